What follows belongs to an exercise in optimizing a design on an open flow for small area, a short achievable clock period and few clock cycles; a production flow would make more cautious choices. RTL that was checked went through simulation tests only; none was proved equivalent to the original. The runs stand in the order in which they began. Some may have run side by side, so a run need not build on the results above it, and the first need not be the original design. Not every run is shown, and edits may drop behaviour that the tests do not exercise. For runs 3 and 4, only the layout was checked, not whether the RTL still works. Power is estimated from default activity; no workload was simulated.

<file path="design/flow/design.v">
module erpc_codec (
    input  wire        clk,
    input  wire        rst,
    input  wire        cmd_valid,
    output wire        cmd_ready,
    input  wire [7:0]  cmd_op,
    input  wire [8:0]  cmd_service,
    input  wire [7:0]  cmd_request,
    input  wire [2:0]  cmd_msg_type,
    input  wire [31:0] cmd_sequence,
    input  wire [15:0] cmd_f_len,
    input  wire [15:0] cmd_f_crc,
    input  wire [7:0]  cmd_byte,
    input  wire [15:0] cmd_len,
    input  wire        in_valid,
    output wire        in_ready,
    input  wire [31:0] in_data,
    output reg         done,
    output reg  [3:0]  status,
    output reg  [15:0] crc_out,
    output reg  [63:0] out_bytes,
    output reg  [3:0]  consumed,
    output reg  [8:0]  o_service,
    output reg  [7:0]  o_request,
    output reg  [2:0]  o_msg_type,
    output reg  [31:0] o_sequence,
    output reg  [15:0] o_len,
    output reg  [15:0] o_crc
);
    localparam [7:0] OP_CRC_INIT   = 8'h10;
    localparam [7:0] OP_CRC_UPD    = 8'h11;
    localparam [7:0] OP_CRC_READ   = 8'h12;
    localparam [7:0] OP_CRC16      = 8'h13;
    localparam [7:0] OP_HDR_ENC    = 8'h20;
    localparam [7:0] OP_HDR_DEC    = 8'h21;
    localparam [7:0] OP_HDR_BUILD  = 8'h22;
    localparam [7:0] OP_HDR_MATCH  = 8'h23;
    localparam [7:0] OP_FRM_FROMPL = 8'h30;
    localparam [7:0] OP_FRM_ENC    = 8'h31;
    localparam [7:0] OP_FRM_DEC    = 8'h32;
    localparam [7:0] OP_FRM_CHECK  = 8'h33;
    localparam [3:0] ST_OK           = 4'd0;
    localparam [3:0] ST_PARSING      = 4'd1;
    localparam [3:0] ST_CRC_MISMATCH = 4'd2;
    localparam [3:0] ST_NOT_OURS     = 4'd4;
    localparam [3:0] ST_NEED_MORE    = 4'd8;
    localparam [3:0] ST_REFUSED      = 4'd15;
    localparam [15:0] CRC_INIT = 16'hEF4A;
    localparam [15:0] CRC_POLY = 16'h1021;
    localparam [2:0] MT_REPLY   = 3'd2;
    localparam [2:0] MT_UNKNOWN = 3'd4;
    localparam [8:0] SVC_UNKNOWN = 9'h100;
    function [15:0] crc_byte;
        input [15:0] c;
        input [7:0]  b;
        integer i;
        reg [15:0] r;
        begin
            r = c ^ {b, 8'h00};
            for (i = 0; i < 8; i = i + 1)
                r = r[15] ? ((r << 1) ^ CRC_POLY) : (r << 1);
            crc_byte = r;
        end
    endfunction
    function svc_known;
        input [7:0] b;
        begin
            svc_known = (b >= 8'h01) && (b <= 8'h0F);
        end
    endfunction
    function [8:0] svc_of_byte;
        input [7:0] b;
        begin
            svc_of_byte = svc_known(b) ? {1'b0, b} : SVC_UNKNOWN;
        end
    endfunction
    function [2:0] mt_of_byte;
        input [7:0] b;
        begin
            mt_of_byte = (b < 8'h04) ? b[2:0] : MT_UNKNOWN;
        end
    endfunction
    localparam [1:0] S_IDLE = 2'd0;
    localparam [1:0] S_DATA = 2'd1;
    localparam [1:0] S_DONE = 2'd2;
    reg [1:0]  state;
    reg [15:0] crc;           
    reg [7:0]  op_q;          
    reg [8:0]  svc_q;         
    reg [7:0]  req_q;
    reg [15:0] fcrc_q;        
    reg [15:0] len_q;         
    reg [15:0] left_q;        
    reg [23:0] word0_q;       
    assign cmd_ready = (state == S_IDLE);
    assign in_ready  = (state == S_DATA);
    wire cmd_fire = cmd_valid && cmd_ready;
    wire in_fire  = in_valid && in_ready;
    wire svc_ok   = !cmd_service[8] && svc_known(cmd_service[7:0]);
    wire mt_ok    = (cmd_msg_type < 3'd4);
    reg [15:0] cmd_nbytes;
    always @(*) begin
        case (cmd_op)
            OP_CRC16, OP_FRM_FROMPL, OP_FRM_CHECK:
                cmd_nbytes = cmd_len;
            OP_HDR_DEC:
                cmd_nbytes = (cmd_len >= 16'd8) ? 16'd8 : 16'd0;
            OP_HDR_MATCH:
                cmd_nbytes = (svc_ok && cmd_len >= 16'd8) ? 16'd8 : 16'd0;
            OP_FRM_DEC:
                cmd_nbytes = (cmd_len >= 16'd4) ? 16'd4 : 16'd0;
            default:
                cmd_nbytes = 16'd0;
        endcase
    end
    wire [15:0] crc_b1 = crc_byte(crc,    in_data[7:0]);
    wire [15:0] crc_b2 = crc_byte(crc_b1, in_data[15:8]);
    wire [15:0] crc_b3 = crc_byte(crc_b2, in_data[23:16]);
    wire [15:0] crc_b4 = crc_byte(crc_b3, in_data[31:24]);
    reg  [15:0] crc_beat;
    always @(*) begin
        case (left_q)
            16'd1:   crc_beat = crc_b1;
            16'd2:   crc_beat = crc_b2;
            16'd3:   crc_beat = crc_b3;
            default: crc_beat = crc_b4;
        endcase
    end
    wire last_beat = (left_q <= 16'd4);
    reg [31:0] in_data_q;
    always @(posedge clk) begin
        if (in_fire)
            in_data_q <= in_data;
    end
    always @(posedge clk) begin
        if (rst) begin
            state  <= S_IDLE;
            crc    <= CRC_INIT;
            status <= ST_OK;
            done   <= 1'b0;
        end else begin
            done <= 1'b0;
            case (state)
                S_IDLE: begin
                    if (cmd_fire) begin
                        op_q   <= cmd_op;
                        svc_q  <= cmd_service;
                        req_q  <= cmd_request;
                        fcrc_q <= cmd_f_crc;
                        len_q  <= cmd_len;
                        left_q <= cmd_nbytes;
                        case (cmd_op)
                            OP_CRC_INIT: begin
                                crc    <= CRC_INIT;
                                status <= ST_OK;
                            end
                            OP_CRC_UPD: begin
                                crc    <= crc_byte(crc, cmd_byte);
                                status <= ST_OK;
                            end
                            OP_CRC_READ: begin
                                crc_out <= crc;
                                status  <= ST_OK;
                            end
                            OP_CRC16, OP_FRM_FROMPL, OP_FRM_CHECK: begin
                                crc <= CRC_INIT;
                            end
                            OP_HDR_ENC: begin
                                if (svc_ok && mt_ok) begin
                                    out_bytes <= {cmd_sequence, 8'h01, cmd_service[7:0],
                                                  cmd_request, 5'd0, cmd_msg_type};
                                    status    <= ST_OK;
                                end else begin
                                    status    <= ST_REFUSED;
                                end
                            end
                            OP_HDR_BUILD: begin
                                if (svc_ok) begin
                                    out_bytes <= {cmd_sequence, 8'h01, cmd_service[7:0],
                                                  cmd_request, 8'h00};
                                    status    <= ST_OK;
                                end else begin
                                    status    <= ST_REFUSED;
                                end
                            end
                            OP_HDR_DEC: begin
                                if (cmd_len < 16'd8) begin
                                    consumed <= 4'd0;
                                    status   <= ST_NEED_MORE;
                                end
                            end
                            OP_HDR_MATCH: begin
                                if (!svc_ok) begin
                                    status   <= ST_REFUSED;
                                end else if (cmd_len < 16'd8) begin
                                    consumed <= 4'd0;
                                    status   <= ST_PARSING;
                                end
                            end
                            OP_FRM_ENC: begin
                                out_bytes[31:0] <= {cmd_f_crc, cmd_f_len};
                                status          <= ST_OK;
                            end
                            OP_FRM_DEC: begin
                                if (cmd_len < 16'd4) begin
                                    consumed <= 4'd0;
                                    status   <= ST_NEED_MORE;
                                end
                            end
                            default: begin
                                status <= ST_REFUSED;
                            end
                        endcase
                        state <= (cmd_nbytes != 16'd0) ? S_DATA : S_DONE;
                    end
                end
                S_DATA: begin
                    if (in_fire) begin
                        left_q <= last_beat ? 16'd0 : (left_q - 16'd4);
                        case (op_q)
                            OP_CRC16, OP_FRM_FROMPL, OP_FRM_CHECK:
                                crc <= crc_beat;
                            OP_HDR_DEC, OP_HDR_MATCH:
                                if (!last_beat)
                                    word0_q <= in_data[23:0];
                            OP_FRM_DEC: ;
                            default: ;
                        endcase
                        if (last_beat)
                            state <= S_DONE;
                    end
                end
                S_DONE: begin
                    case (op_q)
                        OP_CRC16: begin
                            crc_out <= crc;
                            status  <= ST_OK;
                        end
                        OP_FRM_FROMPL: begin
                            o_len  <= len_q;
                            o_crc  <= crc;
                            status <= ST_OK;
                        end
                        OP_FRM_CHECK: begin
                            status <= (crc == fcrc_q) ? ST_OK : ST_CRC_MISMATCH;
                        end
                        OP_HDR_DEC: begin
                            if (len_q >= 16'd8) begin
                                o_msg_type <= mt_of_byte(word0_q[7:0]);
                                o_request  <= word0_q[15:8];
                                o_service  <= svc_of_byte(word0_q[23:16]);
                                o_sequence <= in_data_q;
                                consumed   <= 4'd8;
                                status     <= ST_OK;
                            end
                        end
                        OP_HDR_MATCH: begin
                            if (svc_q[8] == 1'b0 && svc_known(svc_q[7:0]) && len_q >= 16'd8) begin
                                if (word0_q[7:0] == 8'h02 &&
                                    word0_q[23:16] == svc_q[7:0] &&
                                    word0_q[15:8] == req_q) begin
                                    o_msg_type <= MT_REPLY;
                                    o_request  <= word0_q[15:8];
                                    o_service  <= {1'b0, word0_q[23:16]};
                                    o_sequence <= in_data_q;
                                    consumed   <= 4'd8;
                                    status     <= ST_OK;
                                end else begin
                                    consumed   <= 4'd0;
                                    status     <= ST_NOT_OURS;
                                end
                            end
                        end
                        OP_FRM_DEC: begin
                            if (len_q >= 16'd4) begin
                                o_len    <= in_data_q[15:0];
                                o_crc    <= in_data_q[31:16];
                                consumed <= 4'd4;
                                status   <= ST_OK;
                            end
                        end
                        default: ;
                    endcase
                    done  <= 1'b1;
                    state <= S_IDLE;
                end
                default: state <= S_IDLE;
            endcase
        end
    end
endmodule
</file>
<file path="design/flow/run.sh">
#!/bin/bash
# synth_recipe.tcl (not shown) runs the flow's synth.tcl, then flattens the netlist and writes it again
# the make line also repeats each setting of config.mk as NAME=value (left out here)
make -C /OpenROAD-flow-scripts/flow DESIGN_CONFIG=/design/flow/config.mk WORK_HOME=/design/flow/orfs CLKGATE_MAP_FILE= SYNTH_SCRIPT=/design/flow/synth_recipe.tcl finish
</file>
<file path="design/flow/config.mk">
export PLATFORM = sky130hd
export DESIGN_NAME = erpc_codec
export DESIGN_NICKNAME = erpc_codec
export VERILOG_FILES = /design/flow/design.v
export SDC_FILE = /design/flow/constraint.sdc
export NUM_CORES = 4
export LEC_CHECK = 0
export CAP_MARGIN = 20
export CORE_MARGIN = 2
export CORE_UTILIZATION = 40
export SLEW_MARGIN = 20
</file>
<file path="design/flow/constraint.sdc">
create_clock -name core_clock -period 5.0 [get_ports {clk}]
set_input_delay 1.0000 -clock core_clock [delete_from_list [all_inputs] [get_ports {clk}]]
set_output_delay 1.0000 -clock core_clock [all_outputs]
set_load 0.01 [all_outputs]
</file>
==> results.sh, run 1 <==
export IMPL_synthMuxAreaShare=0.0402
export IMPL_antenna_found_initial=1
export IMPL_drive_gt1_frac=0.122
export IMPL_synth_compound_area_frac=0.0606
export IMPL_leakage_nw=6.63
export IMPL_final_antenna_net_count=0
export IMPL_whs_ns=0.437
export IMPL_floorplan_initialDensity=0.403
export IMPL_cp_start_kind="primary input"
export IMPL_hold_path_class="reg2reg"
export IMPL_rr_startpoint="crc[15]$_SDFFE_PP1P_"
export IMPL_netlist_top_cell_by_area="edfxtp_1"
export IMPL_setup_ws_ns=0.853
export IMPL_cp_data_arrival_time_ns=4.54
export IMPL_worst_slew_pin_slew_ns=1.01
export IMPL_die_area_mm2=0.0371
export IMPL_crit_top_cell="xnor3_2"
export IMPL_crit_family="XOR/XNOR gates"
export IMPL_globalRouteOverflowTotal=0
export IMPL_drcViolationCount=0
export IMPL_yosysTopAreaCellShare=0.622
export IMPL_startpoint="in_data[6]"
export IMPL_min_path_cells=0
export IMPL_synthCells=955
export IMPL_power_internal_w=0.00528
export IMPL_endpoint_kind="flip-flop"
export IMPL_htreeDepth=2
export IMPL_cts_root_buf="clkbuf_16"
export IMPL_min_delay_start="in_data_q[24]$_DFFE_PP_"
export IMPL_place_hpwl_mm=31.5
export IMPL_io_buffer_count=324
export IMPL_path_max_fanout=7
export IMPL_drv_cap=0
export IMPL_synth_fa_ha_area_frac=0.00264
export IMPL_max_freq_mhz=241
export IMPL_utilization=0.546
export IMPL_cts_made_buffers=35
export IMPL_cts_sinks=318
export IMPL_synthFlopType="edfxtp_1"
export IMPL_clk_pin_slew_ns=0.06
export IMPL_critPathRequiredTime_ns=5.39
export IMPL_synth_xor_area_share=0.148
export IMPL_routed_wl_mm=41.3
export IMPL_vdd_ir_drop_worst_uv=308
export IMPL_synth_simple_area_share=0.0804
export IMPL_vias_per_cell=5.13
export IMPL_dp_slack_ns=0.330
export IMPL_finalSetupViolations=0
export IMPL_rsz0062_at_grt="false"
export IMPL_clock_skew_ns=0.0135
export IMPL_num_io_pins=327
export IMPL_clockBufferDepth=3
export IMPL_fillers=2947
export IMPL_track_usage=0.221
export IMPL_grt_pass1_wl_mm=59.7
export IMPL_switching_power_w=0.00191
export IMPL_die_w_um=193
export IMPL_path_cells="clkdlybuf4s50_1, xor2_2, xnor3_2, xor2_4, xnor3_2, xnor3_2, xnor3_1, a221oi_1, nor3_1"
export IMPL_ys_seq_area_frac=0.655
export IMPL_final_nets=1462
export IMPL_synth_comb_area_leader="XOR/XNOR gates"
export IMPL_slowest_stage="clkdlybuf4s50_1"
export IMPL_yosysWarningCount=1
export IMPL_synth_area_mm2=0.0142
export IMPL_die_y_um=193
export IMPL_p_clk_frac=0.350
export IMPL_p_seq_frac=0.413
export IMPL_finalHoldViolations=0
export IMPL_n_antenna_cell=0
export IMPL_ctsResizeCount=0
export IMPL_grt_max_degree=53
export IMPL_gp_congestion=0.907
export IMPL_wl_per_cell_um=23.0
export IMPL_final_common_cell="clkdlybuf4s50_1"
export IMPL_placed_cells=1731
export IMPL_yosysUniqueCellTypes=73
export IMPL_cts_tree="done"
export IMPL_mostFrequentLayoutCells="clkdlybuf4s50_1 (324), edfxtp_1 (295), xnor2_1 (81)"
export IMPL_pwr_share_comb=0.237
export IMPL_cts_hold_buf=0
export IMPL_insertion_delay_ns=0.52
export IMPL_coreArea_mm2=0.0353
export IMPL_rows=69
export IMPL_status="timing/DRC/antenna clean"
export IMPL_path_class="in2reg"
export IMPL_fin_crit_sh=0.829
export IMPL_p_sw_frac=0.266
export IMPL_grt_pass1_vias=9115
export IMPL_slew_headroom=0.325
export IMPL_detail_route_iter0_violations=702
export IMPL_period_needed_ns=4.15
export IMPL_reg2reg_depth=9
export IMPL_crit_buf_inv=1
export IMPL_synthArstFlopShare=0
export IMPL_cts_setup_buffers=0
export IMPL_vias=9212
export IMPL_ys_seq_elements=318
export IMPL_postSynthAreaPerCell_um2=14.9
export IMPL_p_per_area_mw_per_mm2=373
export IMPL_dr_pass1_iters=5
export IMPL_path_depth=9
export IMPL_fin_cells=1794
export IMPL_cpPeakStageDelay_ns=0.61
export IMPL_areaGrowthSynthToFinish_pct=35.4
export IMPL_synth_area_leaders="edfxtp_1 (62%), xnor2_1 (5.0%), mux2_2 (3.8%), xor2_1 (3.6%), dfxtp_1 (3.2%)"
export IMPL_synth_edf_count=295
export IMPL_slew_viol_final=0
export IMPL_tns_ns=0
==> cells by family (layout without fill, tap and decap cells) <==
group,after synthesis,count (layout)
DFF,318,318
AOI/OAI and AO/OA,141,141
muxes,51,51
other,1,2
xor gates and xnor gates,180,180
buffers and inverters,43,420
and+or+nand+nor,218,218
adders and majority gates,3,3
==> per-layer routing <==
metal  GRT usage  up-vias  share of wire
met5           0        -        0.00022
met4      0.0575        2          0.022
met3      0.0511       59          0.084
met2       0.340      403           0.45
met1       0.317     4471           0.45
li1            -     4277              -
==> final cells by class <==
cell class                 instances  area (um^2)  share of cell area
inverter                           5         18.8            0.000974
clock inverter                    19          179             0.00929
multi-input combinational        595         4800               0.249
sequential                       318         9320               0.484
timing repair buffer             352         3450               0.179
clock buffer                      44          920              0.0477
tap                              461          577              0.0299
==> state kept, by name, indices dropped and copies added (netlist names), 9 cells and up <==
| register | cells |
|---|---|
| o_sequence | 32 |
| out_bytes | 64 |
| svc_q | 9 |
| crc | 16 |
| len_q | 16 |
| word0_q | 24 |
| fcrc_q | 16 |
| o_service | 9 |
| in_data_q | 32 |
| crc_out | 16 |
| o_len | 16 |
| left_q | 16 |
| o_crc | 16 |
==> cell usage after synthesis (16+ instances only) <==
master and count:
edfxtp_1 295, xnor2_1 81, xor2_1 59, nand2_1 54, mux2_2 48, o21ai_0 45, nor2_1 41, a21oi_1 40
clkbuf_1 32, and2_1 24, dfxtp_1 23, nor4_1 19, xnor3_1 16
==> through the flow <==
step           total power, W  instance area, um^2
2_1_floorplan         0.00428                14300
3_3_place_gp          0.00472                18200
3_5_place_dp          0.00470                18200
4_1_cts               0.00724                19300
5_1_grt               0.00748                19300
6_report              0.00719                19300
==> final timing paths <==
check	endpoint	slack [ns]
max	crc[2]$_SDFFE_PP0P_	0.85
min	o_sequence[24]$_DFFE_PP_	0.44
max reg2reg	crc[8]$_SDFFE_PP1P_	1.25
min reg2reg	o_sequence[24]$_DFFE_PP_	0.44
==> power groups by stage <==
stage / registers, W / clock network [W] / logic [W]
after floorplan: 0.00301 / 0 / 0.00127
after global placement: 0.00302 / 0 / 0.00169
after detailed placement: 0.00302 / 0 / 0.00168
after CTS: 0.00297 / 0.00257 / 0.00170
after global routing: 0.00297 / 0.00267 / 0.00184
final: 0.00297 / 0.00251 / 0.00170
Testbench counts, summed over its fixed seeds: cycles 145,025.
==> run 2: changes to the inputs <==
==> design/flow/design.v (replaced) <==
module erpc_codec (
    input  wire        clk,
    input  wire        rst,
    input  wire        cmd_valid,
    output wire        cmd_ready,
    input  wire [7:0]  cmd_op,
    input  wire [8:0]  cmd_service,
    input  wire [7:0]  cmd_request,
    input  wire [2:0]  cmd_msg_type,
    input  wire [31:0] cmd_sequence,
    input  wire [15:0] cmd_f_len,
    input  wire [15:0] cmd_f_crc,
    input  wire [7:0]  cmd_byte,
    input  wire [15:0] cmd_len,
    input  wire        in_valid,
    output wire        in_ready,
    input  wire [31:0] in_data,
    output reg         done,
    output wire [3:0]  status,
    output wire [15:0] crc_out,
    output wire [63:0] out_bytes,
    output wire [3:0]  consumed,
    output wire [8:0]  o_service,
    output wire [7:0]  o_request,
    output wire [2:0]  o_msg_type,
    output wire [31:0] o_sequence,
    output wire [15:0] o_len,
    output wire [15:0] o_crc
);
    localparam [15:0] CRC_INIT = 16'hEF4A;
    localparam [15:0] CRC_POLY = 16'h1021;
    function [15:0] crc_byte;
        input [15:0] c;
        input [7:0]  b;
        integer i;
        reg [15:0] r;
        begin
            r = c ^ {b, 8'h00};
            for (i = 0; i < 8; i = i + 1)
                r = r[15] ? ((r << 1) ^ CRC_POLY) : (r << 1);
            crc_byte = r;
        end
    endfunction
    reg        busy;         
    reg        last_q;       
    reg [13:0] cnt;          
    reg [1:0]  tail;         
    reg        k_crc;        
    reg        k_frm;        
    reg        k_match;      
    reg        chk;          
    reg        ocrc_sel;     
    reg [15:0] crc;
    reg [31:0] W;
    reg [31:0] L;
    reg [3:0]  st;
    reg        cons8, cons4;
    assign cmd_ready = !busy;
    assign in_ready  = busy;
    wire acc  = cmd_valid && !busy;
    wire beat = in_valid && busy;
    wire [7:0] op = cmd_op;
    wire op_ok   = (op[7:6] == 2'b00) && (op[3:2] == 2'b00) && (op[5:4] != 2'b00);
    wire is_init = (op == 8'h10);
    wire is_upd  = (op == 8'h11);
    wire is_bufc = (op == 8'h13) || (op == 8'h30) || (op == 8'h33);
    wire is_enc  = (op == 8'h20);
    wire is_bld  = (op == 8'h22);
    wire is_hdec = (op == 8'h21);
    wire is_mat  = (op == 8'h23);
    wire is_fenc = (op == 8'h31);
    wire is_fdec = (op == 8'h32);
    wire svc_ok  = !cmd_service[8] && (cmd_service[7:4] == 4'd0) && (cmd_service[3:0] != 4'd0);
    wire mt_ok   = !cmd_msg_type[2];
    wire len0    = (cmd_len == 16'd0);
    wire len_ge8 = (cmd_len[15:3] != 13'd0);
    wire len_ge4 = (cmd_len[15:2] != 14'd0);
    wire [15:0] lenm1 = cmd_len - 16'd1;
    wire [7:0] d0 = busy ? in_data[7:0] : cmd_byte;
    wire [7:0] d1 = in_data[15:8];
    wire [7:0] d2 = in_data[23:16];
    wire [7:0] d3 = in_data[31:24];
    wire [7:0] ch = crc[15:8];
    wire [7:0] cl = crc[7:0];
    wire n1 = !busy || (last_q && tail == 2'd0);
    wire n2 = busy && last_q && tail == 2'd1;
    wire n3 = busy && last_q && tail == 2'd2;
    wire n4 = busy && (!last_q || tail == 2'd3);
    wire [7:0] m0 = {8{n4}} & (d0 ^ ch);
    wire [7:0] m1 = ({8{n4}} & (d1 ^ cl)) | ({8{n3}} & (d0 ^ ch));
    wire [7:0] m2 = ({8{n4}} & d2) | ({8{n3}} & (d1 ^ cl)) | ({8{n2}} & (d0 ^ ch));
    wire [7:0] m3 = ({8{n4}} & d3) | ({8{n3}} & d2) | ({8{n2}} & (d1 ^ cl)) | ({8{n1}} & (d0 ^ ch));
    wire [15:0] crc_next = crc_byte(crc_byte(crc_byte(crc_byte(16'h0000, m0), m1), m2), m3)
                           ^ ({16{n1}} & {cl, 8'h00});
    always @(posedge clk) begin
        if (rst) begin
            busy  <= 1'b0;
            done  <= 1'b0;
            crc   <= CRC_INIT;
            st    <= 4'd0;
            chk   <= 1'b0;
        end else begin
            done <= 1'b0;
            if (acc) begin
                chk      <= (op == 8'h33);
                ocrc_sel <= !op[1];
                W        <= cmd_sequence;
                if (!op[4])
                    L <= {8'h01, cmd_service[7:0], cmd_request, 5'd0, cmd_msg_type & {3{~op[1]}}};
                else
                    L <= {cmd_f_crc, op[0] ? cmd_f_len : cmd_len};
                cnt    <= is_bufc ? lenm1[15:2] : {13'd0, !is_fdec};
                tail   <= lenm1[1:0];
                last_q <= is_bufc ? (lenm1[15:2] == 14'd0) : is_fdec;
                k_crc  <= is_bufc;
                k_frm  <= is_fdec;
                k_match <= is_mat;
                cons8  <= 1'b0;
                cons4  <= 1'b0;
                st     <= 4'd0;
                busy   <= 1'b0;
                done   <= 1'b1;
                if (is_init || is_bufc)
                    crc <= CRC_INIT;
                if (is_upd)
                    crc <= crc_next;
                if (is_bufc && !len0) begin
                    busy <= 1'b1;
                    done <= 1'b0;
                end
                if (is_enc && !(svc_ok && mt_ok))
                    st <= 4'd15;
                if (is_bld && !svc_ok)
                    st <= 4'd15;
                if (is_hdec) begin
                    if (len_ge8) begin
                        busy  <= 1'b1;
                        done  <= 1'b0;
                        cons8 <= 1'b1;
                    end else
                        st <= 4'd8;
                end
                if (is_mat) begin
                    if (!svc_ok)
                        st <= 4'd15;
                    else if (!len_ge8)
                        st <= 4'd1;
                    else begin
                        busy  <= 1'b1;
                        done  <= 1'b0;
                        cons8 <= 1'b1;
                    end
                end
                if (is_fdec) begin
                    if (len_ge4) begin
                        busy  <= 1'b1;
                        done  <= 1'b0;
                        cons4 <= 1'b1;
                    end else
                        st <= 4'd8;
                end
                if (!op_ok)
                    st <= 4'd15;
            end
            if (beat) begin
                cnt    <= cnt - 14'd1;
                last_q <= (cnt == 14'd1);
                if (last_q) begin
                    busy <= 1'b0;
                    done <= 1'b1;
                end
                if (k_crc)
                    crc <= crc_next;
                else if (k_frm)
                    L <= in_data;
                else if (!last_q) begin
                    L <= in_data;
                    if (k_match && !(in_data[7:0] == 8'h02 && in_data[23:8] == L[23:8])) begin
                        st    <= 4'd4;
                        cons8 <= 1'b0;
                    end
                end else
                    W <= in_data;
            end
        end
    end
    assign status     = {st[3], st[2], st[1] | (chk && (crc != L[31:16])), st[0]};
    assign crc_out    = crc;
    assign out_bytes  = {W, L};
    assign consumed   = {cons8, cons4, 2'b00};
    assign o_sequence = W;
    assign o_request  = L[15:8];
    assign o_service  = (L[23:20] == 4'd0 && L[19:16] != 4'd0) ? {1'b0, L[23:16]} : 9'h100;
    assign o_msg_type = (L[7:2] == 6'd0) ? {1'b0, L[1:0]} : 3'd4;
    assign o_len      = L[15:0];
    assign o_crc      = ocrc_sel ? crc : L[31:16];
endmodule
==> run 2 against run 1 <==
Worst setup slack got worse by 0.36 ns. Clock-buffer cell count shrank 33. Still clean on timing, DRC and antenna. Final area down 33%.
==> results.sh, run 2 <==
export IMPL_status="timing/DRC/antenna clean"
export IMPL_drcViolationCount=0
export IMPL_cts_root_buf="clkbuf_16"
export IMPL_cpPeakStageDelay_ns=0.67
export IMPL_yosysWarningCount=1
export IMPL_path_class="in2reg"
export IMPL_detail_route_iter0_violations=642
export IMPL_crit_top_cell="xnor3_2"
export IMPL_grt_busiest_layer="met2"
export IMPL_floorplan_initialDensity=0.407
export IMPL_wl_per_cell_um=23.4
export IMPL_path_cells="clkdlybuf4s50_1, mux2i_4, xnor2_2, nor2_1, a222oi_1, xnor3_1, xnor3_2, xnor3_2, xor2_4, nor4bb_1, nor4b_2"
export IMPL_worstReg2RegEnd="crc[5]$_SDFF_PP0_"
export IMPL_clock_skew_ns=0.0118
export IMPL_cts_setup_buffers=0
export IMPL_yosys_top_cells_count="nand2_1 (135), o21ai_0 (98), edfxtp_1 (87)"
export IMPL_areaGrowthSynthToFinish_pct=36.2
export IMPL_slew_headroom=0.294
export IMPL_vias=8984
export IMPL_power_internal_w=0.00182
export IMPL_finalHoldViolations=0
export IMPL_netlist_top_cell_by_area="edfxtp_1"
export IMPL_die_y_um=158
export IMPL_largestRegisters="L (32), W (32), crc (16)"
export IMPL_place_hpwl_mm=29.1
export IMPL_r2r_slack_ns=0.53
export IMPL_coreArea_mm2=0.0234
export IMPL_vdd_ir_drop_worst_uv=171
export IMPL_dr_pass1_iters=7
export IMPL_grt_use_met2=0.484
export IMPL_clockBufferDepth=2
export IMPL_p_per_area_mw_per_mm2=201
export IMPL_reg2reg_depth=11
export IMPL_crit_buf_inv=1
export IMPL_grt_max_degree=65
export IMPL_slowest_stage="clkdlybuf4s50_1"
export IMPL_vias_per_cell=5.57
export IMPL_drive_gt1_frac=0.0828
export IMPL_period_needed_ns=4.51
export IMPL_insertion_delay_ns=0.36
export IMPL_final_common_cell="clkdlybuf4s50_1"
export IMPL_switching_power_w=0.000784
export IMPL_tns_ns=0
export IMPL_endpoint_kind="flip-flop"
export IMPL_synth_area_mm2=0.00952
export IMPL_htreeDepth=3
export IMPL_grt_pass1_vias=8518
export IMPL_num_io_pins=327
export IMPL_cts_hold_buf=0
export IMPL_cts_tree="done"
export IMPL_gr_usage_met1=0.396
export IMPL_yosysTopAreaCellShare=0.274
export IMPL_slew_viol_final=0
export IMPL_p_sw_frac=0.301
export IMPL_ys_seq_elements=110
export IMPL_globalRouteOverflowTotal=0
export IMPL_mostFrequentLayoutCells="clkdlybuf4s50_1 (319), nand2_1 (135), o21ai_0 (98)"
export IMPL_cts_made_buffers=9
export IMPL_critPathRequiredTime_ns=5.25
export IMPL_synth_edf_count=87
export IMPL_placed_cells=1595
export IMPL_leakage_nw=4.78
export IMPL_final_antenna_net_count=0
export IMPL_drv_cap=0
export IMPL_grt_pass1_wl_mm=54.4
export IMPL_routed_wl_mm=37.6
export IMPL_path_depth=11
export IMPL_fin_crit_sh=0.902
export IMPL_rr_startpoint="busy$_SDFF_PP0_"
export IMPL_io_buffer_count=320
export IMPL_postSynthAreaPerCell_um2=9.09
export IMPL_synthCells=1047
export IMPL_hold_path_class="reg2reg"
export IMPL_ys_seq_area_frac=0.323
export IMPL_startpoint="in_data[4]"
export IMPL_ctsResizeCount=0
export IMPL_crit_family="XOR/XNOR gates"
export IMPL_cp_start_kind="primary input"
export IMPL_max_freq_mhz=222
export IMPL_p_seq_frac=0.429
export IMPL_worst_slew_pin_slew_ns=1.05
export IMPL_cp_data_arrival_time_ns=4.76
export IMPL_fin_cells=1612
export IMPL_die_w_um=158
export IMPL_globalRouteMet3Util=0.0580
export IMPL_post_synth_top_count_cell="nand2_1"
export IMPL_synthArstFlopShare=0
export IMPL_endpoint="crc[5]$_SDFF_PP0_"
export IMPL_clk_pin_slew_ns=0.08
export IMPL_yosysUniqueCellTypes=75
export IMPL_pwr_share_comb=0.290
export IMPL_antenna_found_initial=2
export IMPL_final_nets=1442
export IMPL_rsz0062_at_grt="false"
export IMPL_path_max_fanout=8
export IMPL_gp_congestion=0.933
export IMPL_cts_sinks=110
export IMPL_die_area_mm2=0.0250
export IMPL_p_clk_frac=0.280
export IMPL_synth_area_leaders="edfxtp_1 (27%), mux2i_1 (5.8%), xnor2_1 (5.6%), buf_4 (5.4%), nand2_1 (5.3%)"
export IMPL_finalSetupViolations=0
export IMPL_rows=56
export IMPL_track_usage=0.296
export IMPL_synthFlopType="edfxtp_1"
==> run 2: changes by cell type in the layout (fill, tap and decap cells not counted), moves of 17 or more <==
cell | before | now
mux2i_1 | 2 | 55
nand2_1 | 54 | 135
clkbuf_16 | 35 | 9
edfxtp_1 | 295 | 87
xnor2_1 | 81 | 61
o21ai_0 | 45 | 98
a21oi_1 | 40 | 57
mux2_2 | 48 | 21
==> run 2: how the worst min path moves through the flow <==
stage                           from          endpoint  slack [ns]  depth (start not counted)
floorplan           chk$_SDFFE_PP0P_  chk$_SDFFE_PP0P_        0.46                          2
global placement    chk$_SDFFE_PP0P_  chk$_SDFFE_PP0P_        0.48                          2
detailed placement  chk$_SDFFE_PP0P_  chk$_SDFFE_PP0P_        0.49                          2
CTS                 chk$_SDFFE_PP0P_  chk$_SDFFE_PP0P_        0.51                          2
global route        chk$_SDFFE_PP0P_  chk$_SDFFE_PP0P_        0.54                          2
finish              chk$_SDFFE_PP0P_  chk$_SDFFE_PP0P_        0.50                          2
==> run 2: logic make-up (layout without fill, tap and decap cells) <==
family	after synthesis	after routing	share of synthesized area
adder cells (fa/ha/maj)	3	3	0.00394
other	1	7	0.000394
buffers and inverters	153	393	0.0898
AO/OA/AOI/OAI	245	245	0.160
AND/OR/NAND/NOR	313	313	0.157
XOR/XNOR	141	141	0.173
multiplexers	81	81	0.0936
flip-flops	110	110	0.323
==> run 2: layout make-up <==
cell class              instances  area [um^2]
fillers                      2186        10400
multi-input cells             789         5630
repair buffers                357         3500
flip-flops and latches        110         3070
well taps                     319          399
clock buffers                  11          243
inverters                      20         75.1
clock inverters                 5         43.8
diodes                          1         2.50
==> run 2: layer usage <==
| metal | wire [um] | up-vias | part of all wire |
|---|---|---|---|
| met2 | 17600 | 444 | 0.47 |
| met5 | 13 | - | 0.00035 |
| met4 | 1010 | 2 | 0.027 |
| met1 | 15800 | 4292 | 0.42 |
| met3 | 3230 | 49 | 0.086 |
| li1 | - | 4197 | - |
==> run 2: tightest hold or removal path, cell delays in order (launching register included) <==
cell and delay [ns]:
dfxtp_1 0.34, a21oi_1 0.06, nor2_1 0.07
==> run 2: metrics by stage <==
stage / utilization / cell area (um^2) / setup slack, ns / total power (W) / hold slack (ns)
after floorplan: - / 9540 / 0.956 / 0.00151 / 0.458
after global placement: 0.542 / 12700 / 0.295 / 0.00189 / 0.477
after detailed placement: 0.542 / 12700 / 0.168 / 0.00189 / 0.487
after CTS: 0.554 / 13000 / 0.557 / 0.00262 / 0.506
after global routing: 0.554 / 13000 / 0.359 / 0.00271 / 0.544
final: 0.554 / 13000 / 0.491 / 0.00260 / 0.503
==> run 2: power groups by stage <==
stage          Clock [W]  Sequential (W)  Combinational (W)
3_3_place_gp           0         0.00114           0.000749
5_1_grt         0.000776         0.00112           0.000808
4_1_cts         0.000746         0.00112           0.000755
3_5_place_dp           0         0.00114           0.000751
2_1_floorplan          0         0.00113           0.000376
6_report        0.000730         0.00112           0.000756
Testbench counts for the RTL of run 2, summed over its fixed seeds: cycles 121,025.
==> run 3: changes to the inputs <==
--- a/design/flow/design.v
+++ b/design/flow/design.v
@@ -43,7 +43,6 @@
     endfunction
     reg        busy;         
     reg        last_q;       
-    reg [13:0] cnt;          
     reg [1:0]  tail;         
     reg        k_crc;        
     reg        k_frm;        
@@ -51,10 +50,11 @@
     reg        chk;          
     reg        ocrc_sel;     
     reg [15:0] crc;
-    reg [31:0] W;
+    reg [31:0] W;            
     reg [31:0] L;
     reg [3:0]  st;
     reg        cons8, cons4;
+    wire [13:0] cnt = W[13:0];    
     assign cmd_ready = !busy;
     assign in_ready  = busy;
     wire acc  = cmd_valid && !busy;
@@ -75,17 +75,17 @@
     wire len0    = (cmd_len == 16'd0);
     wire len_ge8 = (cmd_len[15:3] != 13'd0);
     wire len_ge4 = (cmd_len[15:2] != 14'd0);
-    wire [15:0] lenm1 = cmd_len - 16'd1;
+    wire len_le4 = (cmd_len[15:3] == 13'd0) && (!cmd_len[2] || cmd_len[1:0] == 2'd0);
     wire [7:0] d0 = busy ? in_data[7:0] : cmd_byte;
     wire [7:0] d1 = in_data[15:8];
     wire [7:0] d2 = in_data[23:16];
     wire [7:0] d3 = in_data[31:24];
     wire [7:0] ch = crc[15:8];
     wire [7:0] cl = crc[7:0];
-    wire n1 = !busy || (last_q && tail == 2'd0);
-    wire n2 = busy && last_q && tail == 2'd1;
-    wire n3 = busy && last_q && tail == 2'd2;
-    wire n4 = busy && (!last_q || tail == 2'd3);
+    wire n1 = !busy || (last_q && tail == 2'd1);
+    wire n2 = busy && last_q && tail == 2'd2;
+    wire n3 = busy && last_q && tail == 2'd3;
+    wire n4 = busy && (!last_q || tail == 2'd0);
     wire [7:0] m0 = {8{n4}} & (d0 ^ ch);
     wire [7:0] m1 = ({8{n4}} & (d1 ^ cl)) | ({8{n3}} & (d0 ^ ch));
     wire [7:0] m2 = ({8{n4}} & d2) | ({8{n3}} & (d1 ^ cl)) | ({8{n2}} & (d0 ^ ch));
@@ -104,14 +104,13 @@
             if (acc) begin
                 chk      <= (op == 8'h33);
                 ocrc_sel <= !op[1];
-                W        <= cmd_sequence;
+                W        <= is_bufc ? {16'd0, cmd_len[15:2]} : cmd_sequence;
                 if (!op[4])
                     L <= {8'h01, cmd_service[7:0], cmd_request, 5'd0, cmd_msg_type & {3{~op[1]}}};
                 else
                     L <= {cmd_f_crc, op[0] ? cmd_f_len : cmd_len};
-                cnt    <= is_bufc ? lenm1[15:2] : {13'd0, !is_fdec};
-                tail   <= lenm1[1:0];
-                last_q <= is_bufc ? (lenm1[15:2] == 14'd0) : is_fdec;
+                tail   <= cmd_len[1:0];
+                last_q <= is_bufc ? len_le4 : is_fdec;
                 k_crc  <= is_bufc;
                 k_frm  <= is_fdec;
                 k_match <= is_mat;
@@ -163,8 +162,11 @@
                     st <= 4'd15;
             end
             if (beat) begin
-                cnt    <= cnt - 14'd1;
-                last_q <= (cnt == 14'd1);
+                if (k_crc) begin
+                    W[13:0] <= cnt - 14'd1;
+                    last_q  <= (cnt[13:2] == 12'd0) && (tail == 2'd0 ? cnt[1:0] == 2'd2 : cnt[1:0] == 2'd1);
+                end else
+                    last_q  <= 1'b1;
                 if (last_q) begin
                     busy <= 1'b0;
                     done <= 1'b1;
--- a/design/flow/config.mk
+++ b/design/flow/config.mk
@@ -8,4 +8,5 @@
 export CAP_MARGIN = 20
 export CORE_MARGIN = 2
 export CORE_UTILIZATION = 40
+export SETUP_SLACK_MARGIN = 2.5
 export SLEW_MARGIN = 20
==> run 3 against run 2 <==
Still clean on timing, DRC and antenna. Critical path depth rose by 4. Clock-buffer cell count shrank 1. Die area is 8.2% lower. Routed wire length rose by 12%. Clock power fell by 2%. Register-to-register slack better by 0.82 ns. Final cell count rose by 2.9%. Combinational power up 32%. Flip-flop and latch count decreased by 14. Worst hold slack worse by 0.0086 ns. Critical endpoint unchanged.
==> results.sh, run 3 <==
export IMPL_status="timing/DRC/antenna clean"
export IMPL_yosys_top_cells_count="nand2_1 (96), a21oi_1 (95), nor2_1 (95)"
export IMPL_final_antenna_net_count=0
export IMPL_rsz0062_at_grt="true"
export IMPL_largestRegisters="L (32), W (32), crc (16)"
export IMPL_finalInstanceArea_mm2=0.0148
export IMPL_yosysTopAreaCellShare=0.252
export IMPL_final_nets=1525
export IMPL_clk_pin_slew_ns=0.08
export IMPL_vdd_ir_drop_worst_uv=176
export IMPL_cp_data_arrival_time_ns=4.05
export IMPL_drcViolationCount=0
export IMPL_netlist_top_cell_by_area="edfxtp_1"
export IMPL_die_w_um=152
export IMPL_gp_congestion=0.907
export IMPL_coreArea_mm2=0.0216
export IMPL_worst_slew_pin_slew_ns=1.14
export IMPL_utilization=0.686
export IMPL_synthCells=998
export IMPL_areaGrowthSynthToFinish_pct=70.2
export IMPL_wl_per_cell_um=25.5
export IMPL_p_per_area_mw_per_mm2=182
export IMPL_cts_sinks=96
export IMPL_startpoint="cmd_byte[6]"
export IMPL_min_delay_start="chk$_SDFFE_PP0P_"
export IMPL_post_synth_top_count_cell="nand2_1"
export IMPL_fin_cells=1658
export IMPL_p_seq_frac=0.362
export IMPL_slew_viol_final=0
export IMPL_critPathRequiredTime_ns=5.27
export IMPL_leakage_nw=5.83
export IMPL_grt_max_degree=65
export IMPL_cts_made_buffers=9
export IMPL_p_sw_frac=0.325
export IMPL_cts_tree="done"
export IMPL_path_max_fanout=7
export IMPL_yosysUniqueCellTypes=65
export IMPL_htreeDepth=3
export IMPL_switching_power_w=0.000877
export IMPL_synth_area_leaders="edfxtp_1 (25%), buf_4 (5.8%), xnor2_1 (5.6%), a21oi_1 (5.5%), dfxtp_1 (5.3%)"
export IMPL_path_class="in2reg"
export IMPL_synthFlopType="edfxtp_1"
export IMPL_rr_startpoint="busy$_SDFF_PP0_"
export IMPL_mostFrequentLayoutCells="clkdlybuf4s50_1 (232), buf_4 (110), nand2_1 (87)"
export IMPL_antenna_found_initial=0
export IMPL_synth_area_mm2=0.00871
export IMPL_yosysWarningCount=1
export IMPL_vias=9540
export IMPL_globalRouteOverflowTotal=0
export IMPL_rows=54
export IMPL_tns_ns=0
export IMPL_endpoint_kind="flip-flop"
export IMPL_dp_slack_ns=0.328
export IMPL_fillers=1798
export IMPL_detail_route_iter0_violations=827
export IMPL_ys_seq_elements=96
export IMPL_p_clk_frac=0.266
export IMPL_drive_gt1_frac=0.362
export IMPL_grt_pass1_wl_mm=58.9
export IMPL_vias_per_cell=5.75
export IMPL_die_y_um=152
export IMPL_setup_ws_ns=1.21
export IMPL_period_needed_ns=3.79
export IMPL_die_area_mm2=0.0230
export IMPL_hold_path_class="reg2reg"
export IMPL_clock_skew_ns=0.0111
export IMPL_cts_root_buf="clkbuf_16"
export IMPL_track_usage=0.354
export IMPL_final_common_cell="clkdlybuf4s50_1"
export IMPL_floorplan_initialDensity=0.403
export IMPL_routed_wl_mm=42.3
export IMPL_finalHoldViolations=0
export IMPL_place_area_mm2=0.0120
export IMPL_num_io_pins=327
export IMPL_insertion_delay_ns=0.37
export IMPL_drv_cap=0
export IMPL_pwr_share_comb=0.372
export IMPL_cp_start_kind="primary input"
export IMPL_io_buffer_count=320
export IMPL_max_freq_mhz=264
export IMPL_place_hpwl_mm=28.7
export IMPL_synth_edf_count=73
export IMPL_power_internal_w=0.00182
export IMPL_synthArstFlopShare=0
export IMPL_slew_headroom=0.238
export IMPL_clockBufferDepth=2
export IMPL_cts_hold_buf=0
export IMPL_postSynthAreaPerCell_um2=8.73
export IMPL_placed_cells=1493
export IMPL_grt_pass1_vias=8956
export IMPL_fin_crit_sh=0.758
export IMPL_finalSetupViolations=0
export IMPL_dr_pass1_iters=5
export IMPL_ys_seq_area_frac=0.304
-- run 3: logic make-up (layout without fill, tap and decap cells) --
family,Yosys count,after routing,synth area share
XOR/XNOR,138,138,0.188
multiplexers,61,61,0.0768
AND/OR/NAND/NOR,298,299,0.159
AO/OA/AOI/OAI,254,254,0.177
flip-flops,96,96,0.304
adder cells (fa/ha/maj),1,1,0.00144
buffers and inverters,149,522,0.0940
other,1,7,0.000430
-- run 3: area by class of cell --
class,instances,area (um^2),share of cell area
multi-input combinational,759,6600,0.445
clock inverter,6,48.8,0.00329
sequential,96,2680,0.181
antenna,1,2.50,0.000169
inverter,15,66.3,0.00447
timing repair inverter,1,5.00,0.000337
tap,280,350,0.0236
clock buffer,10,239,0.0161
timing repair buffer,490,4840,0.326
-- run 3: path summary, 6_finish.rpt --
check | endpoint | slack, ns | cells after the start
hold reg to reg | chk$_SDFFE_PP0P_ | 0.49 | 2
hold / removal | chk$_SDFFE_PP0P_ | 0.49 | 2
setup reg to reg | crc[5]$_SDFF_PP0_ | 1.35 | 16
setup / recovery | crc[5]$_SDFF_PP0_ | 1.21 | 15
-- run 3: through the flow --
step                hold WS (ns)  power, W
floorplan                  0.455   0.00141
global placement           0.479   0.00179
detailed placement         0.482   0.00180
CTS                        0.499   0.00263
global route               0.532   0.00278
finish                     0.495   0.00270
-- run 3: metal layers --
layer  global-route usage  up-vias  wire, um
met5                    0        -         0
met4                0.126        0      1450
met3               0.0635       80      3840
met2                0.592      544     20500
met1                0.461     4640     16500
li1                     -     4276         -
-- run 3: power groups by stage --
stage	combinational, W	sequential (W)	clock (W)
floorplan	0.000413	0.000999	0
global placement	0.000780	0.00101	0
detailed placement	0.000784	0.00101	0
CTS	0.000929	0.000974	0.000723
global route	0.00106	0.000982	0.000743
finish	0.00100	0.000975	0.000717
-- run 3: critical path, stage by stage --
cell and delay (ns):
clkdlybuf4s15_2 0.24, mux2i_4 0.09, buf_4 0.16, xnor2_4 0.26
xnor3_1 0.47, nand2_2 0.14, xnor2_4 0.14, xnor3_2 0.43
buf_6 0.17, xnor2_4 0.14, xnor2_2 0.16, buf_4 0.15
buf_6 0.11, xnor2_2 0.12, a221oi_1 0.27
-- run 3: what timing repair did --
item | 4_1_cts | 5_1_grt
pin swaps | 82 | 64
setup buffers | 117 | 22
resized for setup | 459 | 143
setup endpoints to repair | 203 | 125
gates cloned | 7 | 2
==> run 4: changes to the inputs <==
--- a/design/flow/config.mk
+++ b/design/flow/config.mk
@@ -5,6 +5,7 @@
 export SDC_FILE = /design/flow/constraint.sdc
 export NUM_CORES = 4
 export LEC_CHECK = 0
+export ABC_CLOCK_PERIOD_IN_PS = 2000
 export CAP_MARGIN = 20
 export CORE_MARGIN = 2
 export CORE_UTILIZATION = 40
==> run 4 against run 3 <==
Still clean. Flip-flop and latch count is the same. Fmax unchanged. Worst hold slack unchanged. Total power unchanged. Final cell count unchanged. Combinational power hardly changed. First-iteration DRC count unchanged. Register-to-register slack about the same. Clock skew did not move. Clock-buffer cell count stayed put. Sequential power about the same. Critical path type unchanged.
==> results.sh, run 4 <==
export IMPL_cp_data_arrival_time_ns=4.05
export IMPL_synth_xor_area_share=0.188
export IMPL_min_delay_start="chk$_SDFFE_PP0P_"
export IMPL_rsz0062_at_grt="true"
export IMPL_holdPathEnd="chk$_SDFFE_PP0P_"
export IMPL_mostFrequentLayoutCells="clkdlybuf4s50_1 (232), buf_4 (110), nand2_1 (87)"
export IMPL_grt_pass1_wl_mm=58.9
export IMPL_path_max_fanout=7
export IMPL_fin_crit_sh=0.758
export IMPL_r2r_slack_ns=1.35
export IMPL_io_buffer_count=320
export IMPL_gp_congestion=0.907
export IMPL_vias=9540
export IMPL_p_per_area_mw_per_mm2=182
export IMPL_endpoint_kind="flip-flop"
export IMPL_period_needed_ns=3.79
export IMPL_place_area_mm2=0.0120
export IMPL_synth_edf_count=73
export IMPL_slowest_stage="xnor3_1"
export IMPL_synth_fa_ha_area_frac=0.00144
export IMPL_synth_area_leaders="edfxtp_1 (25%), buf_4 (5.8%), xnor2_1 (5.6%), a21oi_1 (5.5%), dfxtp_1 (5.3%)"
export IMPL_final_nets=1525
export IMPL_htreeDepth=3
export IMPL_clock_skew_ns=0.0111
export IMPL_num_io_pins=327
export IMPL_min_path_cells=2
export IMPL_yosysTopAreaCellShare=0.252
export IMPL_yosysUniqueCellTypes=65
export IMPL_wl_per_cell_um=25.5
export IMPL_switching_power_w=0.000877
export IMPL_finalInstanceArea_mm2=0.0148
export IMPL_finalHoldViolations=0
export IMPL_critPathRequiredTime_ns=5.27
export IMPL_drive_gt1_frac=0.362
export IMPL_ys_seq_area_frac=0.304
export IMPL_pwr_share_comb=0.372
export IMPL_slew_headroom=0.238
export IMPL_die_area_mm2=0.0230
export IMPL_cts_made_buffers=9
export IMPL_die_y_um=152
export IMPL_max_freq_mhz=264
export IMPL_synth_compound_area_frac=0.177
export IMPL_drcViolationCount=0
export IMPL_synthArstFlopShare=0
export IMPL_final_common_cell="clkdlybuf4s50_1"
export IMPL_antenna_found_initial=0
export IMPL_worstReg2RegEnd="crc[5]$_SDFF_PP0_"
export IMPL_yosysWarningCount=1
export IMPL_slew_viol_final=0
export IMPL_synth_area_mm2=0.00871
export IMPL_worst_slew_pin_slew_ns=1.14
export IMPL_post_synth_top_count_cell="nand2_1"
export IMPL_clockBufferDepth=2
export IMPL_insertion_delay_ns=0.37
export IMPL_ys_seq_elements=96
export IMPL_p_seq_frac=0.362
export IMPL_rr_startpoint="busy$_SDFF_PP0_"
export IMPL_routed_wl_mm=42.3
export IMPL_path_class="in2reg"
export IMPL_dr_pass1_iters=5
export IMPL_postSynthAreaPerCell_um2=8.73
export IMPL_crit_buf_inv=5
export IMPL_p_clk_frac=0.266
export IMPL_rows=54
export IMPL_cpPeakStageDelay_ns=0.47
export IMPL_detail_route_iter0_violations=827
export IMPL_drv_cap=0
export IMPL_power_internal_w=0.00182
export IMPL_areaGrowthSynthToFinish_pct=70.2
export IMPL_netlist_top_cell_by_area="edfxtp_1"
export IMPL_hold_path_class="reg2reg"
export IMPL_crit_top_cell="xnor2_4"
export IMPL_synthFlopType="edfxtp_1"
export IMPL_coreArea_mm2=0.0216
export IMPL_vias_per_cell=5.75
export IMPL_globalRouteOverflowTotal=0
export IMPL_grt_max_degree=65
export IMPL_place_hpwl_mm=28.7
export IMPL_synth_comb_area_leader="XOR/XNOR gates"
export IMPL_vdd_ir_drop_worst_uv=176
export IMPL_cts_hold_buf=0
export IMPL_leakage_nw=5.83
export IMPL_track_usage=0.354
export IMPL_cts_tree="done"
export IMPL_status="timing/DRC/antenna clean"
export IMPL_clk_pin_slew_ns=0.08
export IMPL_finalSetupViolations=0
export IMPL_whs_ns=0.495
export IMPL_floorplan_initialDensity=0.403
export IMPL_synthCells=998
export IMPL_die_w_um=152
export IMPL_grt_pass1_vias=8956
export IMPL_synthMuxAreaShare=0.0768
export IMPL_reg2reg_depth=16
export IMPL_cts_root_buf="clkbuf_16"
export IMPL_synth_simple_area_share=0.159
export IMPL_largestRegisters="L (32), W (32), crc (16)"
export IMPL_tns_ns=0
export IMPL_yosys_top_cells_count="nand2_1 (96), a21oi_1 (95), nor2_1 (95)"
export IMPL_cp_start_kind="primary input"
export IMPL_crit_family="XOR/XNOR gates"
export IMPL_p_sw_frac=0.325
export IMPL_final_antenna_net_count=0
export IMPL_cts_sinks=96
export IMPL_path_cells="clkdlybuf4s15_2, mux2i_4, buf_4, xnor2_4, xnor3_1, nand2_2, xnor2_4, xnor3_2, buf_6, xnor2_4, xnor2_2, buf_4, buf_6, xnor2_2, a221oi_1"
==> run 4: cell counts in the layout (fill, tap and decap cells not counted) <==
Identical to the previous run, type by type.
==> run 4: final cells by class <==
class                   count  area [um^2]
multi-input cells         759         6600
repair buffers            490         4840
clock inverters             6         48.8
well taps                 280          350
repair inverters            1         5.00
clock buffers              10          239
flip-flops and latches     96         2680
diodes                      1         2.50
inverters                  15         66.3
fillers                  1798         6790
==> run 4: worst reg2reg max path, cell delays in order (launching register included) <==
cell and delay, ns:
dfxtp_4 0.36, buf_12 0.14, buf_12 0.14, mux2i_4 0.19, buf_4 0.16, xnor2_4 0.26
xnor3_1 0.48, nand2_2 0.14, xnor2_4 0.14, xnor3_2 0.43, buf_6 0.17, xnor2_4 0.14
xnor2_2 0.16, buf_4 0.15, buf_6 0.11, xnor2_2 0.12, a221oi_1 0.27
==> run 4: layer usage <==
metal	share of wire	GRT usage
met3	0.091	0.0635
met5	0	0
met1	0.39	0.461
met4	0.034	0.126
met2	0.48	0.592
==> run 4: stage by stage <==
step	setup WS [ns]	power (W)	util	cells
2_1_floorplan	1.37	0.00141	-	1003
3_3_place_gp	0.374	0.00179	0.557	1493
3_5_place_dp	0.328	0.00180	0.557	1493
4_1_cts	1.24	0.00263	0.651	1633
5_1_grt	1.14	0.00278	0.686	1657
6_report	1.21	0.00270	0.686	1658
==> run 4: what timing repair did <==
action	4_1_cts	5_1_grt
setup buffers	117	22
setup endpoints to repair	203	125
resized for setup	459	143
endpoints found under the hold margin	0	0
gates cloned	7	2
pin swaps	82	64
==> run 4: worst max-delay path by stage <==
stage,from,to,slack (ns),depth (start not counted)
after CTS,in_data[7],crc[12]$_SDFF_PP0_,1.24,13
after floorplan,cmd_byte[7],crc[12]$_SDFF_PP0_,1.37,10
after detailed placement,in_data[3],crc[12]$_SDFF_PP0_,0.33,11
after global placement,in_data[3],crc[12]$_SDFF_PP0_,0.37,11
final,cmd_byte[6],crc[5]$_SDFF_PP0_,1.21,15
after global routing,in_data[7],crc[5]$_SDFF_PP0_,1.14,17
==> run 4: logic make-up after synthesis <==
group | count (synthesis)
flops | 96
buf+inv | 149
fa+ha+maj | 1
simple gates | 298
other cells | 1
xor+xnor | 138
compound gates | 254
mux | 61
==> run 4: power by group through the flow <==
stage               clock network [W]  registers (W)  logic [W]
CTS                          0.000723       0.000974   0.000929
global placement                    0        0.00101   0.000780
floorplan                           0       0.000999   0.000413
detailed placement                  0        0.00101   0.000784
finish                       0.000717       0.000975    0.00100
global route                 0.000743       0.000982    0.00106
==> run 5: changes to the inputs <==
--- a/design/flow/design.v
+++ b/design/flow/design.v
@@ -54,6 +54,8 @@
     reg [31:0] L;
     reg [3:0]  st;
     reg        cons8, cons4;
+    reg        mt_unk;       
+    reg        svc_unk;      
     wire [13:0] cnt = W[13:0];    
     assign cmd_ready = !busy;
     assign in_ready  = busy;
@@ -76,22 +78,40 @@
     wire len_ge8 = (cmd_len[15:3] != 13'd0);
     wire len_ge4 = (cmd_len[15:2] != 14'd0);
     wire len_le4 = (cmd_len[15:3] == 13'd0) && (!cmd_len[2] || cmd_len[1:0] == 2'd0);
-    wire [7:0] d0 = busy ? in_data[7:0] : cmd_byte;
+    wire [7:0] d0 = in_data[7:0];
     wire [7:0] d1 = in_data[15:8];
     wire [7:0] d2 = in_data[23:16];
     wire [7:0] d3 = in_data[31:24];
     wire [7:0] ch = crc[15:8];
     wire [7:0] cl = crc[7:0];
-    wire n1 = !busy || (last_q && tail == 2'd1);
+    wire nu = !busy;
+    wire n1 = busy && last_q && tail == 2'd1;
     wire n2 = busy && last_q && tail == 2'd2;
     wire n3 = busy && last_q && tail == 2'd3;
     wire n4 = busy && (!last_q || tail == 2'd0);
     wire [7:0] m0 = {8{n4}} & (d0 ^ ch);
     wire [7:0] m1 = ({8{n4}} & (d1 ^ cl)) | ({8{n3}} & (d0 ^ ch));
     wire [7:0] m2 = ({8{n4}} & d2) | ({8{n3}} & (d1 ^ cl)) | ({8{n2}} & (d0 ^ ch));
-    wire [7:0] m3 = ({8{n4}} & d3) | ({8{n3}} & d2) | ({8{n2}} & (d1 ^ cl)) | ({8{n1}} & (d0 ^ ch));
-    wire [15:0] crc_next = crc_byte(crc_byte(crc_byte(crc_byte(16'h0000, m0), m1), m2), m3)
-                           ^ ({16{n1}} & {cl, 8'h00});
+    wire [7:0] m3 = ({8{n4}} & d3) | ({8{n3}} & d2) | ({8{n2}} & (d1 ^ cl)) | ({8{n1}} & (d0 ^ ch))
+                  | ({8{nu}} & (cmd_byte ^ ch));
+    wire [15:0] crc_blk;
+    assign crc_blk[0] = ((((m0[2] ^ m0[3]) ^ m0[4]) ^ ((m1[3] ^ m1[4]) ^ m1[6])) ^ (((m2[0] ^ m2[3]) ^ m2[4]) ^ (m3[0] ^ m3[4])));
+    assign crc_blk[1] = ((((m0[3] ^ m0[4]) ^ m0[5]) ^ ((m1[4] ^ m1[5]) ^ m1[7])) ^ (((m2[1] ^ m2[4]) ^ m2[5]) ^ (m3[1] ^ m3[5])));
+    assign crc_blk[2] = ((((m0[0] ^ m0[4]) ^ m0[5]) ^ ((m0[6] ^ m1[5]) ^ m1[6])) ^ (((m2[2] ^ m2[5]) ^ m2[6]) ^ (m3[2] ^ m3[6])));
+    assign crc_blk[3] = ((((m0[1] ^ m0[5]) ^ m0[6]) ^ ((m0[7] ^ m1[6]) ^ m1[7])) ^ (((m2[3] ^ m2[6]) ^ m2[7]) ^ (m3[3] ^ m3[7])));
+    assign crc_blk[4] = ((((m0[0] ^ m0[2]) ^ m0[6]) ^ (m0[7] ^ m1[0])) ^ (((m1[7] ^ m2[0]) ^ m2[4]) ^ (m2[7] ^ m3[4])));
+    assign crc_blk[5] = (((((m0[0] ^ m0[1]) ^ m0[2]) ^ (m0[4] ^ m0[7])) ^ ((m1[0] ^ m1[1]) ^ (m1[3] ^ m1[4]))) ^ ((((m1[6] ^ m2[0]) ^ m2[1]) ^ (m2[3] ^ m2[4])) ^ ((m2[5] ^ m3[0]) ^ (m3[4] ^ m3[5]))));
+    assign crc_blk[6] = (((((m0[1] ^ m0[2]) ^ m0[3]) ^ (m0[5] ^ m1[1])) ^ ((m1[2] ^ m1[4]) ^ (m1[5] ^ m1[7]))) ^ (((m2[1] ^ m2[2]) ^ (m2[4] ^ m2[5])) ^ ((m2[6] ^ m3[1]) ^ (m3[5] ^ m3[6]))));
+    assign crc_blk[7] = (((((m0[0] ^ m0[2]) ^ m0[3]) ^ (m0[4] ^ m0[6])) ^ ((m1[2] ^ m1[3]) ^ (m1[5] ^ m1[6]))) ^ (((m2[2] ^ m2[3]) ^ (m2[5] ^ m2[6])) ^ ((m2[7] ^ m3[2]) ^ (m3[6] ^ m3[7]))));
+    assign crc_blk[8] = (((((m0[1] ^ m0[3]) ^ m0[4]) ^ (m0[5] ^ m0[7])) ^ ((m1[0] ^ m1[3]) ^ (m1[4] ^ m1[6]))) ^ (((m1[7] ^ m2[0]) ^ (m2[3] ^ m2[4])) ^ ((m2[6] ^ m2[7]) ^ (m3[3] ^ m3[7]))));
+    assign crc_blk[9] = ((((m0[0] ^ m0[2]) ^ (m0[4] ^ m0[5])) ^ ((m0[6] ^ m1[0]) ^ (m1[1] ^ m1[4]))) ^ (((m1[5] ^ m1[7]) ^ (m2[0] ^ m2[1])) ^ ((m2[4] ^ m2[5]) ^ (m2[7] ^ m3[4]))));
+    assign crc_blk[10] = ((((m0[0] ^ m0[1]) ^ (m0[3] ^ m0[5])) ^ ((m0[6] ^ m0[7]) ^ (m1[0] ^ m1[1]))) ^ (((m1[2] ^ m1[5]) ^ (m1[6] ^ m2[1])) ^ ((m2[2] ^ m2[5]) ^ (m2[6] ^ m3[5]))));
+    assign crc_blk[11] = ((((m0[1] ^ m0[2]) ^ (m0[4] ^ m0[6])) ^ ((m0[7] ^ m1[1]) ^ (m1[2] ^ m1[3]))) ^ (((m1[6] ^ m1[7]) ^ (m2[2] ^ m2[3])) ^ ((m2[6] ^ m2[7]) ^ m3[6])));
+    assign crc_blk[12] = ((((m0[0] ^ m0[4]) ^ (m0[5] ^ m0[7])) ^ ((m1[0] ^ m1[2]) ^ m1[6])) ^ (((m1[7] ^ m2[0]) ^ m2[7]) ^ ((m3[0] ^ m3[4]) ^ m3[7])));
+    assign crc_blk[13] = ((((m0[0] ^ m0[1]) ^ m0[5]) ^ ((m0[6] ^ m1[0]) ^ m1[1])) ^ (((m1[3] ^ m1[7]) ^ m2[0]) ^ ((m2[1] ^ m3[1]) ^ m3[5])));
+    assign crc_blk[14] = ((((m0[0] ^ m0[1]) ^ m0[2]) ^ ((m0[6] ^ m0[7]) ^ m1[1])) ^ (((m1[2] ^ m1[4]) ^ m2[1]) ^ ((m2[2] ^ m3[2]) ^ m3[6])));
+    assign crc_blk[15] = ((((m0[1] ^ m0[2]) ^ m0[3]) ^ ((m0[7] ^ m1[2]) ^ m1[3])) ^ (((m1[5] ^ m2[2]) ^ m2[3]) ^ (m3[3] ^ m3[7])));
+    wire [15:0] crc_next = crc_blk ^ ({16{n1 | nu}} & {cl, 8'h00});
     always @(posedge clk) begin
         if (rst) begin
             busy  <= 1'b0;
@@ -176,7 +196,9 @@
                 else if (k_frm)
                     L <= in_data;
                 else if (!last_q) begin
-                    L <= in_data;
+                    L       <= in_data;
+                    mt_unk  <= (in_data[7:2] != 6'd0);
+                    svc_unk <= !(in_data[23:20] == 4'd0 && in_data[19:16] != 4'd0);
                     if (k_match && !(in_data[7:0] == 8'h02 && in_data[23:8] == L[23:8])) begin
                         st    <= 4'd4;
                         cons8 <= 1'b0;
@@ -192,8 +214,8 @@
     assign consumed   = {cons8, cons4, 2'b00};
     assign o_sequence = W;
     assign o_request  = L[15:8];
-    assign o_service  = (L[23:20] == 4'd0 && L[19:16] != 4'd0) ? {1'b0, L[23:16]} : 9'h100;
-    assign o_msg_type = (L[7:2] == 6'd0) ? {1'b0, L[1:0]} : 3'd4;
+    assign o_service  = {svc_unk, L[23:16] & {8{!svc_unk}}};
+    assign o_msg_type = {mt_unk, L[1:0] & {2{!mt_unk}}};
     assign o_len      = L[15:0];
     assign o_crc      = ocrc_sel ? crc : L[31:16];
 endmodule
==> design/flow/flow/run.sh (new file) <==
#!/bin/bash
# The standard layout, with the smallest buffer on every port.
set -euo pipefail
export BUFFER_PORTS_ARGS="-buffer_cell sky130_fd_sc_hd__buf_1"
bash standard.sh > standard.log 2>&1
==> design/flow/standard.sh (new file) <==
#!/bin/bash
# synth_recipe.tcl (not shown) runs the flow's synth.tcl, then flattens the netlist and writes it again
# the make line also repeats each setting of config.mk as NAME=value (left out here)
make -C /OpenROAD-flow-scripts/flow DESIGN_CONFIG=/design/flow/config.mk WORK_HOME=/design/flow/orfs CLKGATE_MAP_FILE= SYNTH_SCRIPT=/design/flow/synth_recipe.tcl "${@:-finish}"
==> design/flow/config.mk (replaced) <==
export PLATFORM = sky130hd
export DESIGN_NAME = erpc_codec
export DESIGN_NICKNAME = erpc_codec
export VERILOG_FILES = /design/flow/design.v
export SDC_FILE = /design/flow/constraint.sdc
export NUM_CORES = 4
export LEC_CHECK = 0
export CAP_MARGIN = 20
export CORE_MARGIN = 2
export CORE_UTILIZATION = 40
export SETUP_SLACK_MARGIN = 2.0
export SLEW_MARGIN = 20
removed: design/flow/run.sh
==> run 5 against run 4 <==
First-iteration DRC count grew 20%. Via count grew 1.0%. Area after synthesis is 9.1% higher. Synthesized cell count grew 8.7%. Largest cell class unchanged. Critical endpoint is now status[1]. Clock-buffer cell count shrank 1. Flip-flop and latch count up 2. Clock skew rose by 0.0046 ns. Still clean.
==> results.sh, run 5 <==
export IMPL_grt_max_degree=68
export IMPL_tns_ns=0
export IMPL_cts_made_buffers=9
export IMPL_largestRegisters="L (32), W (32), crc (16)"
export IMPL_yosysTopAreaCellShare=0.237
export IMPL_wl_per_cell_um=24.1
export IMPL_num_io_pins=327
export IMPL_synth_xor_area_share=0.197
export IMPL_drcViolationCount=0
export IMPL_antenna_found_initial=2
export IMPL_yosys_top_cells_count="nand2_1 (115), nor2_1 (89), edfxtp_1 (75)"
export IMPL_htreeDepth=3
export IMPL_grt_pass1_vias=8857
export IMPL_final_antenna_net_count=0
export IMPL_synth_area_mm2=0.00951
export IMPL_cts_root_buf="clkbuf_16"
export IMPL_areaGrowthSynthToFinish_pct=17.9
export IMPL_cpPeakStageDelay_ns=0.54
export IMPL_synthCells=1085
export IMPL_slew_headroom=0.242
export IMPL_placed_cells=1597
export IMPL_insertion_delay_ns=0.36
export IMPL_path_cells="xor2_1, nor4_1, nand4_1, a21o_1, buf_1"
export IMPL_fin_cells=1647
export IMPL_worst_slew_pin_slew_ns=1.13
export IMPL_clock_skew_ns=0.0157
export IMPL_ys_seq_area_frac=0.285
export IMPL_finalSetupViolations=0
export IMPL_final_common_cell="buf_1"
export IMPL_critPathRequiredTime_ns=4.00
export IMPL_multi_input_area_mm2=0.00606
export IMPL_coreArea_mm2=0.0234
export IMPL_synthArstFlopShare=0
export IMPL_finalInstanceArea_mm2=0.0112
export IMPL_place_area_mm2=0.0104
export IMPL_yosysUniqueCellTypes=91
export IMPL_postSynthAreaPerCell_um2=8.76
export IMPL_slowest_stage="dfxtp_2"
export IMPL_routed_wl_mm=39.7
export IMPL_fin_crit_sh=0.612
export IMPL_endpoint_kind="output port"
export IMPL_floorplan_initialDensity=0.406
export IMPL_final_nets=1475
export IMPL_synth_simple_area_share=0.169
export IMPL_drv_cap=0
export IMPL_track_usage=0.310
export IMPL_die_w_um=158
export IMPL_synth_edf_count=75
export IMPL_cp_start_kind="flip-flop"
export IMPL_status="timing/DRC/antenna clean"
export IMPL_slew_viol_final=0
export IMPL_clk_pin_slew_ns=0.08
export IMPL_regArea_mm2=0.00273
export IMPL_grt_pass1_wl_mm=56.7
export IMPL_synth_comb_area_leader="XOR/XNOR gates"
export IMPL_dr_pass1_iters=5
export IMPL_period_needed_ns=3.06
export IMPL_ys_seq_elements=98
export IMPL_mostFrequentLayoutCells="buf_1 (309), nand2_1 (114), nor2_1 (88)"
export IMPL_post_synth_top_count_cell="nand2_1"
export IMPL_finalHoldViolations=0
export IMPL_cts_hold_buf=0
export IMPL_detail_route_iter0_violations=989
export IMPL_clockBufferDepth=2
export IMPL_synth_area_leaders="edfxtp_1 (24%), xnor2_1 (6.3%), xnor3_1 (5.9%), buf_4 (5.3%), xor2_1 (5.0%)"
export IMPL_path_class="reg2out"
export IMPL_rsz0062_at_grt="true"
export IMPL_hold_path_class="reg2reg"
export IMPL_gp_congestion=0.987
export IMPL_rows=56
export IMPL_cp_data_arrival_time_ns=2.06
export IMPL_place_hpwl_mm=29.4
export IMPL_die_area_mm2=0.0250
export IMPL_synthFlopType="edfxtp_1"
export IMPL_io_buffer_count=324
export IMPL_synth_compound_area_frac=0.195
export IMPL_cts_tree="done"
export IMPL_fillers=2388
export IMPL_utilization=0.479
export IMPL_vias_per_cell=5.85
export IMPL_p_per_area_mw_per_mm2=209
export IMPL_leakage_nw=4.14
export IMPL_path_max_fanout=8
export IMPL_synthMuxAreaShare=0.0484
export IMPL_cts_sinks=98
export IMPL_vias=9636
export IMPL_yosysWarningCount=1
export IMPL_die_y_um=158
export IMPL_vdd_ir_drop_worst_uv=133
export IMPL_globalRouteOverflowTotal=0
export IMPL_crit_family="simple AND/OR/NAND/NOR gates"
export IMPL_crit_buf_inv=1
export IMPL_max_freq_mhz=327
export IMPL_netlist_top_cell_by_area="edfxtp_1"
export IMPL_synth_fa_ha_area_frac=0.00132
export IMPL_drive_gt1_frac=0.136
-- run 5: cell types whose count changed in the layout (fill, tap and decap cells not counted), sizes merged, moves of 13 or more --
cell           before  now
a31oi               3   20
mux2i              37   19
o21ai              81   67
o22ai              11   25
and3               27   13
clkdlybuf4s15      13    0
clkdlybuf4s50     232    0
buf               221  367
nand3               6   50
a21oi              96   58
nand2              97  116
-- run 5: worst reg2reg max path, delay by kind of cell, from the launching register on --
family	cells	cell delay (ns)
flops	1	0.36
buf+inv	2	0.36
xor+xnor	2	0.73
compound gates	4	1.10
simple gates	1	0.25
-- run 5: path summary, 6_finish.rpt --
path | start | to | slack (ns) | depth (start not counted)
max reg2reg | tail[1]$_DFFE_PP_ | crc[7]$_SDFF_PP0_ | 2.08 | 9
max | crc[13]$_SDFF_PP1_ | status[1] | 1.94 | 5
min reg2reg | chk$_SDFFE_PP0P_ | chk$_SDFFE_PP0P_ | 0.50 | 2
min | chk$_SDFFE_PP0P_ | chk$_SDFFE_PP0P_ | 0.50 | 2
-- run 5: timing repair --
action                     4_1_cts  5_1_grt
setup endpoints to repair       22       24
gates cloned                     1        0
setup buffers                   24        7
hold endpoints to repair         0        0
pin swaps                        4        3
gates resized for setup         35       23
-- run 5: logic make-up (layout without fill, tap and decap cells) --
logic type,after synthesis,after routing
adder cells (fa/ha/maj),1,1
other,1,3
buffers and inverters,171,411
multiplexers,43,43
flip-flops,98,98
XOR/XNOR,159,159
AO/OA/AOI/OAI,273,273
AND/OR/NAND/NOR,339,340
-- run 5: power by group --
part           switching (W)  internal [W]  leakage [nW]
registers          0.0000612      0.000934         0.929
clock network       0.000369      0.000348         0.137
logic               0.000375      0.000259          3.07
-- run 5: per-stage QoR --
stage          hold slack (ns)  total power (W)  setup slack, ns
2_1_floorplan            0.455          0.00141             2.03
3_3_place_gp             0.466          0.00161             1.38
3_5_place_dp             0.482          0.00161             1.35
4_1_cts                  0.501          0.00234             1.94
5_1_grt                  0.523          0.00243             1.90
6_report                 0.501          0.00235             1.94
-- run 5: per-layer routing --
| metal | GRT usage | share of wire | vias to the layer above | wire length (um) |
|---|---|---|---|---|
| met5 | 0 | 0.00040 | - | 16 |
| met4 | 0.108 | 0.032 | 2 | 1260 |
| met3 | 0.0586 | 0.090 | 77 | 3580 |
| met2 | 0.503 | 0.48 | 615 | 18900 |
| met1 | 0.413 | 0.40 | 4593 | 16000 |
| li1 | - | - | 4349 | - |
-- run 5: final cells by class --
type	instances	share of cell area
antenna	1	0.000223
clock buffer	9	0.0201
clock inverter	7	0.00536
inverter	19	0.00703
multi-input combinational	818	0.541
sequential	98	0.244
tap	319	0.0356
timing repair buffer	376	0.147
Testbench counts for the RTL of run 5, summed over its fixed seeds: cycles 121,025.
==> run 6: changes to the inputs <==
==> design/flow/design.v (replaced) <==
module erpc_codec (
    input  wire        clk,
    input  wire        rst,
    input  wire        cmd_valid,
    output wire        cmd_ready,
    input  wire [7:0]  cmd_op,
    input  wire [8:0]  cmd_service,
    input  wire [7:0]  cmd_request,
    input  wire [2:0]  cmd_msg_type,
    input  wire [31:0] cmd_sequence,
    input  wire [15:0] cmd_f_len,
    input  wire [15:0] cmd_f_crc,
    input  wire [7:0]  cmd_byte,
    input  wire [15:0] cmd_len,
    input  wire        in_valid,
    output wire        in_ready,
    input  wire [31:0] in_data,
    output reg         done,
    output wire [3:0]  status,
    output wire [15:0] crc_out,
    output wire [63:0] out_bytes,
    output wire [3:0]  consumed,
    output wire [8:0]  o_service,
    output wire [7:0]  o_request,
    output wire [2:0]  o_msg_type,
    output wire [31:0] o_sequence,
    output wire [15:0] o_len,
    output wire [15:0] o_crc
);
    localparam [15:0] CRC_INIT = 16'hEF4A;
    reg        busy;         
    reg        last_q;       
    reg [3:0]  nsel;         
    reg [1:0]  tail;         
    reg        k_crc;        
    reg        k_frm;        
    reg        k_match;      
    reg        chk;          
    reg        ocrc_sel;     
    reg        mt_unk;       
    reg        svc_unk;      
    reg [15:0] crc;
    reg [31:0] W;
    reg [31:0] L;
    reg [3:0]  st;
    reg        cons8, cons4;
    wire [13:0] cnt = W[13:0];    
    assign cmd_ready = !busy;
    assign in_ready  = busy;
    wire acc  = cmd_valid && !busy;
    wire beat = in_valid && busy;
    wire [7:0] op = cmd_op;
    wire op_ok   = (op[7:6] == 2'b00) && (op[3:2] == 2'b00) && (op[5:4] != 2'b00);
    wire is_init = (op == 8'h10);
    wire is_upd  = (op == 8'h11);
    wire is_bufc = (op == 8'h13) || (op == 8'h30) || (op == 8'h33);
    wire is_enc  = (op == 8'h20);
    wire is_bld  = (op == 8'h22);
    wire is_hdec = (op == 8'h21);
    wire is_mat  = (op == 8'h23);
    wire is_fdec = (op == 8'h32);
    wire svc_ok  = !cmd_service[8] && (cmd_service[7:4] == 4'd0) && (cmd_service[3:0] != 4'd0);
    wire mt_ok   = !cmd_msg_type[2];
    wire len0    = (cmd_len == 16'd0);
    wire len_ge8 = (cmd_len[15:3] != 13'd0);
    wire len_ge4 = (cmd_len[15:2] != 14'd0);
    wire len_le4 = (cmd_len[15:3] == 13'd0) && (!cmd_len[2] || cmd_len[1:0] == 2'd0);
    wire go_crc  = is_bufc && !len0;
    wire go_hdr  = (is_hdec || (is_mat && svc_ok)) && len_ge8;
    wire go_frm  = is_fdec && len_ge4;
    reg [3:0] st_acc;
    always @(*) begin
        st_acc = 4'd0;
        if (!op_ok)
            st_acc = 4'd15;
        if (is_enc && !(svc_ok && mt_ok))
            st_acc = 4'd15;
        if (is_bld && !svc_ok)
            st_acc = 4'd15;
        if ((is_hdec && !len_ge8) || (is_fdec && !len_ge4))
            st_acc = 4'd8;
        if (is_mat)
            st_acc = !svc_ok ? 4'd15 : !len_ge8 ? 4'd1 : 4'd0;
    end
    function [3:0] onehot_n;    
        input [1:0] t;
        onehot_n = (t == 2'd0) ? 4'b1000 : (t == 2'd3) ? 4'b0100 : (t == 2'd2) ? 4'b0010 : 4'b0001;
    endfunction
    wire [7:0] d0 = in_data[7:0];
    wire [7:0] d1 = in_data[15:8];
    wire [7:0] d2 = in_data[23:16];
    wire [7:0] d3 = in_data[31:24];
    wire [7:0] ch = crc[15:8];
    wire [7:0] cl = crc[7:0];
    wire n4 = nsel[3];
    wire n3 = nsel[2];
    wire n2 = nsel[1];
    wire n1 = nsel[0];
    wire nu = !busy;            
    wire [7:0] m0 = {8{n4}} & (d0 ^ ch);
    wire [7:0] m1 = ({8{n4}} & (d1 ^ cl)) | ({8{n3}} & (d0 ^ ch));
    wire [7:0] m2 = ({8{n4}} & d2) | ({8{n3}} & (d1 ^ cl)) | ({8{n2}} & (d0 ^ ch));
    wire [7:0] m3 = ({8{n4}} & d3) | ({8{n3}} & d2) | ({8{n2}} & (d1 ^ cl)) | ({8{n1}} & (d0 ^ ch))
                  | ({8{nu}} & (cmd_byte ^ ch));
    wire [15:0] crc_blk;
    assign crc_blk[0] = ((((m0[2] ^ m0[3]) ^ m0[4]) ^ ((m1[3] ^ m1[4]) ^ m1[6])) ^ (((m2[0] ^ m2[3]) ^ m2[4]) ^ (m3[0] ^ m3[4])));
    assign crc_blk[1] = ((((m0[3] ^ m0[4]) ^ m0[5]) ^ ((m1[4] ^ m1[5]) ^ m1[7])) ^ (((m2[1] ^ m2[4]) ^ m2[5]) ^ (m3[1] ^ m3[5])));
    assign crc_blk[2] = ((((m0[0] ^ m0[4]) ^ m0[5]) ^ ((m0[6] ^ m1[5]) ^ m1[6])) ^ (((m2[2] ^ m2[5]) ^ m2[6]) ^ (m3[2] ^ m3[6])));
    assign crc_blk[3] = ((((m0[1] ^ m0[5]) ^ m0[6]) ^ ((m0[7] ^ m1[6]) ^ m1[7])) ^ (((m2[3] ^ m2[6]) ^ m2[7]) ^ (m3[3] ^ m3[7])));
    assign crc_blk[4] = ((((m0[0] ^ m0[2]) ^ m0[6]) ^ (m0[7] ^ m1[0])) ^ (((m1[7] ^ m2[0]) ^ m2[4]) ^ (m2[7] ^ m3[4])));
    assign crc_blk[5] = (((((m0[0] ^ m0[1]) ^ m0[2]) ^ (m0[4] ^ m0[7])) ^ ((m1[0] ^ m1[1]) ^ (m1[3] ^ m1[4]))) ^ ((((m1[6] ^ m2[0]) ^ m2[1]) ^ (m2[3] ^ m2[4])) ^ ((m2[5] ^ m3[0]) ^ (m3[4] ^ m3[5]))));
    assign crc_blk[6] = (((((m0[1] ^ m0[2]) ^ m0[3]) ^ (m0[5] ^ m1[1])) ^ ((m1[2] ^ m1[4]) ^ (m1[5] ^ m1[7]))) ^ (((m2[1] ^ m2[2]) ^ (m2[4] ^ m2[5])) ^ ((m2[6] ^ m3[1]) ^ (m3[5] ^ m3[6]))));
    assign crc_blk[7] = (((((m0[0] ^ m0[2]) ^ m0[3]) ^ (m0[4] ^ m0[6])) ^ ((m1[2] ^ m1[3]) ^ (m1[5] ^ m1[6]))) ^ (((m2[2] ^ m2[3]) ^ (m2[5] ^ m2[6])) ^ ((m2[7] ^ m3[2]) ^ (m3[6] ^ m3[7]))));
    assign crc_blk[8] = (((((m0[1] ^ m0[3]) ^ m0[4]) ^ (m0[5] ^ m0[7])) ^ ((m1[0] ^ m1[3]) ^ (m1[4] ^ m1[6]))) ^ (((m1[7] ^ m2[0]) ^ (m2[3] ^ m2[4])) ^ ((m2[6] ^ m2[7]) ^ (m3[3] ^ m3[7]))));
    assign crc_blk[9] = ((((m0[0] ^ m0[2]) ^ (m0[4] ^ m0[5])) ^ ((m0[6] ^ m1[0]) ^ (m1[1] ^ m1[4]))) ^ (((m1[5] ^ m1[7]) ^ (m2[0] ^ m2[1])) ^ ((m2[4] ^ m2[5]) ^ (m2[7] ^ m3[4]))));
    assign crc_blk[10] = ((((m0[0] ^ m0[1]) ^ (m0[3] ^ m0[5])) ^ ((m0[6] ^ m0[7]) ^ (m1[0] ^ m1[1]))) ^ (((m1[2] ^ m1[5]) ^ (m1[6] ^ m2[1])) ^ ((m2[2] ^ m2[5]) ^ (m2[6] ^ m3[5]))));
    assign crc_blk[11] = ((((m0[1] ^ m0[2]) ^ (m0[4] ^ m0[6])) ^ ((m0[7] ^ m1[1]) ^ (m1[2] ^ m1[3]))) ^ (((m1[6] ^ m1[7]) ^ (m2[2] ^ m2[3])) ^ ((m2[6] ^ m2[7]) ^ m3[6])));
    assign crc_blk[12] = ((((m0[0] ^ m0[4]) ^ (m0[5] ^ m0[7])) ^ ((m1[0] ^ m1[2]) ^ m1[6])) ^ (((m1[7] ^ m2[0]) ^ m2[7]) ^ ((m3[0] ^ m3[4]) ^ m3[7])));
    assign crc_blk[13] = ((((m0[0] ^ m0[1]) ^ m0[5]) ^ ((m0[6] ^ m1[0]) ^ m1[1])) ^ (((m1[3] ^ m1[7]) ^ m2[0]) ^ ((m2[1] ^ m3[1]) ^ m3[5])));
    assign crc_blk[14] = ((((m0[0] ^ m0[1]) ^ m0[2]) ^ ((m0[6] ^ m0[7]) ^ m1[1])) ^ (((m1[2] ^ m1[4]) ^ m2[1]) ^ ((m2[2] ^ m3[2]) ^ m3[6])));
    assign crc_blk[15] = ((((m0[1] ^ m0[2]) ^ m0[3]) ^ ((m0[7] ^ m1[2]) ^ m1[3])) ^ (((m1[5] ^ m2[2]) ^ m2[3]) ^ (m3[3] ^ m3[7])));
    wire [15:0] crc_next = crc_blk ^ ({16{n1 | nu}} & {cl, 8'h00});
    wire next_last = (cnt[13:2] == 12'd0) && (tail == 2'd0 ? cnt[1:0] == 2'd2 : cnt[1:0] == 2'd1);
    always @(posedge clk) begin
        if (rst) begin
            busy <= 1'b0;
            done <= 1'b0;
            st   <= 4'd0;
            chk  <= 1'b0;
            nsel <= 4'd0;
        end else begin
            done <= 1'b0;
            if (acc) begin
                busy     <= go_crc || go_hdr || go_frm;
                done     <= !(go_crc || go_hdr || go_frm);
                st       <= st_acc;
                chk      <= (op == 8'h33);
                ocrc_sel <= !op[1];
                tail     <= cmd_len[1:0];
                last_q   <= is_bufc ? len_le4 : is_fdec;
                nsel     <= go_crc ? (len_le4 ? onehot_n(cmd_len[1:0]) : 4'b1000) : 4'd0;
                k_crc    <= is_bufc;
                k_frm    <= is_fdec;
                k_match  <= is_mat;
                cons8    <= go_hdr;
                cons4    <= go_frm;
            end
            if (beat) begin
                if (last_q) begin
                    busy <= 1'b0;
                    done <= 1'b1;
                end
                if (k_crc) begin
                    last_q <= next_last;
                    nsel   <= last_q ? 4'd0 : next_last ? onehot_n(tail) : 4'b1000;
                end else
                    last_q <= 1'b1;
                if (k_match && !last_q && !(in_data[7:0] == 8'h02 && in_data[23:8] == L[23:8])) begin
                    st    <= 4'd4;
                    cons8 <= 1'b0;
                end
            end
        end
    end
    wire crc_init = rst || (acc && (is_init || is_bufc));
    always @(posedge clk) begin
        if (crc_init)
            crc <= CRC_INIT;
        else if ((acc && is_upd) || (beat && k_crc))
            crc <= crc_next;
    end
    always @(posedge clk) begin
        if (acc || (beat && (k_crc || (!k_frm && last_q)))) begin
            W[31:14] <= busy ? in_data[31:14] : cmd_sequence[31:14];
            W[13:0]  <= busy ? (k_crc ? cnt - 14'd1 : in_data[13:0])
                             : (op[4] ? cmd_len[15:2] : cmd_sequence[13:0]);
        end
    end
    always @(posedge clk) begin
        if (acc || (beat && !k_crc && (k_frm || !last_q))) begin
            if (busy)
                L <= in_data;
            else if (op[4])
                L <= {cmd_f_crc, op[0] ? cmd_f_len : cmd_len};
            else
                L <= {8'h01, cmd_service[7:0], cmd_request, 5'd0, cmd_msg_type & {3{~op[1]}}};
        end
        if (beat && !k_crc && (k_frm || !last_q)) begin
            mt_unk  <= (in_data[7:2] != 6'd0);
            svc_unk <= !(in_data[23:20] == 4'd0 && in_data[19:16] != 4'd0);
        end
    end
    assign status     = {st[3], st[2], st[1] | (chk && (crc != L[31:16])), st[0]};
    assign crc_out    = crc;
    assign out_bytes  = {W, L};
    assign consumed   = {cons8, cons4, 2'b00};
    assign o_sequence = W;
    assign o_request  = L[15:8];
    assign o_service  = {svc_unk, L[23:16] & {8{!svc_unk}}};
    assign o_msg_type = {mt_unk, L[1:0] & {2{!mt_unk}}};
    assign o_len      = L[15:0];
    assign o_crc      = ocrc_sel ? crc : L[31:16];
endmodule
==> run 6 against run 5 <==
Still clean on timing, DRC and antenna. Critical endpoint unchanged. Worst setup slack better by 0.052 ns. Total power decreased by 4.3%. Critical path type unchanged. Global-route usage down 0.49 points. Clock-buffer cell count unchanged.
==> results.sh, run 6 <==
export IMPL_endpoint_kind="output port"
export IMPL_slew_headroom=0.300
export IMPL_place_area_mm2=0.00941
export IMPL_die_y_um=149
export IMPL_drcViolationCount=0
export IMPL_htreeDepth=3
export IMPL_vdd_ir_drop_worst_uv=157
export IMPL_worst_slew_pin_slew_ns=1.04
export IMPL_finalSetupViolations=0
export IMPL_finalHoldViolations=0
export IMPL_power_internal_w=0.00151
export IMPL_reg2reg_depth=8
export IMPL_postSynthAreaPerCell_um2=9.06
export IMPL_max_freq_mhz=333
export IMPL_whs_ns=0.502
export IMPL_place_hpwl_mm=26.6
export IMPL_netlist_top_cell_by_area="edfxtp_1"
export IMPL_dr_pass1_iters=7
export IMPL_period_needed_ns=3.01
export IMPL_ys_seq_area_frac=0.331
export IMPL_globalRouteOverflowTotal=0
export IMPL_grt_max_degree=53
export IMPL_wl_per_cell_um=23.7
export IMPL_floorplan_initialDensity=0.404
export IMPL_cts_root_buf="clkbuf_16"
export IMPL_synthCells=931
export IMPL_synth_area_leaders="edfxtp_1 (27%), xnor2_1 (9.6%), dfxtp_1 (6.4%), xor2_1 (6.3%), buf_4 (5.9%)"
export IMPL_final_antenna_net_count=0
export IMPL_die_w_um=149
export IMPL_vias_per_cell=5.64
export IMPL_post_synth_top_count_cell="nand2_1"
export IMPL_yosys_top_cells_count="nand2_1 (96), xnor2_1 (92), o21ai_0 (80)"
export IMPL_rr_startpoint="busy$_SDFF_PP0_"
export IMPL_clock_skew_ns=0.0204
export IMPL_grt_pass1_vias=7689
export IMPL_vias=8246
export IMPL_finalInstanceArea_mm2=0.0102
export IMPL_clk_pin_slew_ns=0.08
export IMPL_clockBufferDepth=2
export IMPL_r2r_slack_ns=2.14
export IMPL_rsz0062_at_grt="true"
export IMPL_cp_start_kind="flip-flop"
export IMPL_p_clk_frac=0.330
export IMPL_holdPathEnd="chk$_SDFFE_PP0P_"
export IMPL_placed_cells=1426
export IMPL_ys_seq_elements=102
export IMPL_cts_sinks=102
export IMPL_path_class="reg2out"
export IMPL_gp_congestion=1.05
export IMPL_insertion_delay_ns=0.38
export IMPL_p_sw_frac=0.328
export IMPL_hold_path_class="reg2reg"
export IMPL_grt_pass1_wl_mm=49.7
export IMPL_pwr_share_comb=0.223
export IMPL_status="timing/DRC/antenna clean"
export IMPL_synth_edf_count=75
export IMPL_routed_wl_mm=34.6
export IMPL_path_max_fanout=3
export IMPL_switching_power_w=0.000737
export IMPL_cts_hold_buf=0
export IMPL_mostFrequentLayoutCells="buf_1 (308), nand2_1 (96), xnor2_1 (84)"
export IMPL_final_common_cell="buf_1"
export IMPL_slew_viol_final=0
export IMPL_final_nets=1335
export IMPL_areaGrowthSynthToFinish_pct=20.8
export IMPL_worstReg2RegEnd="crc[0]$_SDFFE_PP0P_"
export IMPL_detail_route_iter0_violations=769
export IMPL_p_seq_frac=0.447
export IMPL_synthArstFlopShare=0
export IMPL_cp_data_arrival_time_ns=2.01
export IMPL_yosysWarningCount=1
export IMPL_die_area_mm2=0.0223
export IMPL_critPathRequiredTime_ns=4.00
export IMPL_min_path_cells=2
export IMPL_cts_tree="done"
export IMPL_cts_made_buffers=9
export IMPL_drive_gt1_frac=0.130
export IMPL_antenna_found_initial=0
export IMPL_setup_ws_ns=1.99
export IMPL_track_usage=0.305
export IMPL_yosysTopAreaCellShare=0.267
export IMPL_min_delay_start="chk$_SDFFE_PP0P_"
export IMPL_dp_slack_ns=1.34
export IMPL_fin_cells=1462
export IMPL_fin_crit_sh=0.601
export IMPL_rows=53
export IMPL_io_buffer_count=324
export IMPL_tns_ns=0
export IMPL_n_antenna_cell=0
export IMPL_coreArea_mm2=0.0209
export IMPL_synthFlopType="edfxtp_1"
export IMPL_drv_cap=0
export IMPL_largestRegisters="L (32), W (32), crc (16)"
export IMPL_yosysUniqueCellTypes=62
export IMPL_p_per_area_mw_per_mm2=220
export IMPL_synth_area_mm2=0.00844
export IMPL_leakage_nw=3.51
export IMPL_num_io_pins=327
-- run 6: cell types whose count changed in the layout (fill, tap and decap cells not counted), moves of 19 or more --
cell / change
a21oi_1: -28
buf_4: -21
mux2i_1: +22
nand3_1: -36
nor2_1: -36
o22ai_1: -19
xnor2_1: +21
-- run 6: area by class of cell --
class | count | area (um^2)
Clock buffer | 9 | 225
Clock inverter | 7 | 86.3
Fill cell | 2050 | 10700
Inverter | 24 | 90.1
Multi-Input combinational cell | 690 | 5110
Sequential cell | 102 | 2830
Tap cell | 275 | 344
Timing Repair Buffer | 355 | 1500
-- run 6: repair_timing --
item                                    in CTS  in global routing
pin swaps                                    5                 12
resized for setup                           42                 28
setup buffers                                9                 10
endpoints found under the setup margin      13                 46
endpoints found under the hold margin        0                  0
cloned                                       0                  0
-- run 6: worst max-delay path: stages, from the launching register on --
cell and delay, ns:
edfxtp_1 0.44, xor2_1 0.17, nor4_1 0.33, nand4_1 0.31, a21o_1 0.27, clkbuf_2 0.12
-- run 6: routing by layer --
metal  vias to the layer above  share of wire  global-route usage  wire [um]
met5                         -              0                   0          0
met4                         0          0.037               0.123       1280
met3                        63          0.086              0.0498       2970
met2                       464           0.47               0.504      16300
met1                      3945           0.41               0.398      14100
li1                       3774              -                   -          -
-- run 6: logic make-up after synthesis --
logic type / Yosys count / synth area share
xor gates and xnor gates: 168 / 0.194
buffers and inverters: 140 / 0.0937
DFF: 102 / 0.331
adders and majority gates: 1 / 0.00148
other: 1 / 0.000445
and+or+nand+nor: 240 / 0.131
muxes: 68 / 0.0847
AOI/OAI and AO/OA: 211 / 0.164
-- run 6: how the worst max path moves through the flow --
stage	from	endpoint	slack, ns
2_1_floorplan	in_data[14]	crc[2]$_SDFFE_PP0P_	2.04
3_3_place_gp	in_data[5]	crc[6]$_SDFFE_PP1P_	1.35
3_5_place_dp	in_data[5]	crc[6]$_SDFFE_PP1P_	1.34
4_1_cts	in_data[6]	crc[2]$_SDFFE_PP0P_	2.00
5_1_grt	L[18]$_DFFE_PP_	status[1]	1.91
6_report	L[29]$_DFFE_PP_	status[1]	1.99
-- run 6: per-stage QoR --
stage	power, W	utilization
6_report	0.00225	0.488
5_1_grt	0.00232	0.488
4_1_cts	0.00224	0.476
3_5_place_dp	0.00149	0.451
3_3_place_gp	0.00149	0.451
2_1_floorplan	0.00132	-
-- run 6: power groups by stage --
stage | sequential, W | combinational [W] | clock [W]
global placement | 0.00103 | 0.000459 | 0
finish | 0.00100 | 0.000500 | 0.000742
CTS | 0.00101 | 0.000481 | 0.000752
detailed placement | 0.00103 | 0.000458 | 0
global route | 0.00101 | 0.000538 | 0.000777
floorplan | 0.00103 | 0.000290 | 0
Testbench counts for the RTL of run 6, summed over its fixed seeds: cycles 121,025.
==> run 7: changes to the inputs <==
--- a/design/flow/design.v
+++ b/design/flow/design.v
@@ -43,7 +43,6 @@
     reg [31:0] W;
     reg [31:0] L;
     reg [3:0]  st;
-    reg        cons8, cons4;
     wire [13:0] cnt = W[13:0];    
     assign cmd_ready = !busy;
     assign in_ready  = busy;
@@ -142,8 +141,6 @@
                 k_crc    <= is_bufc;
                 k_frm    <= is_fdec;
                 k_match  <= is_mat;
-                cons8    <= go_hdr;
-                cons4    <= go_frm;
             end
             if (beat) begin
                 if (last_q) begin
@@ -155,10 +152,8 @@
                     nsel   <= last_q ? 4'd0 : next_last ? onehot_n(tail) : 4'b1000;
                 end else
                     last_q <= 1'b1;
-                if (k_match && !last_q && !(in_data[7:0] == 8'h02 && in_data[23:8] == L[23:8])) begin
-                    st    <= 4'd4;
-                    cons8 <= 1'b0;
-                end
+                if (k_match && !last_q && !(in_data[7:0] == 8'h02 && in_data[23:8] == L[23:8]))
+                    st <= 4'd4;
             end
         end
     end
@@ -193,7 +188,8 @@
     assign status     = {st[3], st[2], st[1] | (chk && (crc != L[31:16])), st[0]};
     assign crc_out    = crc;
     assign out_bytes  = {W, L};
-    assign consumed   = {cons8, cons4, 2'b00};
+    wire st_ok = (st == 4'd0);
+    assign consumed   = {st_ok && !k_frm, st_ok && k_frm, 2'b00};
     assign o_sequence = W;
     assign o_request  = L[15:8];
     assign o_service  = {svc_unk, L[23:16] & {8{!svc_unk}}};
==> run 7 against run 6 <==
Still clean. Sequential power about the same. Global-route usage down 0.60 points. Sequential share of layout area about the same. Total power down 1.1%. Final area down 2.4%. Core utilization up 0.39 points.
==> results.sh, run 7 <==
export IMPL_rsz0062_at_grt="true"
export IMPL_die_area_mm2=0.0218
export IMPL_cts_root_buf="clkbuf_16"
export IMPL_synthArstFlopShare=0
export IMPL_clk_pin_slew_ns=0.08
export IMPL_max_freq_mhz=333
export IMPL_htreeDepth=3
export IMPL_die_y_um=148
export IMPL_io_buffer_count=324
export IMPL_setup_ws_ns=2.00
export IMPL_dp_slack_ns=1.20
export IMPL_cts_tree="done"
export IMPL_cts_sinks=100
export IMPL_wl_per_cell_um=23.7
export IMPL_ys_seq_area_frac=0.331
export IMPL_coreArea_mm2=0.0202
export IMPL_insertion_delay_ns=0.36
export IMPL_final_nets=1316
export IMPL_die_w_um=148
export IMPL_grt_pass1_wl_mm=48.2
export IMPL_clockBufferDepth=2
export IMPL_status="timing/DRC/antenna clean"
export IMPL_largestRegisters="L (32), W (32), crc (16)"
export IMPL_synth_area_leaders="edfxtp_1 (27%), xnor2_1 (10%), xor2_1 (7.5%), dfxtp_1 (6.5%), buf_4 (5.7%)"
export IMPL_drcViolationCount=0
export IMPL_final_antenna_net_count=0
export IMPL_clock_skew_ns=0.00627
export IMPL_slew_viol_final=0
export IMPL_period_needed_ns=3.00
export IMPL_cp_start_kind="flip-flop"
export IMPL_finalSetupViolations=0
export IMPL_gp_congestion=1.08
export IMPL_finalHoldViolations=0
export IMPL_track_usage=0.299
export IMPL_netlist_top_cell_by_area="edfxtp_1"
export IMPL_yosysUniqueCellTypes=62
export IMPL_vias_per_cell=5.61
export IMPL_critPathRequiredTime_ns=4.00
export IMPL_vias=8060
export IMPL_leakage_nw=3.39
export IMPL_final_common_cell="buf_1"
export IMPL_place_hpwl_mm=26.1
export IMPL_cp_data_arrival_time_ns=2.00
export IMPL_tns_ns=0
export IMPL_areaGrowthSynthToFinish_pct=20.5
export IMPL_ys_seq_elements=100
export IMPL_place_area_mm2=0.00926
export IMPL_finalInstanceArea_mm2=0.00995
export IMPL_post_synth_top_count_cell="nand2_1"
export IMPL_drive_gt1_frac=0.120
export IMPL_cts_made_buffers=9
export IMPL_synthFlopType="edfxtp_1"
export IMPL_antenna_found_initial=0
export IMPL_yosys_top_cells_count="nand2_1 (105), xnor2_1 (95), o21ai_0 (79)"
export IMPL_grt_max_degree=51
export IMPL_globalRouteOverflowTotal=0
export IMPL_postSynthAreaPerCell_um2=9.06
export IMPL_fillers=1983
export IMPL_path_max_fanout=2
export IMPL_mostFrequentLayoutCells="buf_1 (313), nand2_1 (104), xnor2_1 (92)"
export IMPL_path_cells="xor2_1, nor4_2, nand4_1, a21o_1, buf_1"
export IMPL_slew_headroom=0.349
export IMPL_worst_slew_pin_slew_ns=0.976
export IMPL_detail_route_iter0_violations=790
export IMPL_rows=52
export IMPL_p_per_area_mw_per_mm2=223
export IMPL_drv_cap=0
export IMPL_cts_hold_buf=0
export IMPL_num_io_pins=327
export IMPL_fin_crit_sh=0.600
export IMPL_yosysWarningCount=1
export IMPL_vdd_ir_drop_worst_uv=154
export IMPL_endpoint_kind="output port"
export IMPL_utilization=0.492
export IMPL_floorplan_initialDensity=0.408
export IMPL_synth_edf_count=73
export IMPL_hold_path_class="reg2reg"
export IMPL_regArea_mm2=0.00276
export IMPL_routed_wl_mm=34.0
export IMPL_slowest_stage="edfxtp_1"
export IMPL_grt_pass1_vias=7537
export IMPL_dr_pass1_iters=5
export IMPL_multi_input_area_mm2=0.00494
export IMPL_n_antenna_cell=0
export IMPL_cpPeakStageDelay_ns=0.46
export IMPL_synthCells=911
export IMPL_path_class="reg2out"
export IMPL_synth_area_mm2=0.00825
export IMPL_yosysTopAreaCellShare=0.266
## run 7: cell types whose count changed in the layout (fill, tap and decap cells not counted), moves of 6 or more
cell | before | now
xnor2_2 | 12 | 5
o21ai_1 | 11 | 2
nor2_1 | 52 | 24
nand2_1 | 96 | 104
a22oi_1 | 10 | 18
a22oi_2 | 8 | 2
xnor2_1 | 84 | 92
nor3_1 | 18 | 12
dfxtp_2 | 9 | 15
xor2_1 | 51 | 62
## run 7: metal layers
layer  share of wire  global-route usage
met5               0                   0
met4           0.025              0.0904
met3           0.091              0.0596
met2            0.47               0.489
met1            0.41               0.400
## run 7: cell families after synthesis
kind of cell / share of synthesized area
muxes: 0.0803
and+or+nand+nor: 0.124
adders and majority gates: 0.00152
xor gates and xnor gates: 0.198
buffers and inverters: 0.0958
other: 0.000454
DFF: 0.331
AOI/OAI and AO/OA: 0.169
## run 7: layout make-up
class	count	share of cell area
Sequential cell	100	0.277
Timing Repair Buffer	358	0.154
Inverter	27	0.0102
Clock inverter	6	0.00553
Tap cell	270	0.0340
Clock buffer	9	0.0226
Multi-Input combinational cell	667	0.496
## run 7: through the flow
stage          hold slack, ns  total power [W]  std cells
2_1_floorplan           0.432          0.00132        912
3_3_place_gp            0.443          0.00150       1400
3_5_place_dp            0.451          0.00150       1401
4_1_cts                 0.463          0.00221       1430
5_1_grt                 0.498          0.00229       1437
6_report                0.459          0.00222       1437
## run 7: repair_timing
item,in CTS,in global routing
setup buffers,14,7
gates resized for setup,29,29
endpoints found under the setup margin,15,16
pin swaps,7,6
## run 7: critical path, delay by kind of cell, from the launching register on
family	cells	cell delay [ns]
compound gates	1	0.26
buf+inv	1	0.12
simple gates	2	0.60
xor+xnor	1	0.18
flops	1	0.46
## run 7: path summary, 6_finish.rpt
kind	from	endpoint	slack, ns	cells past startpoint
worst max-delay path	L[16]$_DFFE_PP_	status[1]	2.00	5
worst min-delay path	chk$_SDFFE_PP0P_	chk$_SDFFE_PP0P_	0.46	2
worst max register to register	nsel[2]$_SDFF_PP0_	crc[0]$_SDFFE_PP0P_	2.17	8
worst min register to register	chk$_SDFFE_PP0P_	chk$_SDFFE_PP0P_	0.46	2
## run 7: report_power, final
part / total, W / switching [W] / leakage, nW / internal (W)
Combinational: 0.000517 / 0.000316 / 2.33 / 0.000201
Clock: 0.000704 / 0.000357 / 0.132 / 0.000347
Sequential: 0.00100 / 0.0000580 / 0.934 / 0.000942
Total: 0.00222 / 0.000731 / 3.39 / 0.00149
Testbench counts for the RTL of run 7, summed over its fixed seeds: cycles 121,025.
==> run 8: changes to the inputs <==
--- a/design/flow/config.mk
+++ b/design/flow/config.mk
@@ -7,6 +7,6 @@
 export LEC_CHECK = 0
 export CAP_MARGIN = 20
 export CORE_MARGIN = 2
-export CORE_UTILIZATION = 40
+export CORE_UTILIZATION = 55
 export SETUP_SLACK_MARGIN = 2.0
 export SLEW_MARGIN = 20
==> run 8 against run 7 <==
Still clean on timing, DRC and antenna. Worst hold slack got worse by 0.0029 ns. Sequential power barely moved. Fmax fell by 1.6%. Flip-flop and latch count did not move. Final area fell by 0.72%. Sequential share of layout area rose by 0.21 points.
==> results.sh, run 8 <==
export IMPL_coreArea_mm2=0.0146
export IMPL_place_hpwl_mm=23.3
export IMPL_max_freq_mhz=328
export IMPL_clock_skew_ns=0.00754
export IMPL_wl_per_cell_um=22.6
export IMPL_postSynthAreaPerCell_um2=9.06
export IMPL_clockBufferDepth=2
export IMPL_cpPeakStageDelay_ns=0.49
export IMPL_min_delay_start="chk$_SDFFE_PP0P_"
export IMPL_power_total_w=0.00229
export IMPL_slew_headroom=0.372
export IMPL_r2r_slack_ns=2.18
export IMPL_ys_seq_area_frac=0.331
export IMPL_yosysUniqueCellTypes=62
export IMPL_slowest_stage="edfxtp_1"
export IMPL_tns_ns=0
export IMPL_final_common_cell="buf_1"
export IMPL_track_usage=0.367
export IMPL_die_w_um=127
export IMPL_holdPathEnd="chk$_SDFFE_PP0P_"
export IMPL_fin_crit_sh=0.610
export IMPL_cts_made_buffers=9
export IMPL_synthCells=911
export IMPL_final_antenna_net_count=0
export IMPL_die_area_mm2=0.0160
export IMPL_mostFrequentLayoutCells="buf_1 (313), nand2_1 (105), xnor2_1 (91)"
export IMPL_critPathRequiredTime_ns=4.00
export IMPL_utilization=0.677
export IMPL_drv_cap=0
export IMPL_synthArstFlopShare=0
export IMPL_n_antenna_cell=0
export IMPL_leakage_nw=3.43
export IMPL_dp_slack_ns=1.22
export IMPL_insertion_delay_ns=0.36
export IMPL_path_class="reg2out"
export IMPL_whs_ns=0.456
export IMPL_synth_area_mm2=0.00825
export IMPL_vias=8178
export IMPL_setup_ws_ns=1.95
export IMPL_synthFlopType="edfxtp_1"
export IMPL_path_max_fanout=4
export IMPL_cts_root_buf="clkbuf_16"
export IMPL_cts_sinks=100
export IMPL_drcViolationCount=0
export IMPL_rr_startpoint="busy$_SDFF_PP0_"
export IMPL_rsz0062_at_grt="true"
export IMPL_cp_start_kind="flip-flop"
export IMPL_grt_pass1_wl_mm=44.1
export IMPL_post_synth_top_count_cell="nand2_1"
export IMPL_netlist_top_cell_by_area="edfxtp_1"
export IMPL_gp_congestion=0.961
export IMPL_worstReg2RegEnd="crc[8]$_SDFFE_PP1P_"
export IMPL_synth_compound_area_frac=0.169
export IMPL_endpoint_kind="output port"
export IMPL_p_per_area_mw_per_mm2=232
export IMPL_antenna_found_initial=0
export IMPL_finalHoldViolations=0
export IMPL_slew_viol_final=0
export IMPL_min_path_cells=2
export IMPL_path_cells="xor2_1, nor4_1, nand4_1, a21o_1, clkbuf_2"
export IMPL_synth_simple_area_share=0.124
export IMPL_die_y_um=127
export IMPL_yosys_top_cells_count="nand2_1 (105), xnor2_1 (95), o21ai_0 (79)"
export IMPL_synthMuxAreaShare=0.0803
export IMPL_status="timing/DRC/antenna clean"
export IMPL_detail_route_iter0_violations=895
export IMPL_final_nets=1319
export IMPL_synth_comb_area_leader="XOR/XNOR gates"
export IMPL_yosysWarningCount=1
export IMPL_period_needed_ns=3.05
export IMPL_synth_xor_area_share=0.198
export IMPL_floorplan_initialDensity=0.566
export IMPL_vias_per_cell=6.04
export IMPL_synth_fa_ha_area_frac=0.00152
export IMPL_dr_pass1_iters=7
export IMPL_largestRegisters="L (32), W (32), crc (16)"
export IMPL_grt_pass1_vias=7334
export IMPL_io_buffer_count=324
export IMPL_synth_edf_count=73
export IMPL_worst_slew_pin_slew_ns=0.942
export IMPL_grt_max_degree=68
export IMPL_areaGrowthSynthToFinish_pct=19.7
export IMPL_cts_tree="done"
export IMPL_synth_area_leaders="edfxtp_1 (27%), xnor2_1 (10%), xor2_1 (7.5%), dfxtp_1 (6.5%), buf_4 (5.7%)"
export IMPL_globalRouteOverflowTotal=0
export IMPL_finalSetupViolations=0
export IMPL_fillers=1306
export IMPL_yosysTopAreaCellShare=0.266
export IMPL_drive_gt1_frac=0.125
export IMPL_htreeDepth=3
export IMPL_cp_data_arrival_time_ns=2.05
export IMPL_rows=44
export IMPL_num_io_pins=327
export IMPL_routed_wl_mm=30.7
export IMPL_hold_path_class="reg2reg"
export IMPL_clk_pin_slew_ns=0.07
export IMPL_reg2reg_depth=9
export IMPL_vdd_ir_drop_worst_uv=147
export IMPL_ys_seq_elements=100
run 8: cell counts after synthesis:
No cell type changed its count.
run 8: power breakdown:
part	total [W]	switching, W	internal (W)
Combinational	0.000515	0.000310	0.000205
Clock	0.000775	0.000337	0.000438
Sequential	0.000999	0.0000567	0.000942
Total	0.00229	0.000704	0.00158
run 8: stage by stage:
stage / cells / cell area, um^2
6_report: 1355 / 9880
5_1_grt: 1355 / 9880
4_1_cts: 1336 / 9560
3_5_place_dp: 1316 / 9150
3_3_place_gp: 1316 / 9150
2_1_floorplan: 912 / 8270
run 8: routing by layer:
| metal | vias to the layer above | track usage | wire (um) |
|---|---|---|---|
| met1 | 3898 | 0.503 | 12400 |
| met5 | - | 0.0186 | 0 |
| li1 | 3708 | - | - |
| met2 | 499 | 0.587 | 14300 |
| met4 | 0 | 0.133 | 1100 |
| met3 | 73 | 0.0607 | 2890 |
run 8: layout make-up:
type / count / area, um^2 / share of cell area
Tap cell: 184 / 230 / 0.0233
Multi-Input combinational cell: 667 / 4940 / 0.500
Inverter: 27 / 105 / 0.0106
Timing Repair Buffer: 361 / 1530 / 0.155
Clock inverter: 7 / 90.1 / 0.00912
Sequential cell: 100 / 2760 / 0.279
Clock buffer: 9 / 225 / 0.0228
run 8: critical path: cells and delay by family (launching register included):
family,cells,cell delay [ns]
DFF,1,0.49
AOI/OAI and AO/OA,1,0.26
and+or+nand+nor,2,0.63
buffers and inverters,1,0.12
xor gates and xnor gates,1,0.19
run 8: how the worst max path moves through the flow:
stage	startpoint	to	slack [ns]	cells past startpoint
2_1_floorplan	in_data[6]	crc[8]$_SDFFE_PP1P_	2.06	8
3_3_place_gp	in_data[2]	crc[7]$_SDFFE_PP0P_	1.30	8
3_5_place_dp	in_data[2]	crc[7]$_SDFFE_PP0P_	1.22	8
4_1_cts	crc[1]$_SDFFE_PP1P_	status[1]	1.89	5
5_1_grt	L[19]$_DFFE_PP_	status[1]	1.92	5
6_report	L[16]$_DFFE_PP_	status[1]	1.95	5
run 8: kinds of logic after synthesis:
group                      Yosys count
xor gates and xnor gates           175
DFF                                100
buffers and inverters              145
adders and majority gates            1
and+or+nand+nor                    218
AOI/OAI and AO/OA                  208
other                                1
muxes                               63
run 8: what timing repair did:
action / CTS / global route
setup buffers: 4 / 18
pin swaps: 3 / 10
endpoints found under the setup margin: 16 / 17
hold buffers: 0 / 0
resized for setup: 16 / 40
==> run 9: changes to the inputs <==
--- a/design/flow/design.v
+++ b/design/flow/design.v
@@ -31,19 +31,18 @@
     reg        busy;         
     reg        last_q;       
     reg [3:0]  nsel;         
-    reg [1:0]  tail;         
     reg        k_crc;        
     reg        k_frm;        
     reg        k_match;      
     reg        chk;          
-    reg        ocrc_sel;     
     reg        mt_unk;       
     reg        svc_unk;      
     reg [15:0] crc;
     reg [31:0] W;
     reg [31:0] L;
     reg [3:0]  st;
-    wire [13:0] cnt = W[13:0];    
+    wire [13:0] cnt  = W[13:0];   
+    wire [1:0]  tail = L[1:0];    
     assign cmd_ready = !busy;
     assign in_ready  = busy;
     wire acc  = cmd_valid && !busy;
@@ -134,8 +133,6 @@
                 done     <= !(go_crc || go_hdr || go_frm);
                 st       <= st_acc;
                 chk      <= (op == 8'h33);
-                ocrc_sel <= !op[1];
-                tail     <= cmd_len[1:0];
                 last_q   <= is_bufc ? len_le4 : is_fdec;
                 nsel     <= go_crc ? (len_le4 ? onehot_n(cmd_len[1:0]) : 4'b1000) : 4'd0;
                 k_crc    <= is_bufc;
@@ -176,7 +173,7 @@
             if (busy)
                 L <= in_data;
             else if (op[4])
-                L <= {cmd_f_crc, op[0] ? cmd_f_len : cmd_len};
+                L <= {cmd_f_crc, (op[1:0] == 2'b01) ? cmd_f_len : cmd_len};
             else
                 L <= {8'h01, cmd_service[7:0], cmd_request, 5'd0, cmd_msg_type & {3{~op[1]}}};
         end
@@ -195,5 +192,5 @@
     assign o_service  = {svc_unk, L[23:16] & {8{!svc_unk}}};
     assign o_msg_type = {mt_unk, L[1:0] & {2{!mt_unk}}};
     assign o_len      = L[15:0];
-    assign o_crc      = ocrc_sel ? crc : L[31:16];
+    assign o_crc      = k_frm ? L[31:16] : crc;
 endmodule
--- a/design/flow/config.mk
+++ b/design/flow/config.mk
@@ -7,6 +7,6 @@
 export LEC_CHECK = 0
 export CAP_MARGIN = 20
 export CORE_MARGIN = 2
-export CORE_UTILIZATION = 55
+export CORE_UTILIZATION = 40
 export SETUP_SLACK_MARGIN = 2.0
 export SLEW_MARGIN = 20
==> run 9 against run 8 <==
Routed wire length is 9.0% higher. Worst hold slack better by 0.033 ns. Highest routed layer unchanged. Synthesized cell count increased by 1.1%. Still clean. Sequential share of layout area decreased by 0.94 points. Final cell count grew 6.8%. Largest cell class unchanged. Fmax up 0.62%. Via count decreased by 0.93%. First-iteration DRC count is 16% lower. Clock-buffer cell count did not move. Global-route usage shrank 6.9 points. Combinational power shrank 6.8%.
==> results.sh, run 9 <==
export IMPL_status="timing/DRC/antenna clean"
export IMPL_drive_gt1_frac=0.116
export IMPL_rows=52
export IMPL_fin_crit_sh=0.606
export IMPL_placed_cells=1408
export IMPL_largestRegisters="L (32), W (32), crc (16)"
export IMPL_insertion_delay_ns=0.37
export IMPL_drcViolationCount=0
export IMPL_die_area_mm2=0.0217
export IMPL_ys_seq_elements=97
export IMPL_synth_area_leaders="edfxtp_1 (26%), xnor2_1 (12%), xor2_1 (6.6%), dfxtp_1 (6.6%), buf_4 (5.8%)"
export IMPL_final_antenna_net_count=0
export IMPL_vias=8102
export IMPL_detail_route_iter0_violations=755
export IMPL_power_internal_w=0.00145
export IMPL_routed_wl_mm=33.4
export IMPL_synth_area_mm2=0.00822
export IMPL_worst_slew_pin_slew_ns=0.922
export IMPL_clk_pin_slew_ns=0.08
export IMPL_cts_sinks=97
export IMPL_period_needed_ns=3.03
export IMPL_die_y_um=147
export IMPL_reg2reg_depth=4
export IMPL_rsz0062_at_grt="true"
export IMPL_p_per_area_mw_per_mm2=218
export IMPL_cts_tree="done"
export IMPL_wl_per_cell_um=23.1
export IMPL_mostFrequentLayoutCells="buf_1 (311), xnor2_1 (108), nand2_1 (102)"
export IMPL_cp_start_kind="flip-flop"
export IMPL_yosys_top_cells_count="xnor2_1 (110), nand2_1 (102), o21ai_0 (81)"
export IMPL_p_seq_frac=0.442
export IMPL_coreArea_mm2=0.0202
export IMPL_power_total_w=0.00216
export IMPL_finalSetupViolations=0
export IMPL_pwr_share_comb=0.222
export IMPL_cts_hold_buf=0
export IMPL_num_io_pins=327
export IMPL_post_synth_top_count_cell="xnor2_1"
export IMPL_cts_made_buffers=9
export IMPL_final_common_cell="buf_1"
export IMPL_postSynthAreaPerCell_um2=8.93
export IMPL_vias_per_cell=5.60
export IMPL_endpoint_kind="output port"
export IMPL_clockBufferDepth=2
export IMPL_switching_power_w=0.000714
export IMPL_worstReg2RegEnd="L[26]$_DFFE_PP_"
export IMPL_clock_skew_ns=0.0101
export IMPL_hold_path_class="reg2reg"
export IMPL_cts_root_buf="clkbuf_16"
export IMPL_synthFlopType="edfxtp_1"
export IMPL_cp_data_arrival_time_ns=2.03
export IMPL_slew_headroom=0.386
export IMPL_endpoint="status[1]"
export IMPL_critPathRequiredTime_ns=4.00
export IMPL_io_buffer_count=324
export IMPL_areaGrowthSynthToFinish_pct=20.5
export IMPL_tns_ns=0
export IMPL_synthCells=921
export IMPL_grt_pass1_vias=7434
export IMPL_floorplan_initialDensity=0.408
export IMPL_track_usage=0.298
export IMPL_synthArstFlopShare=0
export IMPL_rr_startpoint="k_frm$_DFFE_PP_"
export IMPL_path_max_fanout=5
export IMPL_ys_seq_area_frac=0.321
export IMPL_place_hpwl_mm=26.1
export IMPL_dr_pass1_iters=5
export IMPL_slew_viol_final=0
export IMPL_vdd_ir_drop_worst_uv=162
export IMPL_synth_edf_count=70
export IMPL_path_class="reg2out"
export IMPL_p_clk_frac=0.336
export IMPL_whs_ns=0.489
export IMPL_yosysWarningCount=1
export IMPL_startpoint="crc[12]$_SDFFE_PP0P_"
export IMPL_fin_cells=1447
export IMPL_r2r_slack_ns=2.20
export IMPL_p_sw_frac=0.331
export IMPL_grt_pass1_wl_mm=47.9
export IMPL_final_nets=1324
export IMPL_netlist_top_cell_by_area="edfxtp_1"
export IMPL_drv_cap=0
export IMPL_yosysTopAreaCellShare=0.256
export IMPL_gp_congestion=1.03
export IMPL_finalHoldViolations=0
export IMPL_die_w_um=147
export IMPL_htreeDepth=3
export IMPL_antenna_found_initial=1
export IMPL_globalRouteOverflowTotal=0
export IMPL_leakage_nw=3.36
export IMPL_grt_max_degree=84
export IMPL_max_freq_mhz=330
export IMPL_yosysUniqueCellTypes=63
-- run 9: per-layer routing --
metal	part of all wire	track usage	vias up
met2	0.47	0.484	461
met5	0	0	-
met4	0.033	0.108	0
li1	-	-	3743
met3	0.094	0.0693	53
met1	0.41	0.391	3845
-- run 9: cells by family after synthesis --
logic type,Yosys count,share of synthesized area
AOI/OAI and AO/OA,211,0.172
xor gates and xnor gates,180,0.204
adders and majority gates,1,0.00152
buffers and inverters,143,0.0959
DFF,97,0.321
muxes,55,0.0708
other,1,0.000456
and+or+nand+nor,233,0.134
-- run 9: what timing repair did --
action                                  in CTS  in global routing
setup buffers                                9                 12
hold endpoints to repair                     0                  0
endpoints found under the setup margin      13                 20
pin swaps                                    6                  8
gates resized for setup                     35                 21
-- run 9: cell type report --
class | instances | area, um^2
fillers | 2031 | 10300
multi-input cells | 682 | 4990
flip-flops and latches | 97 | 2680
repair buffers | 357 | 1520
well taps | 270 | 338
clock buffers | 9 | 225
inverters | 24 | 90.1
clock inverters | 7 | 72.6
diodes | 1 | 2.50
-- run 9: per-stage QoR --
stage / worst slack (ns) / instance area, um^2 / util
global route: 1.89 / 9910 / 0.491
CTS: 2.00 / 9710 / 0.482
finish: 1.97 / 9910 / 0.491
global placement: 1.26 / 9200 / 0.456
detailed placement: 1.31 / 9210 / 0.456
floorplan: 2.02 / 8230 / -
-- run 9: worst min-delay path by stage --
| stage | end | cells after the start | from | slack (ns) |
|---|---|---|---|---|
| global placement | st[1]$_SDFF_PP0_ | 2 | st[1]$_SDFF_PP0_ | 0.47 |
| floorplan | st[1]$_SDFF_PP0_ | 2 | st[1]$_SDFF_PP0_ | 0.45 |
| finish | st[1]$_SDFF_PP0_ | 2 | st[1]$_SDFF_PP0_ | 0.49 |
| CTS | st[1]$_SDFF_PP0_ | 2 | st[1]$_SDFF_PP0_ | 0.48 |
| global route | chk$_SDFFE_PP0P_ | 2 | chk$_SDFFE_PP0P_ | 0.54 |
| detailed placement | st[1]$_SDFF_PP0_ | 2 | st[1]$_SDFF_PP0_ | 0.47 |
-- run 9: worst max-delay path: stages (launching register included) --
cell and delay, ns:
dfxtp_4 0.35, buf_6 0.13, xor2_1 0.16, nor4_1 0.31
nand4_1 0.33, a21o_1 0.26, clkbuf_2 0.12
-- run 9: power by group through the flow --
stage / clock (W) / combinational (W) / sequential (W)
floorplan: 0 / 0.000279 / 0.000979
global placement: 0 / 0.000438 / 0.000982
detailed placement: 0 / 0.000439 / 0.000983
CTS: 0.000726 / 0.000461 / 0.000957
global route: 0.000757 / 0.000514 / 0.000960
finish: 0.000725 / 0.000480 / 0.000955
Testbench counts for the RTL of run 9, summed over its fixed seeds: cycles 121,025.
==> run 10: changes to the inputs <==
--- a/design/flow/design.v
+++ b/design/flow/design.v
@@ -35,8 +35,6 @@
     reg        k_frm;        
     reg        k_match;      
     reg        chk;          
-    reg        mt_unk;       
-    reg        svc_unk;      
     reg [15:0] crc;
     reg [31:0] W;
     reg [31:0] L;
@@ -149,7 +147,7 @@
                     nsel   <= last_q ? 4'd0 : next_last ? onehot_n(tail) : 4'b1000;
                 end else
                     last_q <= 1'b1;
-                if (k_match && !last_q && !(in_data[7:0] == 8'h02 && in_data[23:8] == L[23:8]))
+                if (k_match && !last_q && !(in_data[7:0] == 8'h02 && in_data[23:20] == 4'd0 && in_data[19:8] == L[19:8]))
                     st <= 4'd4;
             end
         end
@@ -177,10 +175,6 @@
             else
                 L <= {8'h01, cmd_service[7:0], cmd_request, 5'd0, cmd_msg_type & {3{~op[1]}}};
         end
-        if (beat && !k_crc && (k_frm || !last_q)) begin
-            mt_unk  <= (in_data[7:2] != 6'd0);
-            svc_unk <= !(in_data[23:20] == 4'd0 && in_data[19:16] != 4'd0);
-        end
     end
     assign status     = {st[3], st[2], st[1] | (chk && (crc != L[31:16])), st[0]};
     assign crc_out    = crc;
@@ -189,6 +183,8 @@
     assign consumed   = {st_ok && !k_frm, st_ok && k_frm, 2'b00};
     assign o_sequence = W;
     assign o_request  = L[15:8];
+    wire   mt_unk     = (L[7:2] != 6'd0);
+    wire   svc_unk    = !(L[23:20] == 4'd0 && L[19:16] != 4'd0);
     assign o_service  = {svc_unk, L[23:16] & {8{!svc_unk}}};
     assign o_msg_type = {mt_unk, L[1:0] & {2{!mt_unk}}};
     assign o_len      = L[15:0];
==> run 10 against run 9 <==
Total power increased by 2.3%. Worst hold slack worse by 0.012 ns. Largest cell class unchanged. Still clean on timing, DRC and antenna. Sequential power down 1%. Via count is 0.21% lower. Combinational power is 3% lower. Area after synthesis is 0.87% lower.
==> results.sh, run 10 <==
export IMPL_cts_made_buffers=9
export IMPL_synthArstFlopShare=0
export IMPL_setup_ws_ns=1.93
export IMPL_path_class="reg2out"
export IMPL_crit_family="flip-flops"
export IMPL_p_clk_frac=0.363
export IMPL_min_path_cells=2
export IMPL_status="timing/DRC/antenna clean"
export IMPL_globalRouteOverflowTotal=0
export IMPL_dr_pass1_iters=6
export IMPL_critPathRequiredTime_ns=4.00
export IMPL_switching_power_w=0.000684
export IMPL_path_cells="xor2_1, nor4_2, nand4_1, a21o_1, buf_1"
export IMPL_reg2reg_depth=8
export IMPL_gp_congestion=1.02
export IMPL_antenna_found_initial=0
export IMPL_clk_pin_slew_ns=0.07
export IMPL_htreeDepth=3
export IMPL_clockBufferDepth=2
export IMPL_synth_area_leaders="edfxtp_1 (25%), xnor2_1 (11%), dfxtp_1 (6.6%), buf_4 (6.3%), xor2_1 (5.7%)"
export IMPL_finalInstanceArea_mm2=0.00986
export IMPL_yosysTopAreaCellShare=0.251
export IMPL_tns_ns=0
export IMPL_finalSetupViolations=0
export IMPL_track_usage=0.285
export IMPL_worstReg2RegEnd="crc[8]$_SDFFE_PP1P_"
export IMPL_drcViolationCount=0
export IMPL_cp_data_arrival_time_ns=2.07
export IMPL_die_y_um=147
export IMPL_p_seq_frac=0.427
export IMPL_min_delay_start="st[1]$_SDFF_PP0_"
export IMPL_slew_headroom=0.306
export IMPL_coreArea_mm2=0.0201
export IMPL_synth_area_mm2=0.00815
export IMPL_mostFrequentLayoutCells="buf_1 (309), nand2_1 (107), xnor2_1 (92)"
export IMPL_final_antenna_net_count=0
export IMPL_finalHoldViolations=0
export IMPL_io_buffer_count=320
export IMPL_synthCells=915
export IMPL_areaGrowthSynthToFinish_pct=21.1
export IMPL_p_sw_frac=0.309
export IMPL_floorplan_initialDensity=0.405
export IMPL_wl_per_cell_um=22.4
export IMPL_power_total_w=0.00221
export IMPL_drv_cap=0
export IMPL_worst_slew_pin_slew_ns=1.04
export IMPL_dp_slack_ns=1.23
export IMPL_yosysUniqueCellTypes=64
export IMPL_largestRegisters="L (32), W (32), crc (16)"
export IMPL_cts_tree="done"
export IMPL_synth_edf_count=68
export IMPL_insertion_delay_ns=0.37
export IMPL_holdPathEnd="st[1]$_SDFF_PP0_"
export IMPL_vias=8085
export IMPL_ys_seq_elements=95
export IMPL_synthFlopType="edfxtp_1"
export IMPL_clock_skew_ns=0.0105
export IMPL_place_area_mm2=0.00910
export IMPL_die_w_um=147
export IMPL_p_per_area_mw_per_mm2=224
export IMPL_path_max_fanout=7
export IMPL_grt_pass1_vias=7369
export IMPL_netlist_top_cell_by_area="edfxtp_1"
export IMPL_fin_crit_sh=0.615
export IMPL_postSynthAreaPerCell_um2=8.91
export IMPL_grt_pass1_wl_mm=46.1
export IMPL_rsz0062_at_grt="true"
export IMPL_leakage_nw=3.37
export IMPL_cts_root_buf="clkbuf_16"
export IMPL_cts_sinks=95
export IMPL_slowest_stage="dfxtp_1"
export IMPL_cts_hold_buf=0
export IMPL_max_freq_mhz=325
export IMPL_die_area_mm2=0.0215
export IMPL_ys_seq_area_frac=0.317
export IMPL_post_synth_top_count_cell="nand2_1"
export IMPL_detail_route_iter0_violations=651
export IMPL_slew_viol_final=0
export IMPL_cpPeakStageDelay_ns=0.60
export IMPL_vdd_ir_drop_worst_uv=165
export IMPL_r2r_slack_ns=2.07
export IMPL_power_internal_w=0.00153
export IMPL_final_nets=1315
export IMPL_yosys_top_cells_count="nand2_1 (107), xnor2_1 (102), o21ai_0 (85)"
export IMPL_routed_wl_mm=32.2
export IMPL_rr_startpoint="nsel[0]$_SDFF_PP0_"
export IMPL_pwr_share_comb=0.211
export IMPL_period_needed_ns=3.07
export IMPL_final_common_cell="buf_1"
export IMPL_endpoint_kind="output port"
export IMPL_grt_max_degree=79
export IMPL_drive_gt1_frac=0.124
export IMPL_rows=52
export IMPL_cp_start_kind="flip-flop"
export IMPL_place_hpwl_mm=24.6
export IMPL_hold_path_class="reg2reg"
export IMPL_num_io_pins=327
export IMPL_crit_buf_inv=1
export IMPL_yosysWarningCount=1
export IMPL_vias_per_cell=5.62
==> run 10: cells by family (layout without fill, tap and decap cells) <==
| family | count (synthesis) | in the layout | synth area share |
|---|---|---|---|
| AND/OR/NAND/NOR | 242 | 242 | 0.140 |
| AO/OA/AOI/OAI | 215 | 215 | 0.173 |
| XOR/XNOR | 169 | 169 | 0.203 |
| buffers and inverters | 141 | 388 | 0.0984 |
| flip-flops | 95 | 95 | 0.317 |
| multiplexers | 51 | 51 | 0.0663 |
| adder cells (fa/ha/maj) | 1 | 1 | 0.00154 |
| other | 1 | 7 | 0.000460 |
==> run 10: routing by layer <==
metal,track usage,wire length [um]
met5,0,0
met4,0.101,828
met3,0.0525,2800
met1,0.374,13200
met2,0.473,15300
==> run 10: per-stage QoR <==
stage / util / hold WS [ns] / instances
after floorplan: - / 0.446 / 920
after global placement: 0.453 / 0.467 / 1401
after detailed placement: 0.453 / 0.469 / 1401
after CTS: 0.479 / 0.479 / 1427
after global routing: 0.491 / 0.521 / 1437
final: 0.491 / 0.478 / 1438
==> run 10: how the worst max path moves through the flow <==
stage / from / to / slack (ns) / cells past startpoint
floorplan: in_data[5] / crc[1]$_SDFFE_PP1P_ / 2.01 / 9
global placement: in_data[7] / crc[8]$_SDFFE_PP1P_ / 1.24 / 10
detailed placement: in_data[7] / crc[8]$_SDFFE_PP1P_ / 1.23 / 10
CTS: in_data[15] / crc[8]$_SDFFE_PP1P_ / 1.90 / 9
global route: crc[13]$_SDFFE_PP1P_ / status[1] / 1.86 / 5
finish: crc[15]$_SDFFE_PP1P_ / status[1] / 1.93 / 5
==> run 10: power by group through the flow <==
stage	clock network (W)	registers [W]	logic (W)
floorplan	0	0.000960	0.000279
global placement	0	0.000963	0.000431
detailed placement	0	0.000963	0.000431
CTS	0.000804	0.000942	0.000447
global route	0.000832	0.000947	0.000498
finish	0.000801	0.000943	0.000465
==> run 10: final cells by class <==
| cell class | count | area [um^2] |
|---|---|---|
| clock inverter | 7 | 109 |
| antenna | 1 | 2.50 |
| clock buffer | 9 | 225 |
| multi-input combinational | 684 | 5040 |
| fill | 2000 | 10200 |
| tap | 270 | 338 |
| sequential | 95 | 2610 |
| inverter | 22 | 83.8 |
| timing repair buffer | 350 | 1460 |
==> run 10: worst register-to-register path: stages, from the launching register on <==
cell and delay (ns):
dfxtp_1 0.60, inv_1 0.26, o221a_2 0.32, o21ai_1 0.40, xor2_2 0.28, xnor2_2 0.14
xnor2_1 0.28, xnor3_1 0.36, o22a_1 0.17
==> run 10: repair_timing <==
item | 4_1_cts | 5_1_grt
setup endpoints to repair | 16 | 21
pin swaps | 5 | 7
resized for setup | 35 | 25
setup buffers | 10 | 10
hold endpoints to repair | 0 | 0
Testbench counts for the RTL of run 10, summed over its fixed seeds: cycles 121,025.
==> run 11: changes to the inputs <==
--- a/design/flow/design.v
+++ b/design/flow/design.v
@@ -35,6 +35,8 @@
     reg        k_frm;        
     reg        k_match;      
     reg        chk;          
+    reg        mt_unk;       
+    reg        svc_unk;      
     reg [15:0] crc;
     reg [31:0] W;
     reg [31:0] L;
@@ -147,7 +149,7 @@
                     nsel   <= last_q ? 4'd0 : next_last ? onehot_n(tail) : 4'b1000;
                 end else
                     last_q <= 1'b1;
-                if (k_match && !last_q && !(in_data[7:0] == 8'h02 && in_data[23:20] == 4'd0 && in_data[19:8] == L[19:8]))
+                if (k_match && !last_q && !(in_data[7:0] == 8'h02 && in_data[23:8] == L[23:8]))
                     st <= 4'd4;
             end
         end
@@ -175,6 +177,10 @@
             else
                 L <= {8'h01, cmd_service[7:0], cmd_request, 5'd0, cmd_msg_type & {3{~op[1]}}};
         end
+        if (beat && !k_crc && (k_frm || !last_q)) begin
+            mt_unk  <= (in_data[7:2] != 6'd0);
+            svc_unk <= !(in_data[23:20] == 4'd0 && in_data[19:16] != 4'd0);
+        end
     end
     assign status     = {st[3], st[2], st[1] | (chk && (crc != L[31:16])), st[0]};
     assign crc_out    = crc;
@@ -183,8 +189,6 @@
     assign consumed   = {st_ok && !k_frm, st_ok && k_frm, 2'b00};
     assign o_sequence = W;
     assign o_request  = L[15:8];
-    wire   mt_unk     = (L[7:2] != 6'd0);
-    wire   svc_unk    = !(L[23:20] == 4'd0 && L[19:16] != 4'd0);
     assign o_service  = {svc_unk, L[23:16] & {8{!svc_unk}}};
     assign o_msg_type = {mt_unk, L[1:0] & {2{!mt_unk}}};
     assign o_len      = L[15:0];
--- a/design/flow/config.mk
+++ b/design/flow/config.mk
@@ -7,6 +7,6 @@
 export LEC_CHECK = 0
 export CAP_MARGIN = 20
 export CORE_MARGIN = 2
-export CORE_UTILIZATION = 40
+export CORE_UTILIZATION = 35
 export SETUP_SLACK_MARGIN = 2.0
 export SLEW_MARGIN = 20
==> run 11 against run 10 <==
Still clean. Clock skew rose by 0.0056 ns. Total power shrank 3.0%. Critical path depth is 4 higher. Flip-flop and latch count grew 2. Worst setup slack better by 0.058 ns. Clock power decreased by 12%. Sequential share of layout area rose by 0.25 points. Clock-buffer cell count is the same. Worst hold slack gained 0.0014 ns. Critical path type is now in2reg. Critical endpoint is now crc[6]$_SDFFE_PP1P_. Largest power group unchanged.
==> results.sh, run 11 <==
export IMPL_tns_ns=0
export IMPL_cts_root_buf="clkbuf_16"
export IMPL_leakage_nw=3.37
export IMPL_postSynthAreaPerCell_um2=8.93
export IMPL_period_needed_ns=3.02
export IMPL_cp_data_arrival_time_ns=3.23
export IMPL_clockBufferDepth=2
export IMPL_dr_pass1_iters=5
export IMPL_clk_pin_slew_ns=0.07
export IMPL_slew_headroom=0.282
export IMPL_largestRegisters="L (32), W (32), crc (16)"
export IMPL_coreArea_mm2=0.0233
export IMPL_synth_area_leaders="edfxtp_1 (26%), xnor2_1 (12%), xor2_1 (6.6%), dfxtp_1 (6.6%), buf_4 (5.8%)"
export IMPL_final_antenna_net_count=0
export IMPL_ys_seq_area_frac=0.321
export IMPL_utilization=0.431
export IMPL_yosysWarningCount=1
export IMPL_areaGrowthSynthToFinish_pct=21.8
export IMPL_rsz0062_at_grt="true"
export IMPL_path_class="in2reg"
export IMPL_final_common_cell="buf_1"
export IMPL_startpoint="in_data[14]"
export IMPL_synth_edf_count=70
export IMPL_place_hpwl_mm=26.2
export IMPL_antenna_found_initial=1
export IMPL_cts_tree="done"
export IMPL_wl_per_cell_um=22.5
export IMPL_yosys_top_cells_count="xnor2_1 (110), nand2_1 (102), o21ai_0 (81)"
export IMPL_post_synth_top_count_cell="xnor2_1"
export IMPL_r2r_slack_ns=2.10
export IMPL_die_w_um=157
export IMPL_netlist_top_cell_by_area="edfxtp_1"
export IMPL_whs_ns=0.479
export IMPL_finalSetupViolations=0
export IMPL_finalHoldViolations=0
export IMPL_insertion_delay_ns=0.37
export IMPL_status="timing/DRC/antenna clean"
export IMPL_track_usage=0.265
export IMPL_p_per_area_mw_per_mm2=214
export IMPL_synth_area_mm2=0.00822
export IMPL_path_max_fanout=7
export IMPL_critPathRequiredTime_ns=5.21
export IMPL_multi_input_area_mm2=0.00504
export IMPL_slew_viol_final=0
export IMPL_drive_gt1_frac=0.121
export IMPL_cp_start_kind="primary input"
export IMPL_grt_pass1_vias=7413
export IMPL_io_buffer_count=324
export IMPL_grt_pass1_wl_mm=47.7
export IMPL_n_antenna_cell=0
export IMPL_num_io_pins=327
export IMPL_regArea_mm2=0.00267
export IMPL_grt_max_degree=82
export IMPL_yosysUniqueCellTypes=63
export IMPL_routed_wl_mm=33.7
export IMPL_endpoint="crc[6]$_SDFFE_PP1P_"
export IMPL_synthArstFlopShare=0
export IMPL_drv_cap=0
export IMPL_ys_seq_elements=97
export IMPL_mostFrequentLayoutCells="buf_1 (313), xnor2_1 (105), nand2_1 (102)"
export IMPL_hold_path_class="reg2reg"
export IMPL_vias_per_cell=5.38
export IMPL_detail_route_iter0_violations=826
export IMPL_drcViolationCount=0
export IMPL_cts_sinks=97
export IMPL_cts_made_buffers=9
export IMPL_worst_slew_pin_slew_ns=1.08
export IMPL_synthCells=921
export IMPL_vdd_ir_drop_worst_uv=137
export IMPL_worstReg2RegEnd="crc[6]$_SDFFE_PP1P_"
export IMPL_synthFlopType="edfxtp_1"
export IMPL_max_freq_mhz=332
export IMPL_gp_congestion=0.941
export IMPL_reg2reg_depth=6
export IMPL_fillers=2410
export IMPL_rows=56
export IMPL_die_y_um=157
export IMPL_clock_skew_ns=0.0160
export IMPL_htreeDepth=3
export IMPL_die_area_mm2=0.0247
export IMPL_yosysTopAreaCellShare=0.256
export IMPL_min_delay_start="st[1]$_SDFF_PP0_"
export IMPL_rr_startpoint="nsel[1]$_SDFF_PP0_"
export IMPL_fin_crit_sh=0.603
export IMPL_globalRouteOverflowTotal=0
export IMPL_floorplan_initialDensity=0.353
export IMPL_endpoint_kind="flip-flop"
export IMPL_vias=8053
export IMPL_final_nets=1326
-- run 11: per-stage QoR --
step | std cells | setup WS (ns) | area, um^2 | total power, W
final | 1497 | 1.98 | 10000 | 0.00214
after global routing | 1497 | 1.86 | 10000 | 0.00222
after CTS | 1489 | 1.99 | 9800 | 0.00213
after detailed placement | 1460 | 1.24 | 9300 | 0.00143
after global placement | 1459 | 1.22 | 9270 | 0.00142
after floorplan | 922 | 2.02 | 8230 | 0.00126
-- run 11: repair_timing --
action | CTS | global route
hold buffers | 0 | 0
setup endpoints to repair | 14 | 17
gates resized for setup | 31 | 30
setup buffers | 13 | 8
pin swaps | 9 | 7
-- run 11: cell families after synthesis --
| group | share of synthesized area |
|---|---|
| fa+ha+maj | 0.00152 |
| simple gates | 0.134 |
| buf+inv | 0.0959 |
| xor+xnor | 0.204 |
| mux | 0.0708 |
| flops | 0.321 |
| compound gates | 0.172 |
| other cells | 0.000456 |
-- run 11: cell type report --
| class | count | area share |
|---|---|---|
| clock buffer | 9 | 0.0225 |
| clock inverter | 7 | 0.00612 |
| inverter | 24 | 0.00900 |
| multi-input combinational | 682 | 0.503 |
| sequential | 97 | 0.267 |
| tap | 319 | 0.0399 |
| timing repair buffer | 359 | 0.152 |
-- run 11: power breakdown --
| part | leakage [nW] | internal, W | switching [W] |
|---|---|---|---|
| clock | 0.135 | 0.000348 | 0.000358 |
| sequential | 0.915 | 0.000909 | 0.0000490 |
| combinational | 2.32 | 0.000185 | 0.000294 |
| total | 3.37 | 0.00144 | 0.000701 |
-- run 11: routing by layer --
metal / GRT usage / up-vias / share of wire
met3: 0.0399 / 44 / 0.073
met1: 0.355 / 3874 / 0.43
met4: 0.0745 / 2 / 0.025
met5: 0 / - / 0.00030
li1: - / 3734 / -
met2: 0.443 / 399 / 0.47
-- run 11: critical path: stages --
cell      delay [ns]
buf_1           0.17
xor2_1          0.33
a22oi_2         0.17
a21boi_0        0.21
o211a_1         0.35
xnor2_1         0.32
xnor3_1         0.47
xnor2_1         0.13
o21ai_0         0.08
-- run 11: worst min path at each step --
stage | to | slack (ns) | cells after the start
after global placement | st[1]$_SDFF_PP0_ | 0.47 | 2
after floorplan | st[1]$_SDFF_PP0_ | 0.45 | 2
final | st[1]$_SDFF_PP0_ | 0.48 | 2
after CTS | st[1]$_SDFF_PP0_ | 0.48 | 2
after global routing | st[1]$_SDFF_PP0_ | 0.51 | 2
after detailed placement | st[1]$_SDFF_PP0_ | 0.47 | 2
Testbench counts for the RTL of run 11, summed over its fixed seeds: cycles 121,025.
==> run 12: changes to the inputs <==
--- a/design/flow/config.mk
+++ b/design/flow/config.mk
@@ -7,6 +7,6 @@
 export LEC_CHECK = 0
 export CAP_MARGIN = 20
 export CORE_MARGIN = 2
-export CORE_UTILIZATION = 35
+export CORE_UTILIZATION = 45
 export SETUP_SLACK_MARGIN = 2.0
 export SLEW_MARGIN = 20
==> run 12 against run 11 <==
Still clean on timing, DRC and antenna. Worst hold slack improved by 0.0018 ns. Clock power decreased by 2%. First-iteration DRC count decreased by 16%. Non-clock buffer count decreased by 3. Total power decreased by 1.0%. Die area decreased by 22%. Clock-buffer cell count unchanged. Combinational power decreased by 2%.
==> results.sh, run 12 <==
export IMPL_status="timing/DRC/antenna clean"
export IMPL_grt_pass1_vias=7358
export IMPL_die_area_mm2=0.0194
export IMPL_min_delay_start="st[1]$_SDFF_PP0_"
export IMPL_floorplan_initialDensity=0.458
export IMPL_vdd_ir_drop_worst_uv=158
export IMPL_final_antenna_net_count=0
export IMPL_critPathRequiredTime_ns=4.00
export IMPL_clockBufferDepth=2
export IMPL_dp_slack_ns=1.46
export IMPL_fillers=1769
export IMPL_cts_root_buf="clkbuf_16"
export IMPL_yosysUniqueCellTypes=63
export IMPL_setup_ws_ns=1.98
export IMPL_cts_tree="done"
export IMPL_drive_gt1_frac=0.109
export IMPL_finalHoldViolations=0
export IMPL_cts_sinks=97
export IMPL_insertion_delay_ns=0.36
export IMPL_grt_max_degree=81
export IMPL_holdPathEnd="st[1]$_SDFF_PP0_"
export IMPL_die_w_um=139
export IMPL_synth_area_leaders="edfxtp_1 (26%), xnor2_1 (12%), xor2_1 (6.6%), dfxtp_1 (6.6%), buf_4 (5.8%)"
export IMPL_yosysWarningCount=1
export IMPL_rsz0062_at_grt="true"
export IMPL_cts_made_buffers=9
export IMPL_io_buffer_count=324
export IMPL_yosysTopAreaCellShare=0.256
export IMPL_r2r_slack_ns=2.17
export IMPL_endpoint_kind="output port"
export IMPL_synth_area_mm2=0.00822
export IMPL_synthCells=921
export IMPL_path_class="reg2out"
export IMPL_mostFrequentLayoutCells="buf_1 (314), xnor2_1 (108), nand2_1 (102)"
export IMPL_rr_startpoint="nsel[1]$_SDFF_PP0_"
export IMPL_slew_headroom=0.348
export IMPL_path_max_fanout=4
export IMPL_netlist_top_cell_by_area="edfxtp_1"
export IMPL_clk_pin_slew_ns=0.07
export IMPL_num_io_pins=327
export IMPL_slew_viol_final=0
export IMPL_die_y_um=139
export IMPL_synthFlopType="edfxtp_1"
export IMPL_detail_route_iter0_violations=691
export IMPL_yosys_top_cells_count="xnor2_1 (110), nand2_1 (102), o21ai_0 (81)"
export IMPL_drv_cap=0
export IMPL_utilization=0.546
export IMPL_hold_path_class="reg2reg"
export IMPL_post_synth_top_count_cell="xnor2_1"
export IMPL_largestRegisters="L (32), W (32), crc (16)"
export IMPL_dr_pass1_iters=7
export IMPL_final_common_cell="buf_1"
export IMPL_ys_seq_elements=97
export IMPL_grt_pass1_wl_mm=45.9
export IMPL_min_path_cells=2
export IMPL_vias=8036
export IMPL_place_hpwl_mm=25.1
export IMPL_synth_edf_count=70
export IMPL_htreeDepth=3
export IMPL_cp_data_arrival_time_ns=2.02
export IMPL_cpPeakStageDelay_ns=0.49
export IMPL_worst_slew_pin_slew_ns=0.976
export IMPL_cts_hold_buf=0
export IMPL_vias_per_cell=5.72
export IMPL_reg2reg_depth=8
export IMPL_max_freq_mhz=331
export IMPL_slowest_stage="edfxtp_1"
export IMPL_final_nets=1323
export IMPL_worstReg2RegEnd="crc[8]$_SDFFE_PP1P_"
export IMPL_path_cells="xor2_1, nor4_2, nand4_1, a21o_1, buf_1"
export IMPL_synthArstFlopShare=0
export IMPL_gp_congestion=0.984
export IMPL_cp_start_kind="flip-flop"
export IMPL_period_needed_ns=3.02
export IMPL_drcViolationCount=0
export IMPL_p_per_area_mw_per_mm2=216
export IMPL_antenna_found_initial=1
export IMPL_coreArea_mm2=0.0180
export IMPL_areaGrowthSynthToFinish_pct=19.3
export IMPL_routed_wl_mm=31.9
export IMPL_rows=49
export IMPL_ys_seq_area_frac=0.321
export IMPL_wl_per_cell_um=22.7
export IMPL_leakage_nw=3.32
export IMPL_track_usage=0.316
export IMPL_fin_crit_sh=0.604
export IMPL_finalSetupViolations=0
export IMPL_clock_skew_ns=0.0134
export IMPL_globalRouteOverflowTotal=0
export IMPL_postSynthAreaPerCell_um2=8.93
export IMPL_tns_ns=0
run 12: worst max path at each step:
stage	start	slack (ns)	cells after the start	end
floorplan	in_data[0]	2.02	9	crc[5]$_SDFFE_PP0P_
global placement	in_data[14]	1.47	9	crc[6]$_SDFFE_PP1P_
detailed placement	in_data[6]	1.46	8	crc[6]$_SDFFE_PP1P_
CTS	crc[11]$_SDFFE_PP1P_	1.94	5	status[1]
global route	L[16]$_DFFE_PP_	1.92	5	status[1]
finish	L[21]$_DFFE_PP_	1.98	5	status[1]
run 12: logic make-up (layout without fill, tap and decap cells):
logic type | count (synthesis) | after routing | synth area share
buffers and inverters | 143 | 396 | 0.0959
multiplexers | 55 | 55 | 0.0708
XOR/XNOR | 180 | 180 | 0.204
other | 1 | 3 | 0.000456
flip-flops | 97 | 97 | 0.321
AND/OR/NAND/NOR | 233 | 233 | 0.134
adder cells (fa/ha/maj) | 1 | 1 | 0.00152
AO/OA/AOI/OAI | 211 | 211 | 0.172
run 12: per-stage QoR:
| stage | hold slack (ns) | total power, W | area (um^2) | cells |
|---|---|---|---|---|
| 2_1_floorplan | 0.446 | 0.00126 | 8230 | 922 |
| 3_3_place_gp | 0.468 | 0.00142 | 9130 | 1365 |
| 3_5_place_dp | 0.466 | 0.00142 | 9130 | 1365 |
| 4_1_cts | 0.476 | 0.00211 | 9540 | 1387 |
| 5_1_grt | 0.517 | 0.00219 | 9800 | 1404 |
| 6_report | 0.481 | 0.00212 | 9810 | 1405 |
run 12: final cells by class:
type / count / area (um^2) / area share
Timing Repair Buffer: 356 / 1510 / 0.153
Sequential cell: 97 / 2670 / 0.272
Clock buffer: 9 / 225 / 0.0230
Tap cell: 229 / 287 / 0.0292
Antenna cell: 1 / 2.50 / 0.000255
Clock inverter: 7 / 57.6 / 0.00587
Multi-Input combinational cell: 682 / 4970 / 0.507
Inverter: 24 / 90.1 / 0.00919
run 12: what timing repair did:
action                                 in CTS  in global routing
pin swaps                                   5                 11
resized for setup                          15                 34
setup buffers                               6                 16
endpoints found under the hold margin       0                  0
setup endpoints to repair                  19                 17
run 12: layer usage:
layer  part of all wire  GRT usage
met3              0.078     0.0573
met1               0.43      0.425
met5                  0          0
met4              0.020     0.0920
met2               0.48      0.521
run 12: where the power goes:
group | switching, W | internal [W] | total (W)
logic | 0.000285 | 0.000183 | 0.000468
clock network | 0.000347 | 0.000346 | 0.000694
registers | 0.0000502 | 0.000909 | 0.000959
total | 0.000683 | 0.00144 | 0.00212
run 12: worst max-delay path, delay by kind of cell (launching register included):
kind	cells	cell delay [ns]
compound gates	1	0.26
xor+xnor	1	0.19
buf+inv	1	0.12
flops	1	0.49
simple gates	2	0.61
==> run 13: changes to the inputs <==
--- a/design/flow/config.mk
+++ b/design/flow/config.mk
@@ -7,6 +7,6 @@
 export LEC_CHECK = 0
 export CAP_MARGIN = 20
 export CORE_MARGIN = 2
-export CORE_UTILIZATION = 45
+export CORE_UTILIZATION = 50
 export SETUP_SLACK_MARGIN = 2.0
 export SLEW_MARGIN = 20
==> run 13 against run 12 <==
Still clean. Sequential share of layout area is 0.18 points higher. Clock-buffer cell count increased by 1. Sequential power barely moved. Die area shrank 9.7%. Flip-flop and latch count did not move. Worst hold slack got worse by 0.0035 ns. Non-clock buffer count fell by 2. Worst setup slack improved by 0.013 ns. Register-to-register slack worse by 0.04 ns. Critical path type unchanged. Highest routed layer unchanged.
==> results.sh, run 13 <==
export IMPL_rows=46
export IMPL_finalInstanceArea_mm2=0.00977
export IMPL_yosys_top_cells_count="xnor2_1 (110), nand2_1 (102), o21ai_0 (81)"
export IMPL_yosysWarningCount=1
export IMPL_cts_root_buf="clkbuf_16"
export IMPL_routed_wl_mm=32.4
export IMPL_drcViolationCount=0
export IMPL_die_w_um=132
export IMPL_netlist_top_cell_by_area="edfxtp_1"
export IMPL_synth_area_mm2=0.00822
export IMPL_cts_hold_buf=0
export IMPL_ys_seq_area_frac=0.321
export IMPL_clock_skew_ns=0.0138
export IMPL_path_class="reg2out"
export IMPL_drv_cap=0
export IMPL_track_usage=0.358
export IMPL_r2r_slack_ns=2.13
export IMPL_ys_seq_elements=97
export IMPL_synthCells=921
export IMPL_cp_data_arrival_time_ns=2.01
export IMPL_fin_crit_sh=0.601
export IMPL_period_needed_ns=3.01
export IMPL_synthFlopType="edfxtp_1"
export IMPL_hold_path_class="reg2reg"
export IMPL_endpoint_kind="output port"
export IMPL_num_io_pins=327
export IMPL_p_per_area_mw_per_mm2=216
export IMPL_place_hpwl_mm=24.6
export IMPL_detail_route_iter0_violations=1066
export IMPL_grt_max_degree=62
export IMPL_status="timing/DRC/antenna clean"
export IMPL_whs_ns=0.477
export IMPL_coreArea_mm2=0.0160
export IMPL_drive_gt1_frac=0.115
export IMPL_power_total_w=0.00211
export IMPL_vias_per_cell=5.90
export IMPL_regArea_mm2=0.00267
export IMPL_rr_startpoint="nsel[2]$_SDFF_PP0_"
export IMPL_vdd_ir_drop_worst_uv=164
export IMPL_areaGrowthSynthToFinish_pct=18.8
export IMPL_cts_made_buffers=9
export IMPL_insertion_delay_ns=0.36
export IMPL_largestRegisters="L (32), W (32), crc (16)"
export IMPL_critPathRequiredTime_ns=4.00
export IMPL_dr_pass1_iters=9
export IMPL_cts_sinks=97
export IMPL_worstReg2RegEnd="crc[8]$_SDFFE_PP1P_"
export IMPL_finalHoldViolations=0
export IMPL_clockBufferDepth=2
export IMPL_tns_ns=0
export IMPL_reg2reg_depth=8
export IMPL_die_y_um=132
export IMPL_postSynthAreaPerCell_um2=8.93
export IMPL_slew_headroom=0.347
export IMPL_antenna_found_initial=0
export IMPL_htreeDepth=3
export IMPL_worst_slew_pin_slew_ns=0.979
export IMPL_n_antenna_cell=0
export IMPL_globalRouteOverflowTotal=0
export IMPL_min_path_cells=2
export IMPL_gp_congestion=0.994
export IMPL_cts_tree="done"
export IMPL_final_common_cell="buf_1"
export IMPL_die_area_mm2=0.0175
export IMPL_path_max_fanout=5
export IMPL_mostFrequentLayoutCells="buf_1 (313), xnor2_1 (104), nand2_1 (102)"
export IMPL_synth_edf_count=70
export IMPL_synth_area_leaders="edfxtp_1 (26%), xnor2_1 (12%), xor2_1 (6.6%), dfxtp_1 (6.6%), buf_4 (5.8%)"
export IMPL_floorplan_initialDensity=0.514
export IMPL_yosysTopAreaCellShare=0.256
export IMPL_clk_pin_slew_ns=0.08
export IMPL_synthArstFlopShare=0
export IMPL_cp_start_kind="flip-flop"
export IMPL_min_delay_start="st[1]$_SDFF_PP0_"
export IMPL_fillers=1548
export IMPL_place_area_mm2=0.00913
export IMPL_rsz0062_at_grt="true"
export IMPL_io_buffer_count=324
export IMPL_final_nets=1321
export IMPL_utilization=0.610
export IMPL_leakage_nw=3.31
export IMPL_post_synth_top_count_cell="xnor2_1"
export IMPL_finalSetupViolations=0
export IMPL_max_freq_mhz=333
export IMPL_yosysUniqueCellTypes=63
export IMPL_slew_viol_final=0
export IMPL_holdPathEnd="st[1]$_SDFF_PP0_"
export IMPL_grt_pass1_vias=7384
export IMPL_final_antenna_net_count=0
export IMPL_grt_pass1_wl_mm=47.1
export IMPL_vias=8197
export IMPL_wl_per_cell_um=23.3
export IMPL_multi_input_area_mm2=0.00500
## run 13: cell counts after synthesis
Identical to the previous run, type by type.
## run 13: through the flow
step                setup slack (ns)  std cells
finish                          1.99       1389
CTS                             1.96       1380
global placement                1.37       1355
floorplan                       2.02        922
global route                    1.89       1389
detailed placement              1.30       1355
## run 13: power breakdown
| group | switching [W] | internal [W] |
|---|---|---|
| clock | 0.000338 | 0.000340 |
| combinational | 0.000291 | 0.000182 |
| sequential | 0.0000504 | 0.000909 |
| total | 0.000679 | 0.00143 |
## run 13: worst max path at each step
| stage | startpoint | end | slack [ns] | cells past startpoint |
|---|---|---|---|---|
| floorplan | in_data[0] | crc[5]$_SDFFE_PP0P_ | 2.02 | 9 |
| global placement | in_data[3] | crc[8]$_SDFFE_PP1P_ | 1.37 | 9 |
| detailed placement | in_data[3] | crc[8]$_SDFFE_PP1P_ | 1.30 | 9 |
| CTS | crc[14]$_SDFFE_PP1P_ | status[1] | 1.96 | 5 |
| global route | in_data[15] | crc[8]$_SDFFE_PP1P_ | 1.89 | 9 |
| finish | L[18]$_DFFE_PP_ | status[1] | 1.99 | 5 |
## run 13: kinds of logic after synthesis
family,after synthesis,share of synthesized area
AO/OA/AOI/OAI,211,0.172
XOR/XNOR,180,0.204
adder cells (fa/ha/maj),1,0.00152
buffers and inverters,143,0.0959
flip-flops,97,0.321
multiplexers,55,0.0708
other,1,0.000456
AND/OR/NAND/NOR,233,0.134
## run 13: worst max-delay path: stages (launching register included)
cell	delay, ns
edfxtp_1	0.52
xor2_1	0.19
nor4_1	0.23
nand4_1	0.32
a21o_1	0.26
buf_1	0.12
## run 13: layout make-up
cell class,instances,area share
clock buffer,10,0.0234
clock inverter,6,0.00448
inverter,24,0.00922
multi-input combinational,682,0.512
sequential,97,0.274
tap,216,0.0277
timing repair buffer,354,0.149
## run 13: what timing repair did
item / CTS / global route
endpoints found under the setup margin: 15 / 17
gates resized for setup: 31 / 27
setup buffers: 9 / 9
endpoints found under the hold margin: 0 / 0
pin swaps: 3 / 5
## run 13: per-layer routing
| metal | vias to the layer above | GRT usage | routed length (um) |
|---|---|---|---|
| met5 | - | 0 | 0 |
| met4 | 0 | 0.106 | 920 |
| met3 | 64 | 0.0515 | 2700 |
| met2 | 485 | 0.593 | 15700 |
| met1 | 3926 | 0.489 | 13100 |
| li1 | 3722 | - | - |
==> run 14: changes to the inputs <==
--- a/design/flow/config.mk
+++ b/design/flow/config.mk
@@ -7,6 +7,7 @@
 export LEC_CHECK = 0
 export CAP_MARGIN = 20
 export CORE_MARGIN = 2
-export CORE_UTILIZATION = 50
+export CORE_UTILIZATION = 45
+export GPL_TIMING_DRIVEN = 1
 export SETUP_SLACK_MARGIN = 2.0
 export SLEW_MARGIN = 20
==> run 14 against run 13 <==
Still clean. Sequential power is essentially flat. Critical path depth stayed put. Fmax shrank 0.44%. First-iteration DRC count shrank 35%. Highest routed layer unchanged.
==> results.sh, run 14 <==
export IMPL_status="timing/DRC/antenna clean"
export IMPL_postSynthAreaPerCell_um2=8.93
export IMPL_path_cells="xor2_1, nor4_2, nand4_1, a21o_1, buf_1"
export IMPL_synthArstFlopShare=0
export IMPL_synthCells=921
export IMPL_slew_viol_final=0
export IMPL_holdPathEnd="st[1]$_SDFF_PP0_"
export IMPL_coreArea_mm2=0.0180
export IMPL_path_max_fanout=4
export IMPL_place_hpwl_mm=25.1
export IMPL_clk_pin_slew_ns=0.07
export IMPL_die_y_um=139
export IMPL_antenna_found_initial=1
export IMPL_cts_tree="done"
export IMPL_rr_startpoint="nsel[1]$_SDFF_PP0_"
export IMPL_grt_pass1_vias=7358
export IMPL_drv_cap=0
export IMPL_min_delay_start="st[1]$_SDFF_PP0_"
export IMPL_hold_path_class="reg2reg"
export IMPL_endpoint_kind="output port"
export IMPL_drive_gt1_frac=0.109
export IMPL_num_io_pins=327
export IMPL_r2r_slack_ns=2.17
export IMPL_slew_headroom=0.348
export IMPL_die_area_mm2=0.0194
export IMPL_synth_xor_area_share=0.204
export IMPL_p_per_area_mw_per_mm2=216
export IMPL_synth_fa_ha_area_frac=0.00152
export IMPL_yosysUniqueCellTypes=63
export IMPL_largestRegisters="L (32), W (32), crc (16)"
export IMPL_post_synth_top_count_cell="xnor2_1"
export IMPL_synth_edf_count=70
export IMPL_cts_root_buf="clkbuf_16"
export IMPL_vdd_ir_drop_worst_uv=158
export IMPL_areaGrowthSynthToFinish_pct=19.3
export IMPL_dr_pass1_iters=7
export IMPL_slowest_stage="edfxtp_1"
export IMPL_finalInstanceArea_mm2=0.00981
export IMPL_insertion_delay_ns=0.36
export IMPL_rows=49
export IMPL_globalRouteOverflowTotal=0
export IMPL_finalSetupViolations=0
export IMPL_cp_start_kind="flip-flop"
export IMPL_synth_comb_area_leader="XOR/XNOR gates"
export IMPL_htreeDepth=3
export IMPL_ys_seq_area_frac=0.321
export IMPL_worst_slew_pin_slew_ns=0.976
export IMPL_grt_pass1_wl_mm=45.9
export IMPL_final_antenna_net_count=0
export IMPL_cts_hold_buf=0
export IMPL_cts_sinks=97
export IMPL_mostFrequentLayoutCells="buf_1 (314), xnor2_1 (108), nand2_1 (102)"
export IMPL_final_common_cell="buf_1"
export IMPL_min_path_cells=2
export IMPL_floorplan_initialDensity=0.458
export IMPL_track_usage=0.316
export IMPL_synthMuxAreaShare=0.0708
export IMPL_ys_seq_elements=97
export IMPL_synth_area_mm2=0.00822
export IMPL_synth_simple_area_share=0.134
export IMPL_path_class="reg2out"
export IMPL_fin_crit_sh=0.604
export IMPL_wl_per_cell_um=22.7
export IMPL_vias_per_cell=5.72
export IMPL_utilization=0.546
export IMPL_netlist_top_cell_by_area="edfxtp_1"
export IMPL_rsz0062_at_grt="true"
export IMPL_synth_compound_area_frac=0.172
export IMPL_grt_max_degree=81
export IMPL_crit_family="simple AND/OR/NAND/NOR gates"
export IMPL_leakage_nw=3.32
export IMPL_crit_buf_inv=1
export IMPL_gp_congestion=0.984
export IMPL_clockBufferDepth=2
export IMPL_max_freq_mhz=331
export IMPL_detail_route_iter0_violations=691
export IMPL_place_area_mm2=0.00913
export IMPL_yosysTopAreaCellShare=0.256
export IMPL_critPathRequiredTime_ns=4.00
export IMPL_final_nets=1323
export IMPL_tns_ns=0
export IMPL_io_buffer_count=324
export IMPL_cp_data_arrival_time_ns=2.02
export IMPL_drcViolationCount=0
export IMPL_yosys_top_cells_count="xnor2_1 (110), nand2_1 (102), o21ai_0 (81)"
export IMPL_routed_wl_mm=31.9
export IMPL_period_needed_ns=3.02
export IMPL_die_w_um=139
export IMPL_clock_skew_ns=0.0134
export IMPL_vias=8036
export IMPL_synth_area_leaders="edfxtp_1 (26%), xnor2_1 (12%), xor2_1 (6.6%), dfxtp_1 (6.6%), buf_4 (5.8%)"
export IMPL_cpPeakStageDelay_ns=0.49
export IMPL_cts_made_buffers=9
export IMPL_worstReg2RegEnd="crc[8]$_SDFFE_PP1P_"
export IMPL_synthFlopType="edfxtp_1"
export IMPL_yosysWarningCount=1
export IMPL_reg2reg_depth=8
export IMPL_finalHoldViolations=0
-- run 14: cell counts after synthesis --
No cell type changed its count.
-- run 14: worst max path at each step --
stage	cells after the start	start	to
after detailed placement	8	in_data[6]	crc[6]$_SDFFE_PP1P_
after floorplan	9	in_data[0]	crc[5]$_SDFFE_PP0P_
after global placement	9	in_data[14]	crc[6]$_SDFFE_PP1P_
final	5	L[21]$_DFFE_PP_	status[1]
after CTS	5	crc[11]$_SDFFE_PP1P_	status[1]
after global routing	5	L[16]$_DFFE_PP_	status[1]
-- run 14: cell families after synthesis --
logic type      after synthesis
fa+ha+maj                     1
compound gates              211
simple gates                233
mux                          55
flops                        97
xor+xnor                    180
other cells                   1
buf+inv                     143
-- run 14: area by class of cell --
type                       instances  area [um^2]
antenna                            1         2.50
clock buffer                       9          225
clock inverter                     7         57.6
fill                            1769         8160
inverter                          24         90.1
multi-input combinational        682         4970
sequential                        97         2670
tap                              229          287
timing repair buffer             356         1510
-- run 14: layer usage --
metal,part of all wire,routed length (um),global-route usage,vias up
li1,-,-,-,3741
met4,0.020,652,0.0920,0
met1,0.43,13600,0.425,3849
met3,0.078,2490,0.0573,45
met2,0.48,15200,0.521,401
met5,0,0,0,-
-- run 14: through the flow --
stage               instances  setup WS [ns]  power [W]  hold WS [ns]
finish                   1405           1.98    0.00212         0.481
global route             1404           1.92    0.00219         0.517
CTS                      1387           1.94    0.00211         0.476
detailed placement       1365           1.46    0.00142         0.466
global placement         1365           1.47    0.00142         0.468
floorplan                 922           2.02    0.00126         0.446
-- run 14: power by group --
| group | internal (W) | leakage (nW) | switching [W] |
|---|---|---|---|
| Sequential | 0.000909 | 0.915 | 0.0000502 |
| Clock | 0.000346 | 0.135 | 0.000347 |
| Combinational | 0.000183 | 2.27 | 0.000285 |
-- run 14: worst register-to-register path: cells and delay by family (launching register included) --
family	cells	cell delay [ns]
xor+xnor	3	0.56
mux	1	0.30
compound gates	4	0.86
flops	1	0.97
-- run 14: what timing repair did --
| action | 4_1_cts | 5_1_grt |
|---|---|---|
| endpoints found under the setup margin | 19 | 17 |
| pin swaps | 5 | 11 |
| setup buffers | 6 | 16 |
| cloned | 0 | 0 |
| resized for setup | 15 | 34 |

==> afterwards: timing with drivers on the ports <==
How much do the figures lean on ideal ports? The routed layouts below were timed once more, with nothing changed but the port constraints. Step 1 (the two cells are an assumption about what drives the block):
set clk [get_ports {clk}]
set_driving_cell -lib_cell sky130_fd_sc_hd__clkbuf_16 $clk
set_driving_cell -lib_cell sky130_fd_sc_hd__buf_2 [delete_from_list [all_inputs] $clk]
Step 2 times the ports against the registers' clock, not the clock port: input delays grow and output delays shrink by t, the midpoint of the rising clock arrivals with the driver on. Three values: ideal ports, drivers, drivers and shift; two values: the first two.
run	t (ns)	slack for setup (ns)	cell pins on the clock port's net
run 1	0.571	0.853 / 0.862 / 0.291	1
run 2	0.406	0.491 / 0.506 / 0.100	1
run 3	0.411	1.212 / 1.222 / 0.810	1
run 4	0.411	1.212 / 1.222 / 0.810	1
run 5	0.406	1.941 / 1.891 / 1.653	1
run 6	0.408	1.993 / 1.950 / 1.707	1
run 7	0.400	1.999 / 1.954 / 1.693	1
run 8	0.400	1.951 / 1.907 / 1.675	1
run 9	0.408	1.970 / 1.927 / 1.648	1
run 10	0.410	1.926 / 1.878 / 1.557	1
run 11	0.409	1.984 / 1.949 / 1.574	1
run 12	0.400	1.979 / 1.933 / 1.703	1
run 13	0.404	1.993 / 1.946 / 1.626	1
run 14	0.400	1.979 / 1.933 / 1.703	1
After both steps setup and hold are still met in every run listed. For run 1, which loses most, drivers alone change the setup slack by +0.009 ns; drivers and shift together by -0.562 ns.
